Source: an optimization exercise on an open RTL-to-GDS flow (aim: small area, a short achievable clock period and few clock cycles). Production flows keep margins and buffers that such runs may drop.
Function was checked by simulation only, so behaviour that the tests miss may differ from the original.
Runs are listed by start time; runs that overlapped did not see each other's results, and the first one shown may already differ from the original design.
Some runs may be left out. An edit can pass the tests and still lose a function that they never use.
No activity file was given, so power comes from the tool's default toggle rates.

==> flow/design.v <==
module htfv_crc8 (
    input  wire [7:0] acc_in,
    input  wire [7:0] data,
    output reg  [7:0] acc_out
);
    integer i;
    always @* begin
        acc_out = acc_in ^ data;
        for (i = 0; i < 8; i = i + 1) begin
            if (acc_out[7])
                acc_out = {acc_out[6:0], 1'b0} ^ 8'h31;
            else
                acc_out = {acc_out[6:0], 1'b0};
        end
    end
endmodule
module htfv_scaler (
    input  wire [15:0] raw,
    input  wire        humid,      
    output wire [31:0] num,
    output wire [15:0] centi
);
    wire [23:0] t_prod   = raw * 24'd165;
    wire [22:0] h_prod   = raw * 23'd100;
    wire [30:0] t_prod_c = raw * 31'd16500;
    wire [29:0] h_prod_c = raw * 30'd10000;
    wire [30:0] t_quot = t_prod_c / 31'd65535;    
    wire [29:0] h_quot = h_prod_c / 30'd65535;    
    wire [31:0] t_num   = {8'd0, t_prod} - 32'd2621400;
    wire [15:0] t_centi = t_quot[15:0] - 16'd4000;
    assign num   = humid ? {9'd0, h_prod} : t_num;
    assign centi = humid ? h_quot[15:0] : t_centi;
endmodule
module htfv (
    input  wire        clk,
    input  wire        rst,
    input  wire        op_valid,
    input  wire [31:0] op,
    output wire        op_ready,
    input  wire [4:0]  raddr,
    output reg  [31:0] rdata
);
    localparam MAX_WORDS = 16;
    localparam [7:0] MAX_WORDS_B = MAX_WORDS;
    localparam [1:0] S_IDLE = 2'd0, S_RECV = 2'd1, S_DONE = 2'd2, S_FAIL = 2'd3;
    localparam [3:0] E_OK = 4'd0, E_CHECKSUM = 4'd1, E_BUS = 4'd2, E_SEQUENCE = 4'd3,
                     E_RANGE = 4'd4, E_NOT_VALID = 4'd5, E_ILLEGAL = 4'd6;
    reg [7:0]  devaddr;
    reg        lock;
    reg [7:0]  txa, txb, rxw;
    reg [15:0] waitus;
    reg [7:0]  acc;
    reg        match;
    reg [1:0]  fstate;
    reg [7:0]  count, idx;
    reg [1:0]  pos;
    reg [7:0]  hi, lo, fcrc;
    reg        ckerr, ferr;
    reg [7:0]  erridx;
    reg [15:0] word [0:MAX_WORDS-1];
    reg [31:0] res;
    reg [15:0] centi;
    reg [3:0]  ecode;
    assign op_ready = 1'b1;
    wire [7:0]  op_idx = op[23:16];
    wire [15:0] imm    = op[15:0];
    wire [7:0]  b      = op[7:0];
    wire is_nop      = (op == 32'h0000_0000);
    wire is_cmd_rst  = (op == 32'h1000_0000);
    wire is_cmd_conv = (op == 32'h1100_0000);
    wire is_cmd_read = (op == 32'h1200_0000);
    wire is_cfg_addr = (op[31:8] == 24'h1F_0000);
    wire is_crc_init = (op == 32'h2000_0000);
    wire is_crc_byte = (op[31:8] == 24'h21_0000);
    wire is_crc_cmp  = (op[31:8] == 24'h22_0000);
    wire is_crc_word = (op[31:16] == 16'h2300);
    wire is_frm_start= (op[31:8] == 24'h30_0000);
    wire is_frm_byte = (op[31:8] == 24'h31_0000);
    wire is_frm_berr = (op == 32'h3200_0000);
    wire is_frm_read = (op[31:24] == 8'h33) && (op[15:0] == 16'h0000);
    wire is_scl_t    = (op[31:16] == 16'h4000);
    wire is_scl_h    = (op[31:16] == 16'h4100);
    wire is_scl_tw   = (op[31:24] == 8'h42) && (op[15:0] == 16'h0000);
    wire is_scl_hw   = (op[31:24] == 8'h43) && (op[15:0] == 16'h0000);
    wire is_cmd = is_cmd_rst | is_cmd_conv | is_cmd_read;
    wire [7:0] acc_next;
    htfv_crc8 u_crc_acc (.acc_in(acc), .data(b), .acc_out(acc_next));
    wire [7:0] fcrc_next;
    htfv_crc8 u_crc_frm (.acc_in(pos == 2'd0 ? 8'h00 : fcrc), .data(b), .acc_out(fcrc_next));
    wire [7:0] wcrc_hi, wcrc;
    htfv_crc8 u_crc_w0 (.acc_in(8'h00),   .data(imm[15:8]), .acc_out(wcrc_hi));
    htfv_crc8 u_crc_w1 (.acc_in(wcrc_hi), .data(imm[7:0]),  .acc_out(wcrc));
    wire [15:0] word_rd = word[op_idx[3:0]];
    wire        idx_ok  = (op_idx < count);
    wire [15:0] scl_raw   = (is_scl_t | is_scl_h) ? imm : word_rd;
    wire        scl_humid = is_scl_h | is_scl_hw;
    wire [31:0] scl_num;
    wire [15:0] scl_centi;
    htfv_scaler u_scaler (.raw(scl_raw), .humid(scl_humid), .num(scl_num), .centi(scl_centi));
    wire frame_ok  = (fcrc == b);
    wire ckerr_new = ckerr | ~frame_ok;
    wire last      = (idx + 8'd1 == count);
    integer k;
    always @(posedge clk) begin
        if (rst) begin
            devaddr <= 8'h40;
            lock    <= 1'b0;
            txa     <= 8'h00;
            txb     <= 8'h00;
            rxw     <= 8'h00;
            waitus  <= 16'h0000;
            acc     <= 8'h00;
            match   <= 1'b0;
            fstate  <= S_IDLE;
            count   <= 8'h00;
            idx     <= 8'h00;
            pos     <= 2'd0;
            hi      <= 8'h00;
            lo      <= 8'h00;
            fcrc    <= 8'h00;
            ckerr   <= 1'b0;
            ferr    <= 1'b0;
            erridx  <= 8'h00;
            for (k = 0; k < MAX_WORDS; k = k + 1)
                word[k] <= 16'h0000;
            res     <= 32'h0000_0000;
            centi   <= 16'h0000;
            ecode   <= E_OK;
        end else if (op_valid) begin
            if (is_nop) begin
                ecode <= E_OK;
            end else if (is_cmd) begin
                if (fstate == S_RECV) begin
                    ecode <= E_SEQUENCE;
                end else begin
                    txa  <= devaddr;
                    lock <= 1'b1;
                    ecode <= E_OK;
                    if (is_cmd_rst) begin
                        txb <= 8'h1E; rxw <= 8'd0; waitus <= 16'd5000;
                    end else if (is_cmd_conv) begin
                        txb <= 8'h40; rxw <= 8'd0; waitus <= 16'd5600;
                    end else begin
                        txb <= 8'h00; rxw <= 8'd2; waitus <= 16'd0;
                    end
                end
            end else if (is_cfg_addr) begin
                if (lock) begin
                    ecode <= E_SEQUENCE;
                end else begin
                    devaddr <= b;
                    lock    <= 1'b1;
                    ecode   <= E_OK;
                end
            end else if (is_crc_init) begin
                acc   <= 8'h00;
                ecode <= E_OK;
            end else if (is_crc_byte) begin
                acc   <= acc_next;
                ecode <= E_OK;
            end else if (is_crc_cmp) begin
                match <= (acc == b);
                ecode <= E_OK;
            end else if (is_crc_word) begin
                res   <= {24'd0, wcrc};
                ecode <= E_OK;
            end else if (is_frm_start) begin
                if (fstate == S_RECV) begin
                    ecode <= E_SEQUENCE;
                end else if (b > MAX_WORDS) begin
                    ecode <= E_RANGE;
                end else begin
                    count  <= b;
                    idx    <= 8'd0;
                    pos    <= 2'd0;
                    hi     <= 8'h00;
                    lo     <= 8'h00;
                    fcrc   <= 8'h00;
                    ckerr  <= 1'b0;
                    ferr   <= 1'b0;
                    erridx <= 8'd0;
                    fstate <= (b == 8'd0) ? S_DONE : S_RECV;
                    ecode  <= E_OK;
                end
            end else if (is_frm_byte) begin
                if (fstate != S_RECV) begin
                    ecode <= E_SEQUENCE;
                end else if (pos == 2'd0) begin
                    hi    <= b;
                    fcrc  <= fcrc_next;
                    pos   <= 2'd1;
                    ecode <= E_OK;
                end else if (pos == 2'd1) begin
                    lo    <= b;
                    fcrc  <= fcrc_next;
                    pos   <= 2'd2;
                    ecode <= E_OK;
                end else begin
                    if (!ckerr && frame_ok)
                        word[idx[3:0]] <= {hi, lo};
                    if (!ckerr && !frame_ok) begin
                        ckerr  <= 1'b1;
                        erridx <= idx;
                    end
                    idx <= idx + 8'd1;
                    pos <= 2'd0;
                    if (last && !ckerr_new) begin
                        fstate <= S_DONE;
                        ecode  <= E_OK;
                    end else if (last) begin
                        fstate <= S_FAIL;
                        ferr   <= 1'b0;
                        ecode  <= E_CHECKSUM;
                    end else begin
                        ecode  <= E_OK;
                    end
                end
            end else if (is_frm_berr) begin
                if (fstate != S_RECV) begin
                    ecode <= E_SEQUENCE;
                end else begin
                    erridx <= idx;
                    ferr   <= 1'b1;
                    fstate <= S_FAIL;
                    ecode  <= E_BUS;
                end
            end else if (is_frm_read) begin
                if (fstate != S_DONE) begin
                    ecode <= E_NOT_VALID;
                end else if (!idx_ok) begin
                    ecode <= E_RANGE;
                end else begin
                    res   <= {16'd0, word_rd};
                    ecode <= E_OK;
                end
            end else if (is_scl_t | is_scl_h) begin
                res   <= scl_num;
                centi <= scl_centi;
                ecode <= E_OK;
            end else if (is_scl_tw | is_scl_hw) begin
                if (fstate != S_DONE) begin
                    ecode <= E_NOT_VALID;
                end else if (!idx_ok) begin
                    ecode <= E_RANGE;
                end else begin
                    res   <= scl_num;
                    centi <= scl_centi;
                    ecode <= E_OK;
                end
            end else begin
                ecode <= E_ILLEGAL;
            end
        end
    end
    always @* begin
        case (raddr)
            5'h00: rdata = {erridx, idx, 4'h0, ecode, lock, match, ferr, ckerr, pos, fstate};
            5'h01: rdata = res;
            5'h02: rdata = {16'h0000, centi};
            5'h03: rdata = {8'h00, rxw, txa, txb};
            5'h04: rdata = {16'h0000, waitus};
            5'h05: rdata = {24'h000000, acc};
            5'h06: rdata = {24'h000000, devaddr};
            5'h07: rdata = {fcrc, lo, hi, count};
            5'h08: rdata = {24'h000000, MAX_WORDS_B};
            default: rdata = 32'h0000_0000;
        endcase
    end
endmodule
==> flow/run.sh <==
#!/bin/bash
# synth_recipe.tcl (not shown) runs the flow's synth.tcl, then flattens the netlist and writes it again
# the make line also repeats each setting of config.mk as NAME=value (left out here)
make -C /OpenROAD-flow-scripts/flow DESIGN_CONFIG=/design/flow/config.mk WORK_HOME=/design/flow/orfs CLKGATE_MAP_FILE= SYNTH_SCRIPT=/design/flow/synth_recipe.tcl finish
==> flow/config.mk <==
export PLATFORM = sky130hd
export DESIGN_NAME = htfv
export DESIGN_NICKNAME = htfv
export VERILOG_FILES = /design/flow/design.v
export SDC_FILE = /design/flow/constraint.sdc
export NUM_CORES = 4
export LEC_CHECK = 0
export CAP_MARGIN = 20
export CORE_MARGIN = 2
export CORE_UTILIZATION = 30
export SLEW_MARGIN = 20
==> flow/constraint.sdc <==
create_clock -name core_clock -period 30.0 [get_ports {clk}]
set_input_delay 6.0000 -clock core_clock [delete_from_list [all_inputs] [get_ports {clk}]]
set_output_delay 6.0000 -clock core_clock [all_outputs]
set_load 0.01 [all_outputs]
==> results of run 1 <==
worst register-to-register path, delay by kind of cell, from the launching register on:
family | cells | cell delay, ps
compound gates | 25 | 7890
mux | 3 | 1330
xor+xnor | 4 | 1050
buf+inv | 6 | 700
simple gates | 26 | 8910
flops | 1 | 380
fa+ha+maj | 9 | 2650
cells in the mapped netlist, types with 37 or more instances:
library cell  count
a211oi_1         46
a21o_1           59
a21oi_1         310
a22oi_1          52
a31oi_1          67
and2_1          324
and3_1           65
buf_2            44
clkbuf_1        178
dfxtp_1         128
edfxtp_1        256
fa_1             85
ha_1            261
inv_1           290
mux2i_1         112
mux4_2           48
nand2_1         475
nand2b_1         42
nand3_1         165
nand4_1          79
nor2_1          497
nor3_1          165
nor4_1           66
o211ai_1         61
o21ai_0         159
o21ai_1          37
or2_2            52
or3_1            53
xnor2_1         266
xor2_1          104
final timing paths:
kind               startpoint         to  slack [ps]  cells past startpoint
setup / recovery       op[22]   centi[0]        1060                     74
hold / removal      erridx[6]  erridx[6]         460                      2
setup reg to reg  word[10][3]   centi[0]        6930                     73
hold reg to reg     erridx[6]  erridx[6]         460                      2
cell families (layout without fill, tap and decap cells):
group / after synthesis / in the layout / share of synthesized area [%]
other: 1 / 4 / 0.00838
DFF: 384 / 384 / 22.9
and+or+nand+nor: 2233 / 2233 / 26.5
adders and majority gates: 350 / 350 / 11.2
xor gates and xnor gates: 373 / 373 / 7.35
buffers and inverters: 553 / 646 / 4.94
muxes: 188 / 188 / 5.63
AOI/OAI and AO/OA: 1332 / 1332 / 21.5
what timing repair did:
action	CTS	global route
setup buffers	0	0
pin swaps	0	0
gates resized for setup	3	39
endpoints found under the setup margin	2	4
per-layer routing:
| metal | routed length (um) | global-route usage, % | part of all wire [%] | vias to the layer above |
|---|---|---|---|---|
| met1 | 71800 | 28.5 | 44 | 21000 |
| met2 | 72500 | 32.9 | 45 | 1880 |
| li1 | - | - | - | 20200 |
| met5 | 13 | 0 | 0.0080 | - |
| met4 | 5700 | 6.44 | 3.5 | 2 |
| met3 | 11600 | 2.30 | 7.2 | 259 |
area by class of cell:
class	count	area [um^2]	share of cell area, %
multi-input combinational	4477	32600	65.2
sequential	384	10200	20.5
tap	1930	2410	4.84
timing repair buffer	275	2250	4.51
clock buffer	57	1130	2.27
inverter	298	1120	2.24
clock inverter	16	185	0.371
antenna	3	7.51	0.0150
metrics by stage:
step                      hold WS (ps)  setup TNS [ps]  instances  area (um^2)
after floorplan                    431               0       5414        44800
after global placement             441           -1770       7364        48400
after detailed placement           447           -1520       7364        48400
after CTS                          455               0       7437        49700
after global routing               476               0       7438        49900
final                              457               0       7440        49900
==> metrics.cfg, run 1 <==
[run_status]
status=finished clean

[worst_setup_path]
critPathLaunchType=input port
path_max_fanout=12
critical_path.top_delay_family=simple AND/OR/NAND/NOR gates
slowest_stage=or4_1
cp.required_ps=30440
cpMostUsedCell=ha_1
worst-path-buf-inv=9
cp_slowest_stage_delay_ps=750
criticalPathCategory=in2reg
end_kind=register
arrival_ps=29380

[floorplanning]
die_x_um=390
io_pins=73
dieArea_um2=152000
start_util_pct=30.2
core-area_um2=148000
die_y_um=390
rows=141

[placement]
port_buffers=71
dp_hpwl_mm=124
dp_slack_ps=-905
gp_congestion=0.942

[detailed_routing]
post_drt_wl_per_cell_um=21.7
vias=43300
drtPass1Iterations=9
routed_wl_mm=162
drc=0
vias_per_cell=5.82
ant_nets=0
drt_iter0_drc=4576

[cts]
cts_tree=done
cts_buffers=40
cts_sinks=384
cts.hold.buffers_added=0
clk_pin_slew_ps=80
htreeDepth=2
clockBufferDepth=3
root_buffer=clkbuf_16
clock_latency_ps=590

[synth]
ys_seq_area_share_pct=22.9
async_reset_ff_share_pct=0
syn_inst=5414
netlist.area_leader.share_pct=17.2
ys.flop_type=edfxtp_1
syn_avg_cell_area_um2=8.27
synth-warning-count=2
synth_area_um2=44800
synth.area.top_cells=edfxtp_1 (17%), ha_1 (7.3%), dfxtp_1 (5.7%)
yosys.cell_types.count=147
synth-edff-count=256
synth_top_area_cell=edfxtp_1
synth-seq-cells=384

[sta]
max_freq_mhz=34.6
period_share_pct=96.5
skew_ps=23.2
hold_viol=0
max_slew.worst_pin.slew_ps=1080
slew_violations=0
setup_ws_ps=1060
rsz0062_at_grt=no
fin_crit_ps=28940
final-setup-viol-count=0
slew_headroom_pct=27.1

[cells_and_area]
final_common_cell=nor2_1
final_cell_mix=nor2_1 (487), nand2_1 (475), and2_1 (324)
largest_reg_flops=256
fin_util_pct=33.7
final_nets=5862
num-fill-cells=15300
syn2layout_area_growth_pct=11.6
drive_above_1_share_pct=11.1

[grt]
grt_pass1_vias=40900
grt_overflow=0
grt_max_degree=77
grt_pass1_wl_mm=247
antenna_found_initial=3
grt_usage_pct=20.4

[flow_run]
maxCapViolCount=0

[worst_hold_path]
hold_path_class=reg2reg

Testbench counts, summed over its fixed seeds: cycles 13,426.
Power of run 1 is left out: the tool's default activity adds up to more than one toggle a clock period on the data nets, which glitch-free logic cannot reach.
==> run 2: changes to the inputs <==
==> flow/design.v (replaced) <==
module htfv_crc8 (
    input  wire [7:0] acc_in,
    input  wire [7:0] data,
    output reg  [7:0] acc_out
);
    integer i;
    always @* begin
        acc_out = acc_in ^ data;
        for (i = 0; i < 8; i = i + 1) begin
            if (acc_out[7])
                acc_out = {acc_out[6:0], 1'b0} ^ 8'h31;
            else
                acc_out = {acc_out[6:0], 1'b0};
        end
    end
endmodule
module htfv_scaler (
    input  wire [15:0] raw,
    input  wire        humid,      
    output wire [23:0] num,
    output wire [15:0] centi
);
    wire [23:0] p = humid ? raw * 24'd100 : raw * 24'd165;
    wire [30:0] x = p * 31'd100;
    wire [14:0] q = x[30:16];
    wire [16:0] s = {2'b00, q} + {1'b0, x[15:0]} + 17'd1;
    assign num   = humid ? p : p - 24'd2621400;
    assign centi = {1'b0, q} + {15'd0, s[16]} - (humid ? 16'd0 : 16'd4000);
endmodule
module htfv (
    input  wire        clk,
    input  wire        rst,
    input  wire        op_valid,
    input  wire [31:0] op,
    output wire        op_ready,
    input  wire [4:0]  raddr,
    output reg  [31:0] rdata
);
    localparam [1:0] S_IDLE = 2'd0, S_RECV = 2'd1, S_DONE = 2'd2, S_FAIL = 2'd3;
    localparam [1:0] C_NONE = 2'd0, C_RST = 2'd1, C_CONV = 2'd2, C_READ = 2'd3;
    localparam [2:0] E_OK = 3'd0, E_CHECKSUM = 3'd1, E_BUS = 3'd2, E_SEQUENCE = 3'd3,
                     E_RANGE = 3'd4, E_NOT_VALID = 3'd5, E_ILLEGAL = 3'd6;
    reg [7:0]  devaddr;
    reg        lock;
    reg [1:0]  cmd;
    reg [7:0]  acc;
    reg        match;
    reg [1:0]  fstate;
    reg [4:0]  count, idx;
    reg [1:0]  pos;
    reg [7:0]  hi, lo, fcrc;
    reg        ckerr, ferr;
    reg [3:0]  erridx;
    reg [15:0] word [0:15];
    reg [23:0] res;
    reg [15:0] centi;
    reg [2:0]  ecode;
    assign op_ready = 1'b1;
    wire [7:0]  grp    = op[31:24];
    wire [7:0]  op_idx = op[23:16];
    wire [15:0] imm    = op[15:0];
    wire [7:0]  b      = op[7:0];
    wire z_idx = (op_idx == 8'h00);
    wire z_hi  = (op[15:8] == 8'h00);
    wire z_b   = (b == 8'h00);
    wire f_none = z_idx & z_hi & z_b;    
    wire f_byte = z_idx & z_hi;          
    wire f_word = z_idx;                 
    wire f_ix   = z_hi & z_b;            
    wire is_nop      = (grp == 8'h00) & f_none;
    wire is_cmd      = ((grp == 8'h10) | (grp == 8'h11) | (grp == 8'h12)) & f_none;
    wire is_cfg_addr = (grp == 8'h1F) & f_byte;
    wire is_crc_init = (grp == 8'h20) & f_none;
    wire is_crc_byte = (grp == 8'h21) & f_byte;
    wire is_crc_cmp  = (grp == 8'h22) & f_byte;
    wire is_crc_word = (grp == 8'h23) & f_word;
    wire is_frm_start= (grp == 8'h30) & f_byte;
    wire is_frm_byte = (grp == 8'h31) & f_byte;
    wire is_frm_berr = (grp == 8'h32) & f_none;
    wire is_frm_read = (grp == 8'h33) & f_ix;
    wire is_scl_imm  = ((grp == 8'h40) | (grp == 8'h41)) & f_word;
    wire is_scl_wd   = ((grp == 8'h42) | (grp == 8'h43)) & f_ix;
    wire [7:0] acc_next;
    htfv_crc8 u_crc_acc (.acc_in(acc), .data(b), .acc_out(acc_next));
    wire [7:0] fcrc_next;
    htfv_crc8 u_crc_frm (.acc_in(pos == 2'd0 ? 8'h00 : fcrc), .data(b), .acc_out(fcrc_next));
    wire [7:0] wcrc_hi, wcrc;
    htfv_crc8 u_crc_w0 (.acc_in(8'h00),   .data(imm[15:8]), .acc_out(wcrc_hi));
    htfv_crc8 u_crc_w1 (.acc_in(wcrc_hi), .data(imm[7:0]),  .acc_out(wcrc));
    wire [15:0] word_rd = word[op_idx[3:0]];
    wire        idx_ok  = (op_idx < {3'b000, count});
    wire [15:0] scl_raw   = grp[1] ? word_rd : imm;
    wire        scl_humid = grp[0];
    wire [23:0] scl_num;
    wire [15:0] scl_centi;
    htfv_scaler u_scaler (.raw(scl_raw), .humid(scl_humid), .num(scl_num), .centi(scl_centi));
    wire frame_ok  = (fcrc == b);
    wire ckerr_new = ckerr | ~frame_ok;
    wire last      = (idx + 5'd1 == count);
    wire in_recv   = (fstate == S_RECV);
    wire in_done   = (fstate == S_DONE);
    always @(posedge clk) begin
        if (op_valid && !rst && is_frm_byte && in_recv && pos == 2'd2 && !ckerr && frame_ok)
            word[idx[3:0]] <= {hi, lo};
    end
    always @(posedge clk) begin
        if (rst) begin
            devaddr <= 8'h40;
            lock    <= 1'b0;
            cmd     <= C_NONE;
            acc     <= 8'h00;
            match   <= 1'b0;
            fstate  <= S_IDLE;
            count   <= 5'd0;
            idx     <= 5'd0;
            pos     <= 2'd0;
            hi      <= 8'h00;
            lo      <= 8'h00;
            fcrc    <= 8'h00;
            ckerr   <= 1'b0;
            ferr    <= 1'b0;
            erridx  <= 4'd0;
            res     <= 24'd0;
            centi   <= 16'd0;
            ecode   <= E_OK;
        end else if (op_valid) begin
            if (is_nop) begin
                ecode <= E_OK;
            end else if (is_cmd) begin
                if (in_recv) begin
                    ecode <= E_SEQUENCE;
                end else begin
                    lock  <= 1'b1;
                    cmd   <= grp[1:0] + 2'd1;
                    ecode <= E_OK;
                end
            end else if (is_cfg_addr) begin
                if (lock) begin
                    ecode <= E_SEQUENCE;
                end else begin
                    devaddr <= b;
                    lock    <= 1'b1;
                    ecode   <= E_OK;
                end
            end else if (is_crc_init) begin
                acc   <= 8'h00;
                ecode <= E_OK;
            end else if (is_crc_byte) begin
                acc   <= acc_next;
                ecode <= E_OK;
            end else if (is_crc_cmp) begin
                match <= (acc == b);
                ecode <= E_OK;
            end else if (is_crc_word) begin
                res   <= {16'd0, wcrc};
                ecode <= E_OK;
            end else if (is_frm_start) begin
                if (in_recv) begin
                    ecode <= E_SEQUENCE;
                end else if (b > 8'd16) begin
                    ecode <= E_RANGE;
                end else begin
                    count  <= b[4:0];
                    idx    <= 5'd0;
                    pos    <= 2'd0;
                    hi     <= 8'h00;
                    lo     <= 8'h00;
                    fcrc   <= 8'h00;
                    ckerr  <= 1'b0;
                    ferr   <= 1'b0;
                    erridx <= 4'd0;
                    fstate <= (b == 8'd0) ? S_DONE : S_RECV;
                    ecode  <= E_OK;
                end
            end else if (is_frm_byte) begin
                if (!in_recv) begin
                    ecode <= E_SEQUENCE;
                end else if (pos == 2'd0) begin
                    hi    <= b;
                    fcrc  <= fcrc_next;
                    pos   <= 2'd1;
                    ecode <= E_OK;
                end else if (pos == 2'd1) begin
                    lo    <= b;
                    fcrc  <= fcrc_next;
                    pos   <= 2'd2;
                    ecode <= E_OK;
                end else begin
                    if (!ckerr && !frame_ok) begin
                        ckerr  <= 1'b1;
                        erridx <= idx[3:0];
                    end
                    idx <= idx + 5'd1;
                    pos <= 2'd0;
                    if (last && !ckerr_new) begin
                        fstate <= S_DONE;
                        ecode  <= E_OK;
                    end else if (last) begin
                        fstate <= S_FAIL;
                        ecode  <= E_CHECKSUM;
                    end else begin
                        ecode  <= E_OK;
                    end
                end
            end else if (is_frm_berr) begin
                if (!in_recv) begin
                    ecode <= E_SEQUENCE;
                end else begin
                    erridx <= idx[3:0];
                    ferr   <= 1'b1;
                    fstate <= S_FAIL;
                    ecode  <= E_BUS;
                end
            end else if (is_frm_read) begin
                if (!in_done) begin
                    ecode <= E_NOT_VALID;
                end else if (!idx_ok) begin
                    ecode <= E_RANGE;
                end else begin
                    res   <= {8'd0, word_rd};
                    ecode <= E_OK;
                end
            end else if (is_scl_imm) begin
                res   <= scl_num;
                centi <= scl_centi;
                ecode <= E_OK;
            end else if (is_scl_wd) begin
                if (!in_done) begin
                    ecode <= E_NOT_VALID;
                end else if (!idx_ok) begin
                    ecode <= E_RANGE;
                end else begin
                    res   <= scl_num;
                    centi <= scl_centi;
                    ecode <= E_OK;
                end
            end else begin
                ecode <= E_ILLEGAL;
            end
        end
    end
    wire [7:0]  txa    = (cmd != C_NONE) ? devaddr : 8'h00;
    wire [7:0]  txb    = (cmd == C_RST) ? 8'h1E : (cmd == C_CONV) ? 8'h40 : 8'h00;
    wire [7:0]  rxw    = (cmd == C_READ) ? 8'd2 : 8'd0;
    wire [15:0] waitus = (cmd == C_RST) ? 16'd5000 : (cmd == C_CONV) ? 16'd5600 : 16'd0;
    always @* begin
        case (raddr)
            5'h00: rdata = {4'h0, erridx, 3'b000, idx, 5'b00000, ecode, lock, match, ferr, ckerr, pos, fstate};
            5'h01: rdata = {{8{res[23]}}, res};
            5'h02: rdata = {16'h0000, centi};
            5'h03: rdata = {8'h00, rxw, txa, txb};
            5'h04: rdata = {16'h0000, waitus};
            5'h05: rdata = {24'h000000, acc};
            5'h06: rdata = {24'h000000, devaddr};
            5'h07: rdata = {fcrc, lo, hi, 3'b000, count};
            5'h08: rdata = 32'd16;
            default: rdata = 32'h0000_0000;
        endcase
    end
endmodule
==> run 2 against run 1 <==
Against the previous run:
- still clean
- cell area shrank 44%
- via count down 58%
- worst hold slack gained 8.5 ps
- die area shrank 45%
- synthesized cell count is 59% lower
- count of clock-buffer cells in the layout is 12 lower
- largest cell class unchanged
==> metrics.cfg, run 2 <==
[grt]
grt_overflow=0  ; unchanged
antenna_found_initial=2  ; -1
grt_max_degree=67  ; -13%
grt_pass1_wl_mm=109  ; -56%
grt_usage_pct=16.7  ; -3.7 points
grt_pass1_vias=18000  ; -56%

[cells_and_area]
final_cell_mix=edfxtp_1 (256), ha_1 (250), nand2_1 (183)
fin_util_pct=34.4  ; +0.64 points
largest_reg_flops=256  ; unchanged
final_common_cell=edfxtp_1
final_nets=2614  ; -55%
antennaDiodeCount=0  ; -3
syn2layout_area_growth_pct=13.2
drive_above_1_share_pct=10.1  ; -0.97 points

[floorplanning]
die_y_um=290  ; -26%
core-area_um2=80700  ; -45%
die_x_um=290  ; -26%
dieArea_um2=84000  ; -45%
io_pins=73  ; unchanged
rows=104  ; -26%
start_util_pct=30.4  ; +0.14 points

[cts]
clock_latency_ps=540  ; -50 ps
cts.hold.buffers_added=0  ; unchanged
cts_sinks=363  ; -5.5%
cts_buffers=36  ; -10%
clk_pin_slew_ps=70  ; about the same
clockBufferDepth=3  ; unchanged
cts_tree=done
htreeDepth=2  ; unchanged
postCtsResizedCells=0  ; -3
postCtsSetupBuffers=0  ; unchanged
root_buffer=clkbuf_16

[worst_setup_path]
r2r_slack_ps=17430  ; +10500 ps
cp.required_ps=30420  ; -20 ps
cp_slowest_stage_delay_ps=790  ; +40 ps
regToRegEndpoint=centi[14]
criticalPathCategory=in2reg
reg2reg_depth=48  ; -34%
path_max_fanout=43  ; +31
end_kind=register
critPathLaunch=op[16]
slowest_stage=buf_4
crit_end=centi[14]
cpMostUsedCell=ha_1
reg2reg_from=word[14][7]
critPathLaunchType=input port
arrival_ps=19270  ; -10110 ps

[synth]
yosysMostFrequentCell=edfxtp_1
synth-seq-cells=363  ; -5.5%
synth-xor-area-share_pct=6.04  ; -1.3 points
async_reset_ff_share_pct=0  ; unchanged
synth_top_area_cell=edfxtp_1
synth-warning-count=2  ; unchanged
muxShareOfSynthArea_pct=9.74  ; +4.1 points
synth-edff-count=256  ; unchanged
yosys.area_share.adder_pct=17.1  ; +5.9 points
syn_avg_cell_area_um2=11.1  ; +34%
synth_compound_area_share_pct=11.7  ; -9.8 points
synth_area_um2=24500  ; -45%
synth-simple-area-share_pct=11.4  ; -15 points
synth_comb_area_leader=adder cells
netlist.area_leader.share_pct=31.4  ; +14 points
ys_seq_area_share_pct=40.1  ; +17 points
synth.area.top_cells=edfxtp_1 (31%), ha_1 (13%), dfxtp_1 (8.7%)
synth_commonest_cells=edfxtp_1 (256), ha_1 (250), nand2_1 (183), nor2_1 (150), inv_1 (147)
syn_inst=2211  ; -59%
yosys.cell_types.count=90  ; -39%
ys.flop_type=edfxtp_1

[sta]
holdWs_ps=465  ; +8.52 ps
fin_tns_setup_ps=0  ; unchanged
slew_headroom_pct=23.1  ; -4.0 points
fin_crit_ps=18850  ; -10090 ps
max_freq_mhz=53.0  ; +54%
rsz0062_at_grt=no
hold_viol=0  ; unchanged
slew_violations=0  ; unchanged
final-setup-viol-count=0  ; unchanged
skew_ps=25.0  ; +1.73 ps
max_slew.worst_pin.slew_ps=1150  ; +72.6 ps
period_share_pct=62.8  ; -34 points

[detailed_routing]
vias=18000  ; -58%
post_drt_wl_per_cell_um=21.4  ; -1.4%
drtPass1Iterations=6  ; -3
drc=0  ; unchanged
ant_nets=0  ; unchanged
drt_iter0_drc=1781  ; -61%
vias_per_cell=5.36  ; -7.9%
routed_wl_mm=72.0  ; -55%

[placement]
dp_hpwl_mm=52.3  ; -58%
port_buffers=71  ; unchanged
gp_congestion=0.896  ; -4.9%

[flow_run]
maxCapViolCount=0  ; unchanged

[run_status]
status=finished clean

[worst_hold_path]
hold_path_class=reg2reg

[run 2: cell count changes in the layout (fill, tap and decap cells not counted), sizes merged, moves of 70 or more]
cell / before / now
nor4: 84 / 14
inv: 299 / 149
nor2: 500 / 155
a21oi: 324 / 124
buf: 207 / 44
xnor2: 268 / 104
nor3: 177 / 37
o21ai: 201 / 72
and2: 329 / 15
nand2: 479 / 184
nand3: 170 / 42
[run 2: cell type report]
cell class              instances  area (um^2)
inverters                     149          559
clock inverters                20          285
repair buffers                111          996
fillers                      8011        52900
multi-input cells            1611        13800
flip-flops and latches        363         9830
well taps                    1060         1330
clock buffers                  45          976
[run 2: stage by stage]
step	instances	worst slack (ps)	area, um^2
after floorplan	2211	12460	24500
after global placement	3294	10760	26500
after detailed placement	3294	10610	26500
after CTS	3359	11140	27700
after global routing	3359	9980	27700
final	3359	11150	27700
[run 2: metal layers]
| layer | vias to the layer above | track usage, % | wire length (um) |
|---|---|---|---|
| met5 | - | 0.908 | 129 |
| met4 | 6 | 4.69 | 1940 |
| met3 | 122 | 2.94 | 5250 |
| met2 | 636 | 28.0 | 33800 |
| met1 | 8967 | 22.2 | 30800 |
| li1 | 8280 | - | - |
[run 2: how the worst min path moves through the flow]
stage	from	to	slack, ps	depth (start not counted)
5_1_grt	res[11]	res[11]	480	2
3_3_place_gp	centi[0]	centi[0]	450	2
6_report	centi[4]	centi[4]	470	2
3_5_place_dp	res[14]	res[14]	450	1
2_1_floorplan	res[16]	res[16]	420	2
4_1_cts	res[15]	res[15]	460	2
[run 2: kinds of logic (layout without fill, tap and decap cells)]
kind of cell	after synthesis	after routing
other	1	1
DFF	363	363
and+or+nand+nor	571	571
adders and majority gates	303	303
xor gates and xnor gates	169	169
buffers and inverters	237	325
AOI/OAI and AO/OA	430	430
muxes	137	137
[run 2: worst max-delay path, delay by kind of cell]
| family | cells | cell delay, ps |
|---|---|---|
| mux | 4 | 1830 |
| compound gates | 18 | 4560 |
| buf+inv | 5 | 1430 |
| xor+xnor | 2 | 460 |
| simple gates | 5 | 430 |
| fa+ha+maj | 13 | 4510 |
Testbench counts for the RTL of run 2, summed over its fixed seeds: cycles 13,426.
Power of run 2 is not shown: the default activity estimate is doubtful for this run.
==> run 3: changes to the inputs <==
--- a/flow/design.v
+++ b/flow/design.v
@@ -17,15 +17,75 @@
 module htfv_scaler (
     input  wire [15:0] raw,
     input  wire        humid,      
-    output wire [23:0] num,
+    output wire [23:0] num
+);
+    wire        t  = ~humid;
+    wire [23:0] r  = {8'd0, raw};
+    wire [23:0] o1 = t ? (r << 7) : (r << 6);
+    wire [23:0] o2 = r << 5;
+    wire [23:0] o3 = r << 2;
+    wire [23:0] o4 = t ? r : 24'd0;
+    wire [23:0] o5 = t ? 24'hD80028 : 24'd0;
+    wire [23:0] s1 = o1 ^ o2 ^ o3;
+    wire [23:0] c1 = ((o1 & o2) | (o1 & o3) | (o2 & o3)) << 1;
+    wire [23:0] s2 = s1 ^ c1 ^ o4;
+    wire [23:0] c2 = ((s1 & c1) | (s1 & o4) | (c1 & o4)) << 1;
+    wire [23:0] s3 = s2 ^ c2 ^ o5;
+    wire [23:0] c3 = ((s2 & c2) | (s2 & o5) | (c2 & o5)) << 1;
+    wire        co;
+    htfv_bkadd #(.W(24), .L(5)) u_add (.a(s3), .b(c3), .ci(1'b0), .s(num), .co(co));
+endmodule
+module htfv_centi (
+    input  wire [23:0] num,
     output wire [15:0] centi
 );
-    wire [23:0] p = humid ? raw * 24'd100 : raw * 24'd165;
-    wire [30:0] x = p * 31'd100;
-    wire [14:0] q = x[30:16];
-    wire [16:0] s = {2'b00, q} + {1'b0, x[15:0]} + 17'd1;
-    assign num   = humid ? p : p - 24'd2621400;
-    assign centi = {1'b0, q} + {15'd0, s[16]} - (humid ? 16'd0 : 16'd4000);
+    wire [28:0] n  = {{5{num[23]}}, num};
+    wire [28:0] a1 = n << 4;
+    wire [28:0] a2 = n << 3;
+    wire [28:0] zs = a1 ^ a2 ^ n;
+    wire [28:0] zc = ((a1 & a2) | (a1 & n) | (a2 & n)) << 1;
+    wire [28:0] z;                                        
+    wire        zco;
+    htfv_bkadd #(.W(29), .L(5)) u_z (.a(zs), .b(zc), .ci(1'b0), .s(z), .co(zco));
+    wire [15:0] q = {z[28], z[28:14]};
+    wire [15:0] l = {z[13:0], 2'b00};
+    wire [15:0] lsum;
+    wire        c16;
+    htfv_bkadd #(.W(16), .L(4)) u_c (.a(l), .b(q), .ci(1'b1), .s(lsum), .co(c16));
+    wire        cco;
+    htfv_bkadd #(.W(16), .L(4)) u_o (.a(q), .b({16{q[15]}}), .ci(c16), .s(centi), .co(cco));
+endmodule
+module htfv_bkadd #(
+    parameter W = 16,
+    parameter L = 4       
+) (
+    input  wire [W-1:0] a,
+    input  wire [W-1:0] b,
+    input  wire         ci,
+    output wire [W-1:0] s,
+    output wire         co
+);
+    reg [W-1:0] p, g, pp, gg;
+    integer i, j;
+    always @* begin
+        p  = a ^ b;
+        g  = a & b;
+        gg = g;
+        pp = p;
+        gg[0] = g[0] | (p[0] & ci);
+        for (i = 1; i <= L; i = i + 1)
+            for (j = (1 << i) - 1; j < W; j = j + (1 << i)) begin
+                gg[j] = gg[j] | (pp[j] & gg[j - (1 << (i - 1))]);
+                pp[j] = pp[j] & pp[j - (1 << (i - 1))];
+            end
+        for (i = L; i > 0; i = i - 1)
+            for (j = (1 << i) + (1 << (i - 1)) - 1; j < W; j = j + (1 << i)) begin
+                gg[j] = gg[j] | (pp[j] & gg[j - (1 << (i - 1))]);
+                pp[j] = pp[j] & pp[j - (1 << (i - 1))];
+            end
+    end
+    assign s  = p ^ {gg[W-2:0], ci};
+    assign co = gg[W-1];
 endmodule
 module htfv (
     input  wire        clk,
@@ -53,7 +113,7 @@
     reg [3:0]  erridx;
     reg [15:0] word [0:15];
     reg [23:0] res;
-    reg [15:0] centi;
+    reg [23:0] cnum;
     reg [2:0]  ecode;
     assign op_ready = 1'b1;
     wire [7:0]  grp    = op[31:24];
@@ -92,8 +152,7 @@
     wire [15:0] scl_raw   = grp[1] ? word_rd : imm;
     wire        scl_humid = grp[0];
     wire [23:0] scl_num;
-    wire [15:0] scl_centi;
-    htfv_scaler u_scaler (.raw(scl_raw), .humid(scl_humid), .num(scl_num), .centi(scl_centi));
+    htfv_scaler u_scaler (.raw(scl_raw), .humid(scl_humid), .num(scl_num));
     wire frame_ok  = (fcrc == b);
     wire ckerr_new = ckerr | ~frame_ok;
     wire last      = (idx + 5'd1 == count);
@@ -121,7 +180,7 @@
             ferr    <= 1'b0;
             erridx  <= 4'd0;
             res     <= 24'd0;
-            centi   <= 16'd0;
+            cnum    <= 24'd0;
             ecode   <= E_OK;
         end else if (op_valid) begin
             if (is_nop) begin
@@ -222,7 +281,7 @@
                 end
             end else if (is_scl_imm) begin
                 res   <= scl_num;
-                centi <= scl_centi;
+                cnum  <= scl_num;
                 ecode <= E_OK;
             end else if (is_scl_wd) begin
                 if (!in_done) begin
@@ -231,7 +290,7 @@
                     ecode <= E_RANGE;
                 end else begin
                     res   <= scl_num;
-                    centi <= scl_centi;
+                    cnum  <= scl_num;
                     ecode <= E_OK;
                 end
             end else begin
@@ -239,6 +298,8 @@
             end
         end
     end
+    wire [15:0] centi;
+    htfv_centi u_centi (.num(cnum), .centi(centi));
     wire [7:0]  txa    = (cmd != C_NONE) ? devaddr : 8'h00;
     wire [7:0]  txb    = (cmd == C_RST) ? 8'h1E : (cmd == C_CONV) ? 8'h40 : 8'h00;
     wire [7:0]  rxw    = (cmd == C_READ) ? 8'd2 : 8'd0;
==> run 3 against run 2 <==
Against the previous run:
- sequential cell count grew 8
- utilization rose by 0.40 points
- synthesized cell count down 23%
- global-route usage grew 0.51 points
- register-to-register slack better by 6300 ps
- final cell count down 18%
- sequential share of layout area increased by 5.4 points
- die area decreased by 13%
- critical path type is now in2out
- critical endpoint is now rdata[18]
- highest routed layer unchanged
==> metrics.cfg, run 3 <==
[worst_setup_path]
end_kind=primary output
path_cells=clkdlybuf4s50_1 -> nor2_1 -> and3_1 -> and2_1 -> buf_4 -> a222oi_1 -> inv_1 -> clkdlybuf4s50_1
cpMostUsedCell=clkdlybuf4s50_1
path_max_fanout=13  ; -70%
worst-path-buf-inv=4  ; -1
critPathLaunchType=input port
critical_path.top_delay_family=buffers and inverters
slowest_stage=a222oi_1
cp.required_ps=24000  ; -6420 ps
arrival_ps=9170  ; -10100 ps
criticalPathCategory=in2out
cp_slowest_stage_delay_ps=790  ; about the same

[cts]
clock_latency_ps=580  ; +40 ps
postCtsSetupBuffers=0  ; unchanged
cts_sinks=371  ; +2.2%
cts_buffers=39  ; +8.3%
cts_tree=done
clockBufferDepth=3  ; unchanged
htreeDepth=2  ; unchanged
cts.hold.buffers_added=0  ; unchanged
postCtsResizedCells=0  ; unchanged
clk_pin_slew_ps=50  ; -20 ps
root_buffer=clkbuf_16

[detailed_routing]
drt_iter0_drc=1314  ; -26%
ant_nets=0  ; unchanged
drc=0  ; unchanged
drtPass1Iterations=5  ; -1
vias=14700  ; -18%
post_drt_wl_per_cell_um=23.2  ; +8.3%
vias_per_cell=5.34  ; -0.36%
routed_wl_mm=63.7  ; -11%

[flow_run]
maxCapViolCount=0  ; unchanged

[synth]
synth_commonest_cells=edfxtp_1 (256), dfxtp_1 (115), ha_1 (114), nor2_1 (102), nand2_1 (97)
synth-seq-cells=371  ; +2.2%
ys.flop_type=edfxtp_1
syn_inst=1708  ; -23%
synth-edff-count=256  ; unchanged
synth_top_area_cell=edfxtp_1
async_reset_ff_share_pct=0  ; unchanged
yosysMostFrequentCell=edfxtp_1
synth-warning-count=5  ; +3
synth.area.top_cells=edfxtp_1 (36%), dfxtp_1 (11%), mux4_2 (8.2%)
synth_area_um2=21300  ; -13%
syn_avg_cell_area_um2=12.5  ; +13%
yosys.cell_types.count=87  ; -3.3%
ys_seq_area_share_pct=46.8  ; +6.7 points
netlist.area_leader.share_pct=36.0  ; +4.7 points

[pwr]
power.leakage_uw=0.00896
ir_worst_vdd_mv=0.0346
powerDensity_nw_per_um2=48.4

[sta]
final-setup-viol-count=0  ; unchanged
fin_crit_ps=15170  ; -3680 ps
rsz0062_at_grt=no
max_slew.worst_pin.slew_ps=1110  ; -40.7 ps
period_share_pct=50.6  ; -12 points
slew_violations=0  ; unchanged
max_freq_mhz=65.9  ; +24%
fin_tns_setup_ps=0  ; unchanged
hold_viol=0  ; unchanged
skew_ps=24.5  ; -0.452 ps
slew_headroom_pct=26.1  ; +3.0 points
holdWs_ps=481  ; +15.0 ps

[cells_and_area]
final_cell_mix=edfxtp_1 (256), dfxtp_1 (115), ha_1 (114)
final_nets=2006  ; -23%
final_cells=2748  ; -18%
drive_above_1_share_pct=13.5  ; +3.4 points
largest_reg_flops=256  ; unchanged
final_common_cell=edfxtp_1
syn2layout_area_growth_pct=14.6

[placement]
gp_congestion=0.904  ; +0.95%
dp_hpwl_mm=45.5  ; -13%
placedCellCount=2673  ; -19%
port_buffers=71  ; unchanged

[grt]
grt_pass1_vias=14900  ; -17%
grt_pass1_wl_mm=95.8  ; -12%
grt_usage_pct=17.3  ; +0.51 points
antenna_found_initial=5  ; +3
grt_max_degree=96  ; +43%
grt_overflow=0  ; unchanged

[floorplanning]
rows=97  ; -6.7%
die_y_um=271  ; -6.6%
start_util_pct=30.4  ; about the same
core-area_um2=70300  ; -13%
io_pins=73  ; unchanged
die_x_um=271  ; -6.6%
dieArea_um2=73200  ; -13%

[run_status]
status=finished clean

[worst_hold_path]
hold_path_class=reg2reg

## run 3: changes by cell type in the layout (fill, tap and decap cells not counted), sizes merged, moves of 20 or more
cell    previous run  this run
xnor2            104        77
o211ai            28         8
xor2              65        40
a22o               3        27
nand3             42        22
fa                52        78
a21oi            124        91
inv              149        98
nand2            184        97
ha               250       114
nor2             155       102
## run 3: stage by stage
| stage | setup WS [ps] | area, um^2 | util, % | total power (uW) |
|---|---|---|---|---|
| floorplan | 16380 | 21300 | - | 673 |
| global placement | 14900 | 23200 | 33.0 | 729 |
| detailed placement | 14870 | 23200 | 33.0 | 731 |
| CTS | 14850 | 24400 | 34.7 | 1190 |
| global route | 14620 | 24400 | 34.8 | 1230 |
| finish | 14830 | 24400 | 34.8 | 1180 |
## run 3: worst min-delay path, stage by stage, from the launching register on
cell and delay, ps:
dfxtp_1 310, nand2_1 60, a21oi_1 60
## run 3: worst paths after layout
check | from | end | slack, ps | cells after the start
max | raddr[3] | rdata[18] | 14830 | 8
min | match | match | 480 | 2
max reg2reg | word[10][4] | res[22] | 23740 | 20
min reg2reg | match | match | 480 | 2
## run 3: kinds of logic after synthesis
group	Yosys count	synth area share, %
mux	124	10.4
flops	371	46.8
other cells	1	0.0176
buf+inv	181	3.38
simple gates	364	8.56
fa+ha+maj	192	14.0
xor+xnor	118	4.91
compound gates	357	11.9
## run 3: cell type report
type	instances	area [um^2]
flip-flops and latches	371	9990
well taps	940	1180
multi-input cells	1156	10700
fillers	6792	45800
inverters	97	364
clock inverters	20	166
repair buffers	109	993
clock buffers	50	1040
diodes	5	12.5
## run 3: power breakdown
part           total [uW]  switching, uW  internal [uW]
sequential            540          0.253            540
clock                 461            205            256
combinational         182            108           73.6
## run 3: layer usage
metal | vias up | routed length (um) | GRT usage, %
met1 | 7533 | 28200 | 23.7
met2 | 490 | 29900 | 27.9
met4 | 2 | 1760 | 5.70
met5 | - | 13 | 0
li1 | 6558 | - | -
met3 | 99 | 3790 | 2.64
Testbench counts for the RTL of run 3, summed over its fixed seeds: cycles 13,426.
==> run 4: changes to the inputs <==
==> flow/flow/run.sh (new file) <==
#!/bin/bash
# Layout flow: the standard ORFS flow (standard.sh, synthesis unchanged), with
# repair_timing asked to leave extra setup margin so that it shortens the critical
# paths further than the 30 ns clock alone would make it. The constraints (clock,
# I/O delays, loads) are the design's own. TNS_END_PERCENT=0 keeps the repair on the
# worst paths only. Each make run's full output goes to a log file in this folder;
# ORFS's per-step logs stay under orfs/logs.
set -euo pipefail
bash standard.sh SETUP_SLACK_MARGIN=17.5 TNS_END_PERCENT=0 finish > standard_finish.log 2>&1
==> flow/standard.sh (new file) <==
#!/bin/bash
# synth_recipe.tcl (not shown) runs the flow's synth.tcl, then flattens the netlist and writes it again
# the make line also repeats each setting of config.mk as NAME=value (left out here)
make -C /OpenROAD-flow-scripts/flow DESIGN_CONFIG=/design/flow/config.mk WORK_HOME=/design/flow/orfs CLKGATE_MAP_FILE= SYNTH_SCRIPT=/design/flow/synth_recipe.tcl "${@:-finish}"
removed: flow/run.sh
==> run 4 against run 3 <==
Against the previous run:
- still clean
- area after synthesis did not move
- critical endpoint unchanged
- worst setup slack improved by 1500 ps
- die area did not move
- cell area rose by 1.9%
- critical path depth rose by 1
==> metrics.cfg, run 4 <==
[sta]
fin_tns_setup_ps=0  ; unchanged
fin_crit_ps=13680  ; -1490 ps
hold_viol=0  ; unchanged
rsz0062_at_grt=yes
final-setup-viol-count=0  ; unchanged
slew_headroom_pct=27.8  ; +1.7 points
setup_ws_ps=16320  ; +1490 ps
skew_ps=17.9  ; -6.59 ps
period_share_pct=45.6  ; -5.0 points
slew_violations=0  ; unchanged
max_slew.worst_pin.slew_ps=1080  ; -29.0 ps
max_freq_mhz=73.1  ; +11%

[pwr]
powerDensity_nw_per_um2=48.0  ; -0.88%
ir_worst_vdd_mv=0.0322  ; -7.0%
power.leakage_uw=0.00932  ; +4.1%
total_power_uw=1200  ; +1.0%

[cts]
clk_pin_slew_ps=50  ; about the same
cts.hold.buffers_added=0  ; unchanged
cts_sinks=371  ; unchanged
clock_latency_ps=580  ; about the same
htreeDepth=2  ; unchanged
cts_tree=done
cts_buffers=40  ; +2.6%
clockBufferDepth=3  ; unchanged
root_buffer=clkbuf_16

[synth]
syn_inst=1708  ; unchanged
synth_area_um2=21300  ; unchanged
synth-edff-count=256  ; unchanged
async_reset_ff_share_pct=0  ; unchanged
netlist.area_leader.share_pct=36.0  ; unchanged
yosysMostFrequentCell=edfxtp_1
synth-warning-count=5  ; unchanged
ys_seq_area_share_pct=46.8  ; unchanged
ys.flop_type=edfxtp_1
synth_top_area_cell=edfxtp_1
yosys.cell_types.count=87  ; unchanged
synth.area.top_cells=edfxtp_1 (36%), dfxtp_1 (11%), mux4_2 (8.2%)
synth-seq-cells=371  ; unchanged
synth_commonest_cells=edfxtp_1 (256), dfxtp_1 (115), ha_1 (114), nor2_1 (102), nand2_1 (97)
syn_avg_cell_area_um2=12.5  ; unchanged

[grt]
grt_pass1_vias=14900  ; +0.094%
grt_use_met2_pct=28.6  ; +0.65 points
antenna_found_initial=8  ; +3
grt_overflow=0  ; unchanged
busiest_layer=met2
grt_max_degree=84  ; -13%
met1_usage_pct=23.3  ; -0.35 points
grt_pass1_wl_mm=96.4  ; +0.63%
grt_usage_pct=17.5  ; +0.20 points
gr-usage-met3_pct=3.57  ; +0.92 points

[worst_setup_path]
critPathLaunchType=input port
cp_slowest_stage_delay_ps=740  ; -50 ps
worst-path-buf-inv=6  ; +2
slowest_stage=a222oi_1
end_kind=primary output
crit_end=rdata[18]
cp.required_ps=24000  ; about the same
reg2reg_from=word[7][4]
crit_cells=9  ; +1
reg2reg_depth=20  ; unchanged
path_max_fanout=6  ; -7
regToRegEndpoint=res[22]
criticalPathCategory=in2out
critPathLaunch=raddr[2]
path_cells=buf_8 -> or3_4 -> buf_6 -> nor3_4 -> buf_12 -> buf_4 -> a222oi_1 -> inv_1 -> buf_2
arrival_ps=7680  ; -1490 ps
r2r_slack_ps=23690  ; -50 ps
critical_path.top_delay_family=buffers and inverters

[placement]
dp_hpwl_mm=45.8  ; +0.51%
gp_congestion=0.923  ; +2.1%
port_buffers=71  ; unchanged
dp_slack_ps=14970  ; +104 ps

[floorplanning]
core-area_um2=70300  ; unchanged
dieArea_um2=73200  ; unchanged
rows=97  ; unchanged
io_pins=73  ; unchanged
die_x_um=271  ; unchanged
die_y_um=271  ; unchanged
start_util_pct=30.4  ; unchanged

[detailed_routing]
routed_wl_mm=64.8  ; +1.7%
vias_per_cell=5.40  ; +1.1%
drt_iter0_drc=1684  ; +28%
ant_nets=0  ; unchanged
vias=15000  ; +2.4%
post_drt_wl_per_cell_um=23.3  ; +0.39%
drc=0  ; unchanged
drtPass1Iterations=7  ; +2

[cells_and_area]
num-fill-cells=6785  ; -0.10%
largest_reg_flops=256  ; unchanged
drive_above_1_share_pct=18.2  ; +4.7 points
final_common_cell=edfxtp_1
syn2layout_area_growth_pct=16.8
final_nets=2043  ; +1.8%
final_cell_mix=edfxtp_1 (256), ha_1 (114), dfxtp_1 (104)

[worst_hold_path]
hold_path_class=reg2reg

[run_status]
status=finished clean

[flow_run]
maxCapViolCount=0  ; unchanged

-- run 4: cell count changes in the layout (fill, tap and decap cells not counted), moves of 5 or more --
cell / previous run / this run
clkdlybuf4s50_1: 68 / 32
dlygate4sd2_1: 0 / 17
buf_6: 0 / 5
dfxtp_2: 0 / 10
buf_4: 39 / 69
buf_2: 1 / 10
dfxtp_1: 115 / 104
clkinv_2: 10 / 5
-- run 4: cell type report --
class | instances | area (um^2) | share of cell area (%)
multi-input cells | 1157 | 10900 | 43.6
flip-flops and latches | 371 | 10000 | 40.2
repair buffers | 144 | 1270 | 5.12
well taps | 940 | 1180 | 4.72
clock buffers | 53 | 1050 | 4.21
inverters | 97 | 364 | 1.46
clock inverters | 18 | 164 | 0.658
diodes | 3 | 7.51 | 0.0301
-- run 4: per-stage QoR --
stage / std cells / utilization (%) / area (um^2) / hold WS (ps)
floorplan: 1708 / - / 21400 / 431
global placement: 2671 / 33.1 / 23200 / 459
detailed placement: 2672 / 33.1 / 23300 / 462
CTS: 2777 / 35.4 / 24900 / 469
global route: 2782 / 35.4 / 24900 / 514
finish: 2783 / 35.4 / 24900 / 488
-- run 4: timing repair --
item / 4_1_cts / 5_1_grt
gates cloned: 2 / 0
setup buffers: 32 / 3
endpoints found under the setup margin: 38 / 51
gates resized for setup: 150 / 9
pin swaps: 20 / 13
-- run 4: per-layer routing --
metal	share of wire (%)	up-vias
li1	-	6611
met1	43	7677
met2	47	605
met3	6.9	141
met4	3.0	4
met5	0.042	-
-- run 4: power breakdown --
| group | leakage, uW | switching (uW) | internal (uW) |
|---|---|---|---|
| Clock | 0.000580 | 209 | 258 |
| Sequential | 0.00330 | 0.210 | 540 |
| Combinational | 0.00544 | 112 | 76.4 |
| Total | 0.00932 | 321 | 875 |
-- run 4: cells by family (layout without fill, tap and decap cells) --
| kind of cell | Yosys count | in the layout | share of synthesized area [%] |
|---|---|---|---|
| flip-flops | 371 | 371 | 46.8 |
| AND/OR/NAND/NOR | 364 | 365 | 8.56 |
| AO/OA/AOI/OAI | 357 | 357 | 11.9 |
| adder cells (fa/ha/maj) | 192 | 192 | 14.0 |
| buffers and inverters | 181 | 312 | 3.38 |
| multiplexers | 124 | 124 | 10.4 |
| XOR/XNOR | 118 | 118 | 4.91 |
| other | 1 | 4 | 0.0176 |
-- run 4: worst min path at each step --
| stage | from | endpoint | slack [ps] | cells after the start |
|---|---|---|---|---|
| after floorplan | match | match | 430 | 2 |
| after global placement | match | match | 460 | 2 |
| after detailed placement | match | match | 460 | 2 |
| after CTS | match | match | 470 | 2 |
| after global routing | res[16] | res[16] | 510 | 2 |
| final | res[16] | res[16] | 490 | 2 |
-- run 4: tightest hold or removal path, stage by stage (launching register included) --
cell	delay [ps]
dfxtp_1	310
o21ai_0	70
a21oi_1	60
==> run 5: changes to the inputs <==
--- a/flow/design.v
+++ b/flow/design.v
@@ -108,11 +108,12 @@
     reg [1:0]  fstate;
     reg [4:0]  count, idx;
     reg [1:0]  pos;
-    reg [7:0]  hi, lo, fcrc;
+    reg [7:0]  hi, lo;
     reg        ckerr, ferr;
     reg [3:0]  erridx;
     reg [15:0] word [0:15];
-    reg [23:0] res;
+    reg [15:0] rlo;
+    reg        rsel;
     reg [23:0] cnum;
     reg [2:0]  ecode;
     assign op_ready = 1'b1;
@@ -142,8 +143,10 @@
     wire is_scl_wd   = ((grp == 8'h42) | (grp == 8'h43)) & f_ix;
     wire [7:0] acc_next;
     htfv_crc8 u_crc_acc (.acc_in(acc), .data(b), .acc_out(acc_next));
-    wire [7:0] fcrc_next;
-    htfv_crc8 u_crc_frm (.acc_in(pos == 2'd0 ? 8'h00 : fcrc), .data(b), .acc_out(fcrc_next));
+    wire [7:0] fc1, fc2;
+    htfv_crc8 u_crc_f1 (.acc_in(8'h00), .data(hi), .acc_out(fc1));
+    htfv_crc8 u_crc_f2 (.acc_in(fc1),   .data(lo), .acc_out(fc2));
+    wire [7:0] fcrc = (pos == 2'd1) ? fc1 : fc2;
     wire [7:0] wcrc_hi, wcrc;
     htfv_crc8 u_crc_w0 (.acc_in(8'h00),   .data(imm[15:8]), .acc_out(wcrc_hi));
     htfv_crc8 u_crc_w1 (.acc_in(wcrc_hi), .data(imm[7:0]),  .acc_out(wcrc));
@@ -153,13 +156,13 @@
     wire        scl_humid = grp[0];
     wire [23:0] scl_num;
     htfv_scaler u_scaler (.raw(scl_raw), .humid(scl_humid), .num(scl_num));
-    wire frame_ok  = (fcrc == b);
+    wire frame_ok  = (fc2 == b);
     wire ckerr_new = ckerr | ~frame_ok;
     wire last      = (idx + 5'd1 == count);
     wire in_recv   = (fstate == S_RECV);
     wire in_done   = (fstate == S_DONE);
     always @(posedge clk) begin
-        if (op_valid && !rst && is_frm_byte && in_recv && pos == 2'd2 && !ckerr && frame_ok)
+        if (pos == 2'd2)
             word[idx[3:0]] <= {hi, lo};
     end
     always @(posedge clk) begin
@@ -175,11 +178,11 @@
             pos     <= 2'd0;
             hi      <= 8'h00;
             lo      <= 8'h00;
-            fcrc    <= 8'h00;
             ckerr   <= 1'b0;
             ferr    <= 1'b0;
             erridx  <= 4'd0;
-            res     <= 24'd0;
+            rlo     <= 16'd0;
+            rsel    <= 1'b0;
             cnum    <= 24'd0;
             ecode   <= E_OK;
         end else if (op_valid) begin
@@ -211,7 +214,8 @@
                 match <= (acc == b);
                 ecode <= E_OK;
             end else if (is_crc_word) begin
-                res   <= {16'd0, wcrc};
+                rlo   <= {8'd0, wcrc};
+                rsel  <= 1'b0;
                 ecode <= E_OK;
             end else if (is_frm_start) begin
                 if (in_recv) begin
@@ -224,7 +228,6 @@
                     pos    <= 2'd0;
                     hi     <= 8'h00;
                     lo     <= 8'h00;
-                    fcrc   <= 8'h00;
                     ckerr  <= 1'b0;
                     ferr   <= 1'b0;
                     erridx <= 4'd0;
@@ -236,12 +239,10 @@
                     ecode <= E_SEQUENCE;
                 end else if (pos == 2'd0) begin
                     hi    <= b;
-                    fcrc  <= fcrc_next;
                     pos   <= 2'd1;
                     ecode <= E_OK;
                 end else if (pos == 2'd1) begin
                     lo    <= b;
-                    fcrc  <= fcrc_next;
                     pos   <= 2'd2;
                     ecode <= E_OK;
                 end else begin
@@ -276,11 +277,12 @@
                 end else if (!idx_ok) begin
                     ecode <= E_RANGE;
                 end else begin
-                    res   <= {8'd0, word_rd};
+                    rlo   <= word_rd;
+                    rsel  <= 1'b0;
                     ecode <= E_OK;
                 end
             end else if (is_scl_imm) begin
-                res   <= scl_num;
+                rsel  <= 1'b1;
                 cnum  <= scl_num;
                 ecode <= E_OK;
             end else if (is_scl_wd) begin
@@ -289,7 +291,7 @@
                 end else if (!idx_ok) begin
                     ecode <= E_RANGE;
                 end else begin
-                    res   <= scl_num;
+                    rsel  <= 1'b1;
                     cnum  <= scl_num;
                     ecode <= E_OK;
                 end
@@ -307,7 +309,7 @@
     always @* begin
         case (raddr)
             5'h00: rdata = {4'h0, erridx, 3'b000, idx, 5'b00000, ecode, lock, match, ferr, ckerr, pos, fstate};
-            5'h01: rdata = {{8{res[23]}}, res};
+            5'h01: rdata = rsel ? {{8{cnum[23]}}, cnum} : {16'h0000, rlo};
             5'h02: rdata = {16'h0000, centi};
             5'h03: rdata = {8'h00, rxw, txa, txb};
             5'h04: rdata = {16'h0000, waitus};
==> run 5 against run 4 <==
Against the previous run:
- still clean on timing, DRC and antenna
- register-to-register slack got worse by 240 ps
- final cell count fell by 1.4%
- global-route usage rose by 0.11 points
- clock skew rose by 4.5 ps
- first-iteration DRC count fell by 20%
- synthesized cell count fell by 3.0%
- via count fell by 4.0%
- count of clock-buffer cells in the layout fell by 6
- clock power rose by 4%
- maximum frequency fell by 0.32%
- cell area fell by 0.40%
==> metrics.cfg, run 5 <==
[cts]
cts_buffers=37  ; -7.5%
htreeDepth=2  ; unchanged
clk_pin_slew_ps=60  ; about the same
clock_latency_ps=560  ; -20 ps
clockBufferDepth=3  ; unchanged
cts_sinks=356  ; -4.0%
root_buffer=clkbuf_16
cts_tree=done

[worst_setup_path]
worst-path-buf-inv=3  ; -3
critical_path.top_delay_family=compound AO/OA/AOI/OAI gates
arrival_ps=7720  ; +40 ps
cp.required_ps=24000  ; about the same
slowest_stage=a222oi_1
reg2reg_depth=21  ; +5.0%
cp_slowest_stage_delay_ps=710  ; -30 ps
criticalPathCategory=in2out
path_max_fanout=9  ; +3
crit_cells=6  ; -3
end_kind=primary output
path_cells=buf_2 -> nor2b_4 -> and3_4 -> a222oi_1 -> inv_1 -> clkdlybuf4s15_1
critPathLaunchType=input port

[synth]
synth_area_um2=21000  ; -1.6%
synth-warning-count=5  ; unchanged
synth_top_area_cell=edfxtp_1
ys.flop_type=edfxtp_1
ys_seq_area_share_pct=46.1  ; -0.69 points
syn_avg_cell_area_um2=12.7  ; +1.5%
synth-seq-cells=356  ; -4.0%
netlist.area_leader.share_pct=36.6  ; +0.57 points
synth_commonest_cells=edfxtp_1 (256), nor2_1 (145), ha_1 (114), dfxtp_1 (100), inv_1 (92)
yosysMostFrequentCell=edfxtp_1
async_reset_ff_share_pct=0  ; unchanged
yosys.cell_types.count=84  ; -3.4%
synth.area.top_cells=edfxtp_1 (37%), dfxtp_1 (9.5%), mux4_2 (8.6%)
synth-edff-count=256  ; unchanged
syn_inst=1656  ; -3.0%

[pwr]
power.leakage_uw=0.00920  ; -1.3%
total_power_uw=1160  ; -3.3%
ir_worst_vdd_mv=0.0390  ; +21%
powerDensity_nw_per_um2=46.6  ; -2.9%

[sta]
fin_crit_ps=13720  ; +43.7 ps
setup_ws_ps=16280  ; -43.7 ps
skew_ps=22.4  ; +4.49 ps
fin_tns_setup_ps=0  ; unchanged
rsz0062_at_grt=yes
max_slew.worst_pin.slew_ps=1030  ; -45.4 ps
period_share_pct=45.7  ; +0.15 points
max_freq_mhz=72.9  ; -0.32%
slew_violations=0  ; unchanged
hold_viol=0  ; unchanged
final-setup-viol-count=0  ; unchanged
slew_headroom_pct=30.9  ; +3.2 points

[grt]
grt_overflow=0  ; unchanged
grt_max_degree=65  ; -23%
antenna_found_initial=0  ; -8
grt_pass1_wl_mm=94.0  ; -2.5%
grt_pass1_vias=14400  ; -3.5%
grt_usage_pct=17.6  ; +0.11 points

[detailed_routing]
routed_wl_mm=63.6  ; -1.8%
post_drt_wl_per_cell_um=23.2  ; -0.40%
vias=14400  ; -4.0%
drtPass1Iterations=6  ; -1
ant_nets=0  ; unchanged
drt_iter0_drc=1345  ; -20%
vias_per_cell=5.26  ; -2.7%
drc=0  ; unchanged

[cells_and_area]
syn2layout_area_growth_pct=18.2
largest_reg_flops=256  ; unchanged
drive_above_1_share_pct=19.8  ; +1.6 points
final_nets=2009  ; -1.7%
final_cells=2744  ; -1.4%
antennaDiodeCount=0  ; -3
final_cell_mix=edfxtp_1 (256), nor2_1 (127), ha_1 (113)
fin_util_pct=35.6  ; +0.17 points
final_common_cell=edfxtp_1

[placement]
dp_hpwl_mm=43.6  ; -4.8%
dp_slack_ps=15320  ; +346 ps
port_buffers=71  ; unchanged
gp_congestion=0.919  ; -0.46%
placedCellCount=2626  ; -1.7%

[floorplanning]
dieArea_um2=72100  ; -1.5%
io_pins=73  ; unchanged
core-area_um2=69700  ; -0.86%
die_x_um=269  ; -0.77%
die_y_um=269  ; -0.77%
rows=97  ; unchanged
start_util_pct=30.1  ; -0.21 points

[flow_run]
maxCapViolCount=0  ; unchanged

[run_status]
status=finished clean

[worst_hold_path]
hold_path_class=reg2reg
hold_depth=2  ; unchanged

-- run 5: changes by cell type after synthesis, moves of 16 or more --
cell      previous run  this run
nor2_1             102       145
mux2i_1             42        83
a21oi_1             90        58
a22o_1              27         2
o21ai_0             58        38
nand2b_1            16        32
-- run 5: metrics by stage --
| stage | hold WS, ps | area [um^2] |
|---|---|---|
| floorplan | 429 | 21100 |
| global placement | 463 | 22900 |
| detailed placement | 467 | 22900 |
| CTS | 478 | 24700 |
| global route | 494 | 24800 |
| finish | 475 | 24800 |
-- run 5: cell families after synthesis --
logic type / share of synthesized area, %
XOR/XNOR: 6.05
AO/OA/AOI/OAI: 8.35
other: 0.0179
multiplexers: 12.8
buffers and inverters: 3.65
adder cells (fa/ha/maj): 14.2
AND/OR/NAND/NOR: 8.80
flip-flops: 46.1
-- run 5: repair_timing --
item,in CTS,in global routing
setup buffers,41,6
resized for setup,146,22
pin swaps,35,22
gates cloned,5,0
setup endpoints to repair,40,43
hold buffers,0,0
-- run 5: final timing paths --
check / from / endpoint / slack (ps)
setup / recovery: raddr[0] / rdata[20] / 16280
hold / removal: erridx[2] / erridx[2] / 470
setup reg to reg: word[14][4] / cnum[22] / 23450
hold reg to reg: erridx[2] / erridx[2] / 470
-- run 5: final cells by class --
type                       count  area [um^2]
timing repair buffer         160         1400
multi-input combinational   1127        10900
clock inverter                19          255
inverter                      95          357
sequential                   356         9720
fill                        6778        44900
tap                          940         1180
clock buffer                  47         1010
-- run 5: per-layer routing --
layer / track usage [%] / vias up / wire [um]
met3: 2.68 / 108 / 4410
met5: 0 / - / 0
met1: 24.5 / 7378 / 27700
met4: 5.00 / 0 / 1790
li1: - / 6379 / -
met2: 28.3 / 565 / 29700
-- run 5: power breakdown --
part	switching, uW	leakage (uW)	internal, uW
clock network	202	0.000616	284
logic	84.8	0.00540	65.4
registers	0.122	0.00319	520
total	287	0.00920	869
-- run 5: worst min-delay path: stages (launching register included) --
cell and delay [ps]:
dfxtp_1 310, nand2b_1 60, mux2i_1 60
Testbench counts for the RTL of run 5, summed over its fixed seeds: cycles 13,426.
==> run 6: changes to the inputs <==
==> flow/flow/run.sh (replaced) <==
#!/bin/bash
# Layout flow: the standard ORFS flow (standard.sh, synthesis unchanged), with
#  - repair_timing asked to leave extra setup margin (SETUP_SLACK_MARGIN) so that it
#    shortens the critical paths further than the 30 ns clock alone would make it;
#    TNS_END_PERCENT=0 keeps that repair on the worst paths only;
#  - every port still buffered, with the smallest buffer (repair upsizes the
#    critical ones);
#  - clock tree from clkbuf_8 cells, without dummy balancing loads.
# The constraints (clock, I/O delays, loads) are the design's own. Each make run's
# full output goes to a log file in this folder; ORFS's per-step logs stay under
# orfs/logs.
set -euo pipefail
bash standard.sh \
  SETUP_SLACK_MARGIN=17.5 \
  TNS_END_PERCENT=0 \
  "BUFFER_PORTS_ARGS=-buffer_cell sky130_fd_sc_hd__buf_1" \
  "CTS_ARGS=-sink_clustering_enable -repair_clock_nets -dont_use_dummy_load -buf_list sky130_fd_sc_hd__clkbuf_8" \
  finish > standard_finish.log 2>&1
==> run 6 against run 5 <==
Against the previous run:
- largest power group unchanged
- register-to-register slack worse by 20 ps
- global-route usage is 0.58 points lower
- critical endpoint is now rdata[16]
- routed wire length is 2.8% lower
- die area stayed put
- clock power is 31% lower
==> metrics.cfg, run 6 <==
[sta]
max_freq_mhz=72.5  ; -0.47%
skew_ps=67.2  ; +44.8 ps
hold_viol=0  ; unchanged
final-setup-viol-count=0  ; unchanged
rsz0062_at_grt=yes
setup_ws_ps=16210  ; -64.6 ps
max_slew.worst_pin.slew_ps=1170  ; +130 ps
fin_crit_ps=13790  ; +64.6 ps
slew_headroom_pct=22.2  ; -8.7 points
slew_violations=0  ; unchanged
fin_tns_setup_ps=0  ; unchanged
period_share_pct=46.0  ; +0.22 points

[floorplanning]
core-area_um2=69700  ; unchanged
start_util_pct=30.1  ; unchanged
die_x_um=269  ; unchanged
io_pins=73  ; unchanged
rows=97  ; unchanged
die_y_um=269  ; unchanged
dieArea_um2=72100  ; unchanged

[cells_and_area]
largest_reg_flops=256  ; unchanged
final_common_cell=edfxtp_1
antennaDiodeCount=0  ; unchanged
fin_util_pct=34.1  ; -1.5 points
final_cells=2717  ; -0.98%
final_cell_mix=edfxtp_1 (256), nor2_1 (130), ha_1 (112)
final_area_um2=23700  ; -4.3%
num-fill-cells=6882  ; +1.5%
syn2layout_area_growth_pct=13.0
drive_above_1_share_pct=18.0  ; -1.8 points
final_nets=2011  ; +0.10%

[synth]
synth_commonest_cells=edfxtp_1 (256), nor2_1 (145), ha_1 (114), dfxtp_1 (100), inv_1 (92)
yosys.cell_types.count=84  ; unchanged
syn_avg_cell_area_um2=12.7  ; unchanged
synth-seq-cells=356  ; unchanged
syn_inst=1656  ; unchanged
synth.area.top_cells=edfxtp_1 (37%), dfxtp_1 (9.5%), mux4_2 (8.6%)
ys_seq_area_share_pct=46.1  ; unchanged
yosysMostFrequentCell=edfxtp_1
synth-warning-count=5  ; unchanged
netlist.area_leader.share_pct=36.6  ; unchanged
synth_top_area_cell=edfxtp_1
synth-edff-count=256  ; unchanged
async_reset_ff_share_pct=0  ; unchanged
ys.flop_type=edfxtp_1
synth_area_um2=21000  ; unchanged

[cts]
cts_sinks=356  ; unchanged
clockBufferDepth=3  ; unchanged
clk_pin_slew_ps=60  ; about the same
cts_tree=done
root_buffer=clkbuf_8
htreeDepth=2  ; unchanged
clock_latency_ps=620  ; +60 ps
cts_buffers=57  ; +54%

[detailed_routing]
vias_per_cell=5.26  ; about the same
routed_wl_mm=61.9  ; -2.8%
vias=14300  ; -1.0%
post_drt_wl_per_cell_um=22.8  ; -1.8%
drtPass1Iterations=5  ; -1
drt_iter0_drc=1337  ; -0.59%
ant_nets=0  ; unchanged
drc=0  ; unchanged

[flow_run]
maxCapViolCount=0  ; unchanged

[worst_setup_path]
regToRegEndpoint=cnum[22]
reg2reg_from=word[11][4]
slowest_stage=a222oi_1
end_kind=primary output
path_cells=buf_1 -> or3_4 -> nor3_2 -> buf_6 -> a222oi_1 -> inv_1 -> buf_2
reg2reg_depth=21  ; unchanged
r2r_slack_ps=23430  ; -20 ps
criticalPathCategory=in2out
crit_cells=7  ; +1
arrival_ps=7790  ; +70 ps
path_max_fanout=20  ; +11
critical_path.top_delay_family=compound AO/OA/AOI/OAI gates
critPathLaunchType=input port
cp.required_ps=24000  ; about the same
worst-path-buf-inv=4  ; +1
cp_slowest_stage_delay_ps=890  ; +180 ps

[run_status]
status=finished clean

[worst_hold_path]
hold_depth=2  ; unchanged
holdPathEnd=erridx[0]
hold_path_class=reg2reg
min-delay-start=erridx[0]

[grt]
grt_max_degree=97  ; +49%
grt_overflow=0  ; unchanged
busiest_layer=met2
grt_pass1_vias=14500  ; +0.58%
grt_pass1_wl_mm=91.5  ; -2.7%
met1_usage_pct=23.8  ; -0.72 points
antenna_found_initial=2  ; +2
gr-usage-met3_pct=2.47  ; -0.21 points
grt_use_met2_pct=27.5  ; -0.85 points
grt_usage_pct=17.0  ; -0.58 points

[pwr]
ir_worst_vdd_mv=0.0282  ; -28%
powerDensity_nw_per_um2=42.3  ; -9.2%
power.leakage_uw=0.00866  ; -5.9%

[placement]
port_buffers=71  ; unchanged
placedCellCount=2629  ; +0.11%
dp_hpwl_mm=43.0  ; -1.3%
placed_area_um2=22500  ; -1.7%
dp_slack_ps=15800  ; +484 ps
gp_congestion=0.966  ; +5.2%

## run 6: worst max-delay path by stage
stage	startpoint	to	slack (ps)
2_1_floorplan	raddr[0]	rdata[24]	16990
3_3_place_gp	cnum[4]	rdata[12]	15880
3_5_place_dp	cnum[4]	rdata[12]	15800
4_1_cts	cnum[0]	rdata[13]	16260
5_1_grt	cnum[1]	rdata[12]	15900
6_report	raddr[2]	rdata[16]	16210
## run 6: stage by stage
stage,hold slack (ps),power (uW)
final,483,1000
after global routing,508,1050
after CTS,480,1010
after detailed placement,468,676
after global placement,462,673
after floorplan,429,637
## run 6: cell families (layout without fill, tap and decap cells)
family	after synthesis	after routing	synth area share, %
buf+inv	175	295	3.65
mux	167	167	12.8
simple gates	379	380	8.80
xor+xnor	128	128	6.05
compound gates	258	258	8.35
other cells	1	1	0.0179
flops	356	356	46.1
fa+ha+maj	192	192	14.2
## run 6: area by class of cell
class | count | area [um^2] | area share (%)
well taps | 940 | 1180 | 4.96
inverters | 95 | 357 | 1.50
flip-flops and latches | 356 | 9710 | 40.9
repair buffers | 143 | 872 | 3.67
clock buffers | 57 | 785 | 3.31
multi-input cells | 1126 | 10800 | 45.6
## run 6: worst min-delay path, stage by stage (launching register included)
cell	delay (ps)
dfxtp_1	310
nand2b_1	70
mux2i_1	60
## run 6: what timing repair did
action	4_1_cts	5_1_grt
setup endpoints to repair	38	41
pin swaps	18	36
setup buffers	12	17
hold buffers	0	0
resized for setup	39	23
cloned	1	0
## run 6: power by group
group / switching, uW / internal (uW) / leakage [uW] / total (uW)
clock: 171 / 166 / 0.000410 / 337
sequential: 0.126 / 521 / 0.00318 / 521
combinational: 83.6 / 62.6 / 0.00506 / 146
## run 6: layer usage
| metal | vias up | share of wire (%) |
|---|---|---|
| li1 | 6326 | - |
| met1 | 7294 | 44 |
| met2 | 559 | 47 |
| met3 | 98 | 7.1 |
| met4 | 2 | 2.5 |
| met5 | - | 0.019 |
==> run 7: changes to the inputs <==
--- a/flow/flow/run.sh
+++ b/flow/flow/run.sh
@@ -5,7 +5,8 @@
 #    TNS_END_PERCENT=0 keeps that repair on the worst paths only;
 #  - every port still buffered, with the smallest buffer (repair upsizes the
 #    critical ones);
-#  - clock tree from clkbuf_8 cells, without dummy balancing loads.
+#  - clock tree from clkbuf_8 cells, without dummy balancing loads, sinks
+#    clustered by up to 15 within 60 um.
 # The constraints (clock, I/O delays, loads) are the design's own. Each make run's
 # full output goes to a log file in this folder; ORFS's per-step logs stay under
 # orfs/logs.
@@ -14,5 +15,5 @@
   SETUP_SLACK_MARGIN=17.5 \
   TNS_END_PERCENT=0 \
   "BUFFER_PORTS_ARGS=-buffer_cell sky130_fd_sc_hd__buf_1" \
-  "CTS_ARGS=-sink_clustering_enable -repair_clock_nets -dont_use_dummy_load -buf_list sky130_fd_sc_hd__clkbuf_8" \
+  "CTS_ARGS=-sink_clustering_enable -repair_clock_nets -dont_use_dummy_load -buf_list sky130_fd_sc_hd__clkbuf_8 -sink_clustering_size 15 -sink_clustering_max_diameter 60" \
   finish > standard_finish.log 2>&1
==> run 7 against run 6 <==
Against the previous run:
- worst setup slack gained 77 ps
- synthesized cell count is the same
- critical path type is now reg2out
- non-clock buffer count grew 10
- critical path depth grew 31
- clock power shrank 24%
- combinational power is essentially flat
- still clean
==> metrics.cfg, run 7 <==
[floorplanning]
die_y_um=269  ; unchanged
io_pins=73  ; unchanged
dieArea_um2=72100  ; unchanged
start_util_pct=30.1  ; unchanged
core-area_um2=69700  ; unchanged
rows=97  ; unchanged
die_x_um=269  ; unchanged

[pwr]
power.leakage_uw=0.00856  ; -1.1%
powerDensity_nw_per_um2=39.2  ; -7.3%
p_sw_uw=239  ; -6.0%
intPower_uw=684  ; -8.7%
p_comb_share_pct=15.9  ; +1.3 points
ir_worst_vdd_mv=0.0250  ; -11%
power_frac_clock_pct=27.8  ; -5.8 points
p_seq_share_pct=56.3  ; +4.4 points
swShare_pct=25.9  ; +0.56 points
total_power_uw=923  ; -8.0%

[grt]
grt_max_degree=97  ; unchanged
antenna_found_initial=2  ; unchanged
grt_pass1_vias=14300  ; -0.78%
grt_overflow=0  ; unchanged
grt_pass1_wl_mm=91.4  ; about the same
grt_usage_pct=17.0  ; about the same

[placement]
placed_area_um2=22500  ; unchanged
dp_hpwl_mm=43.0  ; unchanged
port_buffers=71  ; unchanged
placedCellCount=2629  ; unchanged
gp_congestion=0.966  ; unchanged

[cells_and_area]
final_cell_mix=edfxtp_1 (256), nor2_1 (129), ha_1 (112)
final_area_um2=23500  ; -0.79%
syn2layout_area_growth_pct=12.1
final_cells=2704  ; -0.48%
antennaDiodeCount=0  ; unchanged
layout.area.seq_um2=9710  ; about the same
final_common_cell=edfxtp_1
fin_util_pct=33.8  ; -0.27 points
largest_reg_flops=256  ; unchanged
multi_input_area_um2=10800  ; +0.10%
drive_above_1_share_pct=17.6  ; -0.38 points
num-fill-cells=6900  ; +0.26%
final_nets=1998  ; -0.65%

[cts]
cts.hold.buffers_added=0  ; unchanged
cts_buffers=34  ; -40%
clk_pin_slew_ps=80  ; +20 ps
root_buffer=clkbuf_8
htreeDepth=2  ; unchanged
cts_tree=done
clockBufferDepth=3  ; unchanged
cts_sinks=356  ; unchanged
clock_latency_ps=590  ; -30 ps

[worst_setup_path]
reg2reg_depth=21  ; unchanged
r2r_slack_ps=23380  ; -50 ps
cp_slowest_stage_delay_ps=550  ; -340 ps
cpMostUsedCell=o21a_1
slowest_stage=fa_1
regToRegEndpoint=cnum[22]
critPathLaunchType=register
end_kind=primary output
path_max_fanout=4  ; -80%
cp.required_ps=24000  ; about the same
reg2reg_from=word[14][4]
criticalPathCategory=reg2out
arrival_ps=7710  ; -80 ps

[synth]
syn_inst=1656  ; unchanged
synth_top_area_cell=edfxtp_1
synth-edff-count=256  ; unchanged
ys_seq_area_share_pct=46.1  ; unchanged
ys.flop_type=edfxtp_1
syn_avg_cell_area_um2=12.7  ; unchanged
yosys.cell_types.count=84  ; unchanged
yosysMostFrequentCell=edfxtp_1
synth-warning-count=5  ; unchanged
synth_area_um2=21000  ; unchanged
async_reset_ff_share_pct=0  ; unchanged
netlist.area_leader.share_pct=36.6  ; unchanged
synth.area.top_cells=edfxtp_1 (37%), dfxtp_1 (9.5%), mux4_2 (8.6%)
synth-seq-cells=356  ; unchanged
synth_commonest_cells=edfxtp_1 (256), nor2_1 (145), ha_1 (114), dfxtp_1 (100), inv_1 (92)

[sta]
fin_tns_setup_ps=0  ; unchanged
slew_violations=0  ; unchanged
rsz0062_at_grt=yes
period_share_pct=45.7  ; -0.26 points
hold_viol=0  ; unchanged
slew_headroom_pct=21.2  ; -1.0 points
max_freq_mhz=72.9  ; +0.56%
max_slew.worst_pin.slew_ps=1180  ; +15.4 ps
fin_crit_ps=13710  ; -76.8 ps
final-setup-viol-count=0  ; unchanged
skew_ps=105  ; +38.1 ps

[detailed_routing]
vias=14200  ; -0.25%
vias_per_cell=5.27  ; +0.23%
drtPass1Iterations=5  ; unchanged
ant_nets=0  ; unchanged
routed_wl_mm=61.7  ; -0.23%
drc=0  ; unchanged
post_drt_wl_per_cell_um=22.8  ; +0.25%
drt_iter0_drc=1328  ; -0.67%

[worst_hold_path]
min-delay-start=ecode[1]
holdPathEnd=ecode[1]
hold_path_class=reg2reg
hold_depth=2  ; unchanged

[run_status]
status=finished clean

[flow_run]
maxCapViolCount=0  ; unchanged

[run 7: layout make-up]
type	instances	share of cell area, %
inverter	95	1.51
timing repair buffer	153	4.21
multi-input combinational	1126	46.1
tap	940	5.00
clock buffer	34	1.99
sequential	356	41.2
[run 7: kinds of logic after synthesis]
kind of cell | after synthesis | synth area share (%)
flops | 356 | 46.1
compound gates | 258 | 8.35
other cells | 1 | 0.0179
fa+ha+maj | 192 | 14.2
xor+xnor | 128 | 6.05
buf+inv | 175 | 3.65
simple gates | 379 | 8.80
mux | 167 | 12.8
[run 7: layer usage]
layer  global-route usage [%]  wire (um)
met1                     23.8      27200
met4                     4.88       1820
met3                     2.22       4090
met5                        0         12
met2                     27.6      28600
[run 7: worst max-delay path: cells and delay by family (launching register included)]
family                   cells  cell delay [ps]
AO/OA/AOI/OAI               20             3130
adder cells (fa/ha/maj)      8             2730
buffers and inverters        3              260
flip-flops                   1              370
AND/OR/NAND/NOR              7              700
[run 7: per-stage QoR]
| stage | setup WS (ps) | hold slack [ps] |
|---|---|---|
| 5_1_grt | 15980 | 510 |
| 2_1_floorplan | 16990 | 429 |
| 6_report | 16290 | 482 |
| 4_1_cts | 16340 | 479 |
| 3_5_place_dp | 15800 | 468 |
| 3_3_place_gp | 15880 | 462 |
[run 7: power by group through the flow]
stage | clock, uW | combinational (uW) | sequential (uW)
3_5_place_dp | 0 | 145 | 531
3_3_place_gp | 0 | 142 | 531
2_1_floorplan | 0 | 106 | 531
5_1_grt | 281 | 165 | 520
6_report | 257 | 147 | 520
4_1_cts | 265 | 148 | 520
[run 7: timing repair]
item | in CTS | in global routing
setup buffers | 21 | 18
pin swaps | 21 | 37
resized for setup | 45 | 26
setup endpoints to repair | 40 | 44
cloned | 1 | 0
[run 7: worst max path at each step]
stage | start | endpoint | slack [ps] | depth (start not counted)
2_1_floorplan | raddr[0] | rdata[24] | 16990 | 6
3_3_place_gp | cnum[4] | rdata[12] | 15880 | 33
3_5_place_dp | cnum[4] | rdata[12] | 15800 | 33
4_1_cts | cnum[0] | rdata[13] | 16340 | 38
5_1_grt | cnum[1] | rdata[12] | 15980 | 38
6_report | cnum[1] | rdata[12] | 16290 | 38
==> run 8: changes to the inputs <==
--- a/flow/design.v
+++ b/flow/design.v
@@ -32,8 +32,33 @@
     wire [23:0] c2 = ((s1 & c1) | (s1 & o4) | (c1 & o4)) << 1;
     wire [23:0] s3 = s2 ^ c2 ^ o5;
     wire [23:0] c3 = ((s2 & c2) | (s2 & o5) | (c2 & o5)) << 1;
-    wire        co;
-    htfv_bkadd #(.W(24), .L(5)) u_add (.a(s3), .b(c3), .ci(1'b0), .s(num), .co(co));
+    function [32:0] bkadd;
+        input [31:0] a;
+        input [31:0] b;
+        input        ci;
+        reg   [31:0] p, g, pp, gg;
+        integer i, j;
+        begin
+            p  = a ^ b;
+            g  = a & b;
+            gg = g;
+            pp = p;
+            gg[0] = g[0] | (p[0] & ci);
+            for (i = 1; i <= 5; i = i + 1)
+                for (j = (1 << i) - 1; j < 32; j = j + (1 << i)) begin
+                    gg[j] = gg[j] | (pp[j] & gg[j - (1 << (i - 1))]);
+                    pp[j] = pp[j] & pp[j - (1 << (i - 1))];
+                end
+            for (i = 5; i > 0; i = i - 1)
+                for (j = (1 << i) + (1 << (i - 1)) - 1; j < 32; j = j + (1 << i)) begin
+                    gg[j] = gg[j] | (pp[j] & gg[j - (1 << (i - 1))]);
+                    pp[j] = pp[j] & pp[j - (1 << (i - 1))];
+                end
+            bkadd = {gg[31], p ^ {gg[30:0], ci}};
+        end
+    endfunction
+    wire [32:0] sum = bkadd({8'd0, s3}, {8'd0, c3}, 1'b0);
+    assign num = sum[23:0];
 endmodule
 module htfv_centi (
     input  wire [23:0] num,
@@ -44,48 +69,39 @@
     wire [28:0] a2 = n << 3;
     wire [28:0] zs = a1 ^ a2 ^ n;
     wire [28:0] zc = ((a1 & a2) | (a1 & n) | (a2 & n)) << 1;
-    wire [28:0] z;                                        
-    wire        zco;
-    htfv_bkadd #(.W(29), .L(5)) u_z (.a(zs), .b(zc), .ci(1'b0), .s(z), .co(zco));
+    function [32:0] bkadd;
+        input [31:0] a;
+        input [31:0] b;
+        input        ci;
+        reg   [31:0] p, g, pp, gg;
+        integer i, j;
+        begin
+            p  = a ^ b;
+            g  = a & b;
+            gg = g;
+            pp = p;
+            gg[0] = g[0] | (p[0] & ci);
+            for (i = 1; i <= 5; i = i + 1)
+                for (j = (1 << i) - 1; j < 32; j = j + (1 << i)) begin
+                    gg[j] = gg[j] | (pp[j] & gg[j - (1 << (i - 1))]);
+                    pp[j] = pp[j] & pp[j - (1 << (i - 1))];
+                end
+            for (i = 5; i > 0; i = i - 1)
+                for (j = (1 << i) + (1 << (i - 1)) - 1; j < 32; j = j + (1 << i)) begin
+                    gg[j] = gg[j] | (pp[j] & gg[j - (1 << (i - 1))]);
+                    pp[j] = pp[j] & pp[j - (1 << (i - 1))];
+                end
+            bkadd = {gg[31], p ^ {gg[30:0], ci}};
+        end
+    endfunction
+    wire [32:0] zsum = bkadd({3'd0, zs}, {3'd0, zc}, 1'b0);
+    wire [28:0] z = zsum[28:0];                           
     wire [15:0] q = {z[28], z[28:14]};
     wire [15:0] l = {z[13:0], 2'b00};
-    wire [15:0] lsum;
-    wire        c16;
-    htfv_bkadd #(.W(16), .L(4)) u_c (.a(l), .b(q), .ci(1'b1), .s(lsum), .co(c16));
-    wire        cco;
-    htfv_bkadd #(.W(16), .L(4)) u_o (.a(q), .b({16{q[15]}}), .ci(c16), .s(centi), .co(cco));
-endmodule
-module htfv_bkadd #(
-    parameter W = 16,
-    parameter L = 4       
-) (
-    input  wire [W-1:0] a,
-    input  wire [W-1:0] b,
-    input  wire         ci,
-    output wire [W-1:0] s,
-    output wire         co
-);
-    reg [W-1:0] p, g, pp, gg;
-    integer i, j;
-    always @* begin
-        p  = a ^ b;
-        g  = a & b;
-        gg = g;
-        pp = p;
-        gg[0] = g[0] | (p[0] & ci);
-        for (i = 1; i <= L; i = i + 1)
-            for (j = (1 << i) - 1; j < W; j = j + (1 << i)) begin
-                gg[j] = gg[j] | (pp[j] & gg[j - (1 << (i - 1))]);
-                pp[j] = pp[j] & pp[j - (1 << (i - 1))];
-            end
-        for (i = L; i > 0; i = i - 1)
-            for (j = (1 << i) + (1 << (i - 1)) - 1; j < W; j = j + (1 << i)) begin
-                gg[j] = gg[j] | (pp[j] & gg[j - (1 << (i - 1))]);
-                pp[j] = pp[j] & pp[j - (1 << (i - 1))];
-            end
-    end
-    assign s  = p ^ {gg[W-2:0], ci};
-    assign co = gg[W-1];
+    wire [32:0] lsum = bkadd({16'd0, l}, {16'd0, q}, 1'b1);
+    wire        c16  = lsum[16];
+    wire [32:0] osum = bkadd({16'd0, q}, {16'd0, {16{q[15]}}}, c16);
+    assign centi = osum[15:0];
 endmodule
 module htfv (
     input  wire        clk,
@@ -94,7 +110,7 @@
     input  wire [31:0] op,
     output wire        op_ready,
     input  wire [4:0]  raddr,
-    output reg  [31:0] rdata
+    output wire [31:0] rdata
 );
     localparam [1:0] S_IDLE = 2'd0, S_RECV = 2'd1, S_DONE = 2'd2, S_FAIL = 2'd3;
     localparam [1:0] C_NONE = 2'd0, C_RST = 2'd1, C_CONV = 2'd2, C_READ = 2'd3;
@@ -141,14 +157,23 @@
     wire is_frm_read = (grp == 8'h33) & f_ix;
     wire is_scl_imm  = ((grp == 8'h40) | (grp == 8'h41)) & f_word;
     wire is_scl_wd   = ((grp == 8'h42) | (grp == 8'h43)) & f_ix;
+    function [7:0] crc8_zero;
+        input [7:0] x;
+        integer i;
+        begin
+            crc8_zero = x;
+            for (i = 0; i < 8; i = i + 1)
+                crc8_zero = crc8_zero[7] ? ({crc8_zero[6:0], 1'b0} ^ 8'h31) : {crc8_zero[6:0], 1'b0};
+        end
+    endfunction
     wire [7:0] acc_next;
     htfv_crc8 u_crc_acc (.acc_in(acc), .data(b), .acc_out(acc_next));
     wire [7:0] fc1, fc2;
-    htfv_crc8 u_crc_f1 (.acc_in(8'h00), .data(hi), .acc_out(fc1));
-    htfv_crc8 u_crc_f2 (.acc_in(fc1),   .data(lo), .acc_out(fc2));
+    assign fc1 = crc8_zero(hi);
+    htfv_crc8 u_crc_f2 (.acc_in(fc1), .data(lo),    .acc_out(fc2));
     wire [7:0] fcrc = (pos == 2'd1) ? fc1 : fc2;
     wire [7:0] wcrc_hi, wcrc;
-    htfv_crc8 u_crc_w0 (.acc_in(8'h00),   .data(imm[15:8]), .acc_out(wcrc_hi));
+    assign wcrc_hi = crc8_zero(imm[15:8]);
     htfv_crc8 u_crc_w1 (.acc_in(wcrc_hi), .data(imm[7:0]),  .acc_out(wcrc));
     wire [15:0] word_rd = word[op_idx[3:0]];
     wire        idx_ok  = (op_idx < {3'b000, count});
@@ -306,6 +331,41 @@
     wire [7:0]  txb    = (cmd == C_RST) ? 8'h1E : (cmd == C_CONV) ? 8'h40 : 8'h00;
     wire [7:0]  rxw    = (cmd == C_READ) ? 8'd2 : 8'd0;
     wire [15:0] waitus = (cmd == C_RST) ? 16'd5000 : (cmd == C_CONV) ? 16'd5600 : 16'd0;
+    htfv_rdmux u_rdmux (
+        .raddr(raddr), .erridx(erridx), .idx(idx), .ecode(ecode), .lock(lock),
+        .match(match), .ferr(ferr), .ckerr(ckerr), .pos(pos), .fstate(fstate),
+        .rsel(rsel), .cnum(cnum), .rlo(rlo), .centi(centi), .rxw(rxw), .txa(txa),
+        .txb(txb), .waitus(waitus), .acc(acc), .devaddr(devaddr), .fcrc(fcrc),
+        .lo(lo), .hi(hi), .count(count), .rdata(rdata)
+    );
+endmodule
+module htfv_rdmux (
+    input  wire [4:0]  raddr,
+    input  wire [3:0]  erridx,
+    input  wire [4:0]  idx,
+    input  wire [2:0]  ecode,
+    input  wire        lock,
+    input  wire        match,
+    input  wire        ferr,
+    input  wire        ckerr,
+    input  wire [1:0]  pos,
+    input  wire [1:0]  fstate,
+    input  wire        rsel,
+    input  wire [23:0] cnum,
+    input  wire [15:0] rlo,
+    input  wire [15:0] centi,
+    input  wire [7:0]  rxw,
+    input  wire [7:0]  txa,
+    input  wire [7:0]  txb,
+    input  wire [15:0] waitus,
+    input  wire [7:0]  acc,
+    input  wire [7:0]  devaddr,
+    input  wire [7:0]  fcrc,
+    input  wire [7:0]  lo,
+    input  wire [7:0]  hi,
+    input  wire [4:0]  count,
+    output reg  [31:0] rdata
+);
     always @* begin
         case (raddr)
             5'h00: rdata = {4'h0, erridx, 3'b000, idx, 5'b00000, ecode, lock, match, ferr, ckerr, pos, fstate};
--- a/flow/config.mk
+++ b/flow/config.mk
@@ -9,3 +9,4 @@
 export CORE_MARGIN = 2
 export CORE_UTILIZATION = 30
 export SLEW_MARGIN = 20
+export SYNTH_HIERARCHICAL = 1
==> run 8 against run 7 <==
Against the previous run:
- largest power group unchanged
- largest cell class unchanged
- clock power decreased by 5%
- still clean
- critical path type is now in2out
- utilization decreased by 0.72 points
- routed wire length increased by 8.5%
- critical path depth decreased by 32
- combinational power increased by 7%
- worst hold slack got worse by 4.5 ps
- non-clock buffer count decreased by 46
==> metrics.cfg, run 8 <==
[run_status]
status=finished clean

[synth]
yosysMostFrequentCell=edfxtp_1
syn_inst=1858  ; +12%
synth-warning-count=11  ; +6
synth.area.top_cells=edfxtp_1 (35%), dfxtp_1 (9.0%), fa_1 (7.1%)
ys.flop_type=edfxtp_1
synth_top_area_cell=edfxtp_1
async_reset_ff_share_pct=0  ; unchanged
netlist.area_leader.share_pct=34.7  ; -1.9 points
synth_area_um2=22100  ; +5.5%
yosys.cell_types.count=97  ; +15%
ys_seq_area_share_pct=43.7  ; -2.4 points
synth-seq-cells=356  ; unchanged
synth-edff-count=256  ; unchanged
synth_commonest_cells=edfxtp_1 (256), nand2_1 (122), ha_1 (114), inv_1 (114), dfxtp_1 (100)
syn_avg_cell_area_um2=11.9  ; -6.0%

[cts]
cts_tree=done
cts_buffers=31  ; -8.8%
clk_pin_slew_ps=100  ; +20 ps
cts_sinks=356  ; unchanged
root_buffer=clkbuf_8
htreeDepth=1  ; -1
clock_latency_ps=640  ; +50 ps
clockBufferDepth=3  ; unchanged
cts.hold.buffers_added=0  ; unchanged

[cells_and_area]
layout.area.seq_um2=9730  ; +0.26%
final_common_cell=edfxtp_1
final_nets=2160  ; +8.1%
largest_reg_flops=256  ; unchanged
final_area_um2=24200  ; +2.7%
final_cell_mix=edfxtp_1 (256), nand2_1 (122), inv_1 (114), ha_1 (114), mux2i_1 (98)
multi_input_area_um2=11800  ; +8.6%
syn2layout_area_growth_pct=9.13
num-fill-cells=7266  ; +5.3%
drive_above_1_share_pct=13.6  ; -4.0 points

[detailed_routing]
routed_wl_mm=67.0  ; +8.5%
vias=15500  ; +8.9%
drtPass1Iterations=26  ; +21
vias_per_cell=5.37  ; +1.9%
drt_iter0_drc=1539  ; +16%
drc=0  ; unchanged
ant_nets=0  ; unchanged
post_drt_wl_per_cell_um=23.2  ; +1.5%

[placement]
gp_congestion=0.933  ; -3.4%
port_buffers=71  ; unchanged
dp_hpwl_mm=48.7  ; +13%
placed_area_um2=23500  ; +4.4%
dp_slack_ps=15810  ; +5.10 ps

[worst_setup_path]
cp_slowest_stage_delay_ps=510  ; -40 ps
critical_path.top_delay_family=buffers and inverters
cp.required_ps=24000  ; about the same
path_cells=clkdlybuf4s15_2 -> nor2b_2 -> nand2_1 -> o21ai_0 -> a211o_1 -> buf_1
end_kind=primary output
critPathLaunchType=input port
criticalPathCategory=in2out
path_max_fanout=19  ; +15
worst-path-buf-inv=2  ; -1
arrival_ps=7690  ; -20 ps
slowest_stage=clkdlybuf4s15_2

[floorplanning]
io_pins=73  ; unchanged
start_util_pct=30.3  ; +0.17 points
core-area_um2=73100  ; +4.9%
die_x_um=276  ; +2.7%
rows=99  ; +2.1%
dieArea_um2=76000  ; +5.4%
die_y_um=276  ; +2.7%

[sta]
hold_viol=0  ; unchanged
final-setup-viol-count=0  ; unchanged
slew_violations=0  ; unchanged
fin_tns_setup_ps=0  ; unchanged
period_share_pct=45.6  ; -0.066 points
max_slew.worst_pin.slew_ps=1190  ; +10.4 ps
rsz0062_at_grt=yes
setup_ws_ps=16310  ; +19.7 ps
max_freq_mhz=73.0  ; +0.14%
fin_crit_ps=13690  ; -19.7 ps
skew_ps=56.6  ; -48.7 ps
slew_headroom_pct=20.0  ; -1.2 points

[pwr]
power.leakage_uw=0.00906  ; +5.8%
powerDensity_nw_per_um2=38.1  ; -2.9%
ir_worst_vdd_mv=0.0327  ; +31%

[grt]
met1_usage_pct=22.5  ; -1.3 points
grt_use_met2_pct=29.6  ; +2.1 points
busiest_layer=met2
grt_pass1_vias=15700  ; +9.3%
grt_pass1_wl_mm=99.9  ; +9.2%
antenna_found_initial=9  ; +7
grt_overflow=0  ; unchanged
gr-usage-met3_pct=3.18  ; +0.96 points
grt_max_degree=92  ; -5.2%
grt_usage_pct=17.5  ; +0.49 points

[flow_run]
maxCapViolCount=0  ; unchanged

[worst_hold_path]
hold_path_class=reg2reg

## run 8: cell count changes in the layout (fill, tap and decap cells not counted), sizes merged, moves of 18 or more
| cell | before | now |
|---|---|---|
| buf | 148 | 102 |
| a21oi | 59 | 97 |
| conb | 1 | 19 |
| o21ai | 45 | 65 |
| mux4 | 80 | 57 |
| nor2 | 147 | 96 |
| inv | 95 | 114 |
| nand3 | 22 | 45 |
| nand2 | 82 | 122 |
| and2 | 4 | 22 |
## run 8: final timing paths
check | from | endpoint | slack, ps | cells past startpoint
max | raddr[1] | rdata[8] | 16310 | 6
min | rlo[8] | rlo[8] | 480 | 2
max reg2reg | word[15][3] | cnum[23] | 24340 | 22
min reg2reg | rlo[8] | rlo[8] | 480 | 2
## run 8: report_power, final
part | switching, uW | internal, uW | total (uW)
sequential | 0.791 | 519 | 520
clock | 152 | 91.3 | 243
combinational | 92.7 | 64.7 | 157
total | 245 | 675 | 920
## run 8: routing by layer
layer,up-vias,share of wire [%]
li1,6975,-
met3,114,7.4
met4,4,3.4
met5,-,0.040
met2,546,47
met1,7872,42
## run 8: worst reg2reg max path, stage by stage (launching register included)
cell,delay (ps)
edfxtp_1,370
mux4_2,480
o21ai_0,590
nand2_1,100
o21ai_0,150
a21oi_1,220
nor2b_1,210
a21o_1,200
fa_1,480
inv_1,50
fa_1,470
inv_1,40
ha_1,310
ha_1,300
o21ai_1,100
a211oi_2,240
o21ai_2,100
o211ai_2,260
o31ai_2,110
fa_1,430
xnor2_1,180
mux2i_1,90
nor2_1,100
## run 8: repair_timing
| action | 4_1_cts | 5_1_grt |
|---|---|---|
| endpoints found under the setup margin | 32 | 36 |
| gates resized for setup | 51 | 5 |
| setup buffers | 11 | 0 |
| pin swaps | 21 | 2 |
## run 8: area by class of cell
| class | count | share of cell area [%] |
|---|---|---|
| inverters | 116 | 1.80 |
| flip-flops and latches | 356 | 40.3 |
| well taps | 959 | 4.96 |
| repair buffers | 107 | 2.41 |
| multi-input cells | 1316 | 48.7 |
| diodes | 5 | 0.0518 |
| clock buffers | 31 | 1.77 |
## run 8: per-module statistics from Yosys (local to each module, per instance)
module       copies in the design  flops+latches
htfv                            1            356
htfv_centi                      1              0
htfv_crc8                       3              0
htfv_rdmux                      1              0
htfv_scaler                     1              0
## run 8: kinds of logic after synthesis
| group | share of synthesized area [%] |
|---|---|
| and+or+nand+nor | 10.5 |
| AOI/OAI and AO/OA | 11.3 |
| DFF | 43.7 |
| buffers and inverters | 3.87 |
| adders and majority gates | 13.5 |
| muxes | 11.2 |
| xor gates and xnor gates | 5.80 |
| other | 0.0339 |
## run 8: per-stage QoR
stage | instances | power (uW) | utilization [%] | hold slack, ps
2_1_floorplan | 1875 | 653 | - | 442
3_3_place_gp | 2843 | 686 | 32.1 | 460
3_5_place_dp | 2843 | 688 | 32.1 | 468
4_1_cts | 2885 | 926 | 33.0 | 480
5_1_grt | 2886 | 964 | 33.1 | 509
6_report | 2890 | 920 | 33.1 | 477
Testbench counts for the RTL of run 8, summed over its fixed seeds: cycles 13,426.
==> run 9: changes to the inputs <==
==> flow/design.v: back to that of run 5 <==
--- a/flow/config.mk
+++ b/flow/config.mk
@@ -8,5 +8,4 @@
 export CAP_MARGIN = 20
 export CORE_MARGIN = 2
 export CORE_UTILIZATION = 30
-export SLEW_MARGIN = 20
-export SYNTH_HIERARCHICAL = 1
+export SLEW_MARGIN = 60
==> run 9 against run 8 <==
Against the previous run:
- clock power increased by 6%
- sequential cell count unchanged
- die area is 5.1% lower
- worst setup slack worse by 66 ps
- count of clock-buffer cells in the layout is 3 higher
- synthesized cell count is 11% lower
==> metrics.cfg, run 9 <==
[cells_and_area]
drive_above_1_share_pct=18.3  ; +4.7 points
antennaDiodeCount=0  ; -5
multi_input_area_um2=10900  ; -7.4%
fin_util_pct=33.9  ; +0.78 points
syn2layout_area_growth_pct=12.3
final_nets=1991  ; -7.8%
layout.area.seq_um2=9740  ; about the same
num-fill-cells=6826  ; -6.1%
largest_reg_flops=256  ; unchanged
final_cell_mix=edfxtp_1 (256), nor2_1 (127), ha_1 (112)
final_common_cell=edfxtp_1

[detailed_routing]
drt_iter0_drc=1298  ; -16%
ant_nets=0  ; unchanged
drc=0  ; unchanged
routed_wl_mm=61.1  ; -8.7%
vias_per_cell=5.23  ; -2.6%
vias=14100  ; -9.1%
post_drt_wl_per_cell_um=22.7  ; -2.2%
drtPass1Iterations=7  ; -73%

[grt]
grt_pass1_vias=14300  ; -8.9%
grt_max_degree=63  ; -32%
antenna_found_initial=2  ; -7
grt_overflow=0  ; unchanged
grt_usage_pct=16.9  ; -0.59 points
grt_pass1_wl_mm=90.4  ; -9.5%

[cts]
clk_pin_slew_ps=60  ; -40 ps
htreeDepth=2  ; +1
root_buffer=clkbuf_8
cts_tree=done
cts_sinks=356  ; unchanged
clockBufferDepth=3  ; unchanged
clock_latency_ps=590  ; -50 ps
cts.hold.buffers_added=0  ; unchanged
cts_buffers=34  ; +9.7%

[floorplanning]
die_x_um=269  ; -2.6%
start_util_pct=30.1  ; -0.17 points
dieArea_um2=72100  ; -5.1%
core-area_um2=69700  ; -4.7%
rows=97  ; -2.0%
io_pins=73  ; unchanged
die_y_um=269  ; -2.6%

[placement]
gp_congestion=0.966  ; +3.6%
dp_hpwl_mm=43.5  ; -11%
port_buffers=71  ; unchanged

[sta]
rsz0062_at_grt=yes
period_share_pct=45.9  ; +0.22 points
fin_tns_setup_ps=0  ; unchanged
skew_ps=92.7  ; +36.1 ps
slew_violations=0  ; unchanged
fin_crit_ps=13760  ; +66.0 ps
slew_headroom_pct=59.7  ; +40 points
hold_viol=0  ; unchanged
max_slew.worst_pin.slew_ps=588  ; -603 ps
max_freq_mhz=72.7  ; -0.48%
final-setup-viol-count=0  ; unchanged

[synth]
async_reset_ff_share_pct=0  ; unchanged
ys_seq_area_share_pct=46.1  ; +2.4 points
synth-edff-count=256  ; unchanged
ys.flop_type=edfxtp_1
yosys.cell_types.count=84  ; -13%
synth.area.top_cells=edfxtp_1 (37%), dfxtp_1 (9.5%), mux4_2 (8.6%)
netlist.area_leader.share_pct=36.6  ; +1.9 points
synth-seq-cells=356  ; unchanged
synth_top_area_cell=edfxtp_1
synth_commonest_cells=edfxtp_1 (256), nor2_1 (145), ha_1 (114), dfxtp_1 (100), inv_1 (92)
yosysMostFrequentCell=edfxtp_1
syn_inst=1656  ; -11%
synth-warning-count=5  ; -6
syn_avg_cell_area_um2=12.7  ; +6.4%
synth_area_um2=21000  ; -5.2%

[worst_setup_path]
reg2reg_depth=23  ; +4.5%
cpMostUsedCell=buf_1
cp_slowest_stage_delay_ps=450  ; -60 ps
slowest_stage=a222oi_1
criticalPathCategory=in2out
arrival_ps=7760  ; +70 ps
end_kind=primary output
path_cells=buf_1 -> nor2_1 -> nand2_1 -> nor2_4 -> buf_6 -> a222oi_1 -> clkdlybuf4s15_2 -> inv_1 -> buf_1
critPathLaunchType=input port
cp.required_ps=24000  ; about the same
path_max_fanout=13  ; -6

[worst_hold_path]
hold_depth=2  ; unchanged
hold_path_class=reg2reg

[pwr]
p_sw_uw=241  ; -1.9%
p_comb_share_pct=16.0  ; -1.1 points
intPower_uw=684  ; +1.4%
powerDensity_nw_per_um2=39.2  ; +3.0%
p_seq_share_pct=56.1  ; -0.4 points
power.leakage_uw=0.00853  ; -5.9%
swShare_pct=26.0  ; -0.62 points
power_frac_clock_pct=27.9  ; +1.5 points
ir_worst_vdd_mv=0.0251  ; -23%

[run_status]
status=finished clean

[flow_run]
maxCapViolCount=0  ; unchanged

==> run 9: cell count changes in the layout (fill, tap and decap cells not counted), sizes merged, moves of 23 or more <==
cell	previous run	this run
buf	102	143
nand2	122	82
mux4	57	80
nand3	45	22
nor2	96	146
a21oi	97	59
==> run 9: worst paths after layout <==
check / end / slack (ps) / from
setup / recovery: rdata[18] / 16240 / raddr[3]
hold / removal: ecode[1] / 480 / ecode[1]
setup reg to reg: cnum[23] / 23320 / word[11][4]
hold reg to reg: ecode[1] / 480 / ecode[1]
==> run 9: cells by family after synthesis <==
group,synth area share [%]
flops,46.1
fa+ha+maj,14.2
compound gates,8.35
xor+xnor,6.05
mux,12.8
buf+inv,3.65
other cells,0.0179
simple gates,8.80
==> run 9: power by group through the flow <==
stage | registers, uW | logic (uW) | clock network [uW]
after global routing | 519 | 165 | 282
final | 519 | 148 | 258
after global placement | 531 | 142 | 0
after CTS | 520 | 149 | 266
after floorplan | 531 | 106 | 0
after detailed placement | 531 | 147 | 0
==> run 9: critical path: cells and delay by family <==
kind / cells / cell delay (ps)
and+or+nand+nor: 3 / 440
AOI/OAI and AO/OA: 1 / 450
buffers and inverters: 5 / 850
==> run 9: final cells by class <==
cell class / count / area share, %
Multi-Input combinational cell: 1125 / 46.2
Sequential cell: 356 / 41.3
Tap cell: 940 / 4.99
Timing Repair Buffer: 147 / 4.00
Clock buffer: 34 / 1.98
Inverter: 95 / 1.52
==> run 9: per-layer routing <==
| layer | wire length (um) | vias up | track usage (%) |
|---|---|---|---|
| li1 | - | 6288 | - |
| met1 | 26500 | 7194 | 22.9 |
| met2 | 28400 | 494 | 27.2 |
| met3 | 4290 | 119 | 3.16 |
| met4 | 2000 | 4 | 5.47 |
| met5 | 24 | - | 0 |
==> run 9: timing repair <==
item / 4_1_cts / 5_1_grt
setup buffers: 8 / 13
endpoints found under the hold margin: 0 / 0
gates resized for setup: 30 / 25
setup endpoints to repair: 36 / 37
pin swaps: 15 / 38
==> run 9: per-stage QoR <==
| step | hold WS, ps | instance area [um^2] | power [uW] | std cells | setup WS, ps |
|---|---|---|---|---|---|
| after floorplan | 429 | 21100 | 637 | 1656 | 16990 |
| after global placement | 462 | 22500 | 673 | 2628 | 15880 |
| after detailed placement | 466 | 22700 | 678 | 2640 | 16050 |
| after CTS | 476 | 23300 | 934 | 2682 | 16300 |
| after global routing | 521 | 23600 | 966 | 2697 | 16000 |
| final | 481 | 23600 | 925 | 2697 | 16240 |
Testbench counts for the RTL of run 9, summed over its fixed seeds: cycles 13,426.
==> run 10: changes to the inputs <==
--- a/flow/config.mk
+++ b/flow/config.mk
@@ -7,5 +7,5 @@
 export LEC_CHECK = 0
 export CAP_MARGIN = 20
 export CORE_MARGIN = 2
-export CORE_UTILIZATION = 30
+export CORE_UTILIZATION = 50
 export SLEW_MARGIN = 60
==> run 10 against run 9 <==
Against the previous run:
- via count fell by 2.7%
- critical endpoint is now rdata[14]
- global-route usage rose by 9.5 points
- count of clock-buffer cells in the layout rose by 1
- sequential share of layout area rose by 1.2 points
- largest power group unchanged
- die area fell by 39%
==> metrics.cfg, run 10 <==
[cts]
cts_buffers=35  ; +2.9%
root_buffer=clkbuf_8
cts.hold.buffers_added=0  ; unchanged
cts_tree=done
clockBufferDepth=3  ; unchanged
clk_pin_slew_ps=60  ; about the same
clock_latency_ps=580  ; about the same
htreeDepth=2  ; unchanged
cts_sinks=356  ; unchanged

[worst_hold_path]
hold_depth=2  ; unchanged
hold_path_class=reg2reg

[synth]
ys.flop_type=edfxtp_1
synth_area_um2=21000  ; unchanged
syn_inst=1656  ; unchanged
async_reset_ff_share_pct=0  ; unchanged
syn_avg_cell_area_um2=12.7  ; unchanged
synth.area.top_cells=edfxtp_1 (37%), dfxtp_1 (9.5%), mux4_2 (8.6%)
netlist.area_leader.share_pct=36.6  ; unchanged
synth_top_area_cell=edfxtp_1
ys_seq_area_share_pct=46.1  ; unchanged
synth-seq-cells=356  ; unchanged
synth-warning-count=5  ; unchanged
yosys.cell_types.count=84  ; unchanged
synth-edff-count=256  ; unchanged
synth_commonest_cells=edfxtp_1 (256), nor2_1 (145), ha_1 (114), dfxtp_1 (100), inv_1 (92)
yosysMostFrequentCell=edfxtp_1

[sta]
skew_ps=78.6  ; -14.1 ps
max_slew.worst_pin.slew_ps=587  ; -0.118 ps
hold_viol=0  ; unchanged
slew_violations=0  ; unchanged
rsz0062_at_grt=yes
fin_tns_setup_ps=0  ; unchanged
max_freq_mhz=73.2  ; +0.69%
fin_crit_ps=13660  ; -93.7 ps
final-setup-viol-count=0  ; unchanged
slew_headroom_pct=59.7  ; about the same
period_share_pct=45.5  ; -0.31 points

[worst_setup_path]
cpMostUsedCell=buf_1
path_max_fanout=10  ; -3
cp_slowest_stage_delay_ps=320  ; -130 ps
critPathLaunchType=input port
arrival_ps=7660  ; -100 ps
slowest_stage=nand3b_1
cp.required_ps=24000  ; about the same
criticalPathCategory=in2out
end_kind=primary output
reg2reg_depth=21  ; -8.7%
path_cells=buf_1 -> nor3_2 -> nand3b_1 -> buf_2 -> nor2_1 -> nand3_1 -> o21ai_0 -> buf_1

[detailed_routing]
drtPass1Iterations=6  ; -1
drt_iter0_drc=924  ; -29%
vias=13700  ; -2.7%
post_drt_wl_per_cell_um=24.8  ; +9.5%
drc=0  ; unchanged
ant_nets=0  ; unchanged
routed_wl_mm=56.6  ; -7.4%
vias_per_cell=6.02  ; +15%

[cells_and_area]
largest_reg_flops=256  ; unchanged
syn2layout_area_growth_pct=9.19
final_common_cell=edfxtp_1
drive_above_1_share_pct=18.0  ; -0.30 points
final_cell_mix=edfxtp_1 (256), nor2_1 (130), ha_1 (113)
layout.area.seq_um2=9740  ; about the same
multi_input_area_um2=10900  ; -0.10%
final_nets=1976  ; -0.75%
final_area_um2=22900  ; -2.8%
antennaDiodeCount=0  ; unchanged
num-fill-cells=3511  ; -49%

[grt]
met1_usage_pct=34.9  ; +12 points
antenna_found_initial=0  ; -2
grt_overflow=0  ; unchanged
gr-usage-met3_pct=3.07  ; -0.094 points
grt_max_degree=64  ; +1.6%
grt_pass1_wl_mm=86.1  ; -4.8%
busiest_layer=met2
grt_use_met2_pct=44.9  ; +18 points
grt_pass1_vias=14000  ; -2.3%
grt_usage_pct=26.4  ; +9.5 points

[placement]
port_buffers=71  ; unchanged
dp_hpwl_mm=40.9  ; -6.0%
placed_area_um2=22100  ; -2.7%
gp_congestion=0.983  ; +1.7%

[floorplanning]
die_y_um=209  ; -22%
io_pins=73  ; unchanged
dieArea_um2=43600  ; -39%
die_x_um=209  ; -22%
rows=75  ; -23%
start_util_pct=50.4  ; +20 points
core-area_um2=41700  ; -40%

[pwr]
intPower_uw=686  ; +0.29%
ir_worst_vdd_mv=0.0377  ; +50%
p_comb_share_pct=15.7  ; -0.3 points
powerDensity_nw_per_um2=40.2  ; +2.4%
power.leakage_uw=0.00845  ; -0.86%
power_frac_clock_pct=27.9  ; about the same
swShare_pct=25.5  ; -0.54 points
p_sw_uw=235  ; -2.5%
p_seq_share_pct=56.4  ; +0.3 points

[run_status]
status=finished clean

[flow_run]
maxCapViolCount=0  ; unchanged

==> run 10: changes by cell type in the layout (fill, tap and decap cells not counted), sizes merged <==
cell | before | now
buf | 143 | 125
clkbuf | 37 | 40
clkdlybuf4s15 | 1 | 0
clkinv | 1 | 0
dlymetal6s2s | 0 | 1
inv | 94 | 95
==> run 10: cell type report <==
cell class | instances | area share (%)
clock buffer | 35 | 2.10
sequential | 356 | 42.5
multi-input combinational | 1125 | 47.5
tap | 539 | 2.94
timing repair buffer | 131 | 3.41
inverter | 95 | 1.57
==> run 10: path summary, 6_finish.rpt <==
kind / end / slack (ps) / from
max: rdata[14] / 16340 / raddr[3]
min: rlo[1] / 470 / rlo[1]
max reg2reg: cnum[22] / 23350 / word[15][4]
min reg2reg: rlo[1] / 470 / rlo[1]
==> run 10: critical path: cells and delay by family <==
kind / cells / cell delay (ps)
AND/OR/NAND/NOR: 4 / 840
AO/OA/AOI/OAI: 1 / 180
buffers and inverters: 3 / 630
==> run 10: power groups by stage <==
stage | clock network (uW) | registers [uW] | logic (uW)
global route | 284 | 519 | 162
global placement | 0 | 531 | 143
CTS | 267 | 520 | 147
detailed placement | 0 | 531 | 146
finish | 257 | 519 | 145
floorplan | 0 | 531 | 106
==> run 10: kinds of logic after synthesis <==
| group | Yosys count | synth area share [%] |
|---|---|---|
| other | 1 | 0.0179 |
| muxes | 167 | 12.8 |
| AOI/OAI and AO/OA | 258 | 8.35 |
| and+or+nand+nor | 379 | 8.80 |
| buffers and inverters | 175 | 3.65 |
| xor gates and xnor gates | 128 | 6.05 |
| adders and majority gates | 192 | 14.2 |
| DFF | 356 | 46.1 |
==> run 10: routing by layer <==
metal | up-vias | share of wire, %
li1 | 6248 | -
met4 | 0 | 4.1
met1 | 6885 | 41
met2 | 475 | 49
met5 | - | 0
met3 | 116 | 5.3
==> run 10: repair_timing <==
item	4_1_cts	5_1_grt
pin swaps	21	23
endpoints found under the setup margin	33	38
setup buffers	12	5
hold endpoints to repair	0	0
resized for setup	31	25
==> run 10: metrics by stage <==
stage	cells	util, %	setup WS, ps	power (uW)	hold slack (ps)
final	2281	55.0	16340	921	469
after global routing	2281	55.0	16170	966	500
after CTS	2275	54.6	16380	934	463
after detailed placement	2228	53.1	16210	677	454
after global placement	2222	52.7	16100	674	453
after floorplan	1656	-	16990	637	429
==> run 11: changes to the inputs <==
--- a/flow/config.mk
+++ b/flow/config.mk
@@ -7,5 +7,6 @@
 export LEC_CHECK = 0
 export CAP_MARGIN = 20
 export CORE_MARGIN = 2
-export CORE_UTILIZATION = 50
+export CORE_UTILIZATION = 65
+export PLACE_DENSITY = 0.78
 export SLEW_MARGIN = 60
==> run 11 against run 10 <==
Against the previous run:
- sequential power is essentially flat
- routed wire length shrank 0.64%
- power shrank 0.81%
- register-to-register slack gained 90 ps
- via count grew 4.5%
- clock power shrank 2%
- non-clock buffer count grew 13
- critical endpoint is now rdata[6]
- die area shrank 23%
- global-route usage grew 8.0 points
- clock skew grew 17 ps
- worst setup slack gained 60 ps
- worst hold slack gained 13 ps
==> metrics.cfg, run 11 <==
[cts]
cts_sinks=356  ; unchanged
root_buffer=clkbuf_8
cts.hold.buffers_added=0  ; unchanged
htreeDepth=2  ; unchanged
clock_latency_ps=580  ; about the same
cts_tree=done
cts_buffers=34  ; -2.9%
clockBufferDepth=3  ; unchanged
clk_pin_slew_ps=50  ; about the same

[sta]
fin_tns_setup_ps=0  ; unchanged
slew_headroom_pct=61.6  ; +1.9 points
fin_crit_ps=13600  ; -59.9 ps
skew_ps=95.4  ; +16.8 ps
max_slew.worst_pin.slew_ps=560  ; -27.2 ps
rsz0062_at_grt=yes
period_share_pct=45.3  ; -0.20 points
max_freq_mhz=73.5  ; +0.44%
hold_viol=0  ; unchanged
slew_violations=0  ; unchanged
final-setup-viol-count=0  ; unchanged

[synth]
yosysMostFrequentCell=edfxtp_1
synth.area.top_cells=edfxtp_1 (37%), dfxtp_1 (9.5%), mux4_2 (8.6%)
ys.flop_type=edfxtp_1
syn_avg_cell_area_um2=12.7  ; unchanged
synth_area_um2=21000  ; unchanged
async_reset_ff_share_pct=0  ; unchanged
ys_seq_area_share_pct=46.1  ; unchanged
synth-edff-count=256  ; unchanged
synth_top_area_cell=edfxtp_1
netlist.area_leader.share_pct=36.6  ; unchanged
syn_inst=1656  ; unchanged
synth-warning-count=5  ; unchanged
synth_commonest_cells=edfxtp_1 (256), nor2_1 (145), ha_1 (114), dfxtp_1 (100), inv_1 (92)
synth-seq-cells=356  ; unchanged
yosys.cell_types.count=84  ; unchanged

[grt]
grt_overflow=0  ; unchanged
grt_usage_pct=34.4  ; +8.0 points
grt_max_degree=59  ; -7.8%
antenna_found_initial=0  ; unchanged
grt_pass1_wl_mm=85.9  ; -0.20%
grt_pass1_vias=14500  ; +4.0%

[cells_and_area]
drive_above_1_share_pct=18.1  ; +0.10 points
final_nets=1988  ; +0.61%
syn2layout_area_growth_pct=8.60
largest_reg_flops=256  ; unchanged
num-fill-cells=2166  ; -38%
final_common_cell=edfxtp_1
antennaDiodeCount=0  ; unchanged
fin_util_pct=71.9  ; +17 points
final_cell_mix=edfxtp_1 (256), nor2_1 (131), ha_1 (114)

[placement]
gp_congestion=1.00  ; +1.7%
port_buffers=71  ; unchanged
dp_hpwl_mm=40.7  ; -0.50%

[floorplanning]
die_x_um=184  ; -12%
io_pins=73  ; unchanged
rows=65  ; -13%
dieArea_um2=33800  ; -23%
core-area_um2=31700  ; -24%
die_y_um=184  ; -12%
start_util_pct=66.2  ; +16 points

[worst_setup_path]
reg2reg_depth=21  ; unchanged
critical_path.top_delay_family=simple AND/OR/NAND/NOR gates
regToRegEndpoint=cnum[22]
critPathLaunchType=input port
r2r_slack_ps=23440  ; +90 ps
cp_slowest_stage_delay_ps=450  ; +130 ps
criticalPathCategory=in2out
worst-path-buf-inv=3  ; unchanged
arrival_ps=7600  ; -60 ps
reg2reg_from=word[12][4]
slowest_stage=or3_4
cp.required_ps=24000  ; about the same
path_cells=buf_1 -> or3_4 -> nor3_4 -> buf_4 -> a222oi_1 -> o2111ai_1 -> buf_1
cpMostUsedCell=buf_1
path_max_fanout=14  ; +4
end_kind=primary output

[run_status]
status=finished clean

[detailed_routing]
ant_nets=0  ; unchanged
routed_wl_mm=56.3  ; -0.64%
drtPass1Iterations=7  ; +1
drc=0  ; unchanged
drt_iter0_drc=1617  ; +75%
vias_per_cell=6.65  ; +11%
post_drt_wl_per_cell_um=26.1  ; +5.1%
vias=14300  ; +4.5%

[worst_hold_path]
holdPathEnd=erridx[3]
hold_path_class=reg2reg
hold_depth=2  ; unchanged
min-delay-start=erridx[3]

[pwr]
power.leakage_uw=0.00852  ; +0.81%
powerDensity_nw_per_um2=40.1  ; -0.27%
ir_worst_vdd_mv=0.0465  ; +23%

[flow_run]
maxCapViolCount=0  ; unchanged

-- run 11: cell types whose count changed in the layout (fill, tap and decap cells not counted), moves of 3 or more --
| cell | before | now |
|---|---|---|
| buf_4 | 50 | 66 |
| nor2_2 | 15 | 9 |
| nor2_4 | 1 | 6 |
| dfxtp_2 | 28 | 31 |
-- run 11: cell families after synthesis --
kind of cell,synth area share (%)
AND/OR/NAND/NOR,8.80
AO/OA/AOI/OAI,8.35
flip-flops,46.1
adder cells (fa/ha/maj),14.2
buffers and inverters,3.65
XOR/XNOR,6.05
multiplexers,12.8
other,0.0179
-- run 11: report_power, final --
part           leakage, uW  switching (uW)  internal (uW)
Clock             0.000244             149            101
Combinational      0.00508            81.2           62.2
Sequential         0.00319           0.124            519
-- run 11: layout make-up --
cell class / count / area [um^2] / area share [%]
clock buffers: 34 / 468 / 2.05
inverters: 95 / 357 / 1.56
multi-input cells: 1125 / 10900 / 47.7
flip-flops and latches: 356 / 9740 / 42.7
well taps: 402 / 503 / 2.21
repair buffers: 144 / 872 / 3.82
-- run 11: worst max-delay path by stage --
stage / startpoint / to / slack [ps] / cells after the start
after floorplan: raddr[0] / rdata[24] / 16990 / 6
after global routing: cnum[0] / rdata[11] / 16220 / 38
after CTS: cnum[0] / rdata[13] / 16400 / 38
after detailed placement: cnum[4] / rdata[12] / 16140 / 34
after global placement: cnum[4] / rdata[12] / 16140 / 33
final: raddr[3] / rdata[6] / 16400 / 7
-- run 11: per-layer routing --
metal	share of wire, %	GRT usage (%)	vias to the layer above
met4	5.8	16.9	0
met2	49	57.8	790
met5	0	0	-
met1	37	44.1	7069
li1	-	-	6283
met3	8.8	5.25	193
-- run 11: metrics by stage --
stage | instances | hold WS, ps | instance area [um^2] | total power, uW | setup slack, ps
final | 2156 | 482 | 22800 | 913 | 16400
after CTS | 2143 | 485 | 22600 | 919 | 16400
after global placement | 2083 | 467 | 21800 | 670 | 16140
after detailed placement | 2088 | 471 | 21900 | 675 | 16140
after global routing | 2156 | 519 | 22800 | 956 | 16220
after floorplan | 1656 | 429 | 21100 | 637 | 16990
-- run 11: tightest hold or removal path, stage by stage, from the launching register on --
cell and delay, ps:
dfxtp_1 300, nand2b_1 60, mux2i_1 60
-- run 11: repair_timing --
action / in CTS / in global routing
pin swaps: 22 / 21
endpoints found under the hold margin: 0 / 0
resized for setup: 25 / 22
setup buffers: 21 / 13
endpoints found under the setup margin: 33 / 38
==> run 12: changes to the inputs <==
--- a/flow/config.mk
+++ b/flow/config.mk
@@ -7,6 +7,6 @@
 export LEC_CHECK = 0
 export CAP_MARGIN = 20
 export CORE_MARGIN = 2
-export CORE_UTILIZATION = 65
-export PLACE_DENSITY = 0.78
+export CORE_UTILIZATION = 50
+export PLACE_DENSITY = 0.7
 export SLEW_MARGIN = 60
==> run 12 against run 11 <==
Against the previous run:
- still clean on timing, DRC and antenna
- worst setup slack lost 160 ps
- clock power shrank 4%
- cell area up 0.19%
- routed wire length decreased by 0.55%
- area after synthesis did not move
- global-route usage shrank 8.7 points
- register-to-register slack gained 80 ps
- die area rose by 29%
- critical endpoint is now rdata[12]
==> metrics.cfg, run 12 <==
[run_status]
status=finished clean

[worst_setup_path]
cpMostUsedCell=fa_2
cp_slowest_stage_delay_ps=550  ; +100 ps
critPathLaunch=cnum[0]
regToRegEndpoint=cnum[22]
r2r_slack_ps=23520  ; +80 ps
slowest_stage=fa_1
path_max_fanout=4  ; -10
criticalPathCategory=reg2out
critPathLaunchType=register
end_kind=primary output
reg2reg_depth=21  ; unchanged
reg2reg_from=word[15][4]
arrival_ps=7760  ; +160 ps
crit_end=rdata[12]
cp.required_ps=24000  ; about the same

[sta]
max_slew.worst_pin.slew_ps=611  ; +50.8 ps
fin_tns_setup_ps=0  ; unchanged
holdWs_ps=478  ; -3.73 ps
final-setup-viol-count=0  ; unchanged
slew_violations=0  ; unchanged
hold_viol=0  ; unchanged
slew_headroom_pct=59.2  ; -2.4 points
skew_ps=62.0  ; -33.4 ps
period_share_pct=45.9  ; +0.53 points
fin_crit_ps=13760  ; +159 ps
max_freq_mhz=72.7  ; -1.2%
rsz0062_at_grt=yes

[pwr]
power.leakage_uw=0.00844  ; -0.96%
p_seq_share_pct=57.4  ; +0.5 points
intPower_uw=673  ; -1.4%
power_frac_clock_pct=26.6  ; -0.8 points
powerDensity_nw_per_um2=39.6  ; -1.1%
p_comb_share_pct=16.0  ; +0.3 points
swShare_pct=25.6  ; +0.34 points
p_sw_uw=231  ; +0.41%
ir_worst_vdd_mv=0.0494  ; +6.3%

[grt]
grt_pass1_wl_mm=84.1  ; -2.2%
grt_overflow=0  ; unchanged
grt_max_degree=79  ; +34%
grt_pass1_vias=13900  ; -4.0%
antenna_found_initial=4  ; +4
grt_usage_pct=25.7  ; -8.7 points

[synth]
ys.flop_type=edfxtp_1
netlist.area_leader.share_pct=36.6  ; unchanged
synth-warning-count=5  ; unchanged
yosys.cell_types.count=84  ; unchanged
yosysMostFrequentCell=edfxtp_1
syn_inst=1656  ; unchanged
synth_area_um2=21000  ; unchanged
async_reset_ff_share_pct=0  ; unchanged
synth_top_area_cell=edfxtp_1
synth-seq-cells=356  ; unchanged
syn_avg_cell_area_um2=12.7  ; unchanged
synth_commonest_cells=edfxtp_1 (256), nor2_1 (145), ha_1 (114), dfxtp_1 (100), inv_1 (92)
ys_seq_area_share_pct=46.1  ; unchanged
synth-edff-count=256  ; unchanged
synth.area.top_cells=edfxtp_1 (37%), dfxtp_1 (9.5%), mux4_2 (8.6%)

[cts]
clockBufferDepth=3  ; unchanged
htreeDepth=1  ; -1
cts_buffers=31  ; -8.8%
cts_sinks=356  ; unchanged
root_buffer=clkbuf_8
clock_latency_ps=640  ; +60 ps
clk_pin_slew_ps=80  ; +30 ps
cts.hold.buffers_added=0  ; unchanged
cts_tree=done

[detailed_routing]
drt_iter0_drc=1200  ; -26%
drc=0  ; unchanged
vias_per_cell=6.10  ; -8.2%
ant_nets=0  ; unchanged
post_drt_wl_per_cell_um=24.5  ; -6.1%
drtPass1Iterations=7  ; unchanged
vias=13900  ; -2.8%
routed_wl_mm=56.0  ; -0.55%

[flow_run]
maxCapViolCount=0  ; unchanged

[cells_and_area]
final_cell_mix=edfxtp_1 (256), nor2_1 (130), ha_1 (114)
final_nets=1975  ; -0.65%
layout.area.seq_um2=9720  ; -0.18%
fin_util_pct=54.8  ; -17 points
num-fill-cells=3503  ; +62%
largest_reg_flops=256  ; unchanged
syn2layout_area_growth_pct=8.81
final_common_cell=edfxtp_1
drive_above_1_share_pct=16.8  ; -1.4 points
multi_input_area_um2=10900  ; -0.10%

[floorplanning]
core-area_um2=41700  ; +31%
die_x_um=209  ; +14%
rows=75  ; +15%
io_pins=73  ; unchanged
die_y_um=209  ; +14%
dieArea_um2=43600  ; +29%
start_util_pct=50.4  ; -16 points

[placement]
port_buffers=71  ; unchanged
dp_hpwl_mm=39.5  ; -2.9%
gp_congestion=0.950  ; -5.0%

[worst_hold_path]
hold_depth=2  ; unchanged
hold_path_class=reg2reg

run 12: cell counts after synthesis:
Identical to the previous run, type by type.
run 12: worst min-delay path by stage:
stage	slack, ps	startpoint	endpoint
final	480	ecode[1]	ecode[1]
after global routing	500	erridx[3]	erridx[3]
after CTS	480	ecode[1]	ecode[1]
after detailed placement	470	ecode[1]	ecode[1]
after global placement	460	rsel	rsel
after floorplan	430	rlo[4]	rlo[4]
run 12: cells by family after synthesis:
group,synth area share (%)
and+or+nand+nor,8.80
DFF,46.1
AOI/OAI and AO/OA,8.35
adders and majority gates,14.2
buffers and inverters,3.65
muxes,12.8
xor gates and xnor gates,6.05
other,0.0179
run 12: what timing repair did:
item,4_1_cts,5_1_grt
setup endpoints to repair,32,35
pin swaps,17,8
setup buffers,19,2
endpoints found under the hold margin,0,0
resized for setup,31,2
run 12: area by class of cell:
cell class	instances	area share (%)
tap	539	2.95
multi-input combinational	1125	47.5
inverter	95	1.57
timing repair buffer	134	3.53
antenna	3	0.0329
sequential	356	42.5
clock buffer	31	1.87
run 12: power groups by stage:
stage	clock network, uW	logic [uW]	registers [uW]
2_1_floorplan	0	106	531
6_report	241	145	520
3_5_place_dp	0	146	531
3_3_place_gp	0	142	531
5_1_grt	261	160	520
4_1_cts	246	147	520
run 12: critical path, delay by kind of cell (launching register included):
kind / cells / cell delay, ps
AOI/OAI and AO/OA: 19 / 3440
adders and majority gates: 8 / 2560
and+or+nand+nor: 4 / 420
DFF: 1 / 360
buffers and inverters: 2 / 200
xor gates and xnor gates: 1 / 170
run 12: per-stage QoR:
step	worst slack [ps]	total power [uW]	std cells	cell area (um^2)
final	16240	905	2283	22800
after global routing	15970	941	2282	22800
after CTS	16350	913	2276	22700
after detailed placement	16140	677	2226	22100
after global placement	16050	672	2223	21900
after floorplan	16990	637	1656	21100
run 12: per-layer routing:
metal	share of wire [%]	wire length (um)	vias to the layer above	GRT usage, %
met5	0.021	12	-	0
met4	5.1	2870	2	12.5
met3	6.6	3720	155	4.58
met2	48	27000	498	42.5
met1	40	22400	7031	33.0
li1	-	-	6248	-
==> run 13: changes to the inputs <==
--- a/flow/flow/run.sh
+++ b/flow/flow/run.sh
@@ -12,7 +12,7 @@
 # orfs/logs.
 set -euo pipefail
 bash standard.sh \
-  SETUP_SLACK_MARGIN=17.5 \
+  SETUP_SLACK_MARGIN=18.5 \
   TNS_END_PERCENT=0 \
   "BUFFER_PORTS_ARGS=-buffer_cell sky130_fd_sc_hd__buf_1" \
   "CTS_ARGS=-sink_clustering_enable -repair_clock_nets -dont_use_dummy_load -buf_list sky130_fd_sc_hd__clkbuf_8 -sink_clustering_size 15 -sink_clustering_max_diameter 60" \
--- a/flow/config.mk
+++ b/flow/config.mk
@@ -7,6 +7,6 @@
 export LEC_CHECK = 0
 export CAP_MARGIN = 20
 export CORE_MARGIN = 2
-export CORE_UTILIZATION = 50
-export PLACE_DENSITY = 0.7
+export CORE_UTILIZATION = 65
+export PLACE_DENSITY = 0.78
 export SLEW_MARGIN = 60
==> run 13 against run 12 <==
Against the previous run:
- critical path depth down 27
- power up 0.94%
- global-route usage up 8.7 points
- die area down 23%
- critical endpoint is now rdata[6]
- still clean on timing, DRC and antenna
- worst setup slack better by 160 ps
- via count up 2.9%
==> metrics.cfg, run 13 <==
[run_status]
status=finished clean

[synth]
ys.flop_type=edfxtp_1
synth_compound_area_share_pct=8.35  ; unchanged
synth_commonest_cells=edfxtp_1 (256), nor2_1 (145), ha_1 (114), dfxtp_1 (100), inv_1 (92)
yosys.cell_types.count=84  ; unchanged
synth-seq-cells=356  ; unchanged
synth-edff-count=256  ; unchanged
yosys.area_share.adder_pct=14.2  ; unchanged
async_reset_ff_share_pct=0  ; unchanged
synth_top_area_cell=edfxtp_1
netlist.area_leader.share_pct=36.6  ; unchanged
yosysMostFrequentCell=edfxtp_1
syn_inst=1656  ; unchanged
muxShareOfSynthArea_pct=12.8  ; unchanged
synth_comb_area_leader=adder cells
synth_area_um2=21000  ; unchanged
synth-warning-count=5  ; unchanged
synth-xor-area-share_pct=6.05  ; unchanged
synth-simple-area-share_pct=8.80  ; unchanged
synth.area.top_cells=edfxtp_1 (37%), dfxtp_1 (9.5%), mux4_2 (8.6%)
syn_avg_cell_area_um2=12.7  ; unchanged
ys_seq_area_share_pct=46.1  ; unchanged

[sta]
hold_viol=0  ; unchanged
skew_ps=95.4  ; +33.4 ps
holdWs_ps=482  ; +3.73 ps
final-setup-viol-count=0  ; unchanged
fin_crit_ps=13600  ; -159 ps
period_share_pct=45.3  ; -0.53 points
fin_tns_setup_ps=0  ; unchanged
rsz0062_at_grt=yes
max_slew.worst_pin.slew_ps=560  ; -50.8 ps
slew_headroom_pct=61.6  ; +2.4 points
slew_violations=0  ; unchanged
max_freq_mhz=73.5  ; +1.2%

[detailed_routing]
drc=0  ; unchanged
post_drt_wl_per_cell_um=26.1  ; +6.5%
ant_nets=0  ; unchanged
vias_per_cell=6.65  ; +8.9%
routed_wl_mm=56.3  ; +0.55%
drt_iter0_drc=1617  ; +35%
drtPass1Iterations=7  ; unchanged
vias=14300  ; +2.9%

[placement]
dp_hpwl_mm=40.7  ; +3.0%
port_buffers=71  ; unchanged
gp_congestion=1.00  ; +5.3%

[cts]
root_buffer=clkbuf_8
clock_latency_ps=580  ; -60 ps
cts_sinks=356  ; unchanged
cts_buffers=34  ; +9.7%
cts_tree=done
clockBufferDepth=3  ; unchanged
clk_pin_slew_ps=50  ; -30 ps
htreeDepth=2  ; +1

[grt]
antenna_found_initial=0  ; -4
grt_usage_pct=34.4  ; +8.7 points
grt_pass1_vias=14500  ; +4.2%
grt_use_met2_pct=57.8  ; +15 points
grt_max_degree=59  ; -25%
grt_pass1_wl_mm=85.9  ; +2.2%
met1_usage_pct=44.1  ; +11 points
gr-usage-met3_pct=5.25  ; +0.67 points
busiest_layer=met2
grt_overflow=0  ; unchanged

[cells_and_area]
final_cell_mix=edfxtp_1 (256), nor2_1 (131), ha_1 (114)
final_common_cell=edfxtp_1
antennaDiodeCount=0  ; -3
drive_above_1_share_pct=18.1  ; +1.4 points
syn2layout_area_growth_pct=8.60
largest_reg_flops=256  ; unchanged
final_nets=1988  ; +0.66%

[worst_setup_path]
critPathLaunchType=input port
regToRegEndpoint=cnum[22]
cp.required_ps=24000  ; about the same
arrival_ps=7600  ; -160 ps
end_kind=primary output
criticalPathCategory=in2out
reg2reg_depth=21  ; unchanged
reg2reg_from=word[12][4]
path_max_fanout=14  ; +10
r2r_slack_ps=23440  ; -80 ps

[floorplanning]
die_y_um=184  ; -12%
rows=65  ; -13%
core-area_um2=31700  ; -24%
start_util_pct=66.2  ; +16 points
io_pins=73  ; unchanged
die_x_um=184  ; -12%
dieArea_um2=33800  ; -23%

[worst_hold_path]
hold_depth=2  ; unchanged
hold_path_class=reg2reg
holdPathEnd=erridx[3]
min-delay-start=erridx[3]

[pwr]
power.leakage_uw=0.00852  ; +0.97%
powerDensity_nw_per_um2=40.1  ; +1.1%
total_power_uw=913  ; +0.94%
ir_worst_vdd_mv=0.0465  ; -5.9%

[flow_run]
maxCapViolCount=0  ; unchanged

## run 13: routing by layer
layer / part of all wire, % / up-vias
met5: 0 / -
met4: 5.8 / 0
met3: 8.8 / 193
met2: 49 / 790
met1: 37 / 7069
li1: - / 6283
## run 13: through the flow
step / cell area (um^2) / std cells / setup WS [ps] / util, %
6_report: 22800 / 2156 / 16400 / 71.9
2_1_floorplan: 21100 / 1656 / 16990 / -
4_1_cts: 22600 / 2143 / 16400 / 71.3
3_5_place_dp: 21900 / 2088 / 16140 / 69.1
3_3_place_gp: 21800 / 2083 / 16140 / 68.6
5_1_grt: 22800 / 2156 / 16220 / 71.9
## run 13: kinds of logic after synthesis
logic type | count (synthesis)
other | 1
DFF | 356
xor gates and xnor gates | 128
buffers and inverters | 175
and+or+nand+nor | 379
adders and majority gates | 192
AOI/OAI and AO/OA | 258
muxes | 167
## run 13: worst max-delay path by stage
stage              from        end  slack [ps]  cells past startpoint
2_1_floorplan  raddr[0]  rdata[24]       16990                      6
3_3_place_gp    cnum[4]  rdata[12]       16140                     33
3_5_place_dp    cnum[4]  rdata[12]       16140                     34
4_1_cts         cnum[0]  rdata[13]       16400                     38
5_1_grt         cnum[0]  rdata[11]       16220                     38
6_report       raddr[3]   rdata[6]       16400                      7
## run 13: final cells by class
cell class,count,area (um^2)
clock buffers,34,468
fillers,2166,8910
inverters,95,357
multi-input cells,1125,10900
flip-flops and latches,356,9740
well taps,402,503
repair buffers,144,872
## run 13: what timing repair did
action / in CTS / in global routing
gates cloned: 0 / 0
gates resized for setup: 25 / 22
pin swaps: 22 / 21
endpoints found under the setup margin: 45 / 46
hold buffers: 0 / 0
setup buffers: 21 / 13
## run 13: critical path, stage by stage
cell and delay [ps]:
buf_1 130, or3_4 450, nor3_4 270, buf_4 290, a222oi_1 130, o2111ai_1 150, buf_1 180
## run 13: where the power goes
group / internal, uW / total [uW] / switching (uW)
clock network: 101 / 251 / 149
logic: 62.2 / 143 / 81.2
registers: 519 / 519 / 0.124
==> run 14: changes to the inputs <==
--- a/flow/flow/run.sh
+++ b/flow/flow/run.sh
@@ -3,6 +3,8 @@
 #  - repair_timing asked to leave extra setup margin (SETUP_SLACK_MARGIN) so that it
 #    shortens the critical paths further than the 30 ns clock alone would make it;
 #    TNS_END_PERCENT=0 keeps that repair on the worst paths only;
+#  - the buffers ABC put in are removed after synthesis (REMOVE_ABC_BUFFERS)
+#    and placement-time repair buffers as needed instead;
 #  - every port still buffered, with the smallest buffer (repair upsizes the
 #    critical ones);
 #  - clock tree from clkbuf_8 cells, without dummy balancing loads, sinks
@@ -12,8 +14,9 @@
 # orfs/logs.
 set -euo pipefail
 bash standard.sh \
-  SETUP_SLACK_MARGIN=18.5 \
+  SETUP_SLACK_MARGIN=17.5 \
   TNS_END_PERCENT=0 \
+  REMOVE_ABC_BUFFERS=1 \
   "BUFFER_PORTS_ARGS=-buffer_cell sky130_fd_sc_hd__buf_1" \
   "CTS_ARGS=-sink_clustering_enable -repair_clock_nets -dont_use_dummy_load -buf_list sky130_fd_sc_hd__clkbuf_8 -sink_clustering_size 15 -sink_clustering_max_diameter 60" \
   finish > standard_finish.log 2>&1
==> run 14 against run 13 <==
Against the previous run:
- register-to-register slack worse by 50 ps
- clock power about the same
- utilization hardly changed
- via count is 1.1% lower
- count of clock-buffer cells in the layout unchanged
- die area is the same
- final cell count up 0.14%
- sequential cell count stayed put
- synthesized cell count stayed put
- sequential share of layout area barely moved
- critical endpoint is now rdata[13]
- largest cell class unchanged
- largest power group unchanged
==> metrics.cfg, run 14 <==
[run_status]
status=finished clean

[sta]
period_share_pct=45.3  ; about the same
skew_ps=81.0  ; -14.4 ps
final-setup-viol-count=0  ; unchanged
slew_headroom_pct=55.9  ; -5.6 points
max_slew.worst_pin.slew_ps=655  ; +95.2 ps
hold_viol=0  ; unchanged
slew_violations=0  ; unchanged
fin_tns_setup_ps=0  ; unchanged
rsz0062_at_grt=yes
fin_crit_ps=13600  ; -2.70 ps
max_freq_mhz=73.5  ; about the same

[placement]
placedCellCount=2089  ; +0.048%
gp_congestion=0.971  ; -2.8%
placed_area_um2=21800  ; -0.59%
port_buffers=71  ; unchanged
dp_hpwl_mm=38.9  ; -4.5%

[cts]
clk_pin_slew_ps=80  ; +30 ps
cts.hold.buffers_added=0  ; unchanged
clockBufferDepth=3  ; unchanged
htreeDepth=2  ; unchanged
cts_sinks=356  ; unchanged
root_buffer=clkbuf_8
cts_buffers=34  ; unchanged
clock_latency_ps=590  ; about the same
cts_tree=done

[pwr]
p_comb_share_pct=15.6  ; about the same
p_seq_share_pct=57.0  ; about the same
ir_worst_vdd_mv=0.0525  ; +13%
p_sw_uw=229  ; -0.60%
powerDensity_nw_per_um2=39.9  ; -0.27%
total_power_uw=911  ; -0.24%
swShare_pct=25.1  ; -0.092 points
intPower_uw=682  ; -0.11%
power.leakage_uw=0.00849  ; -0.44%
power_frac_clock_pct=27.4  ; about the same

[cells_and_area]
drive_above_1_share_pct=18.0  ; -0.088 points
fin_util_pct=71.9  ; about the same
final_common_cell=edfxtp_1
final_cells=2159  ; +0.14%
antennaDiodeCount=0  ; unchanged
syn2layout_area_growth_pct=8.65  ; about the same
final_nets=1991  ; +0.15%
num-fill-cells=2192  ; +1.2%
layout.area.seq_um2=9740  ; about the same
multi_input_area_um2=10800  ; -0.23%
final_area_um2=22800  ; about the same
largest_reg_flops=256  ; unchanged
final_cell_mix=edfxtp_1 (256), nor2_1 (141), ha_1 (110)

[synth]
synth-seq-cells=356  ; unchanged
yosysMostFrequentCell=edfxtp_1
synth-warning-count=5  ; unchanged
synth_commonest_cells=edfxtp_1 (256), nor2_1 (145), ha_1 (114), dfxtp_1 (100), inv_1 (92)
ys_seq_area_share_pct=46.1  ; unchanged
synth_top_area_cell=edfxtp_1
synth_area_um2=21000  ; unchanged
syn_inst=1656  ; unchanged
synth-edff-count=256  ; unchanged
ys.flop_type=edfxtp_1
async_reset_ff_share_pct=0  ; unchanged
netlist.area_leader.share_pct=36.6  ; unchanged
synth.area.top_cells=edfxtp_1 (37%), dfxtp_1 (9.5%), mux4_2 (8.6%)
yosys.cell_types.count=84  ; unchanged
syn_avg_cell_area_um2=12.7  ; unchanged

[worst_setup_path]
cp.required_ps=24000  ; about the same
end_kind=primary output
path_max_fanout=3  ; -11
slowest_stage=fa_2
cpMostUsedCell=fa_2
worst-path-buf-inv=5  ; +2
criticalPathCategory=reg2out
critical_path.top_delay_family=compound AO/OA/AOI/OAI gates
arrival_ps=7600  ; about the same
cp_slowest_stage_delay_ps=550  ; +100 ps
critPathLaunchType=register

[floorplanning]
die_x_um=184  ; unchanged
start_util_pct=66.2  ; unchanged
rows=65  ; unchanged
die_y_um=184  ; unchanged
io_pins=73  ; unchanged
dieArea_um2=33800  ; unchanged
core-area_um2=31700  ; unchanged

[detailed_routing]
post_drt_wl_per_cell_um=25.5  ; -2.4%
vias_per_cell=6.57  ; -1.3%
drt_iter0_drc=1319  ; -18%
routed_wl_mm=55.0  ; -2.3%
drc=0  ; unchanged
ant_nets=0  ; unchanged
drtPass1Iterations=6  ; -1
vias=14200  ; -1.1%

[grt]
grt_use_met2_pct=56.1  ; -1.7 points
grt_pass1_vias=14200  ; -2.3%
grt_overflow=0  ; unchanged
busiest_layer=met2
grt_usage_pct=33.5  ; -0.93 points
antenna_found_initial=0  ; unchanged
gr-usage-met3_pct=4.08  ; -1.2 points
grt_pass1_wl_mm=83.3  ; -3.1%
met1_usage_pct=43.4  ; -0.70 points
grt_max_degree=85  ; +44%

[flow_run]
maxCapViolCount=0  ; unchanged

[worst_hold_path]
hold_path_class=reg2reg

## run 14: changes by cell type in the layout (fill, tap and decap cells not counted), moves of 3 or more
| cell | before | now |
|---|---|---|
| nor2_1 | 131 | 141 |
| dfxtp_2 | 31 | 28 |
| ha_1 | 114 | 110 |
| buf_2 | 7 | 10 |
| nor2_2 | 9 | 4 |
| nor2_4 | 6 | 1 |
## run 14: path summary, 6_finish.rpt
| path | to | slack [ps] | cells past startpoint | start |
|---|---|---|---|---|
| max reg2reg | cnum[22] | 23390 | 21 | word[13][4] |
| min reg2reg | ecode[2] | 490 | 2 | ecode[2] |
| max | rdata[13] | 16400 | 34 | cnum[1] |
| min | ecode[2] | 490 | 2 | ecode[2] |
## run 14: per-layer routing
layer  vias up  routed length [um]  part of all wire (%)
li1       6288                   -                     -
met3       190                3620                   6.6
met1      7045               21300                    39
met2       652               26900                    49
met4         0                3240                   5.9
met5         -                   0                     0
## run 14: cell type report
cell class	count	area share [%]
clock buffer	34	2.05
sequential	356	42.7
timing repair buffer	147	3.94
tap	402	2.20
inverter	95	1.57
multi-input combinational	1125	47.5
## run 14: power groups by stage
stage / Combinational (uW) / Clock [uW] / Sequential [uW]
3_3_place_gp: 137 / 0 / 531
6_report: 142 / 250 / 519
3_5_place_dp: 141 / 0 / 531
4_1_cts: 142 / 253 / 519
5_1_grt: 160 / 271 / 519
2_1_floorplan: 95.4 / 0 / 531
## run 14: logic make-up after synthesis
logic type	count (synthesis)	synth area share (%)
and+or+nand+nor	379	8.80
DFF	356	46.1
AOI/OAI and AO/OA	258	8.35
adders and majority gates	192	14.2
buffers and inverters	175	3.65
muxes	167	12.8
xor gates and xnor gates	128	6.05
other	1	0.0179
## run 14: what timing repair did
| action | 4_1_cts | 5_1_grt |
|---|---|---|
| endpoints found under the setup margin | 33 | 36 |
| resized for setup | 56 | 20 |
| pin swaps | 26 | 36 |
| setup buffers | 15 | 17 |
| gates cloned | 1 | 0 |
## run 14: worst register-to-register path: stages (launching register included)
cell      delay (ps)
edfxtp_1         420
mux4_2           510
mux4_2           580
mux2i_1          390
inv_1            170
fa_1             560
inv_1             50
fa_1             520
inv_1             40
ha_1             330
ha_1             310
a21o_1           180
a21o_1           180
a21oi_1          210
o21ai_0          190
a31o_2           290
a211oi_1         330
o21a_1           180
nor3_1            80
a31oi_1          280
fa_1             460
a211oi_1         230
## run 14: stage by stage
stage,setup slack [ps],hold WS [ps]
after global routing,16150,510
after floorplan,16060,423
after detailed placement,16110,472
final,16400,486
after global placement,16140,468
after CTS,16530,485
==> run 15: changes to the inputs <==
--- a/flow/flow/run.sh
+++ b/flow/flow/run.sh
@@ -3,8 +3,6 @@
 #  - repair_timing asked to leave extra setup margin (SETUP_SLACK_MARGIN) so that it
 #    shortens the critical paths further than the 30 ns clock alone would make it;
 #    TNS_END_PERCENT=0 keeps that repair on the worst paths only;
-#  - the buffers ABC put in are removed after synthesis (REMOVE_ABC_BUFFERS)
-#    and placement-time repair buffers as needed instead;
 #  - every port still buffered, with the smallest buffer (repair upsizes the
 #    critical ones);
 #  - clock tree from clkbuf_8 cells, without dummy balancing loads, sinks
@@ -16,7 +14,6 @@
 bash standard.sh \
   SETUP_SLACK_MARGIN=17.5 \
   TNS_END_PERCENT=0 \
-  REMOVE_ABC_BUFFERS=1 \
   "BUFFER_PORTS_ARGS=-buffer_cell sky130_fd_sc_hd__buf_1" \
   "CTS_ARGS=-sink_clustering_enable -repair_clock_nets -dont_use_dummy_load -buf_list sky130_fd_sc_hd__clkbuf_8 -sink_clustering_size 15 -sink_clustering_max_diameter 60" \
   finish > standard_finish.log 2>&1
--- a/flow/config.mk
+++ b/flow/config.mk
@@ -5,6 +5,7 @@
 export SDC_FILE = /design/flow/constraint.sdc
 export NUM_CORES = 4
 export LEC_CHECK = 0
+export ABC_AREA = 1
 export CAP_MARGIN = 20
 export CORE_MARGIN = 2
 export CORE_UTILIZATION = 65
==> run 15 against run 14 <==
Against the previous run:
- power increased by 7.5%
- sequential power about the same
- area after synthesis grew 2.3%
- sequential cell count did not move
- non-clock buffer count down 16
- register-to-register slack improved by 450 ps
- worst hold slack got worse by 9.2 ps
- largest cell class unchanged
==> metrics.cfg, run 15 <==
[sta]
fin_tns_setup_ps=0  ; unchanged
slew_headroom_pct=57.9  ; +1.9 points
fin_crit_ps=13540  ; -63.8 ps
max_freq_mhz=73.9  ; +0.47%
holdWs_ps=477  ; -9.19 ps
hold_viol=0  ; unchanged
skew_ps=87.6  ; +6.62 ps
max_slew.worst_pin.slew_ps=631  ; -24.1 ps
rsz0062_at_grt=yes
period_share_pct=45.1  ; -0.21 points
slew_violations=0  ; unchanged
final-setup-viol-count=0  ; unchanged

[worst_setup_path]
end_kind=primary output
criticalPathCategory=reg2out
cp.required_ps=24000  ; about the same
slowest_stage=fa_1
arrival_ps=7540  ; -60 ps
cp_slowest_stage_delay_ps=550  ; about the same
reg2reg_depth=26  ; +24%
path_max_fanout=4  ; +1
r2r_slack_ps=23840  ; +450 ps
critPathLaunchType=register
regToRegEndpoint=cnum[22]
reg2reg_from=word[13][4]

[grt]
grt_overflow=0  ; unchanged
antenna_found_initial=0  ; unchanged
grt_max_degree=57  ; -33%
grt_usage_pct=38.2  ; +4.7 points
grt_pass1_vias=16700  ; +18%
grt_pass1_wl_mm=98.0  ; +18%

[pwr]
power.leakage_uw=0.00871  ; +2.6%
p_sw_uw=283  ; +24%
intPower_uw=697  ; +2.2%
p_seq_share_pct=53.0  ; -4.0 points
p_comb_share_pct=22.3  ; +6.7 points
power_frac_clock_pct=24.7  ; -2.7 points
swShare_pct=28.9  ; +3.7 points
ir_worst_vdd_mv=0.0311  ; -41%
powerDensity_nw_per_um2=42.2  ; +5.6%

[detailed_routing]
drtPass1Iterations=6  ; unchanged
wl_met2_mm=31.0  ; +15%
drc=0  ; unchanged
routed_wl_mm=65.4  ; +19%
ant_nets=0  ; unchanged
vias_per_cell=6.35  ; -3.2%
met3_length_mm=5.88  ; +62%
top_layer=met4
vias=17500  ; +23%
drt_iter0_drc=1962  ; +49%
post_drt_wl_per_cell_um=23.8  ; -6.7%
met1Wirelength_mm=24.9  ; +17%

[floorplanning]
io_pins=73  ; unchanged
rows=66  ; +1.5%
core-area_um2=32500  ; +2.6%
start_util_pct=66.0  ; -0.20 points
die_x_um=186  ; +1.1%
dieArea_um2=34500  ; +2.2%
die_y_um=186  ; +1.1%

[cts]
cts_buffers=31  ; -8.8%
cts.hold.buffers_added=0  ; unchanged
clockBufferDepth=3  ; unchanged
cts_sinks=356  ; unchanged
clock_latency_ps=650  ; +60 ps
htreeDepth=1  ; -1
cts_tree=done
root_buffer=clkbuf_8
clk_pin_slew_ps=100  ; +20 ps

[flow_run]
maxCapViolCount=0  ; unchanged

[synth]
synth-xor-area-share_pct=3.97  ; -2.1 points
ys.flop_type=edfxtp_1
synth-simple-area-share_pct=15.5  ; +6.7 points
synth-edff-count=256  ; unchanged
synth-warning-count=5  ; unchanged
yosys.area_share.adder_pct=13.9  ; -0.32 points
async_reset_ff_share_pct=0  ; unchanged
yosysMostFrequentCell=nand2_1
netlist.area_leader.share_pct=35.8  ; -0.81 points
syn_inst=2234  ; +35%
synth.area.top_cells=edfxtp_1 (36%), dfxtp_1 (9.3%), nand2_1 (7.4%)
synth-seq-cells=356  ; unchanged
yosys.cell_types.count=69  ; -18%
synth_top_area_cell=edfxtp_1
syn_avg_cell_area_um2=9.61  ; -24%
muxShareOfSynthArea_pct=0.0932  ; -13 points
synth_area_um2=21500  ; +2.3%
ys_seq_area_share_pct=45.1  ; -1.0 points
synth_commonest_cells=nand2_1 (426), edfxtp_1 (256), inv_1 (214), nor2_1 (143), o21ai_0 (136)
synth_compound_area_share_pct=15.5  ; +7.2 points
synth_comb_area_leader=compound AO/OA/AOI/OAI gates

[cells_and_area]
final_nets=2544  ; +28%
largest_reg_flops=256  ; unchanged
final_cell_mix=nand2_1 (422), edfxtp_1 (256), inv_1 (205)
drive_above_1_share_pct=12.9  ; -5.2 points
syn2layout_area_growth_pct=8.20
final_cells=2752  ; +27%
num-fill-cells=2474  ; +13%
antennaDiodeCount=0  ; unchanged
final_common_cell=nand2_1

[placement]
gp_congestion=0.990  ; +1.9%
dp_hpwl_mm=47.8  ; +23%
port_buffers=71  ; unchanged
placedCellCount=2700  ; +29%

[worst_hold_path]
min-delay-start=ecode[0]
hold_depth=2  ; unchanged
holdPathEnd=ecode[0]
hold_path_class=reg2reg

[run_status]
status=finished clean

[run 15: changes by cell type after synthesis, moves of 18 or more]
cell	delta
mux4_2	-80
o221ai_1	+69
o21ai_0	+98
nand2_1	+344
nand3_1	+86
inv_1	+122
a21oi_1	+68
a31o_2	+25
mux2i_1	-81
xnor2_1	-36
nand2b_1	-32
a22oi_1	-28
a21o_1	-18
[run 15: per-stage QoR]
stage	util [%]	total power [uW]	setup slack (ps)	cell area [um^2]
after floorplan	-	689	17070	21700
after global placement	68.7	737	16120	22400
after detailed placement	69.1	743	16310	22500
after CTS	71.0	979	16480	23100
after global routing	71.4	1020	16210	23200
final	71.4	980	16460	23200
[run 15: timing repair]
| item | CTS | global route |
|---|---|---|
| setup buffers | 12 | 9 |
| gates resized for setup | 26 | 19 |
| endpoints found under the setup margin | 34 | 40 |
| pin swaps | 14 | 23 |
| hold endpoints to repair | 0 | 0 |
[run 15: cell type report]
type                    instances  area (um^2)  share of cell area [%]
clock buffers                  31          427                    1.84
inverters                     235          908                    3.91
multi-input cells            1557        10900                    46.8
flip-flops and latches        356         9730                    41.9
well taps                     442          553                    2.38
repair buffers                131          743                    3.20
[run 15: metal layers]
layer  track usage [%]  vias to the layer above
met2              63.1                      979
met5                 0                        -
met4              18.1                        0
met3              5.79                      197
met1              49.7                     8355
li1                  -                     7952
[run 15: how the worst max path moves through the flow]
| stage | from | endpoint | slack, ps |
|---|---|---|---|
| after global routing | cnum[1] | rdata[10] | 16210 |
| after CTS | cnum[0] | rdata[10] | 16480 |
| after detailed placement | raddr[4] | rdata[2] | 16310 |
| after global placement | raddr[2] | rdata[22] | 16120 |
| final | cnum[1] | rdata[10] | 16460 |
| after floorplan | raddr[3] | rdata[1] | 17070 |
[run 15: power by group through the flow]
stage / combinational, uW / clock, uW / sequential, uW
6_report: 219 / 242 / 519
5_1_grt: 248 / 257 / 519
4_1_cts: 217 / 242 / 520
3_5_place_dp: 212 / 0 / 531
3_3_place_gp: 206 / 0 / 531
2_1_floorplan: 158 / 0 / 531
[run 15: logic make-up after synthesis]
group           after synthesis
simple gates                760
compound gates              507
flops                       356
buf+inv                     321
fa+ha+maj                   192
xor+xnor                     95
mux                           2
other cells                   1
[run 15: worst max-delay path: cells and delay by family, from the launching register on]
kind                     cells  cell delay, ps
flip-flops                   1             370
AND/OR/NAND/NOR              6             500
adder cells (fa/ha/maj)      8            3120
AO/OA/AOI/OAI               16            2550
buffers and inverters        5             390
==> run 16: changes to the inputs <==
--- a/flow/config.mk
+++ b/flow/config.mk
@@ -8,6 +8,5 @@
 export ABC_AREA = 1
 export CAP_MARGIN = 20
 export CORE_MARGIN = 2
-export CORE_UTILIZATION = 65
-export PLACE_DENSITY = 0.78
+export CORE_UTILIZATION = 50
 export SLEW_MARGIN = 60
==> run 16 against run 15 <==
Against the previous run:
- synthesized cell count did not move
- count of clock-buffer cells in the layout grew 4
- highest routed layer unchanged
- largest cell class unchanged
- utilization down 16 points
==> metrics.cfg, run 16 <==
[detailed_routing]
vias=16800  ; -3.8%
ant_nets=0  ; unchanged
drc=0  ; unchanged
drtPass1Iterations=5  ; -1
routed_wl_mm=67.6  ; +3.3%
drt_iter0_drc=1390  ; -29%
post_drt_wl_per_cell_um=23.7  ; -0.28%
vias_per_cell=5.90  ; -7.2%

[placement]
port_buffers=71  ; unchanged
placedCellCount=2802  ; +3.8%
dp_hpwl_mm=49.1  ; +2.7%
gp_congestion=0.985  ; -0.44%
dp_slack_ps=16090  ; -220 ps

[pwr]
power_frac_clock_pct=26.3  ; +1.6 points
p_sw_uw=293  ; +3.6%
swShare_pct=29.2  ; +0.36 points
power.leakage_uw=0.00869  ; -0.17%
ir_worst_vdd_mv=0.0251  ; -19%
p_seq_share_pct=51.8  ; -1.2 points
p_comb_share_pct=21.9  ; -0.4 points
intPower_uw=710  ; +1.8%
powerDensity_nw_per_um2=42.8  ; +1.5%

[synth]
syn_inst=2234  ; unchanged
synth_area_um2=21500  ; unchanged
ys_seq_area_share_pct=45.1  ; unchanged
synth-seq-cells=356  ; unchanged
syn_avg_cell_area_um2=9.61  ; unchanged
netlist.area_leader.share_pct=35.8  ; unchanged
async_reset_ff_share_pct=0  ; unchanged
yosysMostFrequentCell=nand2_1
synth-edff-count=256  ; unchanged
ys.flop_type=edfxtp_1
synth_top_area_cell=edfxtp_1
yosys.cell_types.count=69  ; unchanged
synth-warning-count=5  ; unchanged
synth_commonest_cells=nand2_1 (426), edfxtp_1 (256), inv_1 (214), nor2_1 (143), o21ai_0 (136)
synth.area.top_cells=edfxtp_1 (36%), dfxtp_1 (9.3%), nand2_1 (7.4%)

[cells_and_area]
drive_above_1_share_pct=12.8  ; -0.10 points
final_cell_mix=nand2_1 (422), edfxtp_1 (256), inv_1 (207)
final_cells=2852  ; +3.6%
final_nets=2547  ; +0.12%
multi_input_area_um2=10900  ; +0.20%
num-fill-cells=3804  ; +54%
largest_reg_flops=256  ; unchanged
layout.area.seq_um2=9720  ; about the same
syn2layout_area_growth_pct=9.11
final_common_cell=nand2_1
antennaDiodeCount=0  ; unchanged

[worst_setup_path]
critPathLaunchType=input port
path_max_fanout=13  ; +9
criticalPathCategory=in2out
end_kind=primary output
arrival_ps=7610  ; +70 ps
cp.required_ps=24000  ; about the same

[grt]
grt_max_degree=66  ; +16%
grt_pass1_vias=16300  ; -2.3%
grt_overflow=0  ; unchanged
grt_usage_pct=30.7  ; -7.5 points
grt_pass1_wl_mm=101  ; +3.2%
antenna_found_initial=0  ; unchanged

[cts]
clk_pin_slew_ps=60  ; -40 ps
clock_latency_ps=610  ; -40 ps
clockBufferDepth=3  ; unchanged
cts_buffers=35  ; +13%
htreeDepth=2  ; +1
cts.hold.buffers_added=0  ; unchanged
root_buffer=clkbuf_8
cts_tree=done
cts_sinks=356  ; unchanged

[sta]
max_freq_mhz=73.5  ; -0.51%
slew_headroom_pct=60.6  ; +2.7 points
setup_ws_ps=16390  ; -69.8 ps
skew_ps=72.9  ; -14.7 ps
max_slew.worst_pin.slew_ps=586  ; -44.9 ps
rsz0062_at_grt=yes
hold_viol=0  ; unchanged
fin_crit_ps=13610  ; +69.8 ps
period_share_pct=45.4  ; +0.23 points
fin_tns_setup_ps=0  ; unchanged
final-setup-viol-count=0  ; unchanged
slew_violations=0  ; unchanged

[floorplanning]
rows=75  ; +14%
start_util_pct=51.0  ; -15 points
core-area_um2=42100  ; +29%
io_pins=73  ; unchanged
die_x_um=211  ; +14%
dieArea_um2=44600  ; +29%
die_y_um=211  ; +14%

[run_status]
status=finished clean

[flow_run]
maxCapViolCount=0  ; unchanged

[worst_hold_path]
hold_path_class=reg2reg

[run 16: critical path: stages]
cell and delay [ps]:
buf_1 150, nor2_4 130, nand2_4 90, nor2_4 310, inv_1 230, nor2_4 270
inv_1 120, o22ai_2 120, buf_1 170
[run 16: worst paths after layout]
check,start,to,slack [ps],cells past startpoint
setup / recovery,raddr[2],rdata[22],16390,9
hold / removal,ecode[0],ecode[0],460,2
setup reg to reg,word[1][0],cnum[23],23690,28
hold reg to reg,ecode[0],ecode[0],460,2
[run 16: repair_timing]
action | in CTS | in global routing
setup endpoints to repair | 33 | 36
pin swaps | 9 | 21
setup buffers | 5 | 10
gates resized for setup | 28 | 14
cloned | 0 | 0
[run 16: cells by family after synthesis]
group | Yosys count | synth area share (%)
xor gates and xnor gates | 95 | 3.97
buffers and inverters | 321 | 5.87
DFF | 356 | 45.1
muxes | 2 | 0.0932
other | 1 | 0.0175
and+or+nand+nor | 760 | 15.5
adders and majority gates | 192 | 13.9
AOI/OAI and AO/OA | 507 | 15.6
[run 16: power by group through the flow]
stage	combinational, uW	sequential [uW]	clock [uW]
6_report	220	520	263
5_1_grt	250	520	285
4_1_cts	220	520	270
3_5_place_dp	215	531	0
3_3_place_gp	213	531	0
2_1_floorplan	158	531	0
[run 16: layer usage]
layer  global-route usage [%]  routed length, um  vias up
li1                         -                  -     7958
met1                     41.3              29200     8236
met2                     50.9              32200      512
met3                     4.36               3690      110
met4                     10.8               2500        0
met5                        0                  0        -
[run 16: final cells by class]
type	count	area share (%)
timing repair buffer	130	3.19
clock buffer	35	2.06
inverter	235	3.87
multi-input combinational	1557	46.5
sequential	356	41.5
tap	539	2.88
[run 16: through the flow]
step | hold slack [ps] | util [%] | power [uW] | instance area [um^2]
floorplan | 427 | - | 689 | 21700
detailed placement | 462 | 53.8 | 746 | 22700
global route | 492 | 55.6 | 1050 | 23400
CTS | 470 | 55.3 | 1010 | 23300
global placement | 456 | 53.4 | 744 | 22500
finish | 463 | 55.6 | 1000 | 23400
==> run 17: changes to the inputs <==
--- a/flow/flow/run.sh
+++ b/flow/flow/run.sh
@@ -12,7 +12,7 @@
 # orfs/logs.
 set -euo pipefail
 bash standard.sh \
-  SETUP_SLACK_MARGIN=17.5 \
+  SETUP_SLACK_MARGIN=16.5 \
   TNS_END_PERCENT=0 \
   "BUFFER_PORTS_ARGS=-buffer_cell sky130_fd_sc_hd__buf_1" \
   "CTS_ARGS=-sink_clustering_enable -repair_clock_nets -dont_use_dummy_load -buf_list sky130_fd_sc_hd__clkbuf_8 -sink_clustering_size 15 -sink_clustering_max_diameter 60" \
--- a/flow/config.mk
+++ b/flow/config.mk
@@ -5,8 +5,8 @@
 export SDC_FILE = /design/flow/constraint.sdc
 export NUM_CORES = 4
 export LEC_CHECK = 0
-export ABC_AREA = 1
 export CAP_MARGIN = 20
 export CORE_MARGIN = 2
-export CORE_UTILIZATION = 50
+export CORE_UTILIZATION = 65
+export PLACE_DENSITY = 0.78
 export SLEW_MARGIN = 60
==> run 17 against run 16 <==
Against the previous run:
- still clean
- area after synthesis down 2.2%
- non-clock buffer count up 4
- first-iteration DRC count down 3.2%
- utilization up 16 points
- worst hold slack better by 16 ps
- cell area down 3.4%
- clock skew down 23 ps
==> metrics.cfg, run 17 <==
[sta]
hold_viol=0  ; unchanged
slew_headroom_pct=58.2  ; -2.4 points
setup_ws_ps=16300  ; -95.8 ps
max_freq_mhz=73.0  ; -0.70%
slew_violations=0  ; unchanged
max_slew.worst_pin.slew_ps=622  ; +35.3 ps
rsz0062_at_grt=yes
final-setup-viol-count=0  ; unchanged
fin_tns_setup_ps=0  ; unchanged
holdWs_ps=480  ; +16.3 ps
skew_ps=49.5  ; -23.4 ps
period_share_pct=45.7  ; +0.32 points
fin_crit_ps=13700  ; +95.8 ps

[cts]
clk_pin_slew_ps=80  ; +20 ps
clock_latency_ps=620  ; about the same
clockBufferDepth=3  ; unchanged
cts_sinks=356  ; unchanged
cts_tree=done
cts_buffers=31  ; -11%
htreeDepth=1  ; -1
root_buffer=clkbuf_8

[pwr]
p_sw_uw=229  ; -22%
p_comb_share_pct=16.0  ; -5.9 points
ir_worst_vdd_mv=0.0493  ; +96%
intPower_uw=673  ; -5.2%
powerDensity_nw_per_um2=39.8  ; -6.9%
swShare_pct=25.4  ; -3.8 points
p_seq_share_pct=57.5  ; +5.7 points
power.leakage_uw=0.00838  ; -3.6%
power_frac_clock_pct=26.4  ; about the same

[cells_and_area]
final_common_cell=edfxtp_1
final_nets=1975  ; -22%
final_cell_mix=edfxtp_1 (256), nor2_1 (133), ha_1 (114)
num-fill-cells=2176  ; -43%
multi_input_area_um2=10800  ; -0.88%
layout.area.seq_um2=9730  ; +0.10%
final_area_um2=22600  ; -3.4%
antennaDiodeCount=0  ; unchanged
largest_reg_flops=256  ; unchanged
drive_above_1_share_pct=16.1  ; +3.3 points
syn2layout_area_growth_pct=7.85

[grt]
grt_overflow=0  ; unchanged
grt_usage_pct=34.3  ; +3.6 points
grt_max_degree=63  ; -4.5%
grt_pass1_vias=14400  ; -12%
antenna_found_initial=0  ; unchanged
grt_pass1_wl_mm=85.6  ; -15%

[worst_hold_path]
hold_depth=2  ; unchanged
min-delay-start=erridx[3]
holdPathEnd=erridx[3]
hold_path_class=reg2reg

[worst_setup_path]
cp_slowest_stage_delay_ps=550  ; +240 ps
slowest_stage=fa_2
cpMostUsedCell=o21a_1
criticalPathCategory=reg2out
critPathLaunchType=register
regToRegEndpoint=cnum[22]
r2r_slack_ps=23450  ; -240 ps
cp.required_ps=24000  ; about the same
path_max_fanout=3  ; -10
end_kind=primary output
reg2reg_from=word[9][4]
reg2reg_depth=21  ; -25%
arrival_ps=7700  ; +90 ps

[placement]
port_buffers=71  ; unchanged
gp_congestion=0.976  ; -0.96%
dp_hpwl_mm=41.0  ; -17%
placed_area_um2=21900  ; -3.3%
dp_slack_ps=15980  ; -114 ps

[synth]
yosys.cell_types.count=84  ; +22%
synth.area.top_cells=edfxtp_1 (37%), dfxtp_1 (9.5%), mux4_2 (8.6%)
netlist.area_leader.share_pct=36.6  ; +0.81 points
syn_avg_cell_area_um2=12.7  ; +32%
yosysMostFrequentCell=edfxtp_1
async_reset_ff_share_pct=0  ; unchanged
synth-edff-count=256  ; unchanged
syn_inst=1656  ; -26%
synth_top_area_cell=edfxtp_1
synth_commonest_cells=edfxtp_1 (256), nor2_1 (145), ha_1 (114), dfxtp_1 (100), inv_1 (92)
synth-seq-cells=356  ; unchanged
ys_seq_area_share_pct=46.1  ; +1.0 points
synth-warning-count=5  ; unchanged
synth_area_um2=21000  ; -2.2%
ys.flop_type=edfxtp_1

[flow_run]
maxCapViolCount=0  ; unchanged

[detailed_routing]
ant_nets=0  ; unchanged
vias_per_cell=6.61  ; +12%
top_layer=met4
post_drt_wl_per_cell_um=26.3  ; +11%
drc=0  ; unchanged
wl_met2_mm=28.2  ; -12%
met3_length_mm=3.61  ; -2.1%
drtPass1Iterations=8  ; +3
met1Wirelength_mm=21.6  ; -26%
vias=14200  ; -16%
routed_wl_mm=56.4  ; -17%
drt_iter0_drc=1346  ; -3.2%

[floorplanning]
die_x_um=184  ; -13%
io_pins=73  ; unchanged
core-area_um2=31700  ; -25%
die_y_um=184  ; -13%
rows=65  ; -13%
start_util_pct=66.2  ; +15 points
dieArea_um2=33800  ; -24%

[run_status]
status=finished clean

## run 17: changes by cell type in the layout (fill, tap and decap cells not counted), sizes merged, moves of 39 or more
| cell | before | now |
|---|---|---|
| mux4 | 0 | 80 |
| xnor2 | 42 | 81 |
| mux2i | 2 | 83 |
| a21oi | 128 | 59 |
| inv | 228 | 94 |
| nand2 | 442 | 82 |
| o21ai | 139 | 45 |
| o221ai | 71 | 2 |
| nand3 | 115 | 22 |
## run 17: power by group through the flow
| stage | Clock [uW] | Sequential [uW] | Combinational [uW] |
|---|---|---|---|
| after CTS | 241 | 519 | 146 |
| final | 238 | 519 | 145 |
| after global routing | 258 | 519 | 162 |
| after floorplan | 0 | 531 | 105 |
| after detailed placement | 0 | 531 | 144 |
| after global placement | 0 | 531 | 139 |
## run 17: metal layers
layer	global-route usage [%]	up-vias
met2	59.3	680
met3	3.66	165
met5	0	-
li1	-	6276
met1	43.9	7045
met4	15.8	0
## run 17: logic make-up after synthesis
| kind of cell | count (synthesis) | share of synthesized area [%] |
|---|---|---|
| flops | 356 | 46.1 |
| compound gates | 258 | 8.35 |
| mux | 167 | 12.8 |
| buf+inv | 175 | 3.65 |
| other cells | 1 | 0.0179 |
| simple gates | 379 | 8.80 |
| xor+xnor | 128 | 6.05 |
| fa+ha+maj | 192 | 14.2 |
## run 17: stage by stage
step | util (%) | std cells | total power (uW)
finish | 71.4 | 2143 | 902
global route | 71.4 | 2143 | 939
CTS | 71.1 | 2140 | 906
detailed placement | 69.2 | 2096 | 675
global placement | 68.4 | 2088 | 670
floorplan | - | 1656 | 636
## run 17: timing repair
item | in CTS | in global routing
endpoints found under the setup margin | 29 | 32
setup buffers | 13 | 2
hold buffers | 0 | 0
resized for setup | 29 | 11
pin swaps | 16 | 23
## run 17: cell type report
class	instances	area share, %
clock buffer	31	1.88
inverter	95	1.58
multi-input combinational	1125	47.7
sequential	356	43.0
tap	402	2.22
timing repair buffer	134	3.63
## run 17: worst max-delay path, delay by kind of cell (launching register included)
family	cells	cell delay [ps]
compound gates	20	3040
fa+ha+maj	8	2740
buf+inv	3	260
flops	1	360
simple gates	7	700
## run 17: worst max-delay path by stage
stage	to	start
2_1_floorplan	rdata[12]	cnum[0]
3_3_place_gp	rdata[15]	raddr[3]
3_5_place_dp	rdata[12]	cnum[4]
4_1_cts	rdata[12]	cnum[0]
5_1_grt	rdata[12]	cnum[0]
6_report	rdata[12]	cnum[0]
==> run 18: changes to the inputs <==
--- a/flow/flow/run.sh
+++ b/flow/flow/run.sh
@@ -6,14 +6,14 @@
 #  - every port still buffered, with the smallest buffer (repair upsizes the
 #    critical ones);
 #  - clock tree from clkbuf_8 cells, without dummy balancing loads, sinks
-#    clustered by up to 15 within 60 um.
+#    clustered by up to 12 within 50 um.
 # The constraints (clock, I/O delays, loads) are the design's own. Each make run's
 # full output goes to a log file in this folder; ORFS's per-step logs stay under
 # orfs/logs.
 set -euo pipefail
 bash standard.sh \
-  SETUP_SLACK_MARGIN=16.5 \
+  SETUP_SLACK_MARGIN=17.5 \
   TNS_END_PERCENT=0 \
   "BUFFER_PORTS_ARGS=-buffer_cell sky130_fd_sc_hd__buf_1" \
-  "CTS_ARGS=-sink_clustering_enable -repair_clock_nets -dont_use_dummy_load -buf_list sky130_fd_sc_hd__clkbuf_8 -sink_clustering_size 15 -sink_clustering_max_diameter 60" \
+  "CTS_ARGS=-sink_clustering_enable -repair_clock_nets -dont_use_dummy_load -buf_list sky130_fd_sc_hd__clkbuf_8 -sink_clustering_size 12 -sink_clustering_max_diameter 50" \
   finish > standard_finish.log 2>&1
==> run 18 against run 17 <==
Against the previous run:
- routed wire length shrank 0.18%
- utilization grew 0.85 points
- count of clock-buffer cells in the layout grew 10
- critical path type is now in2out
- critical endpoint is now rdata[6]
- largest cell class unchanged
- highest routed layer unchanged
==> metrics.cfg, run 18 <==
[sta]
holdWs_ps=482  ; +2.60 ps
rsz0062_at_grt=yes
max_freq_mhz=73.5  ; +0.64%
max_slew.worst_pin.slew_ps=543  ; -79.1 ps
fin_tns_setup_ps=0  ; unchanged
final-setup-viol-count=0  ; unchanged
fin_crit_ps=13610  ; -87.5 ps
slew_violations=0  ; unchanged
hold_viol=0  ; unchanged
slew_headroom_pct=62.8  ; +4.6 points
skew_ps=63.7  ; +14.3 ps
period_share_pct=45.4  ; -0.29 points

[floorplanning]
rows=65  ; unchanged
core-area_um2=31700  ; unchanged
io_pins=73  ; unchanged
die_x_um=184  ; unchanged
die_y_um=184  ; unchanged
dieArea_um2=33800  ; unchanged
start_util_pct=66.2  ; unchanged

[synth]
ys.flop_type=edfxtp_1
synth-seq-cells=356  ; unchanged
yosysMostFrequentCell=edfxtp_1
syn_avg_cell_area_um2=12.7  ; unchanged
ys_seq_area_share_pct=46.1  ; unchanged
yosys.cell_types.count=84  ; unchanged
synth-warning-count=5  ; unchanged
synth_area_um2=21000  ; unchanged
synth_top_area_cell=edfxtp_1
netlist.area_leader.share_pct=36.6  ; unchanged
syn_inst=1656  ; unchanged
synth-edff-count=256  ; unchanged
synth.area.top_cells=edfxtp_1 (37%), dfxtp_1 (9.5%), mux4_2 (8.6%)
synth_commonest_cells=edfxtp_1 (256), nor2_1 (145), ha_1 (114), dfxtp_1 (100), inv_1 (92)
async_reset_ff_share_pct=0  ; unchanged

[worst_setup_path]
arrival_ps=7610  ; -90 ps
end_kind=primary output
path_max_fanout=14  ; +11
criticalPathCategory=in2out
critPathLaunchType=input port
cp.required_ps=24000  ; about the same

[placement]
gp_congestion=1.00  ; +2.4%
dp_hpwl_mm=40.7  ; -0.63%
port_buffers=71  ; unchanged

[detailed_routing]
top_layer=met4
drt_iter0_drc=1680  ; +25%
drtPass1Iterations=7  ; -1
routed_wl_mm=56.3  ; -0.18%
vias=14300  ; +0.88%
met3_length_mm=4.97  ; +38%
post_drt_wl_per_cell_um=26.0  ; -1.2%
vias_per_cell=6.60  ; -0.15%
wl_met2_mm=27.4  ; -2.9%
drc=0  ; unchanged
met1Wirelength_mm=20.8  ; -3.6%
ant_nets=0  ; unchanged

[worst_hold_path]
hold_path_class=reg2reg

[cts]
root_buffer=clkbuf_8
htreeDepth=2  ; +1
clk_pin_slew_ps=50  ; -30 ps
clock_latency_ps=560  ; -60 ps
clockBufferDepth=3  ; unchanged
cts_sinks=356  ; unchanged
cts_buffers=41  ; +32%
cts_tree=done

[pwr]
p_sw_uw=234  ; +2.0%
p_comb_share_pct=15.3  ; -0.7 points
swShare_pct=25.0  ; -0.46 points
ir_worst_vdd_mv=0.0405  ; -18%
p_seq_share_pct=55.5  ; -2.0 points
power.leakage_uw=0.00858  ; +2.4%
powerDensity_nw_per_um2=40.9  ; +2.6%
intPower_uw=703  ; +4.5%
power_frac_clock_pct=29.2  ; +2.8 points

[grt]
grt_pass1_wl_mm=86.2  ; +0.65%
grt_max_degree=59  ; -6.3%
grt_usage_pct=34.5  ; +0.17 points
grt_pass1_vias=14700  ; +2.2%
antenna_found_initial=0  ; unchanged
grt_overflow=0  ; unchanged

[flow_run]
maxCapViolCount=0  ; unchanged

[cells_and_area]
syn2layout_area_growth_pct=9.13
final_nets=1997  ; +1.1%
final_common_cell=edfxtp_1
final_cell_mix=edfxtp_1 (256), nor2_1 (131), ha_1 (114)
drive_above_1_share_pct=18.6  ; +2.5 points
antennaDiodeCount=0  ; unchanged
largest_reg_flops=256  ; unchanged
num-fill-cells=2135  ; -1.9%

[run_status]
status=finished clean

[run 18: cell counts after synthesis]
Identical to the previous run, type by type.
[run 18: timing repair]
action,CTS,global route
hold buffers,0,0
setup endpoints to repair,33,38
setup buffers,23,13
gates resized for setup,30,18
pin swaps,21,21
[run 18: metrics by stage]
step | cell area (um^2) | total power, uW | setup WS [ps] | utilization, % | std cells
2_1_floorplan | 21100 | 637 | 16990 | - | 1656
3_5_place_dp | 21900 | 675 | 16140 | 69.1 | 2088
5_1_grt | 22900 | 979 | 16170 | 72.2 | 2165
3_3_place_gp | 21800 | 670 | 16140 | 68.6 | 2083
4_1_cts | 22700 | 943 | 16370 | 71.7 | 2152
6_report | 22900 | 937 | 16390 | 72.2 | 2165
[run 18: layout make-up]
cell class                      count  area (um^2)  share of cell area [%]
Tap cell                          402          503                    2.19
Timing Repair Buffer              146          887                    3.87
Clock buffer                       41          564                    2.46
Sequential cell                   356         9740                    42.5
Multi-Input combinational cell   1125        10900                    47.4
Inverter                           95          357                    1.56
[run 18: worst paths after layout]
path | startpoint | to | slack (ps) | cells after the start
worst max-delay path | raddr[3] | rdata[6] | 16390 | 7
worst min register to register | erridx[3] | erridx[3] | 480 | 2
worst max register to register | word[12][4] | cnum[22] | 23400 | 21
worst min-delay path | erridx[3] | erridx[3] | 480 | 2
[run 18: critical path, cell delays in order]
cell and delay, ps:
buf_1 130, or3_4 450, nor3_4 270, buf_4 290
a222oi_1 130, o2111ai_1 150, buf_1 180
[run 18: power groups by stage]
stage,Combinational [uW],Sequential (uW),Clock [uW]
2_1_floorplan,106,531,0
3_3_place_gp,139,531,0
3_5_place_dp,144,531,0
4_1_cts,145,520,278
5_1_grt,161,520,299
6_report,143,520,274
[run 18: layer usage]
metal	GRT usage [%]	up-vias
li1	-	6291
met1	43.8	7042
met2	57.8	770
met3	5.84	187
met4	16.8	0
met5	0	-
[run 18: cells by family after synthesis]
logic type / after synthesis / share of synthesized area [%]
buffers and inverters: 175 / 3.65
AO/OA/AOI/OAI: 258 / 8.35
multiplexers: 167 / 12.8
flip-flops: 356 / 46.1
XOR/XNOR: 128 / 6.05
adder cells (fa/ha/maj): 192 / 14.2
other: 1 / 0.0179
AND/OR/NAND/NOR: 379 / 8.80

## port drivers added, routing unchanged
The flow's constraints put no driver on any port. The routed layouts listed below were extracted and timed again, unchanged, in two steps. Step 1 assumes that a clkbuf_16 drives the clock port and a buf_2 every other input. Step 2, shift: input delay + t, output delay - t, t = (earliest + latest rising clock arrival at the registers) / 2. This alone moves slack from input paths to output paths. a / b / c = ideal / step 1 / step 2; a / b = the first two.
run | t, ns | slack for setup (ns) | worst hold slack (ns) | worst setup path at the end | pins driven straight from the clock port
run 1 | 0.625 | 1.059 / 1.081 / 0.457 | 0.457 / 0.457 / 0.457 | input to register | 1
run 2 | 0.585 | 11.149 / 11.177 / 10.591 | 0.465 / 0.465 / 0.465 | input to register | 1
run 3 | 0.619 | 14.827 / 14.796 / 14.796 | 0.481 / 0.481 / 0.481 | input to output | 1
run 4 | 0.626 | 16.321 / 16.265 / 16.265 | 0.488 / 0.488 / 0.488 | input to output | 1
run 5 | 0.601 | 16.278 / 16.255 / 16.255 | 0.475 / 0.475 / 0.475 | input to output | 1
run 6 | 0.627 | 16.213 / 16.172 / 16.172 | 0.483 / 0.483 / 0.483 | input to output | 1
run 7 | 0.592 | 16.290 / 16.235 / 16.251 | 0.482 / 0.482 / 0.482 | input to output | 1
run 8 | 0.671 | 16.310 / 16.286 / 16.286 | 0.477 / 0.477 / 0.477 | input to output | 1
run 9 | 0.598 | 16.243 / 16.203 / 16.203 | 0.481 / 0.481 / 0.481 | input to output | 1
run 10 | 0.587 | 16.337 / 16.313 / 16.313 | 0.469 / 0.469 / 0.469 | input to output | 1
run 11 | 0.581 | 16.397 / 16.366 / 16.372 | 0.482 / 0.482 / 0.482 | input to output | 1
run 12 | 0.657 | 16.238 / 16.188 / 16.324 | 0.478 / 0.478 / 0.478 | input to output | 1
run 13 | 0.581 | 16.397 / 16.366 / 16.372 | 0.482 / 0.482 / 0.482 | input to output | 1
run 14 | 0.591 | 16.400 / 16.348 / 16.454 | 0.486 / 0.486 / 0.486 | input to output | 1
run 15 | 0.660 | 16.464 / 16.412 / 16.447 | 0.477 / 0.477 / 0.477 | input to output | 1
run 16 | 0.625 | 16.394 / 16.375 / 16.375 | 0.463 / 0.463 / 0.463 | input to output | 1
run 17 | 0.646 | 16.298 / 16.249 / 16.273 | 0.480 / 0.480 / 0.480 | input to output | 1
run 18 | 0.577 | 16.385 / 16.361 / 16.361 | 0.482 / 0.482 / 0.482 | input to output | 1
After both steps setup and hold are still met in every run listed. For run 1, which loses most, drivers alone change the setup slack by +0.022 ns; drivers and shift together by -0.602 ns.
